From an optimization exercise on the open Yosys and OpenROAD flow, aimed at small area; shortcuts taken in it are not production practice.
At most, simulation tests tie the RTL to the original design; equivalence was not proved.
The runs stand in the order in which they began. Some may have run side by side, so a run need not build on the results above it, and the first need not be the original design.
The series may have gaps, and a smaller design here may also do less where the tests do not look.
Only the layout flow was run in runs 2 and 6 to 8; the RTL was not checked for function there.
Power and IR drop assume default switching activity.

==> design.v <==
module timerext_core #(
    parameter [31:0] BACKDATE = 32'd64
) (
    input  wire        clk,
    input  wire        rst,
    input  wire        tick,
    input  wire        cmd_valid,
    output wire        cmd_ready,
    input  wire [87:0] cmd,
    output reg         rsp_valid,
    output reg  [33:0] rsp,
    output reg         ev_valid,
    output reg  [15:0] ev_word,
    output reg         ev2_valid,
    output reg  [15:0] ev2_word,
    output reg         pin
);
    localparam [31:0] R    = 32'h0001_0000;    
    localparam [31:0] M    = 32'h0000_FFFF;    
    localparam [7:0] OP_ECINIT = 8'h10, OP_ECGET  = 8'h11, OP_ECSET  = 8'h12,
                     OP_ECEXT  = 8'h13, OP_ECEXTP = 8'h14, OP_ECMAX  = 8'h15,
                     OP_ECOVC  = 8'h16, OP_ECOVR  = 8'h17,
                     OP_DASCHO = 8'h20, OP_DASCH  = 8'h21, OP_DACAN  = 8'h22,
                     OP_DAST   = 8'h23, OP_DAAT   = 8'h24, OP_DAOT   = 8'h25,
                     OP_PSSCH  = 8'h30, OP_PSCAN  = 8'h31, OP_PSCANE = 8'h32,
                     OP_PSST   = 8'h33, OP_PSGS   = 8'h34, OP_PSGE   = 8'h35,
                     OP_PSCB   = 8'h36;
    localparam [1:0] ACT_NOTHING = 2'd0, ACT_TOGGLE = 2'd1, ACT_CLEAR = 2'd2, ACT_SET = 2'd3;
    localparam [1:0] DA_IDLE = 2'd0, DA_WAIT = 2'd1, DA_SCHED = 2'd2, DA_MISSED = 2'd3;
    localparam [2:0] PS_IDLE = 3'd0, PS_SSTART = 3'd1, PS_SEND = 3'd2,
                     PS_MSTART = 3'd3, PS_MEND = 3'd4;
    localparam [1:0] CB_NONE = 2'd0, CB_HOST = 2'd1, CB_PSSTART = 2'd2, CB_PSEND = 2'd3;
    localparam [3:0] ST_NONE = 4'd0,
                     ST_S1   = 4'd1,  ST_S2  = 4'd2,  ST_S3  = 4'd3,  ST_S4 = 4'd4,
                     ST_S5   = 4'd5,  ST_S6  = 4'd6,  ST_S7A = 4'd7,  ST_S7B = 4'd8,
                     ST_C1   = 4'd9,  ST_I1  = 4'd10;
    reg [15:0] cnt;
    reg        ovf;
    reg [15:0] cmp;
    reg        mf;
    reg [1:0]  oa;
    reg        ovie;
    reg        cmie;
    reg        gie;
    reg        cs0, cs1;
    reg [31:0] acc;
    reg        ovfcb;
    reg [1:0]  da_state;
    reg [31:0] da_at;
    reg [31:0] da_ot;
    reg [1:0]  da_action;
    reg [1:0]  da_prev;
    reg [1:0]  da_cb;
    reg [7:0]  da_tag;
    reg [2:0]  ps_state;
    reg [31:0] ps_start;
    reg [31:0] ps_end;
    reg        ps_cben;
    reg [3:0]  fg_pc;
    reg [3:0]  isr_pc;
    reg [7:0]  fg_op;
    reg [31:0] fg_a;
    reg [31:0] fg_b;
    reg [1:0]  fg_act;
    reg        fg_cb;
    reg [7:0]  fg_tag;
    reg [31:0] fg_o;
    wire in_isr = (isr_pc != ST_NONE);
    wire [7:0]  c_op   = cmd[7:0];
    wire [1:0]  c_act  = cmd[9:8];
    wire        c_cb   = cmd[10];
    wire [4:0]  c_zero = cmd[15:11];
    wire [7:0]  c_tag  = cmd[23:16];
    wire [31:0] c_a    = cmd[55:24];
    wire [31:0] c_b    = cmd[87:56];
    reg c_legal;
    always @(*) begin
        case (c_op)
            OP_ECINIT:
                c_legal = (c_act == 2'd0) && (c_tag == 8'd0) && (c_a == 32'd0) && (c_b == 32'd0);
            OP_ECGET, OP_ECMAX, OP_ECOVC, OP_ECOVR,
            OP_DACAN, OP_DAST, OP_DAAT, OP_DAOT,
            OP_PSCAN, OP_PSCANE, OP_PSST, OP_PSGS, OP_PSGE:
                c_legal = (c_act == 2'd0) && !c_cb && (c_tag == 8'd0) && (c_a == 32'd0) && (c_b == 32'd0);
            OP_ECSET:
                c_legal = (c_act == 2'd0) && !c_cb && (c_tag == 8'd0) && (c_b == 32'd0);
            OP_ECEXT, OP_ECEXTP:
                c_legal = (c_act == 2'd0) && !c_cb && (c_tag == 8'd0) && (c_b == 32'd0) &&
                          (c_a[31:16] == 16'd0);
            OP_DASCHO:
                c_legal = 1'b1;
            OP_DASCH:
                c_legal = (c_b == 32'd0);
            OP_PSSCH:
                c_legal = (c_act == 2'd0) && !c_cb && (c_tag == 8'd0);
            OP_PSCB:
                c_legal = (c_act == 2'd0) && (c_tag == 8'd0) && (c_a == 32'd0) && (c_b == 32'd0);
            default:
                c_legal = 1'b0;
        endcase
        if (c_zero != 5'd0)
            c_legal = 1'b0;
    end
    wire [31:0] ec_now = acc + {16'd0, cnt} + ((ovf && !cnt[15]) ? R : 32'd0);
    wire [31:0] past_lhs = ec_now - da_ot;
    wire [31:0] past_rhs = da_at - da_ot;
    wire        past_now = (past_lhs > past_rhs);
    wire [31:0] promo_dist = da_at - ec_now;
    wire        promo_ok   = (promo_dist < M);
    wire [31:0] ext_base = acc + {16'd0, c_a[15:0]};
    wire [31:0] ext_fut  = (c_a[15:0] < cnt) ? (ext_base + R) : ext_base;
    wire [31:0] ext_past = (c_a[15:0] > cnt) ? (ext_base - R) : ext_base;
    reg [31:0] sch_t;
    reg [1:0]  sch_a;
    reg [31:0] sch_o;
    reg [1:0]  sch_sel;
    reg [7:0]  sch_tag;
    always @(*) begin
        if (in_isr) begin
            sch_t   = ps_end;
            sch_a   = ACT_CLEAR;
            sch_o   = ps_start;
            sch_sel = CB_PSEND;
            sch_tag = 8'd0;
        end else if (fg_op == OP_PSSCH) begin
            sch_t   = fg_a;
            sch_a   = ACT_SET;
            sch_o   = fg_o;
            sch_sel = CB_PSSTART;
            sch_tag = 8'd0;
        end else begin
            sch_t   = fg_a;
            sch_a   = fg_act;
            sch_o   = (fg_op == OP_DASCHO) ? fg_b : fg_o;
            sch_sel = fg_cb ? CB_HOST : CB_NONE;
            sch_tag = fg_tag;
        end
    end
    wire [15:0] s4_cmp = sch_o[15:0] - 16'd1;    
    wire ovf_pend = ovf && ovie;
    wire cmp_pend = mf && cmie;
    wire irq_ok   = !in_isr && gie && (ovf_pend || cmp_pend);
    assign cmd_ready = !in_isr && !irq_ok && (fg_pc == ST_NONE);
    reg [15:0] n_cnt;
    reg        n_ovf;
    reg [15:0] n_cmp;
    reg        n_mf;
    reg [1:0]  n_oa;
    reg        n_pin;
    reg        n_ovie;
    reg        n_cmie;
    reg        n_gie, n_cs0, n_cs1;
    reg [31:0] n_acc;
    reg        n_ovfcb;
    reg [1:0]  n_da_state;
    reg [31:0] n_da_at;
    reg [31:0] n_da_ot;
    reg [1:0]  n_da_action;
    reg [1:0]  n_da_prev;
    reg [1:0]  n_da_cb;
    reg [7:0]  n_da_tag;
    reg [2:0]  n_ps_state;
    reg [31:0] n_ps_start;
    reg [31:0] n_ps_end;
    reg        n_ps_cben;
    reg [3:0]  n_fg_pc;
    reg [3:0]  n_isr_pc;
    reg [7:0]  n_fg_op;
    reg [31:0] n_fg_a;
    reg [31:0] n_fg_b;
    reg [1:0]  n_fg_act;
    reg        n_fg_cb;
    reg [7:0]  n_fg_tag;
    reg [31:0] n_fg_o;
    reg        n_rsp_valid;
    reg [33:0] n_rsp;
    reg        n_ev_valid;
    reg [15:0] n_ev_word;
    reg        n_ev2_valid;
    reg [15:0] n_ev2_word;
    reg [3:0]  step;        
    reg        sch_ok;      
    reg        cancel_ps;   
    reg [15:0] ev_new;      
    reg        ev_emit;
    reg [2:0]  ps_new;
    reg        ps_emit;
    reg [15:0] tick_cnt;
    function pin_action(input [1:0] act, input cur);
        case (act)
            ACT_TOGGLE: pin_action = !cur;
            ACT_CLEAR:  pin_action = 1'b0;
            ACT_SET:    pin_action = 1'b1;
            default:    pin_action = cur;
        endcase
    endfunction
    always @(*) begin
        n_cnt = cnt;         n_ovf = ovf;           n_cmp = cmp;         n_mf = mf;
        n_oa = oa;           n_pin = pin;           n_ovie = ovie;       n_cmie = cmie;
        n_gie = gie;         n_cs0 = cs0;           n_cs1 = cs1;
        n_acc = acc;         n_ovfcb = ovfcb;
        n_da_state = da_state;   n_da_at = da_at;       n_da_ot = da_ot;
        n_da_action = da_action; n_da_prev = da_prev;   n_da_cb = da_cb;   n_da_tag = da_tag;
        n_ps_state = ps_state;   n_ps_start = ps_start; n_ps_end = ps_end; n_ps_cben = ps_cben;
        n_fg_pc = fg_pc;     n_isr_pc = isr_pc;     n_fg_op = fg_op;
        n_fg_a = fg_a;       n_fg_b = fg_b;         n_fg_act = fg_act;   n_fg_cb = fg_cb;
        n_fg_tag = fg_tag;   n_fg_o = fg_o;
        n_rsp_valid = 1'b0;  n_rsp = rsp;
        n_ev_valid = 1'b0;   n_ev_word = ev_word;
        n_ev2_valid = 1'b0;  n_ev2_word = ev2_word;
        step = ST_NONE;
        sch_ok = 1'b0;
        cancel_ps = 1'b0;
        ev_new = 16'd0;
        ev_emit = 1'b0;
        ps_new = PS_IDLE;
        ps_emit = 1'b0;
        tick_cnt = 16'd0;
        if (in_isr) begin
            step = isr_pc;
        end else if (irq_ok) begin
            if (ovf_pend) begin
                n_ovf = 1'b0;
                n_acc = acc + R;
                if (ovfcb) begin
                    n_ev_valid = 1'b1;
                    n_ev_word  = 16'h0001;
                end
            end else begin
                n_mf = 1'b0;
                n_isr_pc = ST_I1;
            end
        end else if (fg_pc != ST_NONE) begin
            step = fg_pc;
        end else if (cmd_valid) begin
            n_fg_op  = c_op;
            n_fg_a   = c_a;
            n_fg_b   = c_b;
            n_fg_act = c_act;
            n_fg_cb  = c_cb;
            n_fg_tag = c_tag;
            n_rsp_valid = 1'b1;
            n_rsp = 34'd0;
            if (!c_legal) begin
                n_rsp = {32'd0, 2'd1};
            end else begin
                case (c_op)
                    OP_ECINIT: begin
                        n_ovie  = 1'b1;
                        n_ovfcb = c_cb;
                    end
                    OP_ECGET:  n_rsp = {ec_now, 2'd0};
                    OP_ECSET: begin
                        n_cnt = c_a[15:0];
                        n_acc = {c_a[31:16], 16'd0};
                        n_ovf = 1'b0;
                    end
                    OP_ECEXT:  n_rsp = {ext_fut, 2'd0};
                    OP_ECEXTP: n_rsp = {ext_past, 2'd0};
                    OP_ECMAX:  n_rsp = {M, 2'd0};
                    OP_ECOVC:  n_rsp = {16'd0, acc[31:16], 2'd0};
                    OP_ECOVR:  n_acc = 32'd0;
                    OP_DASCHO: begin
                        if (da_state == DA_WAIT || da_state == DA_SCHED)
                            n_cmie = 1'b0;
                        n_fg_pc = ST_S2;
                        n_rsp_valid = 1'b0;
                    end
                    OP_DASCH: begin
                        n_fg_o  = ec_now - BACKDATE;
                        n_fg_pc = ST_S1;
                        n_rsp_valid = 1'b0;
                    end
                    OP_PSSCH: begin
                        n_cs1 = n_cs0;  n_cs0 = n_gie;  n_gie = 1'b0;
                        n_fg_o  = ec_now - BACKDATE;
                        n_fg_pc = ST_S1;
                        n_rsp_valid = 1'b0;
                    end
                    OP_DACAN, OP_PSCAN, OP_PSCANE: begin
                        cancel_ps = (c_op != OP_DACAN);
                        if (c_op == OP_PSCAN && ps_state != PS_SSTART ||
                            c_op == OP_PSCANE && ps_state != PS_SEND) begin
                            n_rsp = 34'd0;
                        end else begin
                            if (cancel_ps) begin
                                n_cs1 = n_cs0;  n_cs0 = n_gie;  n_gie = 1'b0;
                            end
                            n_cs1 = n_cs0;  n_cs0 = n_gie;  n_gie = 1'b0;
                            if (da_state == DA_WAIT) begin
                                n_cmie = 1'b0;
                                n_oa = da_prev;
                                n_da_state = DA_IDLE;
                                n_gie = n_cs0;  n_cs0 = n_cs1;  n_cs1 = 1'b1;
                                sch_ok = 1'b1;
                            end else if (da_state == DA_SCHED) begin
                                n_cmp = cnt - 16'd1;
                                n_fg_pc = ST_C1;
                                n_rsp_valid = 1'b0;
                            end else begin
                                n_gie = n_cs0;  n_cs0 = n_cs1;  n_cs1 = 1'b1;
                                sch_ok = 1'b0;
                            end
                            if (n_fg_pc == ST_NONE) begin
                                if (cancel_ps) begin
                                    if (sch_ok) begin
                                        ps_new = PS_IDLE;
                                        ps_emit = 1'b1;
                                    end
                                    n_gie = n_cs0;  n_cs0 = n_cs1;  n_cs1 = 1'b1;
                                end
                                n_rsp = {31'd0, sch_ok, 2'd0};
                            end
                        end
                    end
                    OP_DAST:  n_rsp = {30'd0, da_state, 2'd0};
                    OP_DAAT:  n_rsp = {da_at, 2'd0};
                    OP_DAOT:  n_rsp = {da_ot, 2'd0};
                    OP_PSST:  n_rsp = {29'd0, ps_state, 2'd0};
                    OP_PSGS:  n_rsp = {ps_start, 2'd0};
                    OP_PSGE:  n_rsp = {ps_end, 2'd0};
                    OP_PSCB:  n_ps_cben = c_cb;
                    default:  n_rsp = {32'd0, 2'd1};
                endcase
            end
        end
        case (step)
            ST_I1: begin
                n_isr_pc = ST_NONE;
                if (da_state == DA_IDLE || da_state == DA_MISSED) begin
                    n_cmie = 1'b0;
                end else if (past_now) begin
                    n_cmie = 1'b0;
                    n_da_state = (da_state == DA_SCHED) ? DA_IDLE : DA_MISSED;
                    case (da_cb)
                        CB_HOST: begin
                            ev_new  = {da_tag, 3'd0, 1'b0, n_da_state, 2'd2};
                            ev_emit = 1'b1;
                        end
                        CB_PSSTART: begin
                            if (n_da_state == DA_IDLE) begin
                                n_isr_pc = ST_S2;
                            end else begin
                                ps_new  = PS_MSTART;
                                ps_emit = 1'b1;
                            end
                        end
                        CB_PSEND: begin
                            ps_new  = (n_da_state == DA_IDLE) ? PS_IDLE : PS_MEND;
                            ps_emit = 1'b1;
                        end
                        default: ;
                    endcase
                end else if (promo_ok) begin
                    n_oa = da_action;
                    n_da_state = DA_SCHED;
                end
            end
            ST_S1: begin
                if (da_state == DA_WAIT || da_state == DA_SCHED)
                    n_cmie = 1'b0;
                n_fg_pc = ST_S2;
            end
            ST_S2: begin
                n_da_prev = oa;
                if (in_isr) n_isr_pc = ST_S3; else n_fg_pc = ST_S3;
            end
            ST_S3: begin
                n_da_action = sch_a;
                n_da_at     = sch_t;
                n_da_ot     = sch_o;
                n_da_cb     = sch_sel;
                n_da_tag    = sch_tag;
                n_da_state  = DA_WAIT;
                if (in_isr) n_isr_pc = ST_S4; else n_fg_pc = ST_S4;
            end
            ST_S4: begin
                n_cmp = s4_cmp;
                if (s4_cmp == cnt)
                    n_pin = pin_action(oa, pin);
                n_mf = 1'b0;
                if (in_isr) n_isr_pc = ST_S5; else n_fg_pc = ST_S5;
            end
            ST_S5: begin
                n_cmie = 1'b1;
                if (in_isr) n_isr_pc = ST_S6; else n_fg_pc = ST_S6;
            end
            ST_S6: begin
                if (promo_ok) begin
                    n_oa = da_action;
                    n_da_state = DA_SCHED;
                end
                if (in_isr) n_isr_pc = ST_S7A; else n_fg_pc = ST_S7A;
            end
            ST_S7A: begin
                n_cs1 = n_cs0;  n_cs0 = n_gie;  n_gie = 1'b0;
                n_cmp = sch_t[15:0];
                if (sch_t[15:0] == cnt) begin
                    n_mf  = 1'b1;
                    n_pin = pin_action(oa, pin);
                end
                if (in_isr) n_isr_pc = ST_S7B; else n_fg_pc = ST_S7B;
            end
            ST_S7B: begin
                if (past_now && !mf) begin
                    n_oa = da_prev;
                    n_cmie = 1'b0;
                    n_da_state = DA_MISSED;
                    case (da_cb)
                        CB_HOST: begin
                            ev_new  = {da_tag, 3'd0, 1'b0, DA_MISSED, 2'd2};
                            ev_emit = 1'b1;
                        end
                        CB_PSSTART: begin
                            ps_new  = PS_MSTART;
                            ps_emit = 1'b1;
                        end
                        CB_PSEND: begin
                            ps_new  = PS_MEND;
                            ps_emit = 1'b1;
                        end
                        default: ;
                    endcase
                    sch_ok = 1'b0;
                end else begin
                    sch_ok = 1'b1;
                end
                n_gie = n_cs0;  n_cs0 = n_cs1;  n_cs1 = 1'b1;
                if (in_isr) begin
                    if (ps_emit && ps_cben) begin
                        n_ev_valid = 1'b1;
                        n_ev_word  = {11'd0, ps_new, 2'd3};
                    end
                    ps_new  = sch_ok ? PS_SEND : PS_MEND;
                    ps_emit = 1'b1;
                    n_isr_pc = ST_NONE;
                end else begin
                    if (fg_op == OP_PSSCH) begin
                        if (ps_emit && ps_cben) begin
                            n_ev_valid = 1'b1;
                            n_ev_word  = {11'd0, ps_new, 2'd3};
                        end
                        if (sch_ok) begin
                            n_ps_start = fg_a;
                            n_ps_end   = fg_b;
                        end
                        ps_new  = sch_ok ? PS_SSTART : PS_MSTART;
                        ps_emit = 1'b1;
                        n_gie = n_cs0;  n_cs0 = n_cs1;  n_cs1 = 1'b1;
                    end
                    n_rsp_valid = 1'b1;
                    n_rsp = {31'd0, sch_ok, 2'd0};
                    n_fg_pc = ST_NONE;
                end
            end
            ST_C1: begin
                n_cmie = 1'b0;
                n_oa = da_prev;
                if (!mf)
                    n_da_state = DA_IDLE;
                sch_ok = !mf;
                n_gie = n_cs0;  n_cs0 = n_cs1;  n_cs1 = 1'b1;
                if (fg_op != OP_DACAN) begin
                    if (sch_ok) begin
                        ps_new  = PS_IDLE;
                        ps_emit = 1'b1;
                    end
                    n_gie = n_cs0;  n_cs0 = n_cs1;  n_cs1 = 1'b1;
                end
                n_rsp_valid = 1'b1;
                n_rsp = {31'd0, sch_ok, 2'd0};
                n_fg_pc = ST_NONE;
            end
            default: ;
        endcase
        if (ev_emit) begin
            n_ev_valid = 1'b1;
            n_ev_word  = ev_new;
        end
        if (ps_emit) begin
            n_ps_state = ps_new;
            if (ps_cben) begin
                if (n_ev_valid) begin
                    n_ev2_valid = 1'b1;
                    n_ev2_word  = {11'd0, ps_new, 2'd3};
                end else begin
                    n_ev_valid = 1'b1;
                    n_ev_word  = {11'd0, ps_new, 2'd3};
                end
            end
        end
        if (tick) begin
            tick_cnt = n_cnt + 16'd1;
            n_cnt = tick_cnt;
            if (tick_cnt == 16'd0)
                n_ovf = 1'b1;
            if (tick_cnt == n_cmp) begin
                n_mf  = 1'b1;
                n_pin = pin_action(n_oa, n_pin);
            end
        end
    end
    always @(posedge clk) begin
        if (rst) begin
            cnt <= 16'd0;  ovf <= 1'b0;  cmp <= 16'd0;  mf <= 1'b0;
            oa <= ACT_NOTHING;  pin <= 1'b0;  ovie <= 1'b0;  cmie <= 1'b0;
            gie <= 1'b1;  cs0 <= 1'b1;  cs1 <= 1'b1;
            acc <= 32'd0;  ovfcb <= 1'b0;
            da_state <= DA_IDLE;  da_at <= 32'd0;  da_ot <= 32'd0;
            da_action <= ACT_NOTHING;  da_prev <= ACT_NOTHING;
            da_cb <= CB_NONE;  da_tag <= 8'd0;
            ps_state <= PS_IDLE;  ps_start <= 32'd0;  ps_end <= 32'd0;  ps_cben <= 1'b0;
            fg_pc <= ST_NONE;  isr_pc <= ST_NONE;  fg_op <= 8'd0;
            fg_a <= 32'd0;  fg_b <= 32'd0;  fg_act <= 2'd0;  fg_cb <= 1'b0;
            fg_tag <= 8'd0;  fg_o <= 32'd0;
            rsp_valid <= 1'b0;  rsp <= 34'd0;
            ev_valid <= 1'b0;  ev_word <= 16'd0;
            ev2_valid <= 1'b0;  ev2_word <= 16'd0;
        end else begin
            cnt <= n_cnt;  ovf <= n_ovf;  cmp <= n_cmp;  mf <= n_mf;
            oa <= n_oa;  pin <= n_pin;  ovie <= n_ovie;  cmie <= n_cmie;
            gie <= n_gie;  cs0 <= n_cs0;  cs1 <= n_cs1;
            acc <= n_acc;  ovfcb <= n_ovfcb;
            da_state <= n_da_state;  da_at <= n_da_at;  da_ot <= n_da_ot;
            da_action <= n_da_action;  da_prev <= n_da_prev;
            da_cb <= n_da_cb;  da_tag <= n_da_tag;
            ps_state <= n_ps_state;  ps_start <= n_ps_start;  ps_end <= n_ps_end;
            ps_cben <= n_ps_cben;
            fg_pc <= n_fg_pc;  isr_pc <= n_isr_pc;  fg_op <= n_fg_op;
            fg_a <= n_fg_a;  fg_b <= n_fg_b;  fg_act <= n_fg_act;  fg_cb <= n_fg_cb;
            fg_tag <= n_fg_tag;  fg_o <= n_fg_o;
            rsp_valid <= n_rsp_valid;  rsp <= n_rsp;
            ev_valid <= n_ev_valid;  ev_word <= n_ev_word;
            ev2_valid <= n_ev2_valid;  ev2_word <= n_ev2_word;
        end
    end
endmodule
==> run.sh <==
#!/bin/bash
# synth_recipe.tcl (not shown) runs the flow's synth.tcl, then flattens the netlist and writes it again
# the make line also repeats each setting of config.mk as NAME=value (left out here)
make -C /OpenROAD-flow-scripts/flow DESIGN_CONFIG=/design/flow/config.mk WORK_HOME=/design/flow/orfs CLKGATE_MAP_FILE= SYNTH_SCRIPT=/design/flow/synth_recipe.tcl finish
==> config.mk <==
export PLATFORM = sky130hd
export DESIGN_NAME = timerext_core
export DESIGN_NICKNAME = timerext_core
export VERILOG_FILES = /design/flow/design.v
export SDC_FILE = /design/flow/constraint.sdc
export NUM_CORES = 4
export LEC_CHECK = 0
export CAP_MARGIN = 20
export CORE_MARGIN = 2
export CORE_UTILIZATION = 40
export PLACE_DENSITY = 0.6
export SLEW_MARGIN = 20
==> constraint.sdc <==
create_clock -name core_clock -period 12.0 [get_ports {clk}]
set_input_delay 2.4000 -clock core_clock [delete_from_list [all_inputs] [get_ports {clk}]]
set_output_delay 2.4000 -clock core_clock [all_outputs]
set_load 0.01 [all_outputs]
==> results of run 1 <==
-- final timing paths --
check             slack [ns]      endpoint      start
setup / recovery        2.00    ev_word[8]    cnt[15]
hold / removal          0.45  da_action[1]  fg_act[1]
setup reg to reg        2.00    ev_word[8]    cnt[15]
hold reg to reg         0.45  da_action[1]  fg_act[1]
-- stage by stage --
stage / instance area (um2) / power, mW / hold slack, ns / setup WS (ns) / std cells
floorplan: 28200 / 3.51 / 0.424 / 4.72 / 3907
global placement: 30300 / 4.31 / 0.439 / 2.40 / 4775
detailed placement: 30300 / 4.32 / 0.435 / 2.30 / 4775
CTS: 31900 / 5.85 / 0.451 / 2.27 / 4861
global route: 31900 / 6.24 / 0.469 / 1.50 / 4861
finish: 31900 / 5.90 / 0.448 / 2.00 / 4862
-- critical path: cells and delay by family (launching register included) --
kind	cells	cell delay (ns)
AOI/OAI and AO/OA	13	4.32
and+or+nand+nor	10	2.76
adders and majority gates	3	0.95
xor gates and xnor gates	1	0.85
DFF	1	0.52
buffers and inverters	1	0.52
-- synthesized netlist by cell type (50+ instances only) --
| library cell | count |
|---|---|
| nand2_1 | 710 |
| a21oi_1 | 431 |
| dfxtp_1 | 387 |
| nor2_1 | 330 |
| clkbuf_1 | 241 |
| xnor2_1 | 168 |
| ha_1 | 151 |
| nand3_1 | 135 |
| inv_1 | 133 |
| o21ai_0 | 112 |
| nor3_1 | 80 |
| a22oi_1 | 62 |
| a211oi_1 | 50 |
| nor4_1 | 50 |
-- cells by family after synthesis --
logic type	count (synthesis)	share of synthesized area
other cells	1	0.000133
simple gates	1589	0.258
mux	62	0.0227
buf+inv	420	0.0585
xor+xnor	218	0.0680
fa+ha+maj	155	0.0695
compound gates	1065	0.248
flops	387	0.275
-- state kept, by name, indices dropped and copies added, names as in the netlist, 16 cells and up --
name,flops
fg_a,32
ev_word,16
cnt,16
fg_b,32
cmp,16
rsp,34
fg_o,32
ps_end,32
acc,16
da_at,32
da_ot,32
ps_start,32
-- report_power, final --
part	total [mW]	internal (mW)	switching [mW]	leakage, nW
clock	1.54	0.908	0.633	0.782
sequential	1.53	1.40	0.127	3.13
combinational	2.84	1.10	1.74	7.70
-- layer usage --
| layer | global-route usage | vias to the layer above | share of wire |
|---|---|---|---|
| li1 | - | 13900 | - |
| met1 | 0.423 | 14000 | 0.42 |
| met2 | 0.476 | 1563 | 0.43 |
| met3 | 0.0652 | 254 | 0.10 |
| met4 | 0.125 | 0 | 0.045 |
| met5 | 0 | - | 0 |
-- area by class of cell --
type	instances	area, um2
clock buffer	64	1320
timing repair buffer	208	1940
tap	940	1180
clock inverter	22	328
inverter	140	526
fill	7217	38000
sequential	387	7750
antenna	1	2.50
multi-input combinational	3100	18900
==> run summary, run 1 <==
- Routability congestion estimate: 0.987
- Finished Core Util: 0.457
- Critical Path RT: 12.54 ns
- CTS tree: built
- Core area: roughly 0.07 mm2
- Die Y: 269 um
- Seq/Total Area, Yosys: 0.275
- Tcrit/Tclk final: 0.833
- Avg Cell Area, Syn: 7.23 um2
- Post_cts resized: 0
- Pwr Density: 185 mW/mm2
- Row cnt: 97
- Detailed placement HPWL: 85.9 mm
- CP endpoint kind: register
- WL/cell: 24.2 um
- Cell type with the largest total area after synthesis: dfxtp_1
- Hold crit path type: reg -> reg
- Setup Viol. Count Final: 0
- Antenna-violating nets left: 0
- Clock buffer count from CTS: 47
- Final net count: 4130
- Synth Cell Area: 0.0282 mm2
- Worst VDD drop: 0.000178 V
- Most common cell after layout, fill and taps aside: nand2_1
- Clock latency at the later pin of the worst-skew pair: 0.62 ns
- Vias: ~30000
- Die footprint: 0.0726 mm2
- Status: finished clean
- Largest net degree at the start of global routing: 98
- Post-layout min period: between 9 and 10 ns
- # DRC: 0
- Gr ovfl total: 0
- Fin. max-slew vios: 0
- Root Driver: clkbuf_16
- Share of the synthesized area in the top cell type: 0.275
- Crit path largest cell delay: approximately 0.95 ns
- Vias in the first global route: 27400
- DRT iter0 DRCs: between 3000 and 4000
- Maximum operating frequency: 100 MHz
- Hold Path Depth: 2
- Clock Skews: 0.0257 ns
- Ranking of synthesized cells by area: dfxtp_1, nand2_1, a21oi_1
- First-pass GRT wire length: between 150 and 200 mm
- Setup TNS: 0 ns
- Leakage power: between 10 and 15 nW
- CTS clk-pin slew, worst paths: 0.06 ns
- Distinct cells, synth: 102
- Final hold vios: 0
- Async SR Flop Fraction: 0
- # IOs: 163
- Worst path slowest cell: a2111oi_0
- Setup repair after global routing missed its margin: false
- Synth Flop Type: dfxtp_1
- # H-tree levels: 2
- Pin slew with the least headroom to its limit: 1.11 ns
- Number of synthesized flops with an enable pin: 0
- Worst Path Arrival: between 10 and 15 ns
- CTS Hold Bufs: 0
- Number of setup buffers added after CTS: 0
- Commonest cells after routing, fill and taps aside: nand2_1, a21oi_1, dfxtp_1
- Area growth, synth to finish: 13.4%
- Critical path class: reg -> reg
- Gate Count Post-Synth: 3897
- Relative slew margins: 0.239
- Initial Utilization: 0.403
- Share of layout cells above drive strength 1: 0.0556
- DR vias/cell: approximately 6.1
- Antenna violations before repair: 1
- Ys Warns: 1
- Drt pass-1 iters: 6
- CP max FO: 10
- Max-cap violation count: 0
- Worst-case clock buffer depth: 3
- R2R depth: 28
- Final wirelength: 117 mm
- Synth Register Bits: 387
- Sink Count: 387
- Chip Width: about 270 um
- CP Launch Type: register
- Gr usage total: 0.310
- Port Buf Inserts: 151
==> run 2: changes to the inputs <==
==> design.v (replaced) <==
module timerext_core #(
    parameter [31:0] BACKDATE = 32'd64
) (
    input  wire        clk,
    input  wire        rst,
    input  wire        tick,
    input  wire        cmd_valid,
    output wire        cmd_ready,
    input  wire [87:0] cmd,
    output reg         rsp_valid,
    output reg  [33:0] rsp,
    output reg         ev_valid,
    output wire [15:0] ev_word,
    output reg         ev2_valid,
    output wire [15:0] ev2_word,
    output reg         pin
);
    localparam [7:0] OP_ECINIT = 8'h10, OP_ECGET  = 8'h11, OP_ECSET  = 8'h12,
                     OP_ECEXT  = 8'h13, OP_ECEXTP = 8'h14, OP_ECMAX  = 8'h15,
                     OP_ECOVC  = 8'h16, OP_ECOVR  = 8'h17,
                     OP_DASCHO = 8'h20, OP_DASCH  = 8'h21, OP_DACAN  = 8'h22,
                     OP_DAST   = 8'h23, OP_DAAT   = 8'h24, OP_DAOT   = 8'h25,
                     OP_PSSCH  = 8'h30, OP_PSCAN  = 8'h31, OP_PSCANE = 8'h32,
                     OP_PSST   = 8'h33, OP_PSGS   = 8'h34, OP_PSGE   = 8'h35,
                     OP_PSCB   = 8'h36;
    localparam [1:0] ACT_NOTHING = 2'd0, ACT_TOGGLE = 2'd1, ACT_CLEAR = 2'd2, ACT_SET = 2'd3;
    localparam [1:0] DA_IDLE = 2'd0, DA_WAIT = 2'd1, DA_SCHED = 2'd2, DA_MISSED = 2'd3;
    localparam [2:0] PS_IDLE = 3'd0, PS_SSTART = 3'd1, PS_SEND = 3'd2,
                     PS_MSTART = 3'd3, PS_MEND = 3'd4;
    localparam [1:0] CB_NONE = 2'd0, CB_HOST = 2'd1, CB_PSSTART = 2'd2, CB_PSEND = 2'd3;
    localparam [3:0] ST_NONE = 4'd0,
                     ST_S1   = 4'd1,  ST_S2  = 4'd2,  ST_S3  = 4'd3,  ST_S4 = 4'd4,
                     ST_S5   = 4'd5,  ST_S6  = 4'd6,  ST_S7A = 4'd7,  ST_S7B = 4'd8,
                     ST_C1   = 4'd9,  ST_I1  = 4'd10;
    reg [15:0] cnt;
    reg        ovf;
    reg [15:0] cmp;
    reg        mf;
    reg [1:0]  oa;
    reg        ovie;
    reg        cmie;
    reg [15:0] acc_hi;       
    reg        ovfcb;
    reg [1:0]  da_state;
    reg [31:0] da_at;
    reg [31:0] da_ot;
    reg [1:0]  da_action;
    reg [1:0]  da_prev;
    reg [1:0]  da_cb;
    reg [7:0]  da_tag;
    reg [2:0]  ps_state;
    reg [31:0] ps_start;
    reg [31:0] ps_end;
    reg        ps_cben;
    reg        da_w;         
    reg        ps_w;         
    reg [3:0]  fg_pc;
    reg [3:0]  isr_pc;
    reg        fg_ps;        
    reg        fg_cb;
    reg [7:0]  fg_tag;
    reg [5:0]  fg_k;         
    reg [4:0]  ev_lo;
    reg        ev2_mend;
    wire in_isr  = (isr_pc != ST_NONE);
    wire fg_busy = (fg_pc != ST_NONE);
    wire gie     = !(fg_busy && (fg_ps || fg_pc == ST_S7B || fg_pc == ST_C1));
    assign ev_word  = {(ev_lo[1:0] == 2'd2) ? da_tag : 8'd0, 3'd0, ev_lo};
    assign ev2_word = {11'd0, ev2_mend ? PS_MEND : PS_MSTART, 2'd3};
    wire [7:0]  c_op   = cmd[7:0];
    wire [1:0]  c_act  = cmd[9:8];
    wire        c_cb   = cmd[10];
    wire [4:0]  c_zero = cmd[15:11];
    wire [7:0]  c_tag  = cmd[23:16];
    wire [31:0] c_a    = cmd[55:24];
    wire [31:0] c_b    = cmd[87:56];
    wire z_act = (c_act == 2'd0);
    wire z_tag = (c_tag == 8'd0);
    wire z_ah  = (c_a[31:16] == 16'd0);
    wire z_a   = z_ah && (c_a[15:0] == 16'd0);
    wire z_b   = (c_b == 32'd0);
    reg c_legal;
    always @(*) begin
        case (c_op)
            OP_ECINIT, OP_PSCB:
                c_legal = z_act && z_tag && z_a && z_b;
            OP_ECGET, OP_ECMAX, OP_ECOVC, OP_ECOVR,
            OP_DACAN, OP_DAST, OP_DAAT, OP_DAOT,
            OP_PSCAN, OP_PSCANE, OP_PSST, OP_PSGS, OP_PSGE:
                c_legal = z_act && !c_cb && z_tag && z_a && z_b;
            OP_ECSET:
                c_legal = z_act && !c_cb && z_tag && z_b;
            OP_ECEXT, OP_ECEXTP:
                c_legal = z_act && !c_cb && z_tag && z_b && z_ah;
            OP_DASCHO:
                c_legal = 1'b1;
            OP_DASCH:
                c_legal = z_b;
            OP_PSSCH:
                c_legal = z_act && !c_cb && z_tag;
            default:
                c_legal = 1'b0;
        endcase
        if (c_zero != 5'd0)
            c_legal = 1'b0;
    end
    wire ovf_pend = ovf && ovie;
    wire cmp_pend = mf && cmie;
    wire irq_ok   = !in_isr && gie && (ovf_pend || cmp_pend);
    wire idle     = !in_isr && !fg_busy;
    assign cmd_ready = idle && !irq_ok;
    function [16:0] add16(input [15:0] a, input [15:0] b, input ci);
        integer i;
        reg c;
        begin
            c = ci;
            for (i = 0; i < 16; i = i + 1) begin
                add16[i] = a[i] ^ b[i] ^ c;
                c = (a[i] & b[i]) | (c & (a[i] ^ b[i]));
            end
            add16[16] = c;
        end
    endfunction
    function ge16(input [15:0] a, input [15:0] b, input ci);
        integer i;
        reg c;
        begin
            c = ci;
            for (i = 0; i < 16; i = i + 1)
                c = (a[i] & !b[i]) | (a[i] & c) | (!b[i] & c);
            ge16 = c;
        end
    endfunction
    function lt16(input [15:0] a, input [15:0] b);
        lt16 = !ge16(a, b, 1'b1);
    endfunction
    function eqp1(input [15:0] a, input [15:0] b);
        integer i;
        reg [15:0] t;
        reg ok;
        begin
            t  = a ^ b;
            ok = t[0];
            for (i = 0; i < 15; i = i + 1)
                ok = ok & (t[i] | !t[i+1]) & (!t[i] | (b[i] == t[i+1]));
            eqp1 = ok;
        end
    endfunction
    function [15:0] inc16(input [15:0] a);
        integer i;
        reg c;
        begin
            c = 1'b1;
            for (i = 0; i < 16; i = i + 1) begin
                inc16[i] = a[i] ^ c;
                c = a[i] & c;
            end
        end
    endfunction
    function [15:0] dec16(input [15:0] a);
        integer i;
        reg c;
        begin
            c = 1'b1;
            for (i = 0; i < 16; i = i + 1) begin
                dec16[i] = a[i] ^ c;
                c = !a[i] & c;
            end
        end
    endfunction
    wire [15:0] s4_cmp = dec16(da_ot[15:0]);
    wire [15:0] cnt_m1 = dec16(cnt);
    wire [15:0] acc_p1 = inc16(acc_hi);
    wire [15:0] acc_m1 = dec16(acc_hi);
    wire        corr   = ovf && !cnt[15];
    wire [15:0] nh     = corr ? acc_p1 : acc_hi;
    wire [31:0] ec_now = {nh, cnt};
    wire        op_ext  = (c_op == OP_ECEXT);
    wire        op_extp = (c_op == OP_ECEXTP);
    wire        ext_c   = ge16(c_a[15:0], cnt, op_ext);
    wire [15:0] ext_hi  = op_ext ? (ext_c ? acc_hi : acc_p1) : (ext_c ? acc_m1 : acc_hi);
    wire b_lo     = lt16(da_at[15:0], cnt);
    wire at_eq_nh = (da_at[31:16] == nh);
    wire promo_ok = (b_lo ? eqp1(da_at[31:16], nh) : at_eq_nh) && (da_at[15:0] != cnt_m1);
    wire c_at_lt_now = lt16(da_at[31:16], nh) || (at_eq_nh && b_lo);
    wire c_now_lt_ot = lt16(nh, da_ot[31:16]) ||
                       ((nh == da_ot[31:16]) && lt16(cnt, da_ot[15:0]));
    wire c_at_lt_ot  = lt16(da_at[31:16], da_ot[31:16]) ||
                       ((da_at[31:16] == da_ot[31:16]) && lt16(da_at[15:0], da_ot[15:0]));
    wire past_now = c_at_lt_ot ? (c_now_lt_ot && c_at_lt_now) : (c_now_lt_ot || c_at_lt_now);
    wire [31:0] o_new;
    generate
        if (BACKDATE[31:16] == 16'd0 && BACKDATE[5:0] == 6'd0) begin : g_org
            wire [16:0] o_lo = add16(cnt, ~(BACKDATE[15:0] | {10'd0, fg_k}), 1'b1);
            assign o_new = {o_lo[16] ? nh : (corr ? acc_hi : acc_m1), o_lo[15:0]};
        end else begin : g_org
            assign o_new = ec_now - BACKDATE - {26'd0, fg_k};
        end
    endgenerate
    reg [15:0] n_cnt;
    reg        n_ovf;
    reg [15:0] n_cmp;
    reg        n_mf;
    reg [1:0]  n_oa;
    reg        n_pin;
    reg        n_ovie;
    reg        n_cmie;
    reg [15:0] n_acc_hi;
    reg        n_ovfcb;
    reg [1:0]  n_da_state;
    reg [31:0] n_da_at;
    reg [31:0] n_da_ot;
    reg [1:0]  n_da_action;
    reg [1:0]  n_da_prev;
    reg [1:0]  n_da_cb;
    reg [7:0]  n_da_tag;
    reg [2:0]  n_ps_state;
    reg [31:0] n_ps_start;
    reg [31:0] n_ps_end;
    reg        n_ps_cben;
    reg        n_da_w;
    reg        n_ps_w;
    reg [3:0]  n_fg_pc;
    reg [3:0]  n_isr_pc;
    reg        n_fg_ps;
    reg        n_fg_cb;
    reg [7:0]  n_fg_tag;
    reg [5:0]  n_fg_k;
    reg        n_rsp_valid;
    reg [33:0] n_rsp;
    reg        n_ev_valid;
    reg [4:0]  n_ev_lo;
    reg        n_ev2_valid;
    reg        n_ev2_mend;
    reg [3:0]  step;
    reg        sch_ok;
    reg [4:0]  ev_new;
    reg        ev_emit;
    reg [2:0]  ps_new;
    reg        ps_emit;
    reg [15:0] tick_cnt;
    reg        wr_match;
    function pin_action(input [1:0] act, input cur);
        case (act)
            ACT_TOGGLE: pin_action = !cur;
            ACT_CLEAR:  pin_action = 1'b0;
            ACT_SET:    pin_action = 1'b1;
            default:    pin_action = cur;
        endcase
    endfunction
    always @(*) begin
        n_cnt = cnt;         n_ovf = ovf;           n_cmp = cmp;         n_mf = mf;
        n_oa = oa;           n_pin = pin;           n_ovie = ovie;       n_cmie = cmie;
        n_acc_hi = acc_hi;   n_ovfcb = ovfcb;
        n_da_state = da_state;   n_da_at = da_at;       n_da_ot = da_ot;
        n_da_action = da_action; n_da_prev = da_prev;   n_da_cb = da_cb;   n_da_tag = da_tag;
        n_ps_state = ps_state;   n_ps_start = ps_start; n_ps_end = ps_end; n_ps_cben = ps_cben;
        n_da_w = da_w;       n_ps_w = ps_w;
        n_fg_pc = fg_pc;     n_isr_pc = isr_pc;     n_fg_ps = fg_ps;
        n_fg_cb = fg_cb;     n_fg_tag = fg_tag;     n_fg_k = fg_k + {5'd0, tick};
        n_rsp_valid = 1'b0;  n_rsp = rsp;
        n_ev_valid = 1'b0;   n_ev_lo = ev_lo;
        n_ev2_valid = 1'b0;  n_ev2_mend = in_isr;
        step = ST_NONE;
        sch_ok = 1'b0;
        ev_new = 5'd0;
        ev_emit = 1'b0;
        ps_new = PS_IDLE;
        ps_emit = 1'b0;
        tick_cnt = 16'd0;
        if (!fg_busy) begin
            n_fg_cb  = c_cb;
            n_fg_tag = c_tag;
            n_fg_k   = {5'd0, tick};
        end
        if (in_isr) begin
            step = isr_pc;
        end else if (irq_ok) begin
            if (ovf_pend) begin
                n_ovf = 1'b0;
                n_acc_hi = acc_p1;
                if (ovfcb) begin
                    ev_new  = 5'd1;
                    ev_emit = 1'b1;
                end
            end else begin
                n_mf = 1'b0;
                n_isr_pc = ST_I1;
            end
        end else if (fg_busy) begin
            step = fg_pc;
        end else if (cmd_valid) begin
            n_rsp_valid = 1'b1;
            n_rsp = 34'd0;
            if (!c_legal) begin
                n_rsp = {32'd0, 2'd1};
            end else begin
                case (c_op)
                    OP_ECINIT: begin
                        n_ovie  = 1'b1;
                        n_ovfcb = c_cb;
                    end
                    OP_ECGET:  n_rsp = {ec_now, 2'd0};
                    OP_ECSET: begin
                        n_cnt = c_a[15:0];
                        n_acc_hi = c_a[31:16];
                        n_ovf = 1'b0;
                    end
                    OP_ECEXT, OP_ECEXTP: n_rsp = {ext_hi, c_a[15:0], 2'd0};
                    OP_ECMAX:  n_rsp = {32'h0000_FFFF, 2'd0};
                    OP_ECOVC:  n_rsp = {16'd0, acc_hi, 2'd0};
                    OP_ECOVR:  n_acc_hi = 16'd0;
                    OP_DASCHO, OP_DASCH, OP_PSSCH: begin
                        n_rsp = {c_a, c_act};
                        n_rsp_valid = 1'b0;
                        n_fg_ps = (c_op == OP_PSSCH);
                        if (c_op == OP_DASCHO) begin
                            if (da_state == DA_WAIT || da_state == DA_SCHED)
                                n_cmie = 1'b0;
                            n_fg_pc = ST_S2;
                        end else begin
                            n_fg_pc = ST_S1;
                        end
                        if (c_op != OP_DASCH)
                            n_da_ot = c_b;
                    end
                    OP_DACAN, OP_PSCAN, OP_PSCANE: begin
                        n_fg_ps = (c_op != OP_DACAN);
                        if (c_op == OP_PSCAN && ps_state != PS_SSTART ||
                            c_op == OP_PSCANE && ps_state != PS_SEND) begin
                            n_rsp = 34'd0;
                        end else begin
                            if (da_state == DA_WAIT) begin
                                n_cmie = 1'b0;
                                n_oa = da_prev;
                                n_da_state = DA_IDLE;
                                sch_ok = 1'b1;
                                if (c_op != OP_DACAN) begin
                                    ps_new = PS_IDLE;
                                    ps_emit = 1'b1;
                                end
                            end else if (da_state == DA_SCHED) begin
                                n_cmp = cnt_m1;
                                n_fg_pc = ST_C1;
                                n_rsp_valid = 1'b0;
                            end
                            n_rsp = {31'd0, sch_ok, 2'd0};
                        end
                    end
                    OP_DAST:  n_rsp = {30'd0, da_state, 2'd0};
                    OP_DAAT:  n_rsp = {da_w ? da_at : 32'd0, 2'd0};
                    OP_DAOT:  n_rsp = {da_w ? da_ot : 32'd0, 2'd0};
                    OP_PSST:  n_rsp = {29'd0, ps_state, 2'd0};
                    OP_PSGS:  n_rsp = {ps_w ? ps_start : 32'd0, 2'd0};
                    OP_PSGE:  n_rsp = {ps_w ? ps_end : 32'd0, 2'd0};
                    OP_PSCB:  n_ps_cben = c_cb;
                    default:  n_rsp = {32'd0, 2'd1};
                endcase
            end
        end
        wr_match = ((step == ST_S4 ? s4_cmp : da_at[15:0]) == cnt);
        case (step)
            ST_I1: begin
                n_isr_pc = ST_NONE;
                if (da_state == DA_IDLE || da_state == DA_MISSED) begin
                    n_cmie = 1'b0;
                end else if (past_now) begin
                    n_cmie = 1'b0;
                    n_da_state = (da_state == DA_SCHED) ? DA_IDLE : DA_MISSED;
                    case (da_cb)
                        CB_HOST: begin
                            ev_new  = {1'b0, n_da_state, 2'd2};
                            ev_emit = 1'b1;
                        end
                        CB_PSSTART: begin
                            if (n_da_state == DA_IDLE) begin
                                n_isr_pc = ST_S2;
                            end else begin
                                ps_new  = PS_MSTART;
                                ps_emit = 1'b1;
                            end
                        end
                        CB_PSEND: begin
                            ps_new  = (n_da_state == DA_IDLE) ? PS_IDLE : PS_MEND;
                            ps_emit = 1'b1;
                        end
                        default: ;
                    endcase
                end else if (promo_ok) begin
                    n_oa = da_action;
                    n_da_state = DA_SCHED;
                end
            end
            ST_S1: begin
                if (da_state == DA_WAIT || da_state == DA_SCHED)
                    n_cmie = 1'b0;
                n_da_ot = o_new;
                if (fg_ps) begin
                    n_da_at = rsp[33:2];
                    n_rsp   = {da_ot, 2'd0};
                end
                n_fg_pc = ST_S2;
            end
            ST_S2: begin
                n_da_prev = oa;
                if (in_isr) n_isr_pc = ST_S3; else n_fg_pc = ST_S3;
            end
            ST_S3: begin
                n_da_state = DA_WAIT;
                n_da_w = 1'b1;
                if (in_isr) begin
                    n_da_action = ACT_CLEAR;
                    n_da_at     = ps_end;
                    n_da_ot     = ps_start;
                    n_da_cb     = CB_PSEND;
                    n_da_tag    = 8'd0;
                    n_isr_pc    = ST_S4;
                end else begin
                    if (fg_ps) begin
                        n_da_action = ACT_SET;
                        n_da_cb     = CB_PSSTART;
                    end else begin
                        n_da_at     = rsp[33:2];
                        n_da_action = rsp[1:0];
                        n_da_cb     = fg_cb ? CB_HOST : CB_NONE;
                    end
                    n_da_tag    = fg_tag;
                    n_fg_pc     = ST_S4;
                end
            end
            ST_S4: begin
                n_cmp = s4_cmp;
                if (wr_match)
                    n_pin = pin_action(oa, pin);
                n_mf = 1'b0;
                if (in_isr) n_isr_pc = ST_S5; else n_fg_pc = ST_S5;
            end
            ST_S5: begin
                n_cmie = 1'b1;
                if (in_isr) n_isr_pc = ST_S6; else n_fg_pc = ST_S6;
            end
            ST_S6: begin
                if (promo_ok) begin
                    n_oa = da_action;
                    n_da_state = DA_SCHED;
                end
                if (in_isr) n_isr_pc = ST_S7A; else n_fg_pc = ST_S7A;
            end
            ST_S7A: begin
                n_cmp = da_at[15:0];
                if (wr_match) begin
                    n_mf  = 1'b1;
                    n_pin = pin_action(oa, pin);
                end
                if (in_isr) n_isr_pc = ST_S7B; else n_fg_pc = ST_S7B;
            end
            ST_S7B: begin
                if (past_now && !mf) begin
                    n_oa = da_prev;
                    n_cmie = 1'b0;
                    n_da_state = DA_MISSED;
                    case (da_cb)
                        CB_HOST: begin
                            ev_new  = {1'b0, DA_MISSED, 2'd2};
                            ev_emit = 1'b1;
                        end
                        CB_PSSTART: begin
                            ps_new  = PS_MSTART;
                            ps_emit = 1'b1;
                        end
                        CB_PSEND: begin
                            ps_new  = PS_MEND;
                            ps_emit = 1'b1;
                        end
                        default: ;
                    endcase
                    sch_ok = 1'b0;
                end else begin
                    sch_ok = 1'b1;
                end
                if (in_isr) begin
                    if (ps_emit && ps_cben) begin
                        ev_new  = {ps_new, 2'd3};
                        ev_emit = 1'b1;
                    end
                    ps_new  = sch_ok ? PS_SEND : PS_MEND;
                    ps_emit = 1'b1;
                    n_isr_pc = ST_NONE;
                end else begin
                    if (fg_ps) begin
                        if (ps_emit && ps_cben) begin
                            ev_new  = {ps_new, 2'd3};
                            ev_emit = 1'b1;
                        end
                        if (sch_ok) begin
                            n_ps_start = da_at;
                            n_ps_end   = rsp[33:2];
                            n_ps_w     = 1'b1;
                        end
                        ps_new  = sch_ok ? PS_SSTART : PS_MSTART;
                        ps_emit = 1'b1;
                    end
                    n_rsp_valid = 1'b1;
                    n_rsp = {31'd0, sch_ok, 2'd0};
                    n_fg_pc = ST_NONE;
                end
            end
            ST_C1: begin
                n_cmie = 1'b0;
                n_oa = da_prev;
                if (!mf)
                    n_da_state = DA_IDLE;
                sch_ok = !mf;
                if (fg_ps && sch_ok) begin
                    ps_new  = PS_IDLE;
                    ps_emit = 1'b1;
                end
                n_rsp_valid = 1'b1;
                n_rsp = {31'd0, sch_ok, 2'd0};
                n_fg_pc = ST_NONE;
            end
            default: ;
        endcase
        if (ev_emit) begin
            n_ev_valid = 1'b1;
            n_ev_lo    = ev_new;
        end
        if (ps_emit) begin
            n_ps_state = ps_new;
            if (ps_cben) begin
                if (n_ev_valid) begin
                    n_ev2_valid = 1'b1;
                end else begin
                    n_ev_valid = 1'b1;
                    n_ev_lo    = {ps_new, 2'd3};
                end
            end
        end
        if (tick) begin
            tick_cnt = inc16(n_cnt);
            n_cnt = tick_cnt;
            if (tick_cnt == 16'd0)
                n_ovf = 1'b1;
            if (tick_cnt == n_cmp) begin
                n_mf  = 1'b1;
                n_pin = pin_action(n_oa, n_pin);
            end
        end
    end
    always @(posedge clk) begin
        if (rst) begin
            cnt <= 16'd0;  ovf <= 1'b0;  cmp <= 16'd0;  mf <= 1'b0;
            oa <= ACT_NOTHING;  pin <= 1'b0;  ovie <= 1'b0;  cmie <= 1'b0;
            acc_hi <= 16'd0;  ovfcb <= 1'b0;
            da_state <= DA_IDLE;  da_w <= 1'b0;
            ps_state <= PS_IDLE;  ps_w <= 1'b0;  ps_cben <= 1'b0;
            fg_pc <= ST_NONE;  isr_pc <= ST_NONE;
            rsp_valid <= 1'b0;  ev_valid <= 1'b0;  ev2_valid <= 1'b0;
        end else begin
            cnt <= n_cnt;  ovf <= n_ovf;  cmp <= n_cmp;  mf <= n_mf;
            oa <= n_oa;  pin <= n_pin;  ovie <= n_ovie;  cmie <= n_cmie;
            acc_hi <= n_acc_hi;  ovfcb <= n_ovfcb;
            da_state <= n_da_state;  da_w <= n_da_w;
            ps_state <= n_ps_state;  ps_w <= n_ps_w;
            ps_cben <= n_ps_cben;
            fg_pc <= n_fg_pc;  isr_pc <= n_isr_pc;
            rsp_valid <= n_rsp_valid;  ev_valid <= n_ev_valid;  ev2_valid <= n_ev2_valid;
        end
        da_at <= n_da_at;  da_ot <= n_da_ot;
        ps_start <= n_ps_start;  ps_end <= n_ps_end;
        da_action <= n_da_action;  da_prev <= n_da_prev;
        da_cb <= n_da_cb;  da_tag <= n_da_tag;
        fg_ps <= n_fg_ps;  fg_cb <= n_fg_cb;
        fg_tag <= n_fg_tag;  fg_k <= n_fg_k;
        rsp <= n_rsp;  ev_lo <= n_ev_lo;  ev2_mend <= n_ev2_mend;
    end
endmodule
==> run summary, run 2 <==
- CP max FO: 16 (+6)
- Reg-to-Reg End: ev_valid
- First-pass GRT wire length: 138 mm (-21%)
- Gate Count Post-Synth: 2484 (-36%)
- Worst VDD drop: 0.000116 V (-35%)
- Seq/Total Area, Yosys: 0.322 (+0.0468)
- Core area: 0.0513 mm2 (-27%)
- DRT iter0 DRCs: 2900 (-16%)
- Gr usage total: 0.347 (+0.0366)
- Max FFs per register: 34 (unchanged)
- Port Buf Inserts: 146 (-3.3%)
- Leakage power: 9.22 nW (-21%)
- CP endpoint kind: register
- Share of the synthesized area in the top cell type: 0.174 (-0.101)
- Row cnt: 83 (-14%)
- Synth Register Bits: 273 (-29%)
- Hold Path Depth: 2 (unchanged)
- # DRC: 0 (unchanged)
- Detailed placement HPWL: 69.3 mm (-19%)
- Relative slew margins: 0.215 (-0.0242)
- Number of synthesized flops with an enable pin: 120 (+120)
- Vias in the first global route: 20500 (-25%)
- Avg Cell Area, Syn: 8.34 um2 (+15%)
- HP Start: ps_start[22]
- Clock Skews: 0.0307 ns (+0.00503 ns)
- Status: finished clean
- Synth Flop Type: dfxtp_1
- Drt pass-1 iters: 6 (unchanged)
- Die Y: 232 um (-14%)
- Max-cap violation count: 0 (unchanged)
- Initial Utilization: 0.404 (+0.000801)
- Synth Cell Area: 0.0207 mm2 (-26%)
- Gr ovfl total: 0 (unchanged)
- Most common cell on crit path: ha_1
- Overall Power: 4.89 mW (-17%)
- Mux share of post-synthesis cell area: 0.0523 (+0.0296)
- Root Driver: clkbuf_16
- Post-synthesis xor/xnor area fraction: 0.0241 (-0.0439)
- Commonest cells post-synth: nand2_1, nor2_1, dfxtp_1
- Share of layout cells above drive strength 1: 0.0664 (+0.0108)
- Distinct cells, synth: 92 (-9.8%)
- Antenna violations before repair: 2 (+1)
- Number of setup buffers added after CTS: 0 (unchanged)
- Ranking of synthesized cells by area: edfxtp_1, dfxtp_1, ha_1
- Hold EP: da_ot[22]
- Commonest cells after routing, fill and taps aside: nand2_1, nor2_1, dfxtp_1
- Async SR Flop Fraction: 0 (unchanged)
- Antenna-violating nets left: 0 (unchanged)
- Pwr Density: 204 mW/mm2 (+10%)
- CTS Hold Bufs: 0 (unchanged)
- CTS clk-pin slew, worst paths: 0.07 ns (about the same)
- Finished Core Util: 0.468 (+0.0114)
- Ys Warns: 1 (unchanged)
- Chip Width: 232 um (-14%)
- Top reg by flops: rsp
- R2r startpoint: acc_hi[1]
- # H-tree levels: 2 (unchanged)
- Maximum operating frequency: 104 MHz (+3.8%)
- Final net count: 2783 (-33%)
- Largest net degree at the start of global routing: 72 (-27%)
- Setup Viol. Count Final: 0 (unchanged)
- Clock latency at the later pin of the worst-skew pair: 0.58 ns (-0.04 ns)
- Setup TNS: 0 ns (unchanged)
- Final hold vios: 0 (unchanged)
- # IOs: 163 (unchanged)
- Inserted Diodes: 0 (-1)
- Vias: 21400 (-28%)
- Hold crit path type: reg -> reg
- Register-to-register setup slack: 4.29 ns (+2.29 ns)
- CTS tree: built
- Cell with the most instances after synthesis: nand2_1
- Tcrit/Tclk final: 0.803 (-0.0302)
- Compound-Gate Fraction of Synth Area: 0.245 (-0.00272)
- Total of fill cells in the finished design: 5110 (-29%)
- Largest family of logic cells by synthesized area: compound AO/OA/AOI/OAI gates
- Final wirelength: 94.9 mm (-19%)
- DR vias/cell: 6.58 (+7.6%)
- Post-synthesis simple-gate area fraction: 0.202 (-0.0566)
- Crit path largest cell delay: 0.92 ns (-0.03 ns)
- Post-synthesis adder-cell area fraction: 0.0923 (+0.0227)
- Area growth, synth to finish: 16.0%
- Critical path class: in -> reg
- Routability congestion estimate: 0.993 (+0.62%)
- Clock buffer count from CTS: 35 (-26%)
- R2R depth: 28 (unchanged)
- Post_cts resized: 0 (unchanged)
- WL/cell: 29.2 um (+21%)
- Critical Path RT: 12.48 ns (-0.06 ns)
- Sink Count: 273 (-29%)
- Fin. max-slew vios: 0 (unchanged)
- Pin slew with the least headroom to its limit: 1.18 ns (+0.0638 ns)
- Most common cell after layout, fill and taps aside: nand2_1
- Die footprint: 0.0536 mm2 (-26%)
- Worst path slowest cell: clkdlybuf4s50_1
- CP Launch Type: input port
- Cell type with the largest total area after synthesis: edfxtp_1
- Worst-case clock buffer depth: 3 (unchanged)
- Setup repair after global routing missed its margin: false
- Worst Path Arrival: 10.11 ns (-0.43 ns)
- Post-layout min period: 9.63 ns (-0.362 ns)
[run 2: worst max-delay path by stage]
stage                     cells past startpoint  end   start  slack (ns)
after floorplan                              30  pin  cmd[2]        3.42
after global placement                       29  pin  cmd[4]        1.96
after detailed placement                     29  pin  cmd[4]        1.83
after CTS                                    29  pin  cmd[4]        2.38
after global routing                         30  pin  cmd[4]        2.05
final                                        30  pin  cmd[4]        2.37
[run 2: cell type report]
| type | instances | area, um2 | share of cell area |
|---|---|---|---|
| clock buffer | 52 | 1050 | 0.0438 |
| clock inverter | 11 | 148 | 0.00614 |
| inverter | 135 | 507 | 0.0211 |
| multi-input combinational | 1905 | 12900 | 0.538 |
| sequential | 273 | 6670 | 0.278 |
| tap | 680 | 851 | 0.0354 |
| timing repair buffer | 200 | 1870 | 0.0776 |
[run 2: metal layers]
metal / up-vias / GRT usage / part of all wire
li1: 9444 / - / -
met1: 10400 / 0.462 / 0.41
met2: 1311 / 0.548 / 0.44
met3: 285 / 0.0550 / 0.092
met4: 4 / 0.170 / 0.053
met5: - / 0 / 0.00025
[run 2: per-stage QoR]
stage | instances | worst slack [ns] | cell area, um2 | hold slack [ns]
global placement | 3191 | 1.96 | 22800 | 0.462
floorplan | 2498 | 3.42 | 20800 | 0.424
detailed placement | 3191 | 1.83 | 22800 | 0.469
finish | 3256 | 2.37 | 24000 | 0.488
global route | 3256 | 2.05 | 24000 | 0.509
CTS | 3254 | 2.38 | 24000 | 0.483
[run 2: kinds of logic (layout without fill, tap and decap cells)]
group,after synthesis,after routing
mux,106,106
fa+ha+maj,152,152
compound gates,705,705
flops,273,273
buf+inv,320,398
simple gates,869,869
other cells,2,16
xor+xnor,57,57
[run 2: worst max-delay path, delay by kind of cell]
kind / cells / cell delay (ns)
buffers and inverters: 2 / 1.21
adders and majority gates: 13 / 2.60
AOI/OAI and AO/OA: 10 / 1.80
and+or+nand+nor: 4 / 1.76
muxes: 1 / 0.33
[run 2: power breakdown]
part / internal (mW) / total [mW] / switching, mW
Sequential: 1.25 / 1.62 / 0.372
Combinational: 0.815 / 2.14 / 1.32
Clock: 0.676 / 1.14 / 0.460
==> run 3: changes to the inputs <==
--- a/design.v
+++ b/design.v
@@ -229,3 +229,3 @@
     reg        n_rsp_valid;
-    reg [33:0] n_rsp;
+    wire [33:0] n_rsp;
     reg        n_ev_valid;
@@ -260,3 +260,3 @@
         n_fg_cb = fg_cb;     n_fg_tag = fg_tag;     n_fg_k = fg_k + {5'd0, tick};
-        n_rsp_valid = 1'b0;  n_rsp = rsp;
+        n_rsp_valid = 1'b0;
         n_ev_valid = 1'b0;   n_ev_lo = ev_lo;
@@ -293,6 +293,3 @@
             n_rsp_valid = 1'b1;
-            n_rsp = 34'd0;
-            if (!c_legal) begin
-                n_rsp = {32'd0, 2'd1};
-            end else begin
+            if (c_legal) begin
                 case (c_op)
@@ -302,3 +299,3 @@
                     end
-                    OP_ECGET:  n_rsp = {ec_now, 2'd0};
+                    OP_ECGET: ;
                     OP_ECSET: begin
@@ -308,8 +305,7 @@
                     end
-                    OP_ECEXT, OP_ECEXTP: n_rsp = {ext_hi, c_a[15:0], 2'd0};
-                    OP_ECMAX:  n_rsp = {32'h0000_FFFF, 2'd0};
-                    OP_ECOVC:  n_rsp = {16'd0, acc_hi, 2'd0};
+                    OP_ECEXT, OP_ECEXTP: ;
+                    OP_ECMAX: ;
+                    OP_ECOVC: ;
                     OP_ECOVR:  n_acc_hi = 16'd0;
                     OP_DASCHO, OP_DASCH, OP_PSSCH: begin
-                        n_rsp = {c_a, c_act};
                         n_rsp_valid = 1'b0;
@@ -330,3 +326,2 @@
                             c_op == OP_PSCANE && ps_state != PS_SEND) begin
-                            n_rsp = 34'd0;
                         end else begin
@@ -346,13 +341,12 @@
                             end
-                            n_rsp = {31'd0, sch_ok, 2'd0};
                         end
                     end
-                    OP_DAST:  n_rsp = {30'd0, da_state, 2'd0};
-                    OP_DAAT:  n_rsp = {da_w ? da_at : 32'd0, 2'd0};
-                    OP_DAOT:  n_rsp = {da_w ? da_ot : 32'd0, 2'd0};
-                    OP_PSST:  n_rsp = {29'd0, ps_state, 2'd0};
-                    OP_PSGS:  n_rsp = {ps_w ? ps_start : 32'd0, 2'd0};
-                    OP_PSGE:  n_rsp = {ps_w ? ps_end : 32'd0, 2'd0};
+                    OP_DAST: ;
+                    OP_DAAT: ;
+                    OP_DAOT: ;
+                    OP_PSST: ;
+                    OP_PSGS: ;
+                    OP_PSGE: ;
                     OP_PSCB:  n_ps_cben = c_cb;
-                    default:  n_rsp = {32'd0, 2'd1};
+                    default: ;
                 endcase
@@ -399,3 +393,2 @@
                     n_da_at = rsp[33:2];
-                    n_rsp   = {da_ot, 2'd0};
                 end
@@ -503,3 +496,2 @@
                     n_rsp_valid = 1'b1;
-                    n_rsp = {31'd0, sch_ok, 2'd0};
                     n_fg_pc = ST_NONE;
@@ -518,3 +510,2 @@
                 n_rsp_valid = 1'b1;
-                n_rsp = {31'd0, sch_ok, 2'd0};
                 n_fg_pc = ST_NONE;
@@ -549,2 +540,34 @@
     end
+    wire op_sch   = (c_op == OP_DASCHO) || (c_op == OP_DASCH) || (c_op == OP_PSSCH);
+    wire t_legal  = idle && c_legal;
+    wire g_get    = t_legal && (c_op == OP_ECGET);
+    wire g_ext    = t_legal && (op_ext || op_extp);
+    wire g_ovc    = t_legal && (c_op == OP_ECOVC);
+    wire g_max    = t_legal && (c_op == OP_ECMAX);
+    wire g_at     = t_legal && (c_op == OP_DAAT) && da_w;
+    wire g_ps     = t_legal && (c_op == OP_PSGS) && ps_w;
+    wire g_pe     = t_legal && (c_op == OP_PSGE) && ps_w;
+    wire g_sch    = t_legal && op_sch;
+    wire g_dast   = t_legal && (c_op == OP_DAST);
+    wire g_psst   = t_legal && (c_op == OP_PSST);
+    wire fg_step  = !in_isr && !irq_ok && fg_busy;
+    wire swap     = fg_step && (fg_pc == ST_S1) && fg_ps;
+    wire g_ot     = (t_legal && (c_op == OP_DAOT) && da_w) || swap;
+    wire g_res    = idle || (fg_step && (fg_pc == ST_S7B || fg_pc == ST_C1));
+    wire rsp_en   = g_res || swap;
+    wire [31:0] rsp_v =
+        ({32{g_get}}  & ec_now) |
+        ({32{g_ext}}  & {ext_hi, c_a[15:0]}) |
+        ({32{g_ovc}}  & {16'd0, acc_hi}) |
+        ({32{g_max}}  & 32'h0000_FFFF) |
+        ({32{g_at}}   & da_at) |
+        ({32{g_ot}}   & da_ot) |
+        ({32{g_ps}}   & ps_start) |
+        ({32{g_pe}}   & ps_end) |
+        ({32{g_sch}}  & c_a) |
+        ({32{g_dast}} & {30'd0, da_state}) |
+        ({32{g_psst}} & {29'd0, ps_state}) |
+        {31'd0, g_res && sch_ok};
+    wire [1:0] rsp_s = g_sch ? c_act : {1'b0, idle && !c_legal};
+    assign n_rsp = rsp_en ? {rsp_v, rsp_s} : rsp;
     always @(posedge clk) begin
--- a/config.mk
+++ b/config.mk
@@ -7,2 +7,3 @@
 export LEC_CHECK = 0
+export ABC_AREA = 1
 export CAP_MARGIN = 20
==> run summary, run 3 <==
- # H-tree levels: 2 (unchanged)
- Worst path slowest cell: nor4_1
- Max FFs per register: 34 (unchanged)
- CTS clk-pin slew, worst paths: 0.06 ns (about the same)
- Met2 usage: 0.480 (-0.0681)
- CTS tree: built
- Share of layout cells above drive strength 1: 0.0470 (-0.0194)
- Synth Cell Area: 0.0195 mm2 (-5.7%)
- Setup TNS: 0 ns (unchanged)
- Ranking of synthesized cells by area: edfxtp_1, dfxtp_1, nand2_1
- Antenna violations before repair: 0 (-2)
- Synth Flop Type: edfxtp_1
- Async SR Flop Fraction: 0 (unchanged)
- Cell type with the largest total area after synthesis: edfxtp_1
- Pwr Density: 207 mW/mm2 (+1.5%)
- Routability congestion estimate: 1.00 (+0.76%)
- CP Launch Type: input port
- Root Driver: clkbuf_16
- Top reg by flops: rsp
- GR Util met3: 0.0617 (+0.00667)
- Register-to-register setup slack: 4.39 ns (+0.10 ns)
- Worst-case clock buffer depth: 3 (unchanged)
- HP Start: ev_lo[1]
- Relative slew margins: 0.216 (+0.00177)
- Gate Count Post-Synth: 2659 (+7.0%)
- Finished Core Util: 0.466 (-0.00194)
- Status: finished clean
- Number of setup buffers added after CTS: 0 (unchanged)
- Most common cell after layout, fill and taps aside: nand2_1
- Final net count: 2996 (+7.7%)
- CP endpoint kind: register
- CP max FO: 33 (+17)
- Vias: 19700 (-8.1%)
- Vias in the first global route: 18400 (-10%)
- Number of synthesized flops with an enable pin: 154 (+28%)
- Most common cell on crit path: ha_1
- Worst VDD drop: 0.000119 V (+3.3%)
- Maximum operating frequency: 106 MHz (+2.2%)
- Chip Width: 225 um (-2.8%)
- Most used routing layer: met2
- Critical path class: in -> reg
- Avg Cell Area, Syn: 7.35 um2 (-12%)
- Fin. max-slew vios: 0 (unchanged)
- Crit path largest cell delay: 0.83 ns (-0.09 ns)
- Setup repair after global routing missed its margin: false
- CP Launch Point: cmd[60]
- Commonest cells after routing, fill and taps aside: nand2_1, inv_1, nor2_1
- Critical Path RT: 12.46 ns (-0.02 ns)
- Port Buf Inserts: 146 (unchanged)
- Ys Warns: 1 (unchanged)
- First-pass GRT wire length: 117 mm (-15%)
- Detailed placement HPWL: 59.4 mm (-14%)
- Met1 Use GR: 0.421 (-0.0403)
- WL/cell: 23.4 um (-20%)
- CTS Hold Bufs: 0 (unchanged)
- Max-cap violation count: 0 (unchanged)
- Seq/Total Area, Yosys: 0.358 (+0.0368)
- Commonest cells post-synth: nand2_1, inv_1, nor2_1
- Final hold vios: 0 (unchanged)
- Final wirelength: 79.9 mm (-16%)
- Post-layout min period: 9.43 ns (-0.205 ns)
- R2r startpoint: acc_hi[0]
- Placed cell count: 3350 (+5.0%)
- Worst Path Arrival: 9.89 ns (-0.22 ns)
- Post_cts resized: 0 (unchanged)
- Share of the synthesized area in the top cell type: 0.237 (+0.0627)
- DRT iter0 DRCs: 2091 (-28%)
- Die footprint: 0.0506 mm2 (-5.6%)
- Leakage power: 9.79 nW (+6.2%)
- # IOs: 163 (unchanged)
- Tcrit/Tclk final: 0.786 (-0.0171)
- Pin slew with the least headroom to its limit: 1.17 ns (-0.00861 ns)
- Drt pass-1 iters: 5 (-1)
- Die Y: 225 um (-2.8%)
- Hold crit path type: reg -> reg
- Area growth, synth to finish: 15.9% (about the same)
- DR vias/cell: 5.77 (-12%)
- Cell with the most instances after synthesis: nand2_1
- Clock buffer count from CTS: 34 (-2.9%)
- Distinct cells, synth: 57 (-38%)
- Gr usage total: 0.310 (-0.0375)
- Row cnt: 81 (-2.4%)
- Largest net degree at the start of global routing: 65 (-9.7%)
- Clock Skews: 0.0273 ns (-0.00338 ns)
- Sink Count: 273 (unchanged)
- Clock latency at the later pin of the worst-skew pair: 0.56 ns (-0.02 ns)
- Synth Register Bits: 273 (unchanged)
- Gr ovfl total: 0 (unchanged)
- Final non-filler cell total: 3412 (+4.8%)
- Core area: 0.0485 mm2 (-5.4%)
- Antenna-violating nets left: 0 (unchanged)
- Setup Viol. Count Final: 0 (unchanged)
- Initial Utilization: 0.403 (-0.00127)
- # DRC: 0 (unchanged)
==> run 3: cell types whose count changed in the layout (fill, tap and decap cells not counted), moves of 68 or more <==
cell / before / now
nand2_1: 311 / 523
nor2_1: 171 / 239
inv_1: 133 / 460
a22o_1: 68 / 0
o21ai_0: 89 / 199
mux2i_1: 88 / 1
nand3_1: 52 / 131
==> run 3: per-layer routing <==
layer | part of all wire | routed length (um)
met4 | 0.043 | 3460
met5 | 0 | 0
met3 | 0.096 | 7680
met2 | 0.44 | 35000
met1 | 0.42 | 33800
==> run 3: cell families (layout without fill, tap and decap cells) <==
| logic type | Yosys count | after routing | share of synthesized area |
|---|---|---|---|
| and+or+nand+nor | 1017 | 1017 | 0.220 |
| other | 2 | 17 | 0.000384 |
| buffers and inverters | 590 | 706 | 0.118 |
| AOI/OAI and AO/OA | 588 | 588 | 0.189 |
| adders and majority gates | 140 | 140 | 0.0915 |
| DFF | 273 | 273 | 0.358 |
| muxes | 2 | 2 | 0.00109 |
| xor gates and xnor gates | 47 | 47 | 0.0214 |
==> run 3: through the flow <==
stage | power, mW | area, um2 | worst slack (ns) | hold WS [ns]
finish | 4.68 | 22600 | 2.57 | 0.463
global route | 4.95 | 22600 | 2.06 | 0.480
CTS | 4.66 | 22600 | 2.83 | 0.468
detailed placement | 3.59 | 21500 | 2.29 | 0.458
global placement | 3.58 | 21500 | 2.42 | 0.440
floorplan | 2.72 | 19600 | 4.03 | 0.421
==> run 3: where the power goes <==
part / switching (mW) / total (mW) / internal (mW)
sequential: 0.215 / 1.54 / 1.33
combinational: 1.38 / 2.08 / 0.708
clock: 0.438 / 1.06 / 0.619
==> run 3: final cells by class <==
type	instances	area, um2
Fill cell	4816	25900
Clock buffer	43	936
Antenna cell	1	2.50
Timing Repair Buffer	171	1640
Clock inverter	18	176
Inverter	474	1780
Sequential cell	273	7010
Multi-Input combinational cell	1810	10300
Tap cell	622	778
==> run 3: final timing paths <==
kind	end	depth (start not counted)
setup / recovery	pin	37
hold / removal	ev_lo[1]	2
setup reg to reg	ps_end[6]	27
hold reg to reg	ev_lo[1]	2
==> run 3: worst max-delay path, delay by kind of cell <==
kind,cells,cell delay (ns)
simple gates,18,3.73
buf+inv,3,0.73
compound gates,1,0.13
fa+ha+maj,14,2.64
xor+xnor,1,0.26
==> run 4: changes to the inputs <==
--- a/design.v
+++ b/design.v
@@ -61,3 +61,4 @@
     reg [7:0]  fg_tag;
-    reg [5:0]  fg_k;         
+    reg [4:0]  fg_k;         
+    reg        c0_r;         
     reg [4:0]  ev_lo;
@@ -111,2 +112,6 @@
     assign cmd_ready = idle && !irq_ok;
+    wire       fg_step = !in_isr && !irq_ok && fg_busy;
+    wire [3:0] step_w  = in_isr ? isr_pc : fg_step ? fg_pc : ST_NONE;
+    wire       at_s1   = fg_step && (fg_pc == ST_S1);
+    wire       at_s4   = (step_w == ST_S4);
     function [16:0] add16(input [15:0] a, input [15:0] b, input ci);
@@ -180,3 +185,2 @@
     wire        ext_c   = ge16(c_a[15:0], cnt, op_ext);
-    wire [15:0] ext_hi  = op_ext ? (ext_c ? acc_hi : acc_p1) : (ext_c ? acc_m1 : acc_hi);
     wire b_lo     = lt16(da_at[15:0], cnt);
@@ -185,16 +189,33 @@
     wire c_at_lt_now = lt16(da_at[31:16], nh) || (at_eq_nh && b_lo);
-    wire c_now_lt_ot = lt16(nh, da_ot[31:16]) ||
-                       ((nh == da_ot[31:16]) && lt16(cnt, da_ot[15:0]));
-    wire c_at_lt_ot  = lt16(da_at[31:16], da_ot[31:16]) ||
-                       ((da_at[31:16] == da_ot[31:16]) && lt16(da_at[15:0], da_ot[15:0]));
-    wire past_now = c_at_lt_ot ? (c_now_lt_ot && c_at_lt_now) : (c_now_lt_ot || c_at_lt_now);
+    wire [15:0] cp_hi = at_s4 ? da_at[31:16] : nh;
+    wire [15:0] cp_lo = at_s4 ? da_at[15:0]  : cnt;
+    wire c_p_lt_ot   = lt16(cp_hi, da_ot[31:16]) ||
+                       ((cp_hi == da_ot[31:16]) && lt16(cp_lo, da_ot[15:0]));
+    wire c_now_lt_ot = c_p_lt_ot;
+    wire past_now = c0_r ? (c_now_lt_ot && c_at_lt_now) : (c_now_lt_ot || c_at_lt_now);
     wire [31:0] o_new;
+    wire        o_c;
+    wire s_p1 = at_s1 ? (corr && o_c) :
+                (idle && op_ext)  ? !ext_c :
+                (idle && op_extp) ? 1'b0 : corr;
+    wire s_m1 = at_s1 ? (!corr && !o_c) : (idle && op_extp && ext_c);
+    wire [15:0] hi_sel = s_p1 ? acc_p1 : s_m1 ? acc_m1 : acc_hi;
     generate
-        if (BACKDATE[31:16] == 16'd0 && BACKDATE[5:0] == 6'd0) begin : g_org
-            wire [16:0] o_lo = add16(cnt, ~(BACKDATE[15:0] | {10'd0, fg_k}), 1'b1);
-            assign o_new = {o_lo[16] ? nh : (corr ? acc_hi : acc_m1), o_lo[15:0]};
+        if (BACKDATE[31:16] == 16'd0 && BACKDATE[4:0] == 5'd0) begin : g_org
+            wire [16:0] o_lo = add16(cnt, ~(BACKDATE[15:0] | {11'd0, fg_k}), 1'b1);
+            assign o_c   = o_lo[16];
+            assign o_new = {hi_sel, o_lo[15:0]};
         end else begin : g_org
-            assign o_new = ec_now - BACKDATE - {26'd0, fg_k};
+            assign o_c   = 1'b1;
+            assign o_new = ec_now - BACKDATE - {27'd0, fg_k};
         end
     endgenerate
+    wire op_cancel = (c_op == OP_DACAN) ||
+                     (c_op == OP_PSCAN && ps_state == PS_SSTART) ||
+                     (c_op == OP_PSCANE && ps_state == PS_SEND);
+    wire at_c0s = cmd_ready && cmd_valid && c_legal && op_cancel && (da_state == DA_SCHED);
+    wire [15:0] cmp_new = at_s4 ? s4_cmp :
+                          (step_w == ST_S7A) ? da_at[15:0] :
+                          at_c0s ? cnt_m1 : cmp;
+    wire wr_match = (cmp_new == cnt);
     reg [15:0] n_cnt;
@@ -227,3 +248,3 @@
     reg [7:0]  n_fg_tag;
-    reg [5:0]  n_fg_k;
+    reg [4:0]  n_fg_k;
     reg        n_rsp_valid;
@@ -241,3 +262,2 @@
     reg [15:0] tick_cnt;
-    reg        wr_match;
     function pin_action(input [1:0] act, input cur);
@@ -251,3 +271,3 @@
     always @(*) begin
-        n_cnt = cnt;         n_ovf = ovf;           n_cmp = cmp;         n_mf = mf;
+        n_cnt = cnt;         n_ovf = ovf;           n_cmp = cmp_new;         n_mf = mf;
         n_oa = oa;           n_pin = pin;           n_ovie = ovie;       n_cmie = cmie;
@@ -259,3 +279,3 @@
         n_fg_pc = fg_pc;     n_isr_pc = isr_pc;     n_fg_ps = fg_ps;
-        n_fg_cb = fg_cb;     n_fg_tag = fg_tag;     n_fg_k = fg_k + {5'd0, tick};
+        n_fg_cb = fg_cb;     n_fg_tag = fg_tag;     n_fg_k = fg_k + {4'd0, tick};
         n_rsp_valid = 1'b0;
@@ -273,6 +293,6 @@
             n_fg_tag = c_tag;
-            n_fg_k   = {5'd0, tick};
+            n_fg_k   = {4'd0, tick};
         end
         if (in_isr) begin
-            step = isr_pc;
+            step = step_w;
         end else if (irq_ok) begin
@@ -290,3 +310,3 @@
         end else if (fg_busy) begin
-            step = fg_pc;
+            step = step_w;
         end else if (cmd_valid) begin
@@ -337,3 +357,2 @@
                             end else if (da_state == DA_SCHED) begin
-                                n_cmp = cnt_m1;
                                 n_fg_pc = ST_C1;
@@ -354,3 +373,2 @@
         end
-        wr_match = ((step == ST_S4 ? s4_cmp : da_at[15:0]) == cnt);
         case (step)
@@ -424,3 +442,2 @@
             ST_S4: begin
-                n_cmp = s4_cmp;
                 if (wr_match)
@@ -442,3 +459,2 @@
             ST_S7A: begin
-                n_cmp = da_at[15:0];
                 if (wr_match) begin
@@ -552,3 +568,2 @@
     wire g_psst   = t_legal && (c_op == OP_PSST);
-    wire fg_step  = !in_isr && !irq_ok && fg_busy;
     wire swap     = fg_step && (fg_pc == ST_S1) && fg_ps;
@@ -558,4 +573,5 @@
     wire [31:0] rsp_v =
-        ({32{g_get}}  & ec_now) |
-        ({32{g_ext}}  & {ext_hi, c_a[15:0]}) |
+        ({32{g_get || g_ext}} & {hi_sel, 16'd0}) |
+        ({32{g_get}}  & {16'd0, cnt}) |
+        ({32{g_ext}}  & {16'd0, c_a[15:0]}) |
         ({32{g_ovc}}  & {16'd0, acc_hi}) |
@@ -597,2 +613,4 @@
         fg_tag <= n_fg_tag;  fg_k <= n_fg_k;
+        if (at_s4)
+            c0_r <= c_p_lt_ot;
         rsp <= n_rsp;  ev_lo <= n_ev_lo;  ev2_mend <= n_ev2_mend;
==> flow/run.sh (new file) <==
#!/bin/bash
# Layout flow: the standard flow (standard.sh) with two changes.
#  1. After the standard synthesis, ABC re-maps the combinational logic
#     between the registers for area (flow/resynth.ys.in, flow/area.abc). The
#     registers keep the standard synthesis's instances, names and cells.
#  2. Ports are buffered with sky130_fd_sc_hd__buf_1 (one buffer per port, as
#     the standard flow does, with a smaller cell).
# Each tool's output goes to a log file in this folder.
set -euo pipefail
W=$(pwd)
R=$W/orfs/results/$FLOW_PLATFORM/timerext_core/base
O=$W/orfs/objects/$FLOW_PLATFORM/timerext_core/base
LIB=$FLOW_HOME/platforms/$FLOW_PLATFORM/lib/sky130_fd_sc_hd__tt_025C_1v80.lib
YOSYS=$FLOW_HOME/../tools/install/yosys/bin/yosys
[[ -x $YOSYS ]] || YOSYS=yosys

bash standard.sh synth > standard_synth.log 2>&1
cp $R/1_2_yosys.v $W/1_2_yosys_standard.v
sed -e "s#@LIB@#$LIB#g" -e "s#@IN@#$W/1_2_yosys_standard.v#" -e "s#@OUT@#$R/1_2_yosys.v#" \
    -e "s#@TOP@#$FLOW_TOP#" -e "s#@ABC@#$W/flow/area.abc#" -e "s#@CONSTR@#$O/abc.constr#" \
    -e "s#@STAT@#$W/resynth_stat.txt#" flow/resynth.ys.in > resynth.ys
$YOSYS -s resynth.ys > resynth.log 2>&1
rm -f $R/1_synth.odb $R/1_synth.sdc
bash standard.sh BUFFER_PORTS_ARGS="-buffer_cell sky130_fd_sc_hd__buf_1" finish > standard_finish.log 2>&1
==> flow/area.abc (new file) <==
strash
&get -n
&st
&dch
&nf -a
&put
buffer -c
topo
stime -c
upsize -c
dnsize -c
==> flow/resynth.ys.in (new file) <==
# Re-map the combinational logic of the standard synthesis for area.
# Every register (and tie cell) stays the very instance the standard synthesis
# made: its cell is read as a black box, so ABC only sees the logic between them.
read_liberty -ignore_miss_func -ignore_miss_dir @LIB@
blackbox sky130_fd_sc_hd__*df* sky130_fd_sc_hd__*dl* sky130_fd_sc_hd__conb_1
read_verilog @IN@
hierarchy -top @TOP@
flatten
opt_clean -purge
abc -script @ABC@ -liberty @LIB@ -constr @CONSTR@ -dont_use sky130_fd_sc_hd__probe_p_8 -dont_use sky130_fd_sc_hd__probec_p_8 -dont_use sky130_fd_sc_hd__lpflow_bleeder_1 -dont_use sky130_fd_sc_hd__lpflow_clkbufkapwr_1 -dont_use sky130_fd_sc_hd__lpflow_clkbufkapwr_16 -dont_use sky130_fd_sc_hd__lpflow_clkbufkapwr_2 -dont_use sky130_fd_sc_hd__lpflow_clkbufkapwr_4 -dont_use sky130_fd_sc_hd__lpflow_clkbufkapwr_8 -dont_use sky130_fd_sc_hd__lpflow_clkinvkapwr_1 -dont_use sky130_fd_sc_hd__lpflow_clkinvkapwr_16 -dont_use sky130_fd_sc_hd__lpflow_clkinvkapwr_2 -dont_use sky130_fd_sc_hd__lpflow_clkinvkapwr_4 -dont_use sky130_fd_sc_hd__lpflow_clkinvkapwr_8 -dont_use sky130_fd_sc_hd__lpflow_decapkapwr_12 -dont_use sky130_fd_sc_hd__lpflow_decapkapwr_3 -dont_use sky130_fd_sc_hd__lpflow_decapkapwr_4 -dont_use sky130_fd_sc_hd__lpflow_decapkapwr_6 -dont_use sky130_fd_sc_hd__lpflow_decapkapwr_8 -dont_use sky130_fd_sc_hd__lpflow_inputiso0n_1 -dont_use sky130_fd_sc_hd__lpflow_inputiso0p_1 -dont_use sky130_fd_sc_hd__lpflow_inputiso1n_1 -dont_use sky130_fd_sc_hd__lpflow_inputiso1p_1 -dont_use sky130_fd_sc_hd__lpflow_inputisolatch_1 -dont_use sky130_fd_sc_hd__lpflow_isobufsrc_1 -dont_use sky130_fd_sc_hd__lpflow_isobufsrc_16 -dont_use sky130_fd_sc_hd__lpflow_isobufsrc_2 -dont_use sky130_fd_sc_hd__lpflow_isobufsrc_4 -dont_use sky130_fd_sc_hd__lpflow_isobufsrc_8 -dont_use sky130_fd_sc_hd__lpflow_isobufsrckapwr_16 -dont_use sky130_fd_sc_hd__lpflow_lsbuf_lh_hl_isowell_tap_1 -dont_use sky130_fd_sc_hd__lpflow_lsbuf_lh_hl_isowell_tap_2 -dont_use sky130_fd_sc_hd__lpflow_lsbuf_lh_hl_isowell_tap_4 -dont_use sky130_fd_sc_hd__lpflow_lsbuf_lh_isowell_4 -dont_use sky130_fd_sc_hd__lpflow_lsbuf_lh_isowell_tap_1 -dont_use sky130_fd_sc_hd__lpflow_lsbuf_lh_isowell_tap_2 -dont_use sky130_fd_sc_hd__lpflow_lsbuf_lh_isowell_tap_4 
opt_clean -purge
splitnets
opt_clean -purge
tee -o @STAT@ stat -liberty @LIB@
write_verilog -noattr -noexpr -nohex -nodec @OUT@
==> standard.sh (new file) <==
#!/bin/bash
# synth_recipe.tcl (not shown) runs the flow's synth.tcl, then flattens the netlist and writes it again
# the make line also repeats each setting of config.mk as NAME=value (left out here)
make -C /OpenROAD-flow-scripts/flow DESIGN_CONFIG=/design/flow/config.mk WORK_HOME=/design/flow/orfs CLKGATE_MAP_FILE= SYNTH_SCRIPT=/design/flow/synth_recipe.tcl "${@:-finish}"
--- a/config.mk
+++ b/config.mk
@@ -11,2 +11,5 @@
 export CORE_UTILIZATION = 40
+export CTS_BUF_LIST = sky130_fd_sc_hd__clkbuf_16
+export CTS_CLUSTER_DIAMETER = 100
+export CTS_CLUSTER_SIZE = 20
 export PLACE_DENSITY = 0.6
removed: run.sh
==> run summary, run 4 <==
- Total of fill cells in the finished design: 4312 (-10%)
- Hold crit path type: reg -> reg
- Inserted Diodes: 0 (-1)
- CP Launch Point: cmd[60]
- Hold Path Depth: 0 (-2)
- Post_cts resized: 0 (unchanged)
- Post-DP Area: 0.0185 mm2 (-14%)
- Antenna-violating nets left: 0 (unchanged)
- CP Launch Type: input port
- Final hold vios: 0 (unchanged)
- Vias: 17100 (-13%)
- Leakage power: 6.42 nW (-34%)
- Ys Warns: 1 (unchanged)
- # H-tree levels: 1 (-1)
- Largest net degree at the start of global routing: 63 (-3.1%)
- Finished Cell Area: 0.0191 mm2 (-16%)
- CP endpoint kind: register
- Row cnt: 76 (-6.2%)
- Final WS setup: 3.23 ns (+0.658 ns)
- Fin. max-slew vios: 0 (unchanged)
- Gr usage total: 0.308 (-0.00158)
- Critical path class: in -> reg
- Max FFs per register: 34 (unchanged)
- Setup Viol. Count Final: 0 (unchanged)
- Port Buf Inserts: 146 (unchanged)
- Vias in the first global route: 15800 (-14%)
- Max-cap violation count: 0 (unchanged)
- Top reg by flops: rsp
- Worst Path Arrival: 9.23 ns (-0.66 ns)
- Pin slew with the least headroom to its limit: 1.19 ns (+0.0266 ns)
- WL/cell: 26.3 um (+12%)
- Avg Cell Area, Syn: 8.76 um2 (+19%)
- Maximum operating frequency: 114 MHz (+7.5%)
- # DRC: 0 (unchanged)
- Initial Utilization: 0.403 (+0.000730)
- Worst-case clock buffer depth: 3 (unchanged)
- Clock buffer count from CTS: 18 (-47%)
- Antenna violations before repair: 1 (+1)
- R2R depth: 23 (-15%)
- Final wirelength: 70.2 mm (-12%)
- CP Cell Sequence: buf_1, nor4_1, nand4_1, nor2_1, a31oi_1, o31ai_2, nor2_1, or4b_1, buf_4, mux2i_2, nor4_4, nand2b_2, nor4_4, and2b_1, nor2b_4, nand2b_4, nor4_1, nor2b_1, xor2_1, xor2_1, or4_1, or3_1, a211oi_1
- # IOs: 163 (unchanged)
- Sink Count: 273 (unchanged)
- Root Driver: clkbuf_16
- Chip Width: 212 um (-5.8%)
- Area growth, synth to finish: 10.2%
- Crit path largest cell delay: 0.90 ns (+0.07 ns)
- Core area: 0.0429 mm2 (-12%)
- Number of setup buffers added after CTS: 0 (unchanged)
- Final hold slack: 0.485 ns (+0.0218 ns)
- Drt pass-1 iters: 6 (+1)
- Most common cell after layout, fill and taps aside: nor2_1
- Clock Skews: 0.0241 ns (-0.00323 ns)
- Gate Count Post-Synth: 1975 (-26%)
- CTS clk-pin slew, worst paths: 0.10 ns (+0.04 ns)
- Die Y: 212 um (-5.8%)
- Post-layout min period: 8.77 ns (-0.658 ns)
- Share of layout cells above drive strength 1: 0.0841 (+0.0371)
- Pwr Density: 181 mW/mm2 (-13%)
- Setup TNS: 0 ns (unchanged)
- Relative slew margins: 0.203 (-0.0138)
- HP Start: oa[1]
- Clock latency at the later pin of the worst-skew pair: 0.54 ns (-0.02 ns)
- Setup repair after global routing missed its margin: false
- First-pass GRT wire length: 103 mm (-12%)
- DP Worst Slack: 2.94 ns (+0.646 ns)
- Synth Cell Area: 0.0173 mm2 (-11%)
- Worst VDD drop: 0.0000970 V (-19%)
- DR vias/cell: 6.40 (+11%)
- Final net count: 2163 (-28%)
- Critical Path RT: 12.46 ns (about the same)
- Tcrit/Tclk final: 0.731 (-0.0548)
- Die footprint: 0.0449 mm2 (-11%)
- Finished Core Util: 0.445 (-0.0219)
- CTS Hold Bufs: 0 (unchanged)
- DRT iter0 DRCs: 2138 (+2.2%)
- Worst path slowest cell: nor4_1
- Commonest cells after routing, fill and taps aside: nor2_1, nand2_1, edfxtp_1
- Status: finished clean
- CP max FO: 15 (-55%)
- Gr ovfl total: 0 (unchanged)
- Routability congestion estimate: 0.953 (-4.7%)
- Detailed placement HPWL: 49.8 mm (-16%)
- CTS tree: built
-- run 4: layout make-up --
cell class              instances  area (um2)  share of cell area
repair buffers                182         827              0.0434
multi-input cells            1537        9710               0.509
well taps                     585         732              0.0384
clock inverters                11        56.3             0.00295
flip-flops and latches        273        7020               0.368
inverters                      59         223              0.0117
clock buffers                  20         500              0.0262
-- run 4: report_power, final --
part / switching [mW] / internal [mW]
Clock: 0.362 / 0.304
Combinational: 0.796 / 0.446
Sequential: 0.241 / 1.29
-- run 4: metal layers --
layer	vias to the layer above	track usage	share of wire
met2	981	0.464	0.43
met5	-	0	0
li1	7634	-	-
met1	8308	0.438	0.43
met3	149	0.0392	0.090
met4	0	0.142	0.048
-- run 4: final timing paths --
check / end / slack (ns)
setup / recovery: pin / 3.23
hold / removal: da_prev[1] / 0.49
setup reg to reg: ps_end[6] / 4.33
hold reg to reg: da_prev[1] / 0.49
-- run 4: worst max-delay path: cells and delay by family --
| family | cells | cell delay (ns) |
|---|---|---|
| and+or+nand+nor | 15 | 5.15 |
| buffers and inverters | 2 | 0.44 |
| xor gates and xnor gates | 2 | 0.32 |
| muxes | 1 | 0.28 |
| AOI/OAI and AO/OA | 3 | 0.60 |
-- run 4: through the flow --
step	std cells	power, mW
2_1_floorplan	1989	2.30
3_3_place_gp	2635	2.75
3_5_place_dp	2636	2.76
4_1_cts	2667	3.43
5_1_grt	2667	3.61
6_report	2667	3.44
==> run 5: changes to the inputs <==
--- a/config.mk
+++ b/config.mk
@@ -11,5 +11,5 @@
 export CORE_UTILIZATION = 40
-export CTS_BUF_LIST = sky130_fd_sc_hd__clkbuf_16
-export CTS_CLUSTER_DIAMETER = 100
-export CTS_CLUSTER_SIZE = 20
+export CTS_BUF_LIST = sky130_fd_sc_hd__clkbuf_8
+export CTS_CLUSTER_DIAMETER = 80
+export CTS_CLUSTER_SIZE = 12
 export PLACE_DENSITY = 0.6
==> run summary, run 5 <==
- Row cnt: 76 (unchanged)
- Sw Ratio: 0.417 (+0.0111)
- Tcrit/Tclk final: 0.718 (-0.0125)
- CTS tree: built
- Inserted Diodes: 0 (unchanged)
- Avg Cell Area, Syn: 8.76 um2 (unchanged)
- CTS clk-pin slew, worst paths: 0.10 ns (about the same)
- Placed cell count: 2636 (unchanged)
- Max FFs per register: 34 (unchanged)
- Clock latency at the later pin of the worst-skew pair: 0.65 ns (+0.11 ns)
- Clock buffer count from CTS: 28 (+10)
- Synth Cell Area: 0.0173 mm2 (unchanged)
- Gate power share: 0.369 (+0.008)
- Pwr Density: 177 mW/mm2 (-1.9%)
- Routability congestion estimate: 0.953 (unchanged)
- Most common cell after layout, fill and taps aside: nor2_1
- # IOs: 163 (unchanged)
- Gr ovfl total: 0 (unchanged)
- Port Buf Inserts: 146 (unchanged)
- Clock Skews: 0.0435 ns (+0.0194 ns)
- Post-layout min period: 8.62 ns (-0.150 ns)
- Finished Cell Area: 0.0190 mm2 (-0.33%)
- Post-DP Area: 0.0185 mm2 (unchanged)
- Ys Warns: 1 (unchanged)
- Crit path largest cell delay: 0.85 ns (-0.05 ns)
- Hold crit path type: reg -> reg
- Total of fill cells in the finished design: 4315 (+0.070%)
- CP Launch Type: input port
- Worst-case clock buffer depth: 3 (unchanged)
- DRT iter0 DRCs: 2107 (-1.4%)
- Setup repair after global routing missed its margin: false
- Area growth, synth to finish: 9.87%
- Status: finished clean
- Critical path class: in -> reg
- Overall Power: 3.37 mW (-2.2%)
- Post_cts resized: 0 (unchanged)
- Die Y: 212 um (unchanged)
- CP endpoint kind: register
- Gate Count Post-Synth: 1975 (unchanged)
- Power share of the clock group: 0.176 (-0.017)
- First-pass GRT wire length: 104 mm (+0.45%)
- Detailed placement HPWL: 49.8 mm (unchanged)
- # DRC: 0 (unchanged)
- Chip Width: 212 um (unchanged)
- Worst path slowest cell: nor4_1
- Root Driver: clkbuf_8
- Worst Path Arrival: 9.16 ns (-0.07 ns)
- DP Worst Slack: 2.94 ns (unchanged)
- Max-cap violation count: 0 (unchanged)
- WL/cell: 26.2 um (-0.32%)
- Initial Utilization: 0.403 (unchanged)
- Final wirelength: 70.5 mm (+0.46%)
- Largest net degree at the start of global routing: 63 (unchanged)
- Vias in the first global route: 15900 (+0.40%)
- Die footprint: 0.0449 mm2 (unchanged)
- Top delay family on crit path: simple AND/OR/NAND/NOR gates
- CP Cell Sequence: buf_1, nor4_1, nand4_1, nor2_1, a31oi_1, o31ai_2, nor2_1, or4b_1, buf_4, mux2i_2, nor4_4, nand2b_2, nor4_4, and2b_1, nor2b_4, nand2b_4, nor4_1, nor2b_1, xor2_1, xor2_1, or4_1, or3_1, a211oi_1
- Fin. max-slew vios: 0 (unchanged)
- Leakage power: 6.44 nW (+0.34%)
- Setup Viol. Count Final: 0 (unchanged)
- Sink Count: 273 (unchanged)
- Share of layout cells above drive strength 1: 0.0880 (+0.00392)
- Vias: 17100 (+0.30%)
- Gr usage total: 0.309 (+0.000829)
- Antenna-violating nets left: 0 (unchanged)
- Final hold vios: 0 (unchanged)
- Number of setup buffers added after CTS: 0 (unchanged)
- Setup TNS: 0 ns (unchanged)
- Commonest cells after routing, fill and taps aside: nor2_1, nand2_1, edfxtp_1
- CP bufs+invs: 2 (unchanged)
- Sequential Power Share: 0.456 (+0.010)
- Antenna violations before repair: 1 (unchanged)
- Relative slew margins: 0.199 (-0.00413)
- CTS Hold Bufs: 0 (unchanged)
- Final non-filler cell total: 2688 (+0.79%)
- Int Pwr: 1.96 mW (-4.0%)
- Worst VDD drop: 0.0000906 V (-6.6%)
- DR vias/cell: 6.37 (-0.48%)
- Final net count: 2173 (+0.46%)
- Critical Path RT: 12.54 ns (+0.08 ns)
- Top reg by flops: rsp
- Psw: 1.41 mW (+0.48%)
- # H-tree levels: 1 (unchanged)
- Final WS setup: 3.38 ns (+0.150 ns)
- CP max FO: 15 (unchanged)
- Drt pass-1 iters: 6 (unchanged)
- Core area: 0.0429 mm2 (unchanged)
- Maximum operating frequency: 116 MHz (+1.7%)
- Pin slew with the least headroom to its limit: 1.20 ns (+0.00618 ns)
==> run 5: final cells by class <==
class	count	area (um2)	share of cell area
clock buffer	28	385	0.0203
clock inverter	24	109	0.00573
sequential	273	7020	0.369
tap	585	732	0.0385
timing repair buffer	182	827	0.0435
multi-input combinational	1537	9710	0.511
inverter	59	223	0.0117
==> run 5: power groups by stage <==
stage          Combinational (mW)  Sequential [mW]  Clock, mW
3_3_place_gp                 1.21             1.54          0
4_1_cts                      1.22             1.53      0.601
2_1_floorplan               0.814             1.48          0
5_1_grt                      1.34             1.57      0.633
6_report                     1.24             1.54      0.591
3_5_place_dp                 1.21             1.55          0
==> run 5: through the flow <==
step / hold WS [ns] / util
detailed placement: 0.458 / 0.432
global route: 0.502 / 0.443
finish: 0.484 / 0.443
global placement: 0.454 / 0.431
CTS: 0.484 / 0.443
floorplan: 0.424 / -
==> run 5: final timing paths <==
check | start | end | slack (ns) | cells after the start
setup / recovery | cmd[60] | pin | 3.38 | 23
hold / removal | oa[1] | da_prev[1] | 0.48 | 0
setup reg to reg | register | pin | 4.32 | 25
hold reg to reg | oa[1] | da_prev[1] | 0.48 | 0
==> run 5: routing by layer <==
metal	GRT usage	vias up	wire length (um)
met4	0.133	2	3190
met2	0.466	990	30200
li1	-	7666	-
met3	0.0449	153	6400
met1	0.439	8313	30700
met5	0	-	13
==> run 5: worst reg2reg max path, cell delays in order (launching register included) <==
cell	delay, ns
dfxtp_1	0.43
or4_1	0.76
nor2_2	0.34
o21ai_4	0.09
buf_4	0.30
a31oi_2	0.62
nand4_2	0.19
inv_2	0.41
buf_4	0.46
mux2i_1	0.32
o221ai_1	0.17
a21oi_1	0.23
o22ai_1	0.13
a21oi_1	0.31
o22ai_1	0.17
a21oi_1	0.19
o22ai_1	0.11
a21o_1	0.18
a21oi_1	0.14
o2111ai_1	0.14
a31o_2	0.41
nor3_2	0.52
o21ai_1	0.11
a31o_1	0.26
or3_1	0.37
a211oi_1	0.23
==> run 6: changes to the inputs <==
--- a/design.v
+++ b/design.v
@@ -63,4 +63,3 @@
     reg        c0_r;         
-    reg [4:0]  ev_lo;
-    reg        ev2_mend;
+    reg [1:0]  ev_ty;        
     wire in_isr  = (isr_pc != ST_NONE);
@@ -68,4 +67,6 @@
     wire gie     = !(fg_busy && (fg_ps || fg_pc == ST_S7B || fg_pc == ST_C1));
-    assign ev_word  = {(ev_lo[1:0] == 2'd2) ? da_tag : 8'd0, 3'd0, ev_lo};
-    assign ev2_word = {11'd0, ev2_mend ? PS_MEND : PS_MSTART, 2'd3};
+    assign ev_word  = {(ev_ty == 2'd2) ? da_tag : 8'd0, 3'd0,
+                       (ev_ty == 2'd1) ? 3'd0 : (ev_ty == 2'd2) ? {1'b0, da_state} : ps_state,
+                       ev_ty};
+    assign ev2_word = {11'd0, ps_state, 2'd3};
     wire [7:0]  c_op   = cmd[7:0];
@@ -252,5 +253,4 @@
     reg        n_ev_valid;
-    reg [4:0]  n_ev_lo;
+    reg [1:0]  n_ev_ty;
     reg        n_ev2_valid;
-    reg        n_ev2_mend;
     reg [3:0]  step;
@@ -281,4 +281,4 @@
         n_rsp_valid = 1'b0;
-        n_ev_valid = 1'b0;   n_ev_lo = ev_lo;
-        n_ev2_valid = 1'b0;  n_ev2_mend = in_isr;
+        n_ev_valid = 1'b0;   n_ev_ty = ev_ty;
+        n_ev2_valid = 1'b0;
         step = ST_NONE;
@@ -532,3 +532,3 @@
             n_ev_valid = 1'b1;
-            n_ev_lo    = ev_new;
+            n_ev_ty    = ev_new[1:0];
         end
@@ -541,3 +541,3 @@
                     n_ev_valid = 1'b1;
-                    n_ev_lo    = {ps_new, 2'd3};
+                    n_ev_ty    = 2'd3;
                 end
@@ -590,3 +590,3 @@
         if (rst) begin
-            cnt <= 16'd0;  ovf <= 1'b0;  cmp <= 16'd0;  mf <= 1'b0;
+            cnt <= 16'd0;  ovf <= 1'b0;
             oa <= ACT_NOTHING;  pin <= 1'b0;  ovie <= 1'b0;  cmie <= 1'b0;
@@ -598,3 +598,3 @@
         end else begin
-            cnt <= n_cnt;  ovf <= n_ovf;  cmp <= n_cmp;  mf <= n_mf;
+            cnt <= n_cnt;  ovf <= n_ovf;
             oa <= n_oa;  pin <= n_pin;  ovie <= n_ovie;  cmie <= n_cmie;
@@ -607,2 +607,3 @@
         end
+        cmp <= n_cmp;  mf <= n_mf;
         da_at <= n_da_at;  da_ot <= n_da_ot;
@@ -615,3 +616,3 @@
             c0_r <= c_p_lt_ot;
-        rsp <= n_rsp;  ev_lo <= n_ev_lo;  ev2_mend <= n_ev2_mend;
+        rsp <= n_rsp;  ev_ty <= n_ev_ty;
     end
==> flow/area.abc (replaced) <==
strash
ifraig
dc2
drw
drf
dc2
&get -n
&st
&dch -f
&nf -a
&put
buffer -c
topo
stime -c
upsize -c
dnsize -c
==> run summary, run 6 <==
- Post_cts resized: 0 (unchanged)
- Gr usage total: 0.301 (-0.00797)
- CTS tree: built
- Final hold vios: 0 (unchanged)
- Status: finished clean
- Commonest cells after routing, fill and taps aside: nor2_1, nand2_1, edfxtp_1
- Sequential Power Share: 0.448 (-0.008)
- Die Y: 210 um (-0.86%)
- Largest net degree at the start of global routing: 66 (+4.8%)
- Routability congestion estimate: 0.961 (+0.77%)
- Gate Count Post-Synth: 1994 (+0.96%)
- Sink Count: 269 (-1.5%)
- # H-tree levels: 1 (unchanged)
- Final net count: 2191 (+0.83%)
- Leakage power: 6.44 nW (about the same)
- Drt pass-1 iters: 6 (unchanged)
- Antenna violations before repair: 1 (unchanged)
- Pwr Density: 181 mW/mm2 (+1.9%)
- Synth Cell Area: 0.0170 mm2 (-1.8%)
- Ys Warns: 1 (unchanged)
- CP endpoint kind: register
- Clock buffer count from CTS: 28 (unchanged)
- Row cnt: 75 (-1.3%)
- Max-cap violation count: 0 (unchanged)
- Number of setup buffers added after CTS: 0 (unchanged)
- Maximum operating frequency: 118 MHz (+1.3%)
- Worst-case clock buffer depth: 3 (unchanged)
- Root Driver: clkbuf_8
- Crit path largest cell delay: 0.84 ns (about the same)
- Area of the multi-input gates: 0.00952 mm2 (-2.0%)
- Gate power share: 0.377 (+0.008)
- Critical path class: in -> reg
- Core area: 0.0419 mm2 (-2.2%)
- Area growth, synth to finish: 9.70%
- Worst path slowest cell: nor3b_4
- Gr ovfl total: 0 (unchanged)
- Setup TNS: 0 ns (unchanged)
- Final wirelength: 68.7 mm (-2.7%)
- Pin slew with the least headroom to its limit: 1.17 ns (-0.0353 ns)
- WL/cell: 25.8 um (-1.7%)
- Psw: 1.44 mW (+2.2%)
- Worst VDD drop: 0.000110 V (+22%)
- CP bufs+invs: 1 (-1)
- Setup repair after global routing missed its margin: false
- Vias in the first global route: 15700 (-1.4%)
- Port Buf Inserts: 146 (unchanged)
- Fin. max-slew vios: 0 (unchanged)
- CP Launch Type: input port
- Sw Ratio: 0.426 (+0.00904)
- Final WS setup: 3.49 ns (+0.114 ns)
- Total of fill cells in the finished design: 4130 (-4.3%)
- CP Launch Point: cmd[24]
- Post-DP Area: 0.0181 mm2 (-2.0%)
- Tcrit/Tclk final: 0.709 (-0.00950)
- R2R depth: 23 (-8.0%)
- DR vias/cell: 6.46 (+1.3%)
- Hold crit path type: reg -> reg
- Most common cell after layout, fill and taps aside: nor2_1
- Critical Path RT: 12.53 ns (about the same)
- Most common cell on crit path: nand4_1
- Finished Cell Area: 0.0186 mm2 (-1.9%)
- Worst Setup EP: pin
- Initial Utilization: 0.405 (+0.00182)
- Vias: 17200 (+0.31%)
- Die footprint: 0.0442 mm2 (-1.7%)
- Antenna-violating nets left: 0 (unchanged)
- Clock Skews: 0.0240 ns (-0.0195 ns)
- Clock latency at the later pin of the worst-skew pair: 0.64 ns (about the same)
- Reg-to-Reg End: ps_end[27]
- Detailed placement HPWL: 48.9 mm (-1.8%)
- DRT iter0 DRCs: 2300 (+9.2%)
- CTS clk-pin slew, worst paths: 0.10 ns (about the same)
- Int Pwr: 1.93 mW (-1.5%)
- # DRC: 0 (unchanged)
- Worst Path Arrival: 9.03 ns (-0.13 ns)
- Top delay family on crit path: simple AND/OR/NAND/NOR gates
- Levels on crit path: 23 (unchanged)
- CP max FO: 18 (+3)
- Register-to-register setup slack: 4.16 ns (-0.16 ns)
- First-pass GRT wire length: 101 mm (-2.8%)
- Post-layout min period: 8.51 ns (-0.114 ns)
- Power share of the clock group: 0.175 (about the same)
- DP Worst Slack: 2.94 ns (+0.00252 ns)
- CTS Hold Bufs: 0 (unchanged)
- Max FFs per register: 34 (unchanged)
- Chip Width: 210 um (-0.86%)
- Setup Viol. Count Final: 0 (unchanged)
- Reg area: 0.00694 mm2 (-1.1%)
- Avg Cell Area, Syn: 8.52 um2 (-2.7%)
- Share of layout cells above drive strength 1: 0.0684 (-0.0196)
- Relative slew margins: 0.220 (+0.0215)
- Top reg by flops: rsp
- # IOs: 163 (unchanged)
- CP Cell Sequence: buf_1, nor4_1, nand4_1, nor3_1, nand3_1, o32a_1, o21a_1, nor3_2, nand2b_1, nor3b_4, nor2_1, o221ai_1, o21ai_1, xor2_1, a221oi_1, o221a_2, nand4_1, or3_1, a221o_1, nor4b_4, o311a_1, a31o_1, o21ai_2
[run 6: worst min path at each step]
| stage | start | depth (start not counted) | to |
|---|---|---|---|
| 6_report | cmie | 2 | cmie |
| 5_1_grt | rsp[7] | 0 | ps_end[5] |
| 4_1_cts | rsp[7] | 0 | ps_end[5] |
| 3_5_place_dp | cmie | 2 | cmie |
| 3_3_place_gp | cmie | 2 | cmie |
| 2_1_floorplan | oa[0] | 0 | da_prev[0] |
[run 6: per-stage QoR]
step,util,instances,power [mW],hold slack (ns)
after floorplan,-,2008,2.29,0.422
after global placement,0.432,2608,2.74,0.457
after detailed placement,0.432,2608,2.76,0.462
after CTS,0.444,2660,3.35,0.457
after global routing,0.444,2661,3.53,0.477
final,0.444,2661,3.37,0.471
[run 6: tightest hold or removal path, stage by stage, from the launching register on]
cell and delay (ns):
dfxtp_1 0.32, nand3_1 0.06, a21oi_1 0.05
[run 6: final cells by class]
class                           count  share of cell area
Clock inverter                     23             0.00557
Inverter                           59              0.0119
Antenna cell                        1            0.000134
Multi-Input combinational cell   1563               0.510
Tap cell                          539              0.0362
Sequential cell                   269               0.372
Timing Repair Buffer              178              0.0423
Clock buffer                       29              0.0214
[run 6: power by group through the flow]
stage	Clock [mW]	Combinational, mW	Sequential (mW)
final	0.589	1.27	1.51
after global routing	0.626	1.37	1.53
after CTS	0.602	1.24	1.50
after detailed placement	0	1.23	1.52
after global placement	0	1.23	1.52
after floorplan	0	0.852	1.44
[run 6: per-layer routing]
| layer | up-vias | global-route usage | routed length (um) |
|---|---|---|---|
| met4 | 0 | 0.116 | 2780 |
| met2 | 1057 | 0.470 | 30200 |
| li1 | 7641 | - | - |
| met1 | 8314 | 0.423 | 29100 |
| met3 | 165 | 0.0411 | 6620 |
| met5 | - | 0 | 0 |
==> run 7: changes to the inputs <==
==> flow/area.abc (replaced) <==
strash
ifraig
dc2
drw
drf
dc2
&get -n
&st
&dch -f
&nf -a
&put
topo
dnsize -c
==> run summary, run 7 <==
- Status: finished clean
- Core area: 0.0399 mm2 (-4.8%)
- Routability congestion estimate: 0.951 (-0.99%)
- Setup TNS: 0 ns (unchanged)
- Inserted Diodes: 0 (-1)
- Relative slew margins: 0.216 (-0.00419)
- Chip Width: 206 um (-2.2%)
- Most common cell after layout, fill and taps aside: nor2_1
- CP endpoint kind: register
- CP max FO: 27 (+9)
- Gate Count Post-Synth: 1877 (-5.9%)
- CP bufs+invs: 3 (+2)
- Antenna-violating nets left: 0 (unchanged)
- CTS clk-pin slew, worst paths: 0.10 ns (about the same)
- Largest net degree at the start of global routing: 66 (unchanged)
- # IOs: 163 (unchanged)
- Post-layout min period: 10.11 ns (+1.60 ns)
- Clock buffer count from CTS: 27 (-3.6%)
- Pin slew with the least headroom to its limit: 1.16 ns (-0.00523 ns)
- Area growth, synth to finish: 13.3%
- DR vias/cell: 6.43 (-0.46%)
- Setup Viol. Count Final: 0 (unchanged)
- # H-tree levels: 1 (unchanged)
- Setup repair after global routing missed its margin: false
- Critical Path RT: 12.56 ns (+0.03 ns)
- Row cnt: 73 (-2.7%)
- Post_cts resized: 0 (unchanged)
- CP Launch Type: input port
- Die Y: 206 um (-2.2%)
- Ys Warns: 1 (unchanged)
- Clock Skews: 0.0479 ns (+0.0239 ns)
- Root Driver: clkbuf_8
- Worst VDD drop: 0.000115 V (+4.2%)
- Final wirelength: 68.2 mm (-0.59%)
- Crit path largest cell delay: 0.86 ns (+0.02 ns)
- Worst-case clock buffer depth: 3 (unchanged)
- First-pass GRT wire length: 100 mm (-0.25%)
- Detailed placement HPWL: 48.1 mm (-1.6%)
- Gr ovfl total: 0 (unchanged)
- Initial Utilization: 0.407 (+0.00197)
- WL/cell: 25.8 um (-0.14%)
- Top reg by flops: rsp
- Worst path slowest cell: nor4b_1
- Top delay family on crit path: simple AND/OR/NAND/NOR gates
- Vias in the first global route: 15800 (+0.82%)
- Antenna violations before repair: 0 (-1)
- Critical path class: in -> reg
- Sink Count: 269 (unchanged)
- Clock latency at the later pin of the worst-skew pair: 0.66 ns (+0.02 ns)
- Worst Path Arrival: 10.67 ns (+1.64 ns)
- Fin. max-slew vios: 0 (unchanged)
- DRT iter0 DRCs: 2165 (-5.9%)
- Pwr Density: 181 mW/mm2 (+0.20%)
- Gr usage total: 0.317 (+0.0158)
- Share of layout cells above drive strength 1: 0.0405 (-0.0279)
- Maximum operating frequency: 98.9 MHz (-16%)
- Commonest cells after routing, fill and taps aside: nor2_1, nand2_1, edfxtp_1
- Max FFs per register: 34 (unchanged)
- Leakage power: 6.20 nW (-3.6%)
- Final net count: 2195 (+0.18%)
- Max-cap violation count: 0 (unchanged)
- CTS Hold Bufs: 0 (unchanged)
- Synth Cell Area: 0.0163 mm2 (-4.4%)
- Vias: 17000 (-0.91%)
- Port Buf Inserts: 146 (unchanged)
- Final hold slack: 0.480 ns (+0.00852 ns)
- Number of setup buffers added after CTS: 0 (unchanged)
- Final hold vios: 0 (unchanged)
- Tcrit/Tclk final: 0.842 (+0.133)
- Hold crit path type: reg -> reg
- CP Cell Sequence: buf_1, nor4b_1, a22oi_1, nand4b_1, a211oi_1, o32a_1, o21a_1, or4_1, buf_4, mux2i_1, nor4_1, nand4_1, nor4_1, nand2_1, nor3_1, clkinv_1, nand2_1, nor2_1, or3_1, a221o_1, nor4b_1, o221ai_1, a31o_1, o21ai_0
- # DRC: 0 (unchanged)
- Die footprint: 0.0423 mm2 (-4.3%)
- Avg Cell Area, Syn: 8.66 um2 (+1.6%)
- Drt pass-1 iters: 6 (unchanged)
- CTS tree: built
-- run 7: per-layer routing --
metal	GRT usage	routed length, um	up-vias
met5	0	0	-
met4	0.121	2800	0
met3	0.0591	6750	164
met2	0.492	30200	1012
met1	0.437	28500	8180
li1	-	-	7665
-- run 7: layout make-up --
| cell class | instances | area [um2] |
|---|---|---|
| tap | 525 | 657 |
| sequential | 269 | 6940 |
| multi-input combinational | 1563 | 9260 |
| inverter | 59 | 221 |
| clock buffer | 27 | 372 |
| fill | 3945 | 21500 |
| timing repair buffer | 183 | 875 |
| clock inverter | 23 | 100 |
-- run 7: final timing paths --
path | from | endpoint | slack, ns | cells after the start
setup reg to reg | isr_pc[0] | ps_end[3] | 3.36 | 22
hold / removal | oa[0] | da_prev[0] | 0.48 | 0
hold reg to reg | oa[0] | da_prev[0] | 0.48 | 0
setup / recovery | cmd[0] | pin | 1.89 | 24
-- run 7: power by group --
| part | total (mW) | leakage, nW | switching [mW] | internal (mW) |
|---|---|---|---|---|
| sequential | 1.48 | 2.41 | 0.213 | 1.27 |
| clock | 0.577 | 0.310 | 0.365 | 0.213 |
| combinational | 1.27 | 3.49 | 0.855 | 0.417 |
-- run 7: metrics by stage --
stage | power (mW) | worst slack, ns | instance area (um2) | std cells | utilization
floorplan | 2.24 | 0.588 | 16300 | 1891 | -
finish | 3.33 | 1.89 | 18400 | 2649 | 0.461
CTS | 3.31 | 2.11 | 18400 | 2646 | 0.460
detailed placement | 2.74 | 1.51 | 17900 | 2596 | 0.448
global placement | 2.72 | 1.61 | 17900 | 2595 | 0.448
global route | 3.51 | 1.37 | 18400 | 2649 | 0.461
==> run 8: changes to the inputs <==
--- a/design.v
+++ b/design.v
@@ -176,4 +176,5 @@
     endfunction
-    wire [15:0] s4_cmp = dec16(da_ot[15:0]);
-    wire [15:0] cnt_m1 = dec16(cnt);
+    wire [15:0] dec_out = dec16(at_s4 ? da_ot[15:0] : cnt);
+    wire [15:0] s4_cmp  = dec_out;
+    wire [15:0] cnt_m1  = dec_out;
     wire [15:0] acc_p1 = inc16(acc_hi);
--- a/flow/run.sh
+++ b/flow/run.sh
@@ -7,2 +7,4 @@
 #     the standard flow does, with a smaller cell).
+#  3. Clock tree synthesis with sky130_fd_sc_hd__clkbuf_8 buffers on clusters of
+#     at most 12 registers, and no dummy loads.
 # Each tool's output goes to a log file in this folder.
@@ -23,2 +25,4 @@
 rm -f $R/1_synth.odb $R/1_synth.sdc
-bash standard.sh BUFFER_PORTS_ARGS="-buffer_cell sky130_fd_sc_hd__buf_1" finish > standard_finish.log 2>&1
+bash standard.sh BUFFER_PORTS_ARGS="-buffer_cell sky130_fd_sc_hd__buf_1" \
+    CTS_ARGS="-sink_clustering_enable -repair_clock_nets -dont_use_dummy_load -buf_list sky130_fd_sc_hd__clkbuf_8 -sink_clustering_size 12 -sink_clustering_max_diameter 80" \
+    finish > standard_finish.log 2>&1
==> flow/area.abc (replaced) <==
strash
ifraig
dc2
drw
drf
dc2
&get -n
&st
&dch -f
&nf -a
&put
buffer -c
topo
stime -c
upsize -c
dnsize -c
==> run summary, run 8 <==
- Vias in the first global route: 15100 (-4.2%)
- Tcrit/Tclk final: 0.732 (-0.111)
- WL/cell: 26.6 um (+3.3%)
- Final wirelength: 67.5 mm (-1.1%)
- Clock Skews: 0.0893 ns (+0.0413 ns)
- Gr ovfl total: 0 (unchanged)
- Leakage power: 6.29 nW (+1.4%)
- Most common cell after layout, fill and taps aside: nand2_1
- CP max FO: 25 (-7.4%)
- Number of setup buffers added after CTS: 0 (unchanged)
- First-pass GRT wire length: 99.4 mm (-1.1%)
- Die footprint: 0.0436 mm2 (+3.1%)
- Avg Cell Area, Syn: 8.86 um2 (+2.4%)
- CTS Hold Bufs: 0 (unchanged)
- Status: finished clean
- Clock buffer count from CTS: 28 (+3.7%)
- Commonest cells after routing, fill and taps aside: nand2_1, nor2_1, edfxtp_1
- Port Buf Inserts: 146 (unchanged)
- Maximum operating frequency: 114 MHz (+15%)
- Hold crit path type: reg -> reg
- Critical Path RT: 12.52 ns (-0.04 ns)
- Top reg by flops: rsp
- Max-cap violation count: 0 (unchanged)
- Critical path class: in -> reg
- Vias: 16400 (-3.8%)
- DR vias/cell: 6.46 (+0.54%)
- Drt pass-1 iters: 7 (+1)
- Fin. max-slew vios: 0 (unchanged)
- Largest net degree at the start of global routing: 54 (-18%)
- Row cnt: 75 (+2.7%)
- Post_cts resized: 0 (unchanged)
- Antenna-violating nets left: 0 (unchanged)
- Ys Warns: 1 (unchanged)
- CP Launch Type: input port
- Final hold slack: 0.470 ns (-0.0100 ns)
- Worst-case clock buffer depth: 3 (unchanged)
- Root Driver: clkbuf_8
- CTS tree: built
- Inserted Diodes: 0 (unchanged)
- Final net count: 2090 (-4.8%)
- Pwr Density: 180 mW/mm2 (-0.33%)
- Routability congestion estimate: 0.927 (-2.5%)
- Setup Viol. Count Final: 0 (unchanged)
- Core area: 0.0417 mm2 (+4.4%)
- Pin slew with the least headroom to its limit: 1.19 ns (+0.0294 ns)
- Detailed placement HPWL: 48.3 mm (+0.37%)
- Worst VDD drop: 0.000106 V (-8.0%)
- Chip Width: 209 um (+1.5%)
- Gr usage total: 0.300 (-0.0163)
- CTS clk-pin slew, worst paths: 0.09 ns (about the same)
- DRT iter0 DRCs: 1775 (-18%)
- Initial Utilization: 0.402 (-0.00473)
- Die Y: 209 um (+1.5%)
- Antenna violations before repair: 1 (+1)
- Post-layout min period: 8.78 ns (-1.33 ns)
- Sink Count: 269 (unchanged)
- Relative slew margins: 0.206 (-0.00990)
- Area growth, synth to finish: 8.87%
- CP endpoint kind: register
- Gate Count Post-Synth: 1892 (+0.80%)
- Max FFs per register: 34 (unchanged)
- # H-tree levels: 1 (unchanged)
- Setup TNS: 0 ns (unchanged)
- # DRC: 0 (unchanged)
- Worst Path Arrival: 9.30 ns (-1.37 ns)
- # IOs: 163 (unchanged)
- Setup repair after global routing missed its margin: false
- Final hold vios: 0 (unchanged)
- Clock latency at the later pin of the worst-skew pair: 0.68 ns (+0.02 ns)
- Synth Cell Area: 0.0168 mm2 (+3.2%)
- Share of layout cells above drive strength 1: 0.0787 (+0.0382)
[run 8: cell types whose count changed in the layout (fill, tap and decap cells not counted), sizes merged, moves of 12 or more]
cell and delta:
inv +32, o21ai +27, nand2 +13, a221o +12, a221oi -16, mux2 +27
nor2 -134, clkinv -55
[run 8: path summary, 6_finish.rpt]
| kind | start | endpoint | slack (ns) | cells after the start |
|---|---|---|---|---|
| hold / removal | rsp[22] | ps_end[20] | 0.47 | 0 |
| setup / recovery | cmd[1] | pin | 3.22 | 25 |
| hold reg to reg | rsp[22] | ps_end[20] | 0.47 | 0 |
| setup reg to reg | isr_pc[2] | ps_end[3] | 3.24 | 24 |
[run 8: power breakdown]
| part | leakage [nW] | internal (mW) | switching [mW] |
|---|---|---|---|
| sequential | 2.41 | 1.27 | 0.216 |
| combinational | 3.68 | 0.452 | 0.807 |
| clock | 0.201 | 0.206 | 0.344 |
| total | 6.29 | 1.93 | 1.37 |
[run 8: layer usage]
layer  GRT usage  up-vias  wire length, um  share of wire
li1            -     7308                -              -
met1       0.420     8052            29100           0.43
met2       0.467      869            29700           0.44
met3      0.0487      146             6170          0.091
met4       0.113        2             2560          0.038
met5           0        -                7        0.00010
[run 8: critical path, stage by stage]
cell       delay (ns)
buf_1            0.26
or4b_2           0.70
o22ai_4          0.34
or4_1            0.19
o2111ai_1        0.15
a211o_1          0.31
a21boi_2         0.19
o21ai_4          0.11
nor2_4           0.27
nand3_2          0.50
mux2i_1          0.40
nor4_2           0.47
nand2_1          0.16
nor3_1           0.30
nand2_1          0.17
nor3_2           0.27
nand2_1          0.16
xnor2_1          0.29
o221ai_1         0.14
a2111oi_0        0.35
nand4_1          0.18
nor3_1           0.36
nand2_1          0.12
or2_1            0.23
a221oi_1         0.24
[run 8: metrics by stage]
step | utilization | power [mW] | setup slack, ns | instance area (um2) | std cells
2_1_floorplan | - | 2.28 | 3.75 | 16800 | 1906
5_1_grt | 0.438 | 3.45 | 2.56 | 18300 | 2535
6_report | 0.438 | 3.29 | 3.22 | 18300 | 2535
3_3_place_gp | 0.429 | 2.71 | 2.86 | 17900 | 2507
3_5_place_dp | 0.429 | 2.73 | 2.68 | 17900 | 2507
4_1_cts | 0.438 | 3.27 | 3.31 | 18300 | 2535
[run 8: cell type report]
| type | instances | area (um2) |
|---|---|---|
| clock buffers | 28 | 385 |
| fillers | 4200 | 23400 |
| inverters | 58 | 219 |
| multi-input cells | 1467 | 9280 |
| flip-flops and latches | 269 | 6940 |
| well taps | 539 | 674 |
| repair buffers | 174 | 759 |
==> run 9: changes to the inputs <==
--- a/design.v
+++ b/design.v
@@ -218,5 +218,8 @@
     wire at_c0s = cmd_ready && cmd_valid && c_legal && op_cancel && (da_state == DA_SCHED);
-    wire [15:0] cmp_new = at_s4 ? s4_cmp :
-                          (step_w == ST_S7A) ? da_at[15:0] :
-                          at_c0s ? cnt_m1 : cmp;
+    wire at_s7a   = (step_w == ST_S7A);
+    wire cmp_hold = !(at_s4 || at_s7a || at_c0s);
+    wire [15:0] cmp_new = ({16{at_s4}}    & s4_cmp) |
+                          ({16{at_s7a}}   & da_at[15:0]) |
+                          ({16{at_c0s}}   & cnt_m1) |
+                          ({16{cmp_hold}} & cmp);
     wire wr_match = (cmp_new == cnt);
@@ -233,4 +236,4 @@
     reg [1:0]  n_da_state;
-    reg [31:0] n_da_at;
-    reg [31:0] n_da_ot;
+    wire [31:0] n_da_at;
+    wire [31:0] n_da_ot;
     reg [1:0]  n_da_action;
@@ -275,3 +278,3 @@
         n_acc_hi = acc_hi;   n_ovfcb = ovfcb;
-        n_da_state = da_state;   n_da_at = da_at;       n_da_ot = da_ot;
+        n_da_state = da_state;
         n_da_action = da_action; n_da_prev = da_prev;   n_da_cb = da_cb;   n_da_tag = da_tag;
@@ -340,4 +343,2 @@
                         end
-                        if (c_op != OP_DASCH)
-                            n_da_ot = c_b;
                     end
@@ -409,6 +410,2 @@
                     n_cmie = 1'b0;
-                n_da_ot = o_new;
-                if (fg_ps) begin
-                    n_da_at = rsp[33:2];
-                end
                 n_fg_pc = ST_S2;
@@ -424,4 +421,2 @@
                     n_da_action = ACT_CLEAR;
-                    n_da_at     = ps_end;
-                    n_da_ot     = ps_start;
                     n_da_cb     = CB_PSEND;
@@ -434,3 +429,2 @@
                     end else begin
-                        n_da_at     = rsp[33:2];
                         n_da_action = rsp[1:0];
@@ -588,3 +582,17 @@
     wire [1:0] rsp_s = g_sch ? c_act : {1'b0, idle && !c_legal};
-    assign n_rsp = rsp_en ? {rsp_v, rsp_s} : rsp;
+    wire   rsp_hold = (in_isr || fg_busy) && !(fg_step && (fg_pc == ST_S7B || fg_pc == ST_C1)) && !swap;
+    assign n_rsp = ({34{rsp_en}} & {rsp_v, rsp_s}) | ({34{rsp_hold}} & rsp);
+    wire isr_s3   = in_isr && (isr_pc == ST_S3);
+    wire fg_s3    = fg_step && (fg_pc == ST_S3);
+    wire at_rsp   = (at_s1 && fg_ps) || (fg_s3 && !fg_ps);
+    wire at_hold  = !(at_rsp || isr_s3);
+    wire ot_cb    = cmd_ready && cmd_valid && c_legal && (c_op == OP_DASCHO || c_op == OP_PSSCH);
+    wire ot_hold  = !(ot_cb || at_s1 || isr_s3);
+    assign n_da_at = ({32{at_rsp}}  & rsp[33:2]) |
+                     ({32{isr_s3}}  & ps_end) |
+                     ({32{at_hold}} & da_at);
+    assign n_da_ot = ({32{ot_cb}}   & c_b) |
+                     ({32{at_s1}}   & o_new) |
+                     ({32{isr_s3}}  & ps_start) |
+                     ({32{ot_hold}} & da_ot);
     always @(posedge clk) begin
==> flow/area.abc (replaced) <==
strash
ifraig
dc2
drw
drf
dc2
&get -n
&st
&dch -f
&nf -a
&put
topo
dnsize -c
--- a/config.mk
+++ b/config.mk
@@ -8,3 +8,3 @@
 export ABC_AREA = 1
-export CAP_MARGIN = 20
+export CAP_MARGIN = 5
 export CORE_MARGIN = 2
@@ -15,2 +15,2 @@
 export PLACE_DENSITY = 0.6
-export SLEW_MARGIN = 20
+export SLEW_MARGIN = 5
==> run summary, run 9 <==
- Final hold vios: 0 (unchanged)
- Antenna-violating nets left: 0 (unchanged)
- Core area: 0.0378 mm2 (-9.2%)
- Sink Count: 269 (unchanged)
- # H-tree levels: 1 (unchanged)
- Most common cell on crit path: nor3_1
- CP bufs+invs: 1 (unchanged)
- Critical path class: in -> reg
- CTS clk-pin slew, worst paths: 0.09 ns (about the same)
- Register-to-register setup slack: 3.95 ns (+0.71 ns)
- CP Cell Sequence: buf_1, or4_1, nor3_1, nand3_1, nor3_1, o311ai_0, a31o_1, a211oi_1, nand4_1, mux2i_1, nor4_1, nand2_1, or2_0, or4_1, nor3_1, nand2_1, nor3_1, nand2_1, xor2_1, xnor2_1, nor4_1, nand2b_1, o21bai_1, a221oi_1
- Die Y: 200 um (-4.0%)
- Post-DP Area: 0.0171 mm2 (-4.6%)
- Area growth, synth to finish: 12.9%
- CTS tree: built
- Final net count: 2054 (-1.7%)
- Pwr Density: 204 mW/mm2 (+13%)
- Worst VDD drop: 0.000108 V (+2.5%)
- Critical Path RT: 12.50 ns (-0.02 ns)
- Synth Cell Area: 0.0154 mm2 (-8.0%)
- Area of the multi-input gates: 0.00880 mm2 (-5.1%)
- Worst path slowest cell: nor4_1
- Max-cap violation count: 0 (unchanged)
- CP Launch Type: input port
- Setup TNS: 0 ns (unchanged)
- Worst Setup EP: pin
- Final wirelength: 61.9 mm (-8.3%)
- Reg-to-Reg End: pin
- CP Launch Point: cmd[52]
- Vias in the first global route: 14700 (-2.9%)
- Ys Warns: 1 (unchanged)
- # DRC: 0 (unchanged)
- Antenna violations before repair: 1 (unchanged)
- Gr usage total: 0.298 (-0.00195)
- Relative slew margins: 0.133 (-0.0730)
- Row cnt: 71 (-5.3%)
- Finished Cell Area: 0.0174 mm2 (-4.6%)
- # IOs: 163 (unchanged)
- Die footprint: 0.0402 mm2 (-7.8%)
- Final WS setup: 2.65 ns (-0.573 ns)
- Clock Skews: 0.0618 ns (-0.0275 ns)
- Post_cts resized: 0 (unchanged)
- Gr ovfl total: 0 (unchanged)
- DP Worst Slack: 2.14 ns (-0.537 ns)
- Maximum operating frequency: 107 MHz (-6.1%)
- Total of fill cells in the finished design: 3754 (-11%)
- R2r startpoint: isr_pc[2]
- Largest net degree at the start of global routing: 63 (+17%)
- Post-layout min period: 9.35 ns (+0.573 ns)
- Setup Viol. Count Final: 0 (unchanged)
- Fin. max-slew vios: 0 (unchanged)
- DRT iter0 DRCs: 2124 (+20%)
- Hold crit path type: reg -> reg
- Tcrit/Tclk final: 0.779 (+0.0477)
- Clock latency at the later pin of the worst-skew pair: 0.64 ns (-0.04 ns)
- Top delay family on crit path: simple AND/OR/NAND/NOR gates
- DR vias/cell: 6.41 (-0.83%)
- Status: finished clean
- Gate Count Post-Synth: 1740 (-8.0%)
- Levels on crit path: 24 (-4.0%)
- Avg Cell Area, Syn: 8.87 um2 (about the same)
- Pin slew with the least headroom to its limit: 1.30 ns (+0.106 ns)
- Detailed placement HPWL: 44.3 mm (-8.2%)
- First-pass GRT wire length: 92.6 mm (-6.8%)
- R2R depth: 24 (unchanged)
- CP endpoint kind: register
- Crit path largest cell delay: 0.65 ns (-0.05 ns)
- CTS Hold Bufs: 0 (unchanged)
- Share of layout cells above drive strength 1: 0.0403 (-0.0384)
- Drt pass-1 iters: 9 (+2)
- CP max FO: 9 (-64%)
- Routability congestion estimate: 0.947 (+2.1%)
- Initial Utilization: 0.408 (+0.00525)
- WL/cell: 25.0 um (-6.0%)
- Commonest cells after routing, fill and taps aside: nand2_1, nor2_1, dfxtp_1
- Leakage power: 6.22 nW (-1.2%)
- Root Driver: clkbuf_8
- Clock buffer count from CTS: 26 (-7.1%)
- Number of setup buffers added after CTS: 0 (unchanged)
- Most common cell after layout, fill and taps aside: nand2_1
- Vias: 15800 (-3.3%)
- Chip Width: 200 um (-4.0%)
- Setup repair after global routing missed its margin: false
- Worst Path Arrival: 9.85 ns (+0.55 ns)
- Worst-case clock buffer depth: 3 (unchanged)
- Reg area: 0.00662 mm2 (-4.6%)
- Port Buf Inserts: 146 (unchanged)
run 9: cell count changes in the layout (fill, tap and decap cells not counted), sizes merged, moves of 9 or more:
cell	delta
dfxtp	+32
clkinv	+44
o22ai	-19
nor3	+9
nand2	+97
a222oi	+43
a22o	-11
mux2	-30
o21ai	-45
inv	-54
a21oi	-45
nor2	-19
edfxtp	-32
run 9: where the power goes:
| part | switching, mW | internal, mW |
|---|---|---|
| Clock | 0.327 | 0.192 |
| Combinational | 0.949 | 0.548 |
| Sequential | 0.269 | 1.26 |
run 9: how the worst min path moves through the flow:
stage / cells past startpoint / start / endpoint
6_report: 2 / ps_start[9] / da_ot[9]
5_1_grt: 2 / ps_start[9] / da_ot[9]
3_5_place_dp: 2 / ps_start[9] / da_ot[9]
2_1_floorplan: 0 / oa[1] / da_prev[1]
3_3_place_gp: 2 / ps_start[18] / da_ot[18]
4_1_cts: 2 / ps_start[9] / da_ot[9]
run 9: routing by layer:
metal / wire length [um] / track usage
met1: 27100 / 0.428
met2: 26200 / 0.451
met3: 6360 / 0.0486
met4: 2230 / 0.112
met5: 0 / 0
run 9: tightest hold or removal path, stage by stage (launching register included):
cell and delay [ns]:
edfxtp_1 0.35, nand2_1 0.05, nand2_1 0.05
run 9: layout make-up:
| cell class | count | share of cell area |
|---|---|---|
| multi-input cells | 1437 | 0.506 |
| repair buffers | 180 | 0.0466 |
| diodes | 1 | 0.000144 |
| inverters | 48 | 0.0103 |
| well taps | 511 | 0.0367 |
| flip-flops and latches | 269 | 0.380 |
| clock buffers | 26 | 0.0206 |
run 9: per-stage QoR:
stage	hold slack, ns	utilization	std cells	power (mW)
floorplan	0.418	-	1754	2.46
global placement	0.441	0.450	2444	2.98
detailed placement	0.451	0.451	2445	3.00
CTS	0.467	0.460	2471	3.51
global route	0.478	0.460	2471	3.74
finish	0.465	0.460	2472	3.54
==> run 10: changes to the inputs <==
--- a/config.mk
+++ b/config.mk
@@ -8,3 +8,3 @@
 export ABC_AREA = 1
-export CAP_MARGIN = 5
+export CAP_MARGIN = 20
 export CORE_MARGIN = 2
@@ -15,2 +15,2 @@
 export PLACE_DENSITY = 0.6
-export SLEW_MARGIN = 5
+export SLEW_MARGIN = 20
==> run summary, run 10 <==
- Maximum operating frequency: 107 MHz (+0.25%)
- Pin slew with the least headroom to its limit: 1.19 ns (-0.104 ns)
- CTS Hold Bufs: 0 (unchanged)
- Ys Warns: 1 (unchanged)
- Row cnt: 71 (unchanged)
- Setup repair after global routing missed its margin: false
- Inserted Diodes: 0 (-1)
- Root Driver: clkbuf_8
- Hold crit path type: reg -> reg
- Initial Utilization: 0.408 (unchanged)
- Post-layout min period: 9.33 ns (-0.0236 ns)
- Antenna violations before repair: 1 (unchanged)
- # H-tree levels: 1 (unchanged)
- Final hold vios: 0 (unchanged)
- Placed cell count: 2445 (unchanged)
- Gate Count Post-Synth: 1740 (unchanged)
- Worst Path Arrival: 9.84 ns (about the same)
- Core area: 0.0378 mm2 (unchanged)
- Critical path class: in -> reg
- Sink Count: 269 (unchanged)
- CP Launch Type: input port
- Gr ovfl total: 0 (unchanged)
- WL met1: 27.4 mm (+1.3%)
- Total of fill cells in the finished design: 3825 (+1.9%)
- Vias: 15800 (-0.032%)
- Final WS setup: 2.67 ns (+0.0236 ns)
- Chip Width: 200 um (unchanged)
- # IOs: 163 (unchanged)
- First-pass GRT wire length: 92.9 mm (+0.32%)
- Largest net degree at the start of global routing: 63 (unchanged)
- DR top layer: met4
- Leakage power: 6.22 nW (about the same)
- Max-cap violation count: 0 (unchanged)
- Fin. max-slew vios: 0 (unchanged)
- Share of layout cells above drive strength 1: 0.0408 (+0.000489)
- Antenna-violating nets left: 0 (unchanged)
- CP endpoint kind: register
- DR vias/cell: 6.40 (about the same)
- Routability congestion estimate: 0.947 (unchanged)
- Gr usage total: 0.299 (+0.000781)
- Final non-filler cell total: 2472 (unchanged)
- CTS clk-pin slew, worst paths: 0.09 ns (about the same)
- Number of setup buffers added after CTS: 0 (unchanged)
- Drt pass-1 iters: 6 (-3)
- # DRC: 0 (unchanged)
- Final wirelength: 62.0 mm (+0.27%)
- Relative slew margins: 0.206 (+0.0726)
- CP max FO: 9 (unchanged)
- Vias in the first global route: 14800 (+0.85%)
- Worst VDD drop: 0.000135 V (+25%)
- Setup TNS: 0 ns (unchanged)
- Pwr Density: 203 mW/mm2 (-0.16%)
- DRT iter0 DRCs: 1890 (-11%)
- Status: finished clean
- WL/cell: 25.1 um (+0.27%)
- CTS tree: built
- Die Y: 200 um (unchanged)
- Clock Skews: 0.0228 ns (-0.0390 ns)
- Met2 routed WL: 26.4 mm (+0.66%)
- Clock latency at the later pin of the worst-skew pair: 0.62 ns (-0.02 ns)
- Tcrit/Tclk final: 0.777 (-0.00196)
- Synth Cell Area: 0.0154 mm2 (unchanged)
- Port Buf Inserts: 146 (unchanged)
- Commonest cells after routing, fill and taps aside: nand2_1, nor2_1, dfxtp_1
- Avg Cell Area, Syn: 8.87 um2 (unchanged)
- Area growth, synth to finish: 12.9% (about the same)
- Worst-case clock buffer depth: 3 (unchanged)
- Clock buffer count from CTS: 26 (unchanged)
- Critical Path RT: 12.51 ns (about the same)
- Post_cts resized: 0 (unchanged)
- Most common cell after layout, fill and taps aside: nand2_1
- Final net count: 2055 (+0.049%)
- DP Worst Slack: 2.19 ns (+0.0434 ns)
- Die footprint: 0.0402 mm2 (unchanged)
- Setup Viol. Count Final: 0 (unchanged)
- Detailed placement HPWL: 44.4 mm (about the same)
- WL met3: 5.85 mm (-8.0%)
## run 10: changes by cell type in the layout (fill, tap and decap cells not counted), sizes merged
cell,before,now
diode,1,0
buf,179,180
## run 10: cell type report
cell class | count | area [um2] | area share
repair buffers | 181 | 823 | 0.0473
inverters | 48 | 180 | 0.0103
clock buffers | 26 | 358 | 0.0205
multi-input cells | 1437 | 8800 | 0.505
well taps | 511 | 639 | 0.0367
flip-flops and latches | 269 | 6620 | 0.380
## run 10: per-stage QoR
step,util,hold WS [ns],instance area (um2),total power [mW]
4_1_cts,0.460,0.462,17400,3.52
3_3_place_gp,0.450,0.441,17000,2.98
2_1_floorplan,-,0.418,15500,2.46
5_1_grt,0.460,0.483,17400,3.74
3_5_place_dp,0.451,0.451,17100,3.00
6_report,0.460,0.464,17400,3.54
## run 10: layer usage
metal  vias up  GRT usage
met1      7682      0.425
met3       121     0.0578
met2       857      0.454
met4         0      0.103
li1       7173          -
met5         -          0
## run 10: path summary, 6_finish.rpt
kind | startpoint | to | slack [ns] | cells past startpoint
max | cmd[4] | pin | 2.67 | 24
min | ps_start[18] | da_ot[18] | 0.46 | 2
max reg2reg | isr_pc[2] | pin | 3.92 | 24
min reg2reg | ps_start[18] | da_ot[18] | 0.46 | 2
## run 10: report_power, final
group	internal [mW]	switching, mW
clock	0.193	0.324
sequential	1.26	0.269
combinational	0.548	0.948
## run 10: critical path, stage by stage
cell and delay, ns:
buf_1 0.22, nor4bb_1 0.85, a22o_1 0.34, o31a_1 0.20, or2_0 0.12, o311ai_0 0.13
a31o_1 0.22, a211oi_1 0.31, nand4_1 0.48, mux2i_1 0.36, nor4_1 0.69, nand2_1 0.21
or2_0 0.34, or4_1 0.62, nor3_1 0.37, nand2_1 0.16, nor3_1 0.35, nand2_1 0.16
xor2_1 0.21, xnor2_1 0.16, nor4_1 0.42, nand2b_1 0.09, o21bai_1 0.16, a221oi_1 0.27
==> run 11: changes to the inputs <==
==> flow/area.abc (replaced) <==
strash
ifraig
dc2
drw
drf
dc2
&get -n
&st
&dch -f
&nf -a -R 1000
&put
topo
dnsize -c
==> run summary, run 11 <==
- Status: finished clean
- Clock Skews: 0.0404 ns (+0.0176 ns)
- Final hold slack: 0.436 ns (-0.0279 ns)
- Finished Cell Area: 0.0171 mm2 (-1.7%)
- Chip Width: 199 um (-0.74%)
- Antenna violations before repair: 0 (-1)
- CP Launch Type: input port
- Core area: 0.0376 mm2 (-0.70%)
- Synth Cell Area: 0.0152 mm2 (-1.5%)
- Most common cell after layout, fill and taps aside: nand2_1
- Share of layout cells above drive strength 1: 0.0395 (-0.00131)
- CTS tree: built
- Critical Path RT: 12.50 ns (about the same)
- Crit path largest cell delay: 0.66 ns (-0.19 ns)
- # H-tree levels: 1 (unchanged)
- DRT iter0 DRCs: 2102 (+11%)
- Leakage power: 6.10 nW (-1.9%)
- Fin. max-slew vios: 0 (unchanged)
- Tcrit/Tclk final: 0.802 (+0.0241)
- Pin slew with the least headroom to its limit: 1.15 ns (-0.0372 ns)
- Root Driver: clkbuf_8
- Inserted Diodes: 0 (unchanged)
- DP Worst Slack: 1.91 ns (-0.278 ns)
- Sink Count: 269 (unchanged)
- Setup Viol. Count Final: 0 (unchanged)
- Routability congestion estimate: 0.952 (+0.59%)
- # IOs: 163 (unchanged)
- CP max FO: 20 (+11)
- Maximum operating frequency: 104 MHz (-3.0%)
- Clock latency at the later pin of the worst-skew pair: 0.62 ns (about the same)
- Overall Power: 3.65 mW (+3.1%)
- CP Launch Point: cmd[52]
- Max-cap violation count: 0 (unchanged)
- Vias in the first global route: 14400 (-2.9%)
- Worst VDD drop: 0.000115 V (-15%)
- HP Start: ps_start[5]
- Final hold vios: 0 (unchanged)
- Finished Core Util: 0.456 (-0.00466)
- Worst-case clock buffer depth: 3 (unchanged)
- Critical path class: in -> reg
- Setup repair after global routing missed its margin: false
- Number of setup buffers added after CTS: 0 (unchanged)
- Die footprint: 0.0396 mm2 (-1.5%)
- Antenna-violating nets left: 0 (unchanged)
- Gr usage total: 0.303 (+0.00401)
- Final WS setup: 2.38 ns (-0.289 ns)
- Gate Count Post-Synth: 1737 (-0.17%)
- Final non-filler cell total: 2461 (-0.44%)
- # DRC: 0 (unchanged)
- Setup TNS: 0 ns (unchanged)
- Relative slew margins: 0.230 (+0.0239)
- Clock buffer count from CTS: 26 (unchanged)
- Row cnt: 71 (unchanged)
- Drt pass-1 iters: 9 (+3)
- Avg Cell Area, Syn: 8.75 um2 (-1.3%)
- Die Y: 199 um (-0.74%)
- Pwr Density: 213 mW/mm2 (+4.9%)
- DR vias/cell: 6.34 (-1.0%)
- Post_cts resized: 0 (unchanged)
- Post-DP Area: 0.0168 mm2 (-1.7%)
- Largest net degree at the start of global routing: 68 (+7.9%)
- First-pass GRT wire length: 90.1 mm (-3.0%)
- Post-layout min period: 9.62 ns (+0.289 ns)
- CTS clk-pin slew, worst paths: 0.09 ns (about the same)
- Hold crit path type: reg -> reg
- Total of fill cells in the finished design: 3794 (-0.81%)
- Final net count: 2044 (-0.54%)
- CP endpoint kind: register
- Worst path slowest cell: nand2_1
- Commonest cells after routing, fill and taps aside: nand2_1, nor2_1, dfxtp_1
- Worst Path Arrival: 10.12 ns (+0.28 ns)
- Vias: 15600 (-1.4%)
- Final wirelength: 60.8 mm (-2.1%)
- Ys Warns: 1 (unchanged)
- Detailed placement HPWL: 43.0 mm (-3.1%)
- Initial Utilization: 0.404 (-0.00330)
- CTS Hold Bufs: 0 (unchanged)
- Placed cell count: 2435 (-0.41%)
- Gr ovfl total: 0 (unchanged)
- WL/cell: 24.7 um (-1.6%)
- Port Buf Inserts: 146 (unchanged)
- Area growth, synth to finish: 12.7%
[run 11: power by group]
group	switching (mW)	internal (mW)	total (mW)
registers	0.266	1.29	1.56
logic	1.02	0.556	1.58
clock network	0.325	0.193	0.518
total	1.61	2.04	3.65
[run 11: worst max-delay path: cells and delay by family]
kind                      cells  cell delay, ns
AOI/OAI and AO/OA             7            1.38
xor gates and xnor gates      2            0.37
buffers and inverters         2            0.39
and+or+nand+nor              19            5.56
[run 11: layer usage]
layer | up-vias | track usage | routed length (um)
met3 | 119 | 0.0429 | 6000
met2 | 886 | 0.472 | 26600
li1 | 7075 | - | -
met5 | - | 0 | 0
met1 | 7525 | 0.430 | 26200
met4 | 0 | 0.103 | 1930
[run 11: path summary, 6_finish.rpt]
check	endpoint	slack, ns	cells after the start
max	pin	2.38	30
min	da_ot[5]	0.44	2
max reg2reg	pin	2.39	32
min reg2reg	da_ot[5]	0.44	2
[run 11: cell type report]
| cell class | instances | area, um2 | share of cell area |
|---|---|---|---|
| Tap cell | 511 | 639 | 0.0373 |
| Clock buffer | 26 | 358 | 0.0209 |
| Multi-Input combinational cell | 1439 | 8600 | 0.502 |
| Inverter | 43 | 161 | 0.00943 |
| Timing Repair Buffer | 173 | 752 | 0.0439 |
| Sequential cell | 269 | 6620 | 0.386 |
==> run 12: changes to the inputs <==
--- a/flow/run.sh
+++ b/flow/run.sh
@@ -8,3 +8,3 @@
 #  3. Clock tree synthesis with sky130_fd_sc_hd__clkbuf_8 buffers on clusters of
-#     at most 12 registers, and no dummy loads.
+#     at most 15 registers, and no dummy loads.
 # Each tool's output goes to a log file in this folder.
@@ -26,3 +26,3 @@
 bash standard.sh BUFFER_PORTS_ARGS="-buffer_cell sky130_fd_sc_hd__buf_1" \
-    CTS_ARGS="-sink_clustering_enable -repair_clock_nets -dont_use_dummy_load -buf_list sky130_fd_sc_hd__clkbuf_8 -sink_clustering_size 12 -sink_clustering_max_diameter 80" \
+    CTS_ARGS="-sink_clustering_enable -repair_clock_nets -dont_use_dummy_load -buf_list sky130_fd_sc_hd__clkbuf_8 -sink_clustering_size 15 -sink_clustering_max_diameter 100" \
     finish > standard_finish.log 2>&1
--- a/config.mk
+++ b/config.mk
@@ -12,4 +12,4 @@
 export CTS_BUF_LIST = sky130_fd_sc_hd__clkbuf_8
-export CTS_CLUSTER_DIAMETER = 80
-export CTS_CLUSTER_SIZE = 12
+export CTS_CLUSTER_DIAMETER = 100
+export CTS_CLUSTER_SIZE = 15
 export PLACE_DENSITY = 0.6
==> run summary, run 12 <==
- Status: finished clean
- Critical path class: reg -> reg
- Port Buf Inserts: 146 (unchanged)
- Vias in the first global route: 14300 (-0.37%)
- DRT iter0 DRCs: 2021 (-3.9%)
- Largest net degree at the start of global routing: 68 (unchanged)
- # DRC: 0 (unchanged)
- DR vias/cell: 6.32 (-0.28%)
- WL/cell: 24.7 um (+0.23%)
- Worst Path Arrival: 10.12 ns (about the same)
- CP max FO: 27 (+35%)
- Antenna violations before repair: 0 (unchanged)
- Clock buffer count from CTS: 21 (-19%)
- Register-to-register setup slack: 2.37 ns (-0.02 ns)
- Gate Count Post-Synth: 1737 (unchanged)
- Most common cell on crit path: o21ai_0
- Top delay family on crit path: compound AO/OA/AOI/OAI gates
- Tcrit/Tclk final: 0.803 (+0.00132)
- Commonest cells after routing, fill and taps aside: nand2_1, nor2_1, dfxtp_1
- Critical Path RT: 12.49 ns (about the same)
- Crit path largest cell delay: 0.80 ns (+0.14 ns)
- Finished Core Util: 0.454 (-0.00183)
- Leakage power: 6.07 nW (-0.59%)
- Post_cts resized: 0 (unchanged)
- Die Y: 199 um (unchanged)
- Synth Cell Area: 0.0152 mm2 (unchanged)
- Pwr Density: 211 mW/mm2 (-0.88%)
- Initial Utilization: 0.404 (unchanged)
- Max-cap violation count: 0 (unchanged)
- WL met3: 6.06 mm (+0.90%)
- Gate power share: 0.437 (+0.005)
- CTS tree: built
- CTS Hold Bufs: 0 (unchanged)
- Setup repair after global routing missed its margin: false
- Gr usage total: 0.301 (-0.00178)
- Final hold vios: 0 (unchanged)
- Worst VDD drop: 0.000115 V (+0.26%)
- Row cnt: 71 (unchanged)
- Worst-case clock buffer depth: 3 (unchanged)
- DP Worst Slack: 1.91 ns (unchanged)
- Clock latency at the later pin of the worst-skew pair: 0.59 ns (-0.03 ns)
- Final net count: 2039 (-0.24%)
- Final wirelength: 60.8 mm (about the same)
- Root Driver: clkbuf_8
- Final non-filler cell total: 2456 (-0.20%)
- Hold crit path type: reg -> reg
- CP bufs+invs: 2 (unchanged)
- Number of setup buffers added after CTS: 0 (unchanged)
- Ys Warns: 1 (unchanged)
- Clock Skews: 0.0264 ns (-0.0139 ns)
- Final WS setup: 2.37 ns (-0.0158 ns)
- Fin. max-slew vios: 0 (unchanged)
- Placed cell count: 2435 (unchanged)
- Post-layout min period: 9.63 ns (+0.0158 ns)
- First-pass GRT wire length: 89.7 mm (-0.47%)
- CP endpoint kind: register
- Core area: 0.0376 mm2 (unchanged)
- Most common cell after layout, fill and taps aside: nand2_1
- Relative slew margins: 0.235 (+0.00583)
- Antenna-violating nets left: 0 (unchanged)
- Psw: 1.60 mW (-0.68%)
- Power share of the clock group: 0.131 (-0.011)
- # H-tree levels: 1 (unchanged)
- Avg Cell Area, Syn: 8.75 um2 (unchanged)
- Worst path slowest cell: o21ai_0
- Sink Count: 269 (unchanged)
- CP Launch Type: register
- Met2 routed WL: 26.7 mm (+0.19%)
- Inserted Diodes: 0 (unchanged)
- Maximum operating frequency: 104 MHz (-0.16%)
- Setup Viol. Count Final: 0 (unchanged)
- CTS clk-pin slew, worst paths: 0.12 ns (+0.03 ns)
- Setup TNS: 0 ns (unchanged)
- Overall Power: 3.60 mW (-1.3%)
- WL met1: 26.0 mm (-0.66%)
- Chip Width: 199 um (unchanged)
- Post-DP Area: 0.0168 mm2 (unchanged)
- Int Pwr: 2.00 mW (-1.8%)
- Detailed placement HPWL: 43.0 mm (unchanged)
- Area growth, synth to finish: 12.2%
- Vias: 15500 (-0.49%)
- # IOs: 163 (unchanged)
- Finished Cell Area: 0.0171 mm2 (-0.40%)
- Drt pass-1 iters: 10 (+1)
- Gr ovfl total: 0 (unchanged)
- Routability congestion estimate: 0.952 (unchanged)
- DR top layer: met4
- Pin slew with the least headroom to its limit: 1.15 ns (-0.00873 ns)
- Share of layout cells above drive strength 1: 0.0370 (-0.00247)
- Sequential Power Share: 0.431 (+0.005)
- Die footprint: 0.0396 mm2 (unchanged)
- Final hold slack: 0.472 ns (+0.0363 ns)
- Sw Ratio: 0.444 (+0.00267)
-- run 12: power groups by stage --
stage                     Sequential (mW)  Combinational, mW  Clock [mW]
after CTS                            1.55               1.55       0.481
final                                1.55               1.58       0.474
after global placement               1.56               1.52           0
after global routing                 1.59               1.72       0.507
after detailed placement             1.57               1.54           0
after floorplan                      1.51               1.05           0
-- run 12: layout make-up --
class | instances | area, um2
Sequential cell | 269 | 6620
Clock buffer | 21 | 289
Tap cell | 511 | 639
Multi-Input combinational cell | 1439 | 8600
Inverter | 43 | 161
Fill cell | 3815 | 20500
Timing Repair Buffer | 173 | 752
-- run 12: worst reg2reg max path: cells and delay by family, from the launching register on --
family,cells,cell delay [ns]
AO/OA/AOI/OAI,21,5.63
AND/OR/NAND/NOR,7,1.86
buffers and inverters,2,0.81
adder cells (fa/ha/maj),2,0.78
flip-flops,1,0.44
-- run 12: per-layer routing --
metal,GRT usage,vias to the layer above
met3,0.0436,105
li1,-,7057
met4,0.0943,0
met2,0.475,875
met1,0.426,7492
met5,0,-
-- run 12: worst paths after layout --
check	depth (start not counted)	end	start
max	32	pin	register
min	2	da_ot[18]	ps_start[18]
max reg2reg	32	pin	register
min reg2reg	2	da_ot[18]	ps_start[18]
==> run 13: changes to the inputs <==
==> flow/run.sh (replaced) <==
#!/bin/bash
# Layout flow: the standard flow (standard.sh) with three changes.
#  1. After the standard synthesis, ABC re-maps the combinational logic
#     between the registers for area (flow/resynth.ys.in with the scripts
#     flow/area*.abc; the smallest result is kept). The registers keep the
#     standard synthesis's instances, names and cells.
#  2. Ports are buffered with sky130_fd_sc_hd__buf_1 (one buffer per port, as
#     the standard flow does, with a smaller cell).
#  3. Clock tree synthesis with sky130_fd_sc_hd__clkbuf_8 buffers on clusters of
#     at most 12 registers, and no dummy loads.
# Each tool's output goes to a log file in this folder.
set -euo pipefail
W=$(pwd)
R=$W/orfs/results/$FLOW_PLATFORM/timerext_core/base
O=$W/orfs/objects/$FLOW_PLATFORM/timerext_core/base
LIB=$FLOW_HOME/platforms/$FLOW_PLATFORM/lib/sky130_fd_sc_hd__tt_025C_1v80.lib
YOSYS=$FLOW_HOME/../tools/install/yosys/bin/yosys
[[ -x $YOSYS ]] || YOSYS=yosys

bash standard.sh synth > standard_synth.log 2>&1
cp $R/1_2_yosys.v $W/1_2_yosys_standard.v

best=""
best_area=""
for abc in $W/flow/area*.abc; do
    n=$(basename $abc .abc)
    sed -e "s#@LIB@#$LIB#g" -e "s#@IN@#$W/1_2_yosys_standard.v#" -e "s#@OUT@#$W/resynth_$n.v#" \
        -e "s#@TOP@#$FLOW_TOP#" -e "s#@ABC@#$abc#" -e "s#@CONSTR@#$O/abc.constr#" \
        -e "s#@STAT@#$W/resynth_stat_$n.txt#" flow/resynth.ys.in > resynth_$n.ys
    if $YOSYS -s resynth_$n.ys > resynth_$n.log 2>&1; then
        a=$(awk '/Chip area/ {print $NF}' $W/resynth_stat_$n.txt)
        if [[ -n "$a" ]] && { [[ -z "$best_area" ]] || awk -v a=$a -v b=$best_area 'BEGIN {exit !(a < b)}'; }; then
            best=$n
            best_area=$a
        fi
    fi
done
echo "kept $best ($best_area um2)" > resynth_choice.txt
cp $W/resynth_$best.v $R/1_2_yosys.v
rm -f $R/1_synth.odb $R/1_synth.sdc
bash standard.sh BUFFER_PORTS_ARGS="-buffer_cell sky130_fd_sc_hd__buf_1" \
    CTS_ARGS="-sink_clustering_enable -repair_clock_nets -dont_use_dummy_load -buf_list sky130_fd_sc_hd__clkbuf_8 -sink_clustering_size 12 -sink_clustering_max_diameter 80" \
    finish > standard_finish.log 2>&1
==> flow/area1.abc (new file) <==
strash
ifraig
dc2
drw
drf
dc2
&get -n
&st
&deepsyn -T 60
&dch -f
&nf -a -R 1000
&put
topo
==> flow/area2.abc (new file) <==
strash
ifraig
dc2
drw
drf
dc2
&get -n
&st
&dch -f
&nf -a -R 1000
&put
topo
dnsize -c
--- a/config.mk
+++ b/config.mk
@@ -12,4 +12,4 @@
 export CTS_BUF_LIST = sky130_fd_sc_hd__clkbuf_8
-export CTS_CLUSTER_DIAMETER = 100
-export CTS_CLUSTER_SIZE = 15
+export CTS_CLUSTER_DIAMETER = 80
+export CTS_CLUSTER_SIZE = 12
 export PLACE_DENSITY = 0.6
removed: flow/area.abc
==> run summary, run 13 <==
- Status: finished clean
- Gate Count Post-Synth: 1655 (-4.7%)
- # H-tree levels: 1 (unchanged)
- Maximum operating frequency: 98.7 MHz (-4.9%)
- Initial Utilization: 0.408 (+0.00332)
- Placed cell count: 2313 (-5.0%)
- Antenna violations before repair: 0 (unchanged)
- DR vias/cell: 6.42 (+1.5%)
- Clock latency at the later pin of the worst-skew pair: 0.62 ns (+0.03 ns)
- Critical Path RT: 12.52 ns (+0.03 ns)
- Worst VDD drop: 0.000129 V (+12%)
- Final hold vios: 0 (unchanged)
- CTS tree: built
- Chip Width: 197 um (-0.76%)
- Setup repair after global routing missed its margin: false
- Worst-case clock buffer depth: 3 (unchanged)
- CTS Hold Bufs: 0 (unchanged)
- Inserted Diodes: 0 (unchanged)
- Die footprint: 0.0390 mm2 (-1.5%)
- Gr ovfl total: 0 (unchanged)
- Crit path largest cell delay: 0.82 ns (+0.02 ns)
- First-pass GRT wire length: 88.8 mm (-0.99%)
- Largest net degree at the start of global routing: 53 (-22%)
- Detailed placement HPWL: 40.9 mm (-4.9%)
- Pin slew with the least headroom to its limit: 1.15 ns (+0.00764 ns)
- Synth Cell Area: 0.0150 mm2 (-1.5%)
- Relative slew margins: 0.227 (-0.00846)
- Vias: 15000 (-3.3%)
- Ys Warns: 1 (unchanged)
- Share of layout cells above drive strength 1: 0.0438 (+0.00679)
- Sink Count: 269 (unchanged)
- Leakage power: 5.88 nW (-3.1%)
- Total of fill cells in the finished design: 3617 (-5.2%)
- CP max FO: 16 (-41%)
- Final WS setup: 1.87 ns (-0.500 ns)
- Area of the multi-input gates: 0.00825 mm2 (-4.1%)
- Vias in the first global route: 14000 (-2.1%)
- Antenna-violating nets left: 0 (unchanged)
- Drt pass-1 iters: 7 (-3)
- CP endpoint kind: register
- Hold crit path type: reg -> reg
- Max-cap violation count: 0 (unchanged)
- WL/cell: 25.1 um (+1.5%)
- Fin. max-slew vios: 0 (unchanged)
- Final hold slack: 0.437 ns (-0.0353 ns)
- Tcrit/Tclk final: 0.845 (+0.0417)
- DP Worst Slack: 1.41 ns (-0.499 ns)
- Post_cts resized: 0 (unchanged)
- Gr usage total: 0.298 (-0.00300)
- # IOs: 163 (unchanged)
- Commonest cells after routing, fill and taps aside: nand2_1, dfxtp_1, buf_1
- Final net count: 1966 (-3.6%)
- Clock buffer count from CTS: 27 (+29%)
- Area growth, synth to finish: 12.8%
- Avg Cell Area, Syn: 9.04 um2 (+3.3%)
- Clock Skews: 0.0294 ns (+0.00292 ns)
- Die Y: 197 um (-0.76%)
- Most common cell after layout, fill and taps aside: nand2_1
- Overall Power: 3.68 mW (+2.2%)
- Worst path slowest cell: nor4_1
- Post-layout min period: 10.13 ns (+0.500 ns)
- Critical path class: in -> reg
- Root Driver: clkbuf_8
- Reg area: 0.00662 mm2 (unchanged)
- Number of setup buffers added after CTS: 0 (unchanged)
- CP Launch Type: input port
- Core area: 0.0367 mm2 (-2.3%)
- Final non-filler cell total: 2340 (-4.7%)
- DRT iter0 DRCs: 1876 (-7.2%)
- Row cnt: 70 (-1.4%)
- Pwr Density: 218 mW/mm2 (+3.3%)
- Port Buf Inserts: 146 (unchanged)
- Routability congestion estimate: 0.979 (+2.8%)
- Setup Viol. Count Final: 0 (unchanged)
- # DRC: 0 (unchanged)
- Final wirelength: 58.8 mm (-3.3%)
- Worst Path Arrival: 10.65 ns (+0.53 ns)
- CTS clk-pin slew, worst paths: 0.09 ns (-0.03 ns)
- Setup TNS: 0 ns (unchanged)
## run 13: worst paths after layout
| check | start | end | slack, ns | cells after the start |
|---|---|---|---|---|
| setup reg to reg | isr_pc[2] | ps_end[7] | 2.31 | 34 |
| hold / removal | ps_start[0] | da_ot[0] | 0.44 | 2 |
| setup / recovery | cmd[39] | pin | 1.87 | 30 |
| hold reg to reg | ps_start[0] | da_ot[0] | 0.44 | 2 |
## run 13: worst max-delay path: cells and delay by family
kind                      cells  cell delay, ns
AOI/OAI and AO/OA             6            1.17
muxes                         1            0.27
xor gates and xnor gates      1            0.15
buffers and inverters         3            0.64
and+or+nand+nor              19            5.99
## run 13: power by group
| part | internal (mW) | switching [mW] | total [mW] |
|---|---|---|---|
| registers | 1.31 | 0.301 | 1.61 |
| clock network | 0.200 | 0.336 | 0.536 |
| logic | 0.542 | 0.996 | 1.54 |
## run 13: final cells by class
class / count / area share
Clock buffer: 27 / 0.0220
Multi-Input combinational cell: 1330 / 0.489
Sequential cell: 269 / 0.392
Inverter: 70 / 0.0156
Timing Repair Buffer: 176 / 0.0467
Tap cell: 468 / 0.0347
## run 13: metrics by stage
stage | area (um2) | util
global route | 16900 | 0.460
global placement | 16500 | 0.450
floorplan | 15000 | -
detailed placement | 16500 | 0.450
finish | 16900 | 0.460
CTS | 16900 | 0.460
## run 13: layer usage
metal,GRT usage,vias up,wire (um)
li1,-,6805,-
met1,0.419,7317,25200
met2,0.476,782,26700
met3,0.0393,110,4930
met4,0.0952,0,1880
met5,0,-,0
==> run 14: changes to the inputs <==
==> flow/area0.abc (new file) <==
strash
ifraig
dc2
drw
drf
dc2
&get -n
&st
&deepsyn -T 60
&nf -a -R 1000
&put
topo
==> run summary, run 14 <==
- Synth Cell Area: 0.0148 mm2 (-0.85%)
- Detailed placement HPWL: 40.9 mm (+0.13%)
- Setup Viol. Count Final: 0 (unchanged)
- CTS tree: built
- Critical Path RT: 12.54 ns (+0.02 ns)
- Worst path slowest cell: nor2_1
- Relative slew margins: 0.231 (+0.00448)
- CTS clk-pin slew, worst paths: 0.10 ns (about the same)
- CTS Hold Bufs: 0 (unchanged)
- Final net count: 1964 (-0.10%)
- Final hold slack: 0.482 ns (+0.0456 ns)
- Share of layout cells above drive strength 1: 0.0401 (-0.00370)
- Setup TNS: 0 ns (unchanged)
- Pwr Density: 211 mW/mm2 (-3.4%)
- Vias: 15100 (+0.29%)
- Largest net degree at the start of global routing: 67 (+26%)
- Die footprint: 0.0386 mm2 (-0.83%)
- Gr ovfl total: 0 (unchanged)
- Fin. max-slew vios: 0 (unchanged)
- R2R depth: 37 (+8.8%)
- Maximum operating frequency: 94.5 MHz (-4.2%)
- Worst Path Arrival: 11.12 ns (+0.47 ns)
- Antenna-violating nets left: 0 (unchanged)
- # H-tree levels: 1 (unchanged)
- Finished Core Util: 0.457 (-0.00225)
- Row cnt: 70 (unchanged)
- Reg-to-Reg End: ps_end[8]
- Sink Count: 269 (unchanged)
- Core area: 0.0365 mm2 (-0.48%)
- R2r startpoint: fg_pc[3]
- Setup repair after global routing missed its margin: false
- Die Y: 197 um (-0.42%)
- Root Driver: clkbuf_8
- Final wirelength: 57.4 mm (-2.4%)
- CP endpoint kind: register
- Area growth, synth to finish: 12.6%
- Most common cell after layout, fill and taps aside: nand2_1
- Chip Width: 197 um (-0.42%)
- DRT iter0 DRCs: 1565 (-17%)
- Avg Cell Area, Syn: 8.96 um2 (-0.85%)
- Number of setup buffers added after CTS: 0 (unchanged)
- Clock latency at the later pin of the worst-skew pair: 0.62 ns (about the same)
- Hold Path Depth: 0 (-2)
- Clock Skews: 0.0381 ns (+0.00872 ns)
- Ys Warns: 1 (unchanged)
- Clock buffer count from CTS: 26 (-3.7%)
- CP max FO: 19 (+3)
- Commonest cells after routing, fill and taps aside: nand2_1, dfxtp_1, buf_1
- WL/cell: 24.5 um (-2.3%)
- Gate Count Post-Synth: 1655 (unchanged)
- Crit path largest cell delay: 0.72 ns (-0.10 ns)
- Worst-case clock buffer depth: 3 (unchanged)
- Antenna violations before repair: 1 (+1)
- # IOs: 163 (unchanged)
- Hold EP: ps_end[5]
- First-pass GRT wire length: 87.2 mm (-1.8%)
- Leakage power: 5.80 nW (-1.3%)
- CP Launch Type: input port
- Critical path class: in -> reg
- Gr usage total: 0.292 (-0.00632)
- Hold crit path type: reg -> reg
- Max-cap violation count: 0 (unchanged)
- Inserted Diodes: 0 (unchanged)
- Port Buf Inserts: 146 (unchanged)
- Post-layout min period: 10.58 ns (+0.444 ns)
- Register-to-register setup slack: 1.55 ns (-0.76 ns)
- Drt pass-1 iters: 6 (-1)
- Worst VDD drop: 0.000112 V (-13%)
- Post_cts resized: 0 (unchanged)
- Vias in the first global route: 14400 (+2.4%)
- Final hold vios: 0 (unchanged)
- Routability congestion estimate: 0.956 (-2.3%)
- Status: finished clean
- # DRC: 0 (unchanged)
- Pin slew with the least headroom to its limit: 1.15 ns (-0.000442 ns)
- Tcrit/Tclk final: 0.882 (+0.0370)
- Initial Utilization: 0.406 (-0.00154)
- DR vias/cell: 6.44 (+0.38%)
[run 14: critical path: cells and delay by family]
kind / cells / cell delay, ns
compound gates: 11 / 2.48
xor+xnor: 2 / 0.33
buf+inv: 5 / 1.56
simple gates: 13 / 4.29
[run 14: through the flow]
step / instance area, um2 / instances / power, mW / worst slack, ns
final: 16700 / 2338 / 3.52 / 1.42
after detailed placement: 16300 / 2311 / 2.99 / 1.10
after CTS: 16700 / 2337 / 3.50 / 1.56
after floorplan: 14900 / 1669 / 2.45 / 1.06
after global routing: 16700 / 2338 / 3.73 / 0.923
after global placement: 16300 / 2310 / 2.97 / 0.779
[run 14: worst max path at each step]
stage / from / end / slack (ns) / depth (start not counted)
after floorplan: isr_pc[2] / ps_state[0] / 1.06 / 34
after global placement: cmd[4] / pin / 0.78 / 31
after detailed placement: cmd[4] / pin / 1.10 / 31
after CTS: isr_pc[2] / ps_state[0] / 1.56 / 34
after global routing: fg_pc[3] / ps_start[8] / 0.92 / 37
final: cmd[4] / pin / 1.42 / 31
[run 14: metal layers]
| metal | global-route usage | up-vias | part of all wire |
|---|---|---|---|
| met5 | 0 | - | 0.00019 |
| met4 | 0.0930 | 2 | 0.034 |
| met3 | 0.0419 | 140 | 0.084 |
| met2 | 0.489 | 775 | 0.46 |
| met1 | 0.390 | 7298 | 0.42 |
| li1 | - | 6843 | - |
[run 14: layout make-up]
class                   count  area [um2]
flip-flops and latches    269        6620
well taps                 468         586
inverters                  63         236
multi-input cells        1337        8130
fillers                  3595       19800
clock buffers              26         358
repair buffers            175         778
[run 14: report_power, final]
group | internal (mW) | switching [mW] | total [mW]
combinational | 0.488 | 0.922 | 1.41
sequential | 1.29 | 0.301 | 1.60
clock | 0.193 | 0.324 | 0.517
==> run 15: changes to the inputs <==
--- a/config.mk
+++ b/config.mk
@@ -14,2 +14,3 @@
 export CTS_CLUSTER_SIZE = 12
+export GPL_TIMING_DRIVEN = 0
 export PLACE_DENSITY = 0.6
==> run summary, run 15 <==
- Setup repair after global routing missed its margin: false
- Drt pass-1 iters: 7 (+1)
- CP max FO: 46 (+27)
- Ys Warns: 1 (unchanged)
- Hold crit path type: reg -> reg
- Setup Viol. Count Final: 0 (unchanged)
- Worst path slowest cell: a211oi_1
- Critical Path RT: 12.26 ns (-0.28 ns)
- Final hold slack: 0.449 ns (-0.0334 ns)
- Die Y: 197 um (unchanged)
- Largest net degree at the start of global routing: 54 (-19%)
- Critical path class: reg -> reg
- Avg Cell Area, Syn: 8.96 um2 (unchanged)
- Root Driver: clkbuf_8
- Leakage power: 5.88 nW (+1.4%)
- Die footprint: 0.0386 mm2 (unchanged)
- Area growth, synth to finish: 14.6%
- Status: finished clean
- WL/cell: 23.7 um (-3.5%)
- Sink Count: 269 (unchanged)
- Detailed placement HPWL: 41.4 mm (+1.1%)
- Hold Path Depth: 2 (+2)
- First-pass GRT wire length: 84.0 mm (-3.6%)
- Clock latency at the later pin of the worst-skew pair: 0.63 ns (about the same)
- Gate Count Post-Synth: 1655 (unchanged)
- Clock Skews: 0.0526 ns (+0.0145 ns)
- Worst-case clock buffer depth: 3 (unchanged)
- Register-to-register setup slack: 0.98 ns (-0.57 ns)
- # H-tree levels: 1 (unchanged)
- DR vias/cell: 6.34 (-1.5%)
- Maximum operating frequency: 90.7 MHz (-4.0%)
- DRT iter0 DRCs: 1635 (+4.5%)
- Post-layout min period: 11.02 ns (+0.441 ns)
- Fin. max-slew vios: 0 (unchanged)
- Max-cap violation count: 0 (unchanged)
- Most common cell on crit path: maj3_1
- Reg-to-Reg End: ps_start[10]
- Chip Width: 197 um (unchanged)
- Final hold vios: 0 (unchanged)
- Most common cell after layout, fill and taps aside: nand2_1
- Routability congestion estimate: 0.929 (-2.8%)
- DP Worst Slack: 0.261 ns (-0.834 ns)
- Worst VDD drop: 0.000124 V (+12%)
- R2r startpoint: fg_pc[3]
- Final net count: 1967 (+0.15%)
- Synth Cell Area: 0.0148 mm2 (unchanged)
- Final WS setup: 0.980 ns (-0.441 ns)
- Antenna-violating nets left: 0 (unchanged)
- Gr ovfl total: 0 (unchanged)
- Row cnt: 70 (unchanged)
- CP endpoint kind: register
- R2R depth: 37 (unchanged)
- Clock buffer count from CTS: 26 (unchanged)
- Vias: 14900 (-1.4%)
- # DRC: 0 (unchanged)
- Commonest cells after routing, fill and taps aside: nand2_1, dfxtp_1, buf_1
- Initial Utilization: 0.406 (unchanged)
- CP Launch Type: register
- Final wirelength: 55.5 mm (-3.3%)
- Antenna violations before repair: 2 (+1)
- Worst Path Arrival: 11.28 ns (+0.16 ns)
- Pin slew with the least headroom to its limit: 1.14 ns (-0.0152 ns)
- Crit path largest cell delay: 0.67 ns (-0.05 ns)
- Share of layout cells above drive strength 1: 0.0464 (+0.00634)
- Hold EP: ovie
- Core area: 0.0365 mm2 (unchanged)
- # IOs: 163 (unchanged)
- Pwr Density: 207 mW/mm2 (-1.9%)
- Tcrit/Tclk final: 0.918 (+0.0368)
- HP Start: ovie
- Gr usage total: 0.281 (-0.0107)
- Relative slew margins: 0.241 (+0.0101)
- Vias in the first global route: 14300 (-0.67%)
- CTS tree: built
- Port Buf Inserts: 146 (unchanged)
- CTS clk-pin slew, worst paths: 0.10 ns (about the same)
[run 15: what timing repair did]
item,in CTS,in global routing
setup buffers,0,1
gates resized for setup,0,1
endpoints found under the setup margin,0,48
hold buffers,0,0
[run 15: area by class of cell]
class                           instances  area [um2]
Antenna cell                            1        2.50
Clock buffer                           26         358
Fill cell                            3604       19500
Inverter                               63         238
Multi-Input combinational cell       1337        8190
Sequential cell                       269        6620
Tap cell                              468         586
Timing Repair Buffer                  178        1010
[run 15: critical path: cells and delay by family (launching register included)]
family	cells	cell delay [ns]
muxes	1	0.26
and+or+nand+nor	12	2.64
DFF	1	0.40
AOI/OAI and AO/OA	13	3.47
buffers and inverters	4	1.07
adders and majority gates	7	2.74
[run 15: metal layers]
layer  wire (um)  vias to the layer above  global-route usage
met3        4610                      141              0.0585
met5           0                        -                   0
met4        2160                        0               0.104
li1            -                     6860                   -
met1       22800                     7174               0.361
met2       25900                      679               0.469
[run 15: worst max-delay path by stage]
stage | startpoint | endpoint | slack (ns) | cells past startpoint
after global routing | cmd[4] | pin | 0.26 | 29
after detailed placement | cmd[4] | pin | 0.26 | 29
after CTS | fg_pc[3] | ps_start[10] | 0.57 | 37
after global placement | isr_pc[2] | ps_state[0] | -4.66 | 34
final | fg_pc[3] | ps_start[10] | 0.98 | 37
after floorplan | isr_pc[2] | ps_state[0] | 1.06 | 34
[run 15: per-stage QoR]
step	utilization	TNS (ns)	instances	total power [mW]	instance area (um2)
2_1_floorplan	-	0	1669	2.45	14900
3_3_place_gp	0.439	-513.88	2283	2.93	16000
3_5_place_dp	0.455	0	2314	3.00	16600
4_1_cts	0.465	0	2340	3.51	17000
5_1_grt	0.465	0	2341	3.74	17000
6_report	0.466	0	2342	3.52	17000
[run 15: power by group]
group          total, mW  switching [mW]  internal, mW
Sequential          1.57           0.274          1.30
Combinational       1.43           0.930         0.505
Clock              0.513           0.321         0.193
==> run 16: changes to the inputs <==
--- a/config.mk
+++ b/config.mk
@@ -14,4 +14,3 @@
 export CTS_CLUSTER_SIZE = 12
-export GPL_TIMING_DRIVEN = 0
-export PLACE_DENSITY = 0.6
+export PLACE_DENSITY = 0.7
 export SLEW_MARGIN = 20
==> run summary, run 16 <==
- Status: finished clean
- DRT iter0 DRCs: 1893 (+16%)
- Gate Count Post-Synth: 1655 (unchanged)
- Finished Cell Area: 0.0167 mm2 (-1.8%)
- Gate power share: 0.400 (-0.008)
- CP max FO: 66 (+43%)
- Hold EP: ovie
- Leakage power: 5.79 nW (-1.5%)
- Tcrit/Tclk final: 0.911 (-0.00730)
- Die Y: 197 um (unchanged)
- R2R depth: 35 (-5.4%)
- Die footprint: 0.0386 mm2 (unchanged)
- CTS tree: built
- DR vias/cell: 6.48 (+2.2%)
- Final net count: 1964 (-0.15%)
- First-pass GRT wire length: 83.9 mm (-0.17%)
- Most common cell after layout, fill and taps aside: nand2_1
- Pwr Density: 210 mW/mm2 (+1.3%)
- CTS clk-pin slew, worst paths: 0.09 ns (about the same)
- Drt pass-1 iters: 9 (+2)
- Worst VDD drop: 0.000126 V (+1.4%)
- Core area: 0.0365 mm2 (unchanged)
- Maximum operating frequency: 91.5 MHz (+0.80%)
- Commonest cells after routing, fill and taps aside: nand2_1, dfxtp_1, buf_1
- Post-DP Area: 0.0163 mm2 (-1.8%)
- Worst-case clock buffer depth: 3 (unchanged)
- # H-tree levels: 1 (unchanged)
- Chip Width: 197 um (unchanged)
- CP Launch Point: fg_pc[3]
- Sw Ratio: 0.437 (+0.00341)
- DP Worst Slack: 1.39 ns (+1.13 ns)
- Setup repair after global routing missed its margin: false
- # IOs: 163 (unchanged)
- Share of layout cells above drive strength 1: 0.0396 (-0.00688)
- Reg-to-Reg End: ps_end[8]
- Hold Path Depth: 2 (unchanged)
- Initial Utilization: 0.406 (unchanged)
- Synth Cell Area: 0.0148 mm2 (unchanged)
- Finished Core Util: 0.457 (-0.00856)
- Row cnt: 70 (unchanged)
- Sink Count: 269 (unchanged)
- Most common cell on crit path: maj3_1
- Area growth, synth to finish: 12.5%
- Setup TNS: 0 ns (unchanged)
- Gr usage total: 0.280 (-0.000941)
- Total of fill cells in the finished design: 3577 (-0.75%)
- Final wirelength: 56.0 mm (+0.91%)
- Worst Path Arrival: 11.14 ns (-0.14 ns)
- Vias in the first global route: 14200 (-0.32%)
- Power share of the clock group: 0.148 (+0.002)
- Antenna-violating nets left: 0 (unchanged)
- Avg Cell Area, Syn: 8.96 um2 (unchanged)
- Gr ovfl total: 0 (unchanged)
- Post_cts resized: 0 (unchanged)
- R2r startpoint: fg_pc[3]
- Pin slew with the least headroom to its limit: 1.09 ns (-0.0450 ns)
- CP endpoint kind: register
- Port Buf Inserts: 146 (unchanged)
- Clock Skews: 0.0659 ns (+0.0132 ns)
- Int Pwr: 1.97 mW (-1.2%)
- Psw: 1.53 mW (+0.21%)
- Largest net degree at the start of global routing: 67 (+24%)
- CTS Hold Bufs: 0 (unchanged)
- Fin. max-slew vios: 0 (unchanged)
- Ys Warns: 1 (unchanged)
- Clock buffer count from CTS: 26 (unchanged)
- Final WS setup: 1.07 ns (+0.0876 ns)
- Critical Path RT: 12.20 ns (-0.06 ns)
- Max-cap violation count: 0 (unchanged)
- Clock latency at the later pin of the worst-skew pair: 0.63 ns (about the same)
- CP Launch Type: register
- HP Start: ovie
- Number of setup buffers added after CTS: 0 (unchanged)
- Antenna violations before repair: 1 (-1)
- Root Driver: clkbuf_8
- Final hold vios: 0 (unchanged)
- Post-layout min period: 10.93 ns (-0.0876 ns)
- WL/cell: 23.9 um (+1.0%)
- Routability congestion estimate: 0.979 (+5.3%)
- Critical path class: reg -> reg
- Setup Viol. Count Final: 0 (unchanged)
- Detailed placement HPWL: 39.6 mm (-4.3%)
- Hold crit path type: reg -> reg
- Worst path slowest cell: and3_4
- Sequential Power Share: 0.452 (+0.006)
- Register-to-register setup slack: 1.07 ns (+0.09 ns)
- Crit path largest cell delay: 0.97 ns (+0.30 ns)
- Relative slew margins: 0.271 (+0.0300)
- Vias: 15200 (+2.0%)
- # DRC: 0 (unchanged)
## run 16: metrics by stage
stage	hold slack [ns]	total power, mW	cells
after floorplan	0.415	2.45	1669
after global placement	0.455	2.93	2311
after detailed placement	0.453	2.96	2312
after CTS	0.471	3.47	2338
after global routing	0.505	3.69	2338
final	0.476	3.50	2339
## run 16: power groups by stage
stage | Clock, mW | Sequential (mW) | Combinational, mW
6_report | 0.516 | 1.58 | 1.40
5_1_grt | 0.551 | 1.62 | 1.53
4_1_cts | 0.521 | 1.57 | 1.38
3_5_place_dp | 0 | 1.59 | 1.37
3_3_place_gp | 0 | 1.58 | 1.35
2_1_floorplan | 0 | 1.52 | 0.924
## run 16: worst max path at each step
stage	slack [ns]	to	cells past startpoint
2_1_floorplan	1.06	ps_state[0]	34
3_3_place_gp	1.41	pin	31
3_5_place_dp	1.39	pin	31
4_1_cts	1.39	ps_start[9]	35
5_1_grt	0.50	ps_state[0]	37
6_report	1.07	ps_end[8]	35
## run 16: final cells by class
class	instances	area [um2]	area share
clock buffer	26	358	0.0214
sequential	269	6620	0.396
inverter	63	236	0.0142
antenna	1	2.50	0.000150
tap	468	586	0.0351
timing repair buffer	175	766	0.0459
multi-input combinational	1337	8130	0.487
## run 16: worst max-delay path: cells and delay by family (launching register included)
family	cells	cell delay (ns)
compound gates	14	3.20
fa+ha+maj	7	2.69
buf+inv	4	1.31
simple gates	10	2.87
flops	1	0.38
## run 16: layer usage
metal,up-vias,part of all wire,GRT usage,wire length (um)
met3,116,0.11,0.0488,5970
met2,883,0.46,0.448,25600
li1,6837,-,-,-
met1,7319,0.40,0.383,22600
met5,-,0,0,0
met4,0,0.032,0.101,1810
==> run 17: changes to the inputs <==
==> flow/area3.abc (new file) <==
strash
ifraig
dc2
drw
drf
dc2
&get -n
&st
&deepsyn -T 60
&nf -a -R 1000
&put
strash
&get -n
&st
&deepsyn -T 30
&nf -a -R 1000
&put
topo
==> run summary, run 17 <==
- Leakage power: 5.83 nW (+0.67%)
- Worst path slowest cell: or4_1
- Die footprint: 0.0386 mm2 (-0.18%)
- Vias: 15000 (-0.84%)
- Maximum operating frequency: 98.7 MHz (+7.9%)
- DRT iter0 DRCs: 1998 (+5.5%)
- Antenna-violating nets left: 0 (unchanged)
- Total of fill cells in the finished design: 3589 (+0.34%)
- Commonest cells after routing, fill and taps aside: nand2_1, dfxtp_1, buf_1
- Post-layout min period: 10.14 ns (-0.797 ns)
- Worst-case clock buffer depth: 3 (unchanged)
- First-pass GRT wire length: 84.9 mm (+1.2%)
- Sink Count: 269 (unchanged)
- CTS Hold Bufs: 0 (unchanged)
- Synth Cell Area: 0.0148 mm2 (-0.19%)
- Drt pass-1 iters: 6 (-3)
- Routability congestion estimate: 0.957 (-2.2%)
- Final net count: 1924 (-2.0%)
- Chip Width: 196 um (about the same)
- Area growth, synth to finish: 12.6% (about the same)
- Finished Cell Area: 0.0167 mm2 (-0.14%)
- Final wirelength: 56.7 mm (+1.3%)
- Post_cts resized: 0 (unchanged)
- # DRC: 0 (unchanged)
- WL/cell: 24.7 um (+3.2%)
- R2r startpoint: isr_pc[2]
- Final hold slack: 0.452 ns (-0.0248 ns)
- DR vias/cell: 6.54 (+0.93%)
- Placed cell count: 2272 (-1.7%)
- Ys Warns: 1 (unchanged)
- Setup TNS: 0 ns (unchanged)
- Critical path class: reg -> reg
- Most common cell after layout, fill and taps aside: nand2_1
- Number of setup buffers added after CTS: 0 (unchanged)
- Antenna violations before repair: 2 (+1)
- Critical Path RT: 12.51 ns (+0.31 ns)
- CTS tree: built
- Final hold vios: 0 (unchanged)
- # H-tree levels: 1 (unchanged)
- Final non-filler cell total: 2298 (-1.8%)
- Inserted Diodes: 0 (-1)
- Row cnt: 70 (unchanged)
- Clock Skews: 0.0418 ns (-0.0240 ns)
- Vias in the first global route: 14300 (+0.28%)
- # IOs: 163 (unchanged)
- Initial Utilization: 0.405 (-0.000754)
- Setup Viol. Count Final: 0 (unchanged)
- Setup repair after global routing missed its margin: false
- CP Launch Type: register
- Tcrit/Tclk final: 0.845 (-0.0664)
- Share of layout cells above drive strength 1: 0.0404 (+0.000865)
- Largest net degree at the start of global routing: 65 (-3.0%)
- Crit path largest cell delay: 0.75 ns (-0.22 ns)
- Worst VDD drop: 0.000130 V (+3.2%)
- Port Buf Inserts: 146 (unchanged)
- Detailed placement HPWL: 40.0 mm (+1.0%)
- Clock buffer count from CTS: 26 (unchanged)
- Die Y: 196 um (about the same)
- Pin slew with the least headroom to its limit: 1.14 ns (+0.0497 ns)
- Avg Cell Area, Syn: 9.16 um2 (+2.2%)
- Gate Count Post-Synth: 1616 (-2.4%)
- Worst Path Arrival: 10.65 ns (-0.49 ns)
- Relative slew margins: 0.238 (-0.0331)
- Clock latency at the later pin of the worst-skew pair: 0.63 ns (about the same)
- Root Driver: clkbuf_8
- Gr usage total: 0.284 (+0.00408)
- Post-DP Area: 0.0163 mm2 (about the same)
- Gr ovfl total: 0 (unchanged)
- Hold crit path type: reg -> reg
- Most common cell on crit path: a21oi_1
- HP Start: oa[0]
- Fin. max-slew vios: 0 (unchanged)
- CP endpoint kind: register
- CTS clk-pin slew, worst paths: 0.09 ns (about the same)
- Core area: 0.0365 mm2 (unchanged)
- Max-cap violation count: 0 (unchanged)
- CP Launch Point: isr_pc[2]
- CP max FO: 18 (-73%)
- Status: finished clean
- Pwr Density: 224 mW/mm2 (+6.7%)
[run 17: cell types whose count changed in the layout (fill, tap and decap cells not counted), sizes merged, moves of 9 or more]
cell	delta
a22oi	-15
a22o	+16
a21oi	-12
nand2	-29
nand4	-15
a221o	+19
maj3	+9
[run 17: area by class of cell]
type / instances / area (um2) / area share
clock buffers: 26 / 358 / 0.0215
flip-flops and latches: 269 / 6620 / 0.397
repair buffers: 174 / 772 / 0.0463
well taps: 468 / 586 / 0.0351
multi-input cells: 1304 / 8120 / 0.487
inverters: 57 / 214 / 0.0128
[run 17: where the power goes]
part	switching, mW	internal (mW)	total, mW
clock network	0.319	0.192	0.511
registers	0.270	1.30	1.57
logic	1.09	0.558	1.64
total	1.67	2.05	3.73
[run 17: metrics by stage]
stage,utilization,setup WS (ns),power (mW)
final,0.456,1.86,3.73
after global routing,0.456,1.28,3.93
after CTS,0.456,2.22,3.70
after detailed placement,0.447,1.74,3.19
after global placement,0.447,1.81,3.16
after floorplan,-,2.38,2.59
[run 17: path summary, 6_finish.rpt]
kind / endpoint / cells past startpoint / slack [ns]
hold reg to reg: da_prev[0] / 0 / 0.45
setup / recovery: pin / 35 / 1.86
hold / removal: da_prev[0] / 0 / 0.45
setup reg to reg: pin / 35 / 1.86
[run 17: layer usage]
layer / vias up / global-route usage / part of all wire
li1: 6723 / - / -
met1: 7238 / 0.386 / 0.41
met2: 907 / 0.440 / 0.44
met3: 156 / 0.0602 / 0.11
met4: 4 / 0.120 / 0.042
met5: - / 0 / 0.00046
[run 17: worst max-delay path, delay by kind of cell, from the launching register on]
family / cells / cell delay [ns]
buf+inv: 1 / 0.47
compound gates: 20 / 4.46
simple gates: 10 / 3.26
fa+ha+maj: 4 / 1.47
flops: 1 / 0.36
==> run 18: changes to the inputs <==
--- a/config.mk
+++ b/config.mk
@@ -10,3 +10,3 @@
 export CORE_MARGIN = 2
-export CORE_UTILIZATION = 40
+export CORE_UTILIZATION = 50
 export CTS_BUF_LIST = sky130_fd_sc_hd__clkbuf_8
==> run summary, run 18 <==
- Die Y: 176 um (-10%)
- Worst VDD drop: 0.000130 V (-0.35%)
- Gr usage total: 0.345 (+0.0607)
- Status: finished clean
- Psw: 1.67 mW (about the same)
- Antenna violations before repair: 1 (-1)
- Gate Count Post-Synth: 1616 (unchanged)
- Synth Cell Area: 0.0148 mm2 (unchanged)
- Gr ovfl total: 0 (unchanged)
- Commonest cells after routing, fill and taps aside: nand2_1, dfxtp_1, buf_1
- Chip Width: 176 um (-10%)
- Area growth, synth to finish: 12.0%
- Maximum operating frequency: 94.9 MHz (-3.8%)
- Critical Path RT: 12.26 ns (-0.25 ns)
- Worst path slowest cell: a21oi_1
- Setup TNS: 0 ns (unchanged)
- Fin. max-slew vios: 0 (unchanged)
- Reg area: 0.00662 mm2 (unchanged)
- Antenna-violating nets left: 0 (unchanged)
- Ys Warns: 1 (unchanged)
- Detailed placement HPWL: 39.1 mm (-2.5%)
- Final wirelength: 54.9 mm (-3.2%)
- Number of setup buffers added after CTS: 0 (unchanged)
- CP max FO: 35 (+17)
- Crit path largest cell delay: 0.69 ns (-0.06 ns)
- CTS clk-pin slew, worst paths: 0.09 ns (about the same)
- DR vias/cell: 6.75 (+3.3%)
- Gate power share: 0.444 (+0.003)
- Share of layout cells above drive strength 1: 0.0399 (-0.000568)
- Post_cts resized: 0 (unchanged)
- Most common cell after layout, fill and taps aside: nand2_1
- CP Launch Type: register
- Drt pass-1 iters: 6 (unchanged)
- Setup repair after global routing missed its margin: false
- Worst-case clock buffer depth: 3 (unchanged)
- Sink Count: 269 (unchanged)
- Critical path class: reg -> reg
- Most common cell on crit path: a21oi_1
- CP endpoint kind: register
- Worst Path Arrival: 10.80 ns (+0.15 ns)
- Post-layout min period: 10.53 ns (+0.398 ns)
- Vias: 15000 (-0.16%)
- Die footprint: 0.0310 mm2 (-20%)
- Largest net degree at the start of global routing: 51 (-22%)
- Initial Utilization: 0.504 (+0.0982)
- Tcrit/Tclk final: 0.878 (+0.0332)
- DRT iter0 DRCs: 2054 (+2.8%)
- Final hold slack: 0.455 ns (+0.00335 ns)
- First-pass GRT wire length: 83.0 mm (-2.3%)
- CTS tree: built
- Sequential Power Share: 0.420 (-0.002)
- Clock buffer count from CTS: 26 (unchanged)
- # DRC: 0 (unchanged)
- CTS Hold Bufs: 0 (unchanged)
- Root Driver: clkbuf_8
- Final hold vios: 0 (unchanged)
- Finished Core Util: 0.564 (+0.107)
- Row cnt: 63 (-10%)
- Clock latency at the later pin of the worst-skew pair: 0.59 ns (-0.04 ns)
- HP Start: ps_w
- Setup Viol. Count Final: 0 (unchanged)
- Hold crit path type: reg -> reg
- Relative slew margins: 0.276 (+0.0379)
- Int Pwr: 2.05 mW (about the same)
- Pin slew with the least headroom to its limit: 1.09 ns (-0.0569 ns)
- Finished Cell Area: 0.0166 mm2 (-0.55%)
- Routability congestion estimate: 1.00 (+4.9%)
- Power share of the clock group: 0.136 (about the same)
- # IOs: 163 (unchanged)
- Leakage power: 5.82 nW (-0.11%)
- Port Buf Inserts: 146 (unchanged)
- WL/cell: 24.7 um (+0.14%)
- Pwr Density: 225 mW/mm2 (+0.52%)
- Sw Ratio: 0.449 (about the same)
- Avg Cell Area, Syn: 9.16 um2 (unchanged)
- Register-to-register setup slack: 1.47 ns (-0.40 ns)
- # H-tree levels: 1 (unchanged)
- Max-cap violation count: 0 (unchanged)
- Clock Skews: 0.0288 ns (-0.0130 ns)
- Area of the multi-input gates: 0.00812 mm2 (about the same)
- Final net count: 1925 (+0.052%)
- Core area: 0.0294 mm2 (-19%)
- Post-DP Area: 0.0162 mm2 (-0.61%)
- Total of fill cells in the finished design: 2741 (-24%)
- Vias in the first global route: 14000 (-1.8%)
[run 18: changes by cell type in the layout (fill, tap and decap cells not counted), sizes merged]
cell    change
diode       +1
buf         +2
clkbuf      -1
[run 18: power groups by stage]
stage               sequential [mW]  combinational, mW  clock, mW
global placement               1.57               1.59          0
finish                         1.56               1.65      0.508
detailed placement             1.58               1.61          0
CTS                            1.56               1.62      0.515
floorplan                      1.53               1.06          0
global route                   1.60               1.79      0.541
[run 18: final timing paths]
kind | cells after the start | to
worst max-delay path | 36 | ps_end[17]
worst min-delay path | 2 | ps_w
worst max register to register | 36 | ps_end[17]
worst min register to register | 2 | ps_w
[run 18: final cells by class]
class | instances | share of cell area
multi-input cells | 1304 | 0.490
flip-flops and latches | 269 | 0.399
repair buffers | 175 | 0.0470
well taps | 390 | 0.0294
clock buffers | 26 | 0.0216
inverters | 57 | 0.0129
diodes | 1 | 0.000151
[run 18: metrics by stage]
stage / cells / power (mW) / worst slack [ns]
finish: 2222 / 3.73 / 1.47
global route: 2221 / 3.93 / 1.03
CTS: 2221 / 3.69 / 1.98
detailed placement: 2195 / 3.19 / 1.70
global placement: 2195 / 3.17 / 1.73
floorplan: 1630 / 2.59 / 2.38
[run 18: routing by layer]
| layer | wire length (um) | vias to the layer above | global-route usage |
|---|---|---|---|
| met5 | 0 | - | 0 |
| met2 | 25000 | 889 | 0.555 |
| met3 | 5380 | 150 | 0.0504 |
| met4 | 2310 | 0 | 0.138 |
| met1 | 22200 | 7242 | 0.469 |
| li1 | - | 6723 | - |
[run 18: critical path: cells and delay by family, from the launching register on]
| kind | cells | cell delay, ns |
|---|---|---|
| AOI/OAI and AO/OA | 18 | 4.24 |
| adders and majority gates | 4 | 1.50 |
| buffers and inverters | 6 | 2.06 |
| DFF | 1 | 0.35 |
| and+or+nand+nor | 8 | 1.99 |

## afterwards: timing with drivers on the ports
The results above use ideal ports. As a check the final layouts listed here were re-extracted and re-timed, cells and wires unchanged.
Step 1: set_driving_cell puts a clkbuf_16 on clk and a buf_2 on each other input, an assumption about the parent block.
Step 2 moves the port delays by t, midway between the first and last clock arrival at a register: inputs arrive t later, outputs are due t later. That takes back most of the time a late clock gives input paths.
Slacks: ideal / step 1 / step 2; pairs: ideal / step 1.
| run | t, ns | setup slack, ns | worst slew at a driven data input, ns |
|---|---|---|---|
| run 1 | 0.671 | 2.003 / 2.003 / 2.003 | 0.06 |
| run 2 | 0.629 | 2.366 / 2.375 / 1.747 | 0.06 |
| run 3 | 0.606 | 2.570 / 2.602 / 1.996 | 0.06 |
| run 4 | 0.585 | 3.228 / 3.260 / 2.675 | 0.07 |
| run 5 | 0.679 | 3.378 / 3.409 / 2.730 | 0.08 |
| run 6 | 0.686 | 3.492 / 3.527 / 2.841 | 0.05 |
| run 7 | 0.690 | 1.891 / 1.916 / 1.226 | 0.05 |
| run 8 | 0.674 | 3.220 / 3.238 / 2.578 | 0.04 |
| run 9 | 0.663 | 2.647 / 2.671 / 2.008 | 0.08 |
| run 10 | 0.657 | 2.671 / 2.695 / 2.038 | 0.08 |
| run 11 | 0.645 | 2.382 / 2.389 / 1.744 | 0.07 |
| run 12 | 0.629 | 2.366 / 2.366 / 1.753 | 0.06 |
| run 13 | 0.657 | 1.866 / 1.894 / 1.238 | 0.07 |
| run 14 | 0.650 | 1.421 / 1.440 / 0.790 | 0.07 |
| run 15 | 0.649 | 0.980 / 0.980 / 0.374 | 0.05 |
| run 16 | 0.649 | 1.068 / 1.068 / 0.829 | 0.08 |
| run 17 | 0.658 | 1.864 / 1.865 / 1.642 | 0.08 |
| run 18 | 0.617 | 1.467 / 1.467 / 1.467 | 0.04 |
After both steps setup and hold are still met in every run listed. For run 7, which loses most, drivers alone change the setup slack by +0.025 ns; drivers and shift together by -0.665 ns.
